Source: an optimization exercise on an open RTL-to-GDS flow (aim: small area and a short achievable clock period). Production flows keep margins and buffers that such runs may drop. Where RTL was checked, it was by simulation tests only, not by an equivalence proof against the original. Order is by start time. A run may have started before the one above it ended, and the first run may already hold edits. Not every run is shown, and edits may drop behaviour that the tests do not exercise. No functional check of the RTL was part of runs 1, 3, 5 and 8.

===== design/flow/constraint.sdc =====
create_clock -name core_clock -period 80.0 [get_ports {clk}]
set_input_delay 16.0000 -clock core_clock [delete_from_list [all_inputs] [get_ports {clk}]]
set_output_delay 16.0000 -clock core_clock [all_outputs]
set_load 0.01 [all_outputs]

===== design/flow/run.sh =====
#!/bin/bash
# synth_recipe.tcl (not shown) runs the flow's synth.tcl, then flattens the netlist and writes it again
# the make line also repeats each setting of config.mk as NAME=value (left out here)
make -C /OpenROAD-flow-scripts/flow DESIGN_CONFIG=/design/flow/config.mk WORK_HOME=/design/flow/orfs CLKGATE_MAP_FILE= SYNTH_SCRIPT=/design/flow/synth_recipe.tcl finish

===== design/flow/design.v =====
module fp32_round (
    input  wire               sign,
    input  wire signed [11:0] exp,
    input  wire        [47:0] mant,
    output reg         [31:0] y
);
    reg  [11:0] shift;
    reg  [47:0] m;
    reg         sticky_in;
    reg  [23:0] keep;
    reg         guard;
    reg         sticky;
    reg  [24:0] rounded;
    reg  [8:0]  exp_field;
    reg  [31:0] mag;
    integer     i;
    always @* begin
        if (exp >= 12'sd1) begin
            shift = 12'd0;
        end else begin
            shift = 12'd1 - exp;
        end
        if (shift > 12'd48) begin
            m         = 48'd0;
            sticky_in = |mant;
        end else begin
            m         = mant >> shift;
            sticky_in = 1'b0;
            for (i = 0; i < 48; i = i + 1) begin
                if (i < shift && mant[i]) sticky_in = 1'b1;
            end
        end
        keep    = m[47:24];
        guard   = m[23];
        sticky  = (|m[22:0]) | sticky_in;
        rounded = {1'b0, keep} + {24'd0, guard & (sticky | keep[0])};
        if (exp >= 12'sd1) begin
            exp_field = exp[8:0] - 9'd1;
        end else begin
            exp_field = 9'd0;
        end
        if (mant == 48'd0) begin
            y = {sign, 31'd0};
        end else if (exp > 12'sd254) begin
            y = {sign, 8'hff, 23'd0};
        end else begin
            mag = {exp_field, 23'd0} + {7'd0, rounded};
            if (mag >= 32'h7f80_0000) begin
                y = {sign, 8'hff, 23'd0};
            end else begin
                y = {sign, mag[30:0]};
            end
        end
    end
endmodule
module fp32_mul (
    input  wire [31:0] a,
    input  wire [31:0] b,
    output reg  [31:0] y
);
    wire        sa = a[31];
    wire        sb = b[31];
    wire [7:0]  ea = a[30:23];
    wire [7:0]  eb = b[30:23];
    wire [22:0] fa = a[22:0];
    wire [22:0] fb = b[22:0];
    wire a_nan  = (ea == 8'hff) && (fa != 23'd0);
    wire b_nan  = (eb == 8'hff) && (fb != 23'd0);
    wire a_inf  = (ea == 8'hff) && (fa == 23'd0);
    wire b_inf  = (eb == 8'hff) && (fb == 23'd0);
    wire a_zero = (ea == 8'h00) && (fa == 23'd0);
    wire b_zero = (eb == 8'h00) && (fb == 23'd0);
    wire [23:0] ma = {ea != 8'h00, fa};
    wire [23:0] mb = {eb != 8'h00, fb};
    wire [7:0]  ea_eff = (ea == 8'h00) ? 8'd1 : ea;
    wire [7:0]  eb_eff = (eb == 8'h00) ? 8'd1 : eb;
    wire [47:0] prod = ma * mb;
    reg  [5:0]         lz;
    reg  [47:0]        norm;
    reg  signed [11:0] exp;
    integer            i;
    always @* begin
        lz = 6'd0;
        for (i = 0; i < 48; i = i + 1) begin
            if (prod[i]) lz = 6'd47 - i[5:0];
        end
        norm = prod << lz;
        exp  = $signed({4'd0, ea_eff}) + $signed({4'd0, eb_eff}) - 12'sd126 - $signed({6'd0, lz});
    end
    wire [31:0] rounded;
    fp32_round u_round (
        .sign (sa ^ sb),
        .exp  (exp),
        .mant (norm),
        .y    (rounded)
    );
    always @* begin
        if (a_nan || b_nan || (a_inf && b_zero) || (b_inf && a_zero)) begin
            y = 32'h7fc0_0000;
        end else if (a_inf || b_inf) begin
            y = {sa ^ sb, 8'hff, 23'd0};
        end else begin
            y = rounded;
        end
    end
endmodule
module fp32_add (
    input  wire [31:0] a,
    input  wire [31:0] b,
    output reg  [31:0] y
);
    wire        sa = a[31];
    wire        sb = b[31];
    wire [7:0]  ea = a[30:23];
    wire [7:0]  eb = b[30:23];
    wire [22:0] fa = a[22:0];
    wire [22:0] fb = b[22:0];
    wire a_nan = (ea == 8'hff) && (fa != 23'd0);
    wire b_nan = (eb == 8'hff) && (fb != 23'd0);
    wire a_inf = (ea == 8'hff) && (fa == 23'd0);
    wire b_inf = (eb == 8'hff) && (fb == 23'd0);
    wire        swap = b[30:0] > a[30:0];
    wire [31:0] x = swap ? b : a;
    wire [31:0] z = swap ? a : b;
    wire [7:0]  ex = x[30:23];
    wire [7:0]  ez = z[30:23];
    wire [7:0]  ex_eff = (ex == 8'h00) ? 8'd1 : ex;
    wire [7:0]  ez_eff = (ez == 8'h00) ? 8'd1 : ez;
    wire [23:0] mx = {ex != 8'h00, x[22:0]};
    wire [23:0] mz = {ez != 8'h00, z[22:0]};
    wire [7:0]  diff = ex_eff - ez_eff;
    wire        subtract = x[31] ^ z[31];
    reg  [26:0]        mx_ext;
    reg  [26:0]        mz_ext;
    reg  [26:0]        mz_shift;
    reg                sticky;
    reg  [27:0]        sum;
    reg  [4:0]         lz;
    reg  [47:0]        norm;
    reg  signed [11:0] exp;
    integer            i;
    always @* begin
        mx_ext = {mx, 3'b000};
        mz_ext = {mz, 3'b000};
        if (diff > 8'd26) begin
            mz_shift = 27'd0;
            sticky   = |mz_ext;
        end else begin
            mz_shift = mz_ext >> diff;
            sticky   = 1'b0;
            for (i = 0; i < 27; i = i + 1) begin
                if (i < diff && mz_ext[i]) sticky = 1'b1;
            end
        end
        mz_shift[0] = mz_shift[0] | sticky;
        if (subtract) begin
            sum = {1'b0, mx_ext} - {1'b0, mz_shift};
        end else begin
            sum = {1'b0, mx_ext} + {1'b0, mz_shift};
        end
        lz = 5'd0;
        for (i = 0; i < 28; i = i + 1) begin
            if (sum[i]) lz = 5'd27 - i[4:0];
        end
        norm = {sum << lz, 20'd0};
        exp  = $signed({4'd0, ex_eff}) + 12'sd1 - $signed({7'd0, lz});
    end
    wire [31:0] rounded;
    fp32_round u_round (
        .sign (x[31]),
        .exp  (exp),
        .mant (norm),
        .y    (rounded)
    );
    always @* begin
        if (a_nan || b_nan || (a_inf && b_inf && (sa != sb))) begin
            y = 32'h7fc0_0000;
        end else if (a_inf) begin
            y = a;
        end else if (b_inf) begin
            y = b;
        end else if (sum == 28'd0) begin
            y = {sa & sb, 31'd0};
        end else begin
            y = rounded;
        end
    end
endmodule
module fft_butterfly_r2 (
    input  wire        clk,
    input  wire        rst,
    input  wire        in_valid,
    input  wire        inverse,
    input  wire [31:0] a_re,
    input  wire [31:0] a_im,
    input  wire [31:0] b_re,
    input  wire [31:0] b_im,
    input  wire [31:0] w_re,
    input  wire [31:0] w_im,
    output reg         out_valid,
    output reg  [31:0] x0_re,
    output reg  [31:0] x0_im,
    output reg  [31:0] x1_re,
    output reg  [31:0] x1_im
);
    wire [31:0] wi = {w_im[31] ^ inverse, w_im[30:0]};
    wire [31:0] p_rr, p_ii, p_ri, p_ir;
    fp32_mul u_mul_rr (.a(w_re), .b(b_re), .y(p_rr));
    fp32_mul u_mul_ii (.a(wi),   .b(b_im), .y(p_ii));
    fp32_mul u_mul_ri (.a(w_re), .b(b_im), .y(p_ri));
    fp32_mul u_mul_ir (.a(wi),   .b(b_re), .y(p_ir));
    wire [31:0] t_re, t_im;
    fp32_add u_add_tre (.a(p_rr), .b({~p_ii[31], p_ii[30:0]}), .y(t_re));
    fp32_add u_add_tim (.a(p_ri), .b(p_ir),                    .y(t_im));
    wire [31:0] s0_re, s0_im, s1_re, s1_im;
    fp32_add u_add_x0re (.a(a_re), .b(t_re),                    .y(s0_re));
    fp32_add u_add_x0im (.a(a_im), .b(t_im),                    .y(s0_im));
    fp32_add u_add_x1re (.a(a_re), .b({~t_re[31], t_re[30:0]}), .y(s1_re));
    fp32_add u_add_x1im (.a(a_im), .b({~t_im[31], t_im[30:0]}), .y(s1_im));
    always @(posedge clk) begin
        if (rst) begin
            out_valid <= 1'b0;
        end else begin
            out_valid <= in_valid;
        end
    end
    always @(posedge clk) begin
        if (in_valid) begin
            x0_re <= s0_re;
            x0_im <= s0_im;
            x1_re <= s1_re;
            x1_im <= s1_im;
        end
    end
endmodule

===== design/flow/config.mk =====
export PLATFORM = sky130hd
export DESIGN_NAME = fft_butterfly_r2
export DESIGN_NICKNAME = fft_butterfly_r2
export VERILOG_FILES = /design/flow/design.v
export SDC_FILE = /design/flow/constraint.sdc
export NUM_CORES = 8
export LEC_CHECK = 0
export CAP_MARGIN = 20
export CORE_MARGIN = 2
export CORE_UTILIZATION = 30
export SETUP_SLACK_MARGIN = 2
export SLEW_MARGIN = 20

==> results list, run 1 <==
* Synthesized area divided by synthesized cell count: approximately 7.0 sq um
* CORE AREA: 712,000 sq um
* Seq cells post-synth: 129
- For this run, the total global-route usage over all layers was measured as 0.302.
* Buffer cell driving the clock tree root: sky130_fd_sc_hd__clkbuf_16
- Required time reported for the critical path endpoint: between 80,000 and 90,000 ps
* Yosys Warn Count: 4
- The run finished with no timing, DRC or antenna violations.
- # hold bufs at CTS: 0
- For this configuration, the core starts out at a cell density of 0.301.
- Fmax achieved: 0.0135 GHz
- In this run the vertical extent of the chip is 848 microns.
* Post-synth top cells: sky130_fd_sc_hd__nand2_1 (2,798), sky130_fd_sc_hd__inv_1 (2,787), sky130_fd_sc_hd__nor2_1 (2,600)
- Number of nets in the layout: around 35,000
- The path class of the tightest hold or removal check is in2reg.
- The die covers 720,000 sq um.
- Post-synthesis to final-layout area growth: 13.1%
- Global-route wire length before repair: 1,670,000 microns
- In the finished design, the share of the clock period the worst path needs comes to 0.927.
- Max-cap violations: 0
* Source of the worst hold timing path: in_valid
- RSZ-0062 raised after global routing: no
- The die is roughly 850 microns wide.
* Clock transition at the register clock pins on the worst setup and hold paths after CTS: 70 ps
- Worst endpoint data arrival time: 74,490 ps
* Number of buffers between clock root and the deepest sink: 2
* First-pass DRT Iterations: 8
* Post-synthesis cell area: between 200,000 and 250,000 sq um
- For the final routed database, the setup TNS stands at 0 ps.
- Among all cell types in the netlist, the one instantiated most often is sky130_fd_sc_hd__nand2_1.
- Async S/R FF share, synth: 0
- Counting stages on the worst path, the most repeated cell is sky130_fd_sc_hd__nor2_1.
- Subtracting the final worst setup slack from the clock period gives 74,140 ps.
* Post-DP HPWL: ~900,000 microns
* Average via count per standard cell: roughly 6.2
- The critical path in this run is classified as in2reg.
- Of the cells placed in the final design, the portion with a size suffix greater than 1 is 0.120.
* Maximum fanout along the worst path: 39
- CTS built an H-tree with a depth of 4.
* Via total after detailed routing: about 250k
- Number of flops mapped to enable cells by yosys: 128
- TritonCTS built the clock tree.
- Port buffering added 324 buffers.
- The largest individual stage delay along the critical path comes from the cell sky130_fd_sc_hd__o21a_1.
* Largest net degree at the start of global routing: 84
- The filler cells instantiated in the layout total 76,996.
- Post-synthesis sequential area ratio: 0.0181
* Initial antenna violation count: 51
- Number of global-route vias before repair: 248,287
- The largest total area in the synthesized netlist belongs to sky130_fd_sc_hd__fa_1.
* Number of distinct library cells after synthesis: 178
- Number of DRC markers in iteration 0: between 30,000 and 40,000
* Critical Path Sink Type: flop
- DRC errors left: 0
- GRT overflow: 0
- Worst relative slew slack: 0.126
* Primary FF master, synth: sky130_fd_sc_hd__edfxtp_1
- Setup violations remaining at the end of the flow were counted as 0.
- Max Transition Viols Final: 0
- 325 I/O pins were placed.
* Synth top area share: 0.183
* Number of sinks driven by the clock tree: 129
- Number of routed nets with antenna violations: 0
* Global placer's final weighted congestion: between 1 and 1.5
- Dividing the detail-routed wire length by the instance count gives 27.9 microns.
- Top cells by area in the synthesized netlist: sky130_fd_sc_hd__fa_1 (18%), sky130_fd_sc_hd__ha_1 (7.5%), sky130_fd_sc_hd__and2_1 (7.0%)
- The hold violation total from the final report was 0.
- TritonCTS buffer count: 17
- Worst setup SP type: input pin
* Wire length after detailed routing: 1,140,000 microns
- Largest stage delay, worst path: 600 ps
- At the pin with the least slew margin, the transition time is roughly 1300 ps.
- Cell row count: 310
* Post-Synthesis Cells: 30,368
- The critical path starts at b_im[24].
cells in the final DEF, fill, tap and decap left out, types with 483 or more instances in the layout:
cell type and n:
sky130_fd_sc_hd__nor2_1 2563, sky130_fd_sc_hd__nor3_1 911, sky130_fd_sc_hd__o211ai_1 483, sky130_fd_sc_hd__and2_1 2381
sky130_fd_sc_hd__xnor2_1 499, sky130_fd_sc_hd__ha_1 1282, sky130_fd_sc_hd__a21oi_1 1845, sky130_fd_sc_hd__o21ai_0 1430
sky130_fd_sc_hd__buf_4 2514, sky130_fd_sc_hd__inv_1 2786, sky130_fd_sc_hd__fa_1 1950, sky130_fd_sc_hd__nand2_1 2779
sky130_fd_sc_hd__nand3_1 954
worst max-delay path, delay by kind of cell:
kind                       cells  cell delay, ps
AOI/OAI and AO/OA            102           20280
xor gates and xnor gates       8            1710
adders and majority gates     22            8400
buffers and inverters         29            5710
muxes                          5            1560
and+or+nand+nor              123           20580
final timing paths:
check | to | slack, ps | cells past startpoint
min | x1_re[1] | 15960 | 1
max | x0_im[0] | 5860 | 289
cell families after synthesis:
logic type,share of synthesized area
flops,0.0181
mux,0.0296
xor+xnor,0.0353
fa+ha+maj,0.258
simple gates,0.281
compound gates,0.289
buf+inv,0.0893
flip-flops by register name (all words and copies together), names as in the netlist:
| signal | flops |
|---|---|
| x0_re | 32 |
| x1_im | 32 |
| x0_im | 32 |
| x1_re | 32 |
| out_valid | 1 |
layout make-up:
type                       instances  area (sq um)  share of cell area
clock inverter                    15           186            0.000771
tap                             9516         11900              0.0492
sequential                       129          3860              0.0160
inverter                        2844         10700              0.0442
timing repair buffer            2869         22400              0.0924
clock buffer                      17           425             0.00176
multi-input combinational      25388        192000               0.795
antenna                           31          77.6            0.000321
layer usage:
| layer | GRT usage | vias to the layer above | share of wire |
|---|---|---|---|
| met5 | 0 | - | 0.00021 |
| met4 | 0.132 | 38 | 0.055 |
| met3 | 0.0596 | 3238 | 0.099 |
| met2 | 0.486 | 15326 | 0.44 |
| met1 | 0.393 | 124466 | 0.40 |
| li1 | - | 110608 | - |
stage by stage:
stage	setup slack, ps	std cells	hold slack, ps	instance area [sq um]	utilization
after floorplan	8560	30368	16070	214000	-
after global placement	3690	40717	16500	240000	0.338
after detailed placement	4420	40721	16510	240000	0.338
after CTS	4650	40753	15950	241000	0.338
after global routing	1960	40778	15980	242000	0.340
final	5860	40809	15960	242000	0.340
timing repair:
action | 4_1_cts | 5_1_grt
endpoints found under the hold margin | 0 | 0
setup endpoints to repair | 0 | 124
gates resized for setup | 0 | 145
setup buffers | 0 | 23
Power of run 1 is left out: the tool's default activity adds up to more than one toggle a clock period on the data nets, which glitch-free logic cannot reach.
--- run 2: outline of the changes from run 1 ---
design/flow/design.v: 235 -> 3029 lines; modules unchanged: 0
  fa_cell: new, 10 lines
  ha_cell: new, 9 lines
  fp32_opnd: new, 16 lines
  fp32_mul: edited, 51 -> 62 lines
  mul24x24: new, 2698 lines, shown in part
  fp32_align: new, 24 lines
  fp32_pack: new, 13 lines
  fp32_add: edited, 82 -> 48 lines
  fp32_addsub: new, 67 lines
  fft_butterfly_r2: edited, 47 -> 82 lines
  removed: fp32_round
==> module fa_cell as of run 2 <==
module fa_cell (
    input  wire a,
    input  wire b,
    input  wire c,
    output wire s,
    output wire co
);
    assign s  = a ^ b ^ c;
    assign co = (a & b) | (a & c) | (b & c);
endmodule
==> module ha_cell as of run 2 <==
module ha_cell (
    input  wire a,
    input  wire b,
    output wire s,
    output wire co
);
    assign s  = a ^ b;
    assign co = a & b;
endmodule
==> module fp32_opnd as of run 2 <==
module fp32_opnd (
    input  wire [31:0] x,
    output reg  [4:0]  lz,
    output reg  [4:0]  tz
);
    wire [23:0] m = {x[30:23] != 8'd0, x[22:0]};
    integer i;
    always @* begin
        lz = 5'd0;
        for (i = 0; i < 24; i = i + 1)
            if (m[i]) lz = 5'd23 - i[4:0];
        tz = 5'd0;
        for (i = 23; i >= 0; i = i - 1)
            if (m[i]) tz = i[4:0];
    end
endmodule
==> module fp32_mul as of run 2 <==
module fp32_mul (
    input  wire [31:0] a,
    input  wire [31:0] b,
    input  wire [4:0]  lza,
    input  wire [4:0]  tza,
    input  wire [4:0]  lzb,
    input  wire [4:0]  tzb,
    output reg  [31:0] y
);
    wire        s  = a[31] ^ b[31];
    wire [7:0]  ea = a[30:23];
    wire [7:0]  eb = b[30:23];
    wire [22:0] fa = a[22:0];
    wire [22:0] fb = b[22:0];
    wire a_sub  = (ea == 8'h00);
    wire b_sub  = (eb == 8'h00);
    wire a_max  = (ea == 8'hff);
    wire b_max  = (eb == 8'hff);
    wire a_fz   = (fa == 23'd0);
    wire b_fz   = (fb == 23'd0);
    wire a_nan  = a_max & ~a_fz;
    wire b_nan  = b_max & ~b_fz;
    wire a_inf  = a_max & a_fz;
    wire b_inf  = b_max & b_fz;
    wire a_zero = a_sub & a_fz;
    wire b_zero = b_sub & b_fz;
    wire [47:0] p;
    mul24x24 u_mul (.a({~a_sub, fa}), .b({~b_sub, fb}), .p(p));
    wire [4:0] lz = lza | lzb;
    wire [8:0] ee = {1'b0, ea[7:1], ea[0] | a_sub} + {1'b0, eb[7:1], eb[0] | b_sub};
    wire signed [10:0] e0 = $signed({2'b00, ee}) - 11'sd127 - $signed({6'd0, lz});
    wire normal0 = (e0 > 11'sd0);
    wire [8:0] sh_norm = 9'd23 - {4'd0, lz};
    wire [8:0] sh_sub  = 9'd151 - ee;
    wire [8:0] sh      = normal0 ? sh_norm : sh_sub;
    wire [5:0] shamt   = (sh[8:6] != 3'd0) ? 6'd63 : sh[5:0];
    wire [48:0] pe = {p, 1'b0};
    wire [25:0] v  = pe >> shamt;
    wire [6:0] tzp  = {2'b00, tza} + {2'b00, tzb} + 7'd1;
    wire       rest = ({2'b00, tzp} < sh);
    wire        h1 = normal0 & v[25];
    wire [23:0] m  = h1 ? v[25:2] : v[24:1];
    wire        g  = h1 ? v[1] : v[0];
    wire        st = h1 ? (v[0] | rest) : rest;
    wire [9:0]  em1 = normal0 ? (e0[9:0] - 10'd1 + {9'd0, h1}) : 10'd0;
    wire        up = g & (st | m[0]);
    wire [24:0] mr = {1'b0, m} + {24'd0, up};
    wire [9:0]  ef = em1 + {8'd0, mr[24:23]};
    always @* begin
        if (a_nan || b_nan || (a_inf && b_zero) || (b_inf && a_zero)) begin
            y = 32'h7fc0_0000;
        end else if (a_inf || b_inf) begin
            y = {s, 8'hff, 23'd0};
        end else if (a_zero || b_zero) begin
            y = {s, 31'd0};
        end else if (ef >= 10'd255) begin
            y = {s, 8'hff, 23'd0};
        end else begin
            y = {s, ef[7:0], mr[22:0]};
        end
    end
endmodule
==> module mul24x24 as of run 2, first 141 of 2698 lines <==
module mul24x24 (input wire [23:0] a, input wire [23:0] b, output wire [47:0] p);
  wire w1;
  wire w2;
  wire w3;
  wire w4;
  wire w5;
  wire w6;
  wire w7;
  wire w8;
  wire w9;
  wire w10;
  wire w11;
  wire w12;
  wire w13;
  wire w14;
  wire w15;
  wire w16;
  wire w17;
  wire w18;
  wire w19;
  wire w20;
  wire w21;
  wire w22;
  wire w23;
  wire w24;
  wire w25;
  wire w26;
  wire w27;
  wire w28;
  wire w29;
  wire w30;
  wire w31;
  wire w32;
  wire w33;
  wire w34;
  wire w35;
  wire w36;
  wire w37;
  wire w38;
  wire w39;
  wire w40;
  wire w41;
  wire w42;
  wire w43;
  wire w44;
  wire w45;
  wire w46;
  wire w47;
  wire w48;
  wire w49;
  wire w50;
  wire w51;
  wire w52;
  wire w53;
  wire w54;
  wire w55;
  wire w56;
  wire w57;
  wire w58;
  wire w59;
  wire w60;
  wire w61;
  wire w62;
  wire w63;
  wire w64;
  wire w65;
  wire w66;
  wire w67;
  wire w68;
  wire w69;
  wire w70;
  wire w71;
  wire w72;
  wire w73;
  wire w74;
  wire w75;
  wire w76;
  wire w77;
  wire w78;
  wire w79;
  wire w80;
  wire w81;
  wire w82;
  wire w83;
  wire w84;
  wire w85;
  wire w86;
  wire w87;
  wire w88;
  wire w89;
  wire w90;
  wire w91;
  wire w92;
  wire w93;
  wire w94;
  wire w95;
  wire w96;
  wire w97;
  wire w98;
  wire w99;
  wire w100;
  wire w101;
  wire w102;
  wire w103;
  wire w104;
  wire w105;
  wire w106;
  wire w107;
  wire w108;
  wire w109;
  wire w110;
  wire w111;
  wire w112;
  wire w113;
  wire w114;
  wire w115;
  wire w116;
  wire w117;
  wire w118;
  wire w119;
  wire w120;
  wire w121;
  wire w122;
  wire w123;
  wire w124;
  wire w125;
  wire w126;
  wire w127;
  wire w128;
  wire w129;
  wire w130;
  wire w131;
  wire w132;
  wire w133;
  wire w134;
  wire w135;
  wire w136;
  wire w137;
  wire w138;
  wire w139;
  wire w140;
==> module fp32_align as of run 2 <==
module fp32_align (
    input  wire [23:0] m,
    input  wire [7:0]  d,
    output wire [26:0] z
);
    reg [26:0] s;
    reg        st;
    integer    k;
    always @* begin
        s  = {m, 3'b000};
        st = 1'b0;
        for (k = 0; k < 5; k = k + 1) begin
            if (d[k]) begin
                st = st | |(s & ((27'd1 << (1 << k)) - 27'd1));
                s  = s >> (1 << k);
            end
        end
        if (d[7:5] != 3'd0) begin
            st = |m;
            s  = 27'd0;
        end
    end
    assign z = {s[26:1], s[0] | st};
endmodule
==> module fp32_pack as of run 2 <==
module fp32_pack (
    input  wire        sign,
    input  wire [9:0]  em1,
    input  wire [23:0] m,
    input  wire        g,
    input  wire        st,
    output wire [31:0] y
);
    wire        up = g & (st | m[0]);
    wire [24:0] mr = {1'b0, m} + {24'd0, up};
    wire [9:0]  ef = em1 + {8'd0, mr[24:23]};
    assign y = (ef >= 10'd255) ? {sign, 8'hff, 23'd0} : {sign, ef[7:0], mr[22:0]};
endmodule
==> module fp32_add as of run 2 <==
module fp32_add (
    input  wire [31:0] a,
    input  wire [31:0] b,
    output reg  [31:0] y
);
    wire sa = a[31];
    wire sb = b[31];
    wire a_nan = (a[30:23] == 8'hff) && (a[22:0] != 23'd0);
    wire b_nan = (b[30:23] == 8'hff) && (b[22:0] != 23'd0);
    wire a_inf = (a[30:23] == 8'hff) && (a[22:0] == 23'd0);
    wire b_inf = (b[30:23] == 8'hff) && (b[22:0] == 23'd0);
    wire        swap = b[30:0] > a[30:0];
    wire [31:0] x = swap ? b : a;
    wire [31:0] z = swap ? a : b;
    wire [7:0]  ex = {x[30:24], x[23] | (x[30:23] == 8'd0)};
    wire [7:0]  ez = {z[30:24], z[23] | (z[30:23] == 8'd0)};
    wire [23:0] mx = {x[30:23] != 8'd0, x[22:0]};
    wire [23:0] mz = {z[30:23] != 8'd0, z[22:0]};
    wire        sub = x[31] ^ z[31];
    wire [26:0] za;
    fp32_align u_align (.m(mz), .d(ex - ez), .z(za));
    wire [27:0] sum = {1'b0, mx, 3'b000} + ({1'b0, za} ^ {28{sub}}) + {27'd0, sub};
    reg  [4:0]  lz;
    integer     i;
    always @* begin
        lz = 5'd28;
        for (i = 0; i < 28; i = i + 1)
            if (sum[i]) lz = 5'd27 - i[4:0];
    end
    wire [4:0]  shl = ({3'd0, lz} > ex) ? ex[4:0] : lz;
    wire [27:0] n   = sum << shl;
    wire [9:0]  em1 = {2'b00, ex} - {5'd0, shl};
    wire [31:0] pk;
    fp32_pack u_pack (.sign(x[31]), .em1(em1), .m(n[27:4]), .g(n[3]), .st(|n[2:0]), .y(pk));
    always @* begin
        if (a_nan || b_nan || (a_inf && b_inf && (sa != sb))) begin
            y = 32'h7fc0_0000;
        end else if (a_inf) begin
            y = a;
        end else if (b_inf) begin
            y = b;
        end else if (sum == 28'd0) begin
            y = {sa & sb, 31'd0};
        end else begin
            y = pk;
        end
    end
endmodule
==> module fp32_addsub as of run 2 <==
module fp32_addsub (
    input  wire [31:0] a,
    input  wire [31:0] b,
    output reg  [31:0] ys,    
    output reg  [31:0] yd     
);
    wire sa = a[31];
    wire sb = b[31];
    wire a_nan = (a[30:23] == 8'hff) && (a[22:0] != 23'd0);
    wire b_nan = (b[30:23] == 8'hff) && (b[22:0] != 23'd0);
    wire a_inf = (a[30:23] == 8'hff) && (a[22:0] == 23'd0);
    wire b_inf = (b[30:23] == 8'hff) && (b[22:0] == 23'd0);
    wire        swap = b[30:0] > a[30:0];
    wire [30:0] x = swap ? b[30:0] : a[30:0];
    wire [30:0] z = swap ? a[30:0] : b[30:0];
    wire [7:0]  ex = {x[30:24], x[23] | (x[30:23] == 8'd0)};
    wire [7:0]  ez = {z[30:24], z[23] | (z[30:23] == 8'd0)};
    wire [23:0] mx = {x[30:23] != 8'd0, x[22:0]};
    wire [23:0] mz = {z[30:23] != 8'd0, z[22:0]};
    wire [26:0] za;
    fp32_align u_align (.m(mz), .d(ex - ez), .z(za));
    wire [27:0] sum = {1'b0, mx, 3'b000} + {1'b0, za};
    wire [9:0]  em1_s = sum[27] ? {2'b00, ex} : {2'b00, ex} - 10'd1;
    wire [23:0] m_s   = sum[27] ? sum[27:4] : sum[26:3];
    wire        g_s   = sum[27] ? sum[3] : sum[2];
    wire        st_s  = sum[27] ? (sum[1] | sum[0] | sum[2]) : (sum[1] | sum[0]);
    wire [31:0] p_s;
    fp32_pack u_pack_s (.sign(sa), .em1(em1_s), .m(m_s), .g(g_s), .st(st_s), .y(p_s));
    wire [26:0] dif = {mx, 3'b000} - za;
    reg  [4:0]  lz;
    integer     i;
    always @* begin
        lz = 5'd27;
        for (i = 0; i < 27; i = i + 1)
            if (dif[i]) lz = 5'd26 - i[4:0];
    end
    wire [7:0]  exm1 = ex - 8'd1;
    wire [4:0]  shl  = ({3'd0, lz} > exm1) ? exm1[4:0] : lz;
    wire [26:0] n    = dif << shl;
    wire [9:0]  em1_d = {2'b00, exm1} - {5'd0, shl};
    wire [31:0] p_d;
    fp32_pack u_pack_d (.sign(sa ^ swap), .em1(em1_d), .m(n[26:3]), .g(n[2]), .st(n[1] | n[0]), .y(p_d));
    wire        same = (sa == sb);
    wire        dz   = (dif == 27'd0);
    wire [31:0] r_s  = p_s;
    wire [31:0] r_d  = dz ? 32'd0 : p_d;
    always @* begin
        if (a_nan || b_nan || (a_inf && b_inf && !same)) begin
            ys = 32'h7fc0_0000;
        end else if (a_inf) begin
            ys = a;
        end else if (b_inf) begin
            ys = b;
        end else begin
            ys = same ? r_s : r_d;
        end
        if (a_nan || b_nan || (a_inf && b_inf && same)) begin
            yd = 32'h7fc0_0000;
        end else if (a_inf) begin
            yd = a;
        end else if (b_inf) begin
            yd = {~sb, b[30:0]};
        end else begin
            yd = same ? r_d : r_s;
        end
    end
endmodule
==> module fft_butterfly_r2 as of run 2 <==
module fft_butterfly_r2 (
    input  wire        clk,
    input  wire        rst,
    input  wire        in_valid,
    input  wire        inverse,
    input  wire [31:0] a_re,
    input  wire [31:0] a_im,
    input  wire [31:0] b_re,
    input  wire [31:0] b_im,
    input  wire [31:0] w_re,
    input  wire [31:0] w_im,
    output reg         out_valid,
    output reg  [31:0] x0_re,
    output reg  [31:0] x0_im,
    output reg  [31:0] x1_re,
    output reg  [31:0] x1_im
);
    reg v0, v1, v2;
    always @(posedge clk) begin
        if (rst) begin
            v0        <= 1'b0;
            v1        <= 1'b0;
            v2        <= 1'b0;
            out_valid <= 1'b0;
        end else begin
            v0        <= in_valid;
            v1        <= v0;
            v2        <= v1;
            out_valid <= v2;
        end
    end
    reg [31:0] r0_are, r0_aim, r0_bre, r0_bim, r0_wre, r0_wim;
    reg        r0_inv;
    always @(posedge clk) begin
        r0_are <= a_re;
        r0_aim <= a_im;
        r0_bre <= b_re;
        r0_bim <= b_im;
        r0_wre <= w_re;
        r0_wim <= w_im;
        r0_inv <= inverse;
    end
    wire [31:0] wi = {r0_wim[31] ^ r0_inv, r0_wim[30:0]};
    wire [4:0]  lz_wr, tz_wr, lz_wi, tz_wi, lz_br, tz_br, lz_bi, tz_bi;
    fp32_opnd u_op_wr (.x(r0_wre), .lz(lz_wr), .tz(tz_wr));
    fp32_opnd u_op_wi (.x(r0_wim), .lz(lz_wi), .tz(tz_wi));
    fp32_opnd u_op_br (.x(r0_bre), .lz(lz_br), .tz(tz_br));
    fp32_opnd u_op_bi (.x(r0_bim), .lz(lz_bi), .tz(tz_bi));
    wire [31:0] p_rr, p_ii, p_ri, p_ir;
    fp32_mul u_mul_rr (.a(r0_wre), .b(r0_bre), .lza(lz_wr), .tza(tz_wr), .lzb(lz_br), .tzb(tz_br), .y(p_rr));
    fp32_mul u_mul_ii (.a(wi),     .b(r0_bim), .lza(lz_wi), .tza(tz_wi), .lzb(lz_bi), .tzb(tz_bi), .y(p_ii));
    fp32_mul u_mul_ri (.a(r0_wre), .b(r0_bim), .lza(lz_wr), .tza(tz_wr), .lzb(lz_bi), .tzb(tz_bi), .y(p_ri));
    fp32_mul u_mul_ir (.a(wi),     .b(r0_bre), .lza(lz_wi), .tza(tz_wi), .lzb(lz_br), .tzb(tz_br), .y(p_ir));
    reg [31:0] r1_rr, r1_ii, r1_ri, r1_ir, r1_are, r1_aim;
    always @(posedge clk) begin
        r1_rr  <= p_rr;
        r1_ii  <= p_ii;
        r1_ri  <= p_ri;
        r1_ir  <= p_ir;
        r1_are <= r0_are;
        r1_aim <= r0_aim;
    end
    wire [31:0] t_re, t_im;
    fp32_add u_add_tre (.a(r1_rr), .b({~r1_ii[31], r1_ii[30:0]}), .y(t_re));
    fp32_add u_add_tim (.a(r1_ri), .b(r1_ir),                     .y(t_im));
    reg [31:0] r2_tre, r2_tim, r2_are, r2_aim;
    always @(posedge clk) begin
        r2_tre <= t_re;
        r2_tim <= t_im;
        r2_are <= r1_are;
        r2_aim <= r1_aim;
    end
    wire [31:0] s0_re, s0_im, s1_re, s1_im;
    fp32_addsub u_as_re (.a(r2_are), .b(r2_tre), .ys(s0_re), .yd(s1_re));
    fp32_addsub u_as_im (.a(r2_aim), .b(r2_tim), .ys(s0_im), .yd(s1_im));
    always @(posedge clk) begin
        x0_re <= s0_re;
        x0_im <= s0_im;
        x1_re <= s1_re;
        x1_im <= s1_im;
    end
endmodule
--- a/design/flow/config.mk
+++ b/design/flow/config.mk
@@ -7,6 +7,7 @@
 export LEC_CHECK = 0
 export CAP_MARGIN = 20
 export CORE_MARGIN = 2
-export CORE_UTILIZATION = 30
+export CORE_UTILIZATION = 45
 export SETUP_SLACK_MARGIN = 2
 export SLEW_MARGIN = 20
+export SYNTH_HIERARCHICAL = 1
==> run 2 against run 1 <==
Setup slack better by 56000 ps. First-iteration DRC count is 48% lower. Non-clock buffer count is 2128 lower. Final cell count is 43% lower. Utilization is 14 points higher. Synthesized area is 28% lower. Largest cell class unchanged.
==> results list, run 2 <==
- Synthesized area divided by synthesized cell count: 8.08 sq um (+15%)
- The commonest cells after synthesis are sky130_fd_sc_hd__nand2_1 (3,418), sky130_fd_sc_hd__fa_1 (1,964), sky130_fd_sc_hd__nor2_1 (1,114).
* Type of the most critical hold path: reg2reg
- The data arrival at the endpoint of the critical path was 18,560 ps (-55,930 ps).
* Final core utilization: 0.481 (+0.141)
- The clock-pin slew of the registers on the worst-case setup and hold paths is 90 ps (+20 ps).
* Number of sinks driven by the clock tree: 645 (+400%)
* Dominant combinational cell family by area after synthesis: adder cells
* Largest net degree at the start of global routing: 70 (-17%)
- Leaving out fill and tap cells, the most frequent cell in the layout is sky130_fd_sc_hd__nand2_1.
* Total of buffers placed on input and output ports: 324 (unchanged)
* Initial antenna violation count: 15 (-71%)
* Setup Buffers After CTS: 0 (unchanged)
- The number of max-slew violations in the final report came to 0 (unchanged).
- The clock arrives with 66.6 ps of skew.
- Total of fill cells in the finished design: 33,691 (-56%)
- The fraction of post-synthesis cell area in the top cell type by area came to 0.256 (+0.0739).
* Leading cell types in the layout, fill and taps excluded: sky130_fd_sc_hd__nand2_1 (3,414), sky130_fd_sc_hd__fa_1 (1,964), sky130_fd_sc_hd__nor2_1 (1,108), sky130_fd_sc_hd__o21ai_0 (992), sky130_fd_sc_hd__a21oi_1 (922)
- The share of the clock period used by the worst path after layout was 0.224 (-0.703).
- The required time of the worst setup path was 80,670 ps (+320 ps).
* Max-cap violations: 0 (unchanged)
- Top cell family by delay on the critical path: simple AND/OR/NAND/NOR gates
- Area fraction in compound gates after synthesis: 0.204 (-0.0846)
- Floorplan die height: 588 microns (-31%)
- The maximum number of buffers from clock root to sink is 4 (+2).
- Number of nets in the layout: 21,511 (-38%)
* Largest stage delay, worst path: 830 ps (+230 ps)
- The most used flip-flop cell after synthesis is sky130_fd_sc_hd__dfxtp_1.
- Maximum fanout along the worst path: 60 (+54%)
- Outcome: timing/DRC/antenna clean
- CORE AREA: 340,000 sq um (-52%)
* Number of distinct library cells after synthesis: 143 (-20%)
* Post-cts resize count: 0 (unchanged)
- Area share of fa/ha/maj cells after synthesis: 0.316 (+0.0581)
* Final critical-path required period: 17,890 ps (-56,250 ps)
- The number of buffers inserted for hold repair after clock tree synthesis came to 0 (unchanged).
* Post-DP HPWL: 460,000 microns (-49%)
- Hold slack: 324 ps (-15,640 ps)
* Critical Path Sink Type: flop
- First-pass DRT Iterations: 7 (-1)
- Crit path buf inv count: 10 (-66%)
- After synthesis, the cell types taking the most area are sky130_fd_sc_hd__fa_1 (26%), sky130_fd_sc_hd__dfxtp_1 (8.4%), sky130_fd_sc_hd__nand2_1 (8.4%).
* Initial core utilization: 0.452 (+0.151)
- The flip-flop and latch count after synthesis came to 645 (+400%).
* Chip Width: 588 microns (-31%)
- Number of H-tree levels: 3 (-1)
- Total count of hold-check failures in the final report: 0 (unchanged)
- Transition time at the pin with the least slew margin: 1250 ps (-47.4 ps)
- Yosys Warn Count: 12 (+8)
* Number of DRC markers in iteration 0: 16,499 (-48%)
* Library cell with the highest instance count after synthesis: sky130_fd_sc_hd__nand2_1
- The final global-route overflow total was 0 (unchanged).
- Number of I/O pins: 325 (unchanged)
* Basic-gate share of the synthesized area counting and, or, nand and nor cells: 0.247 (-0.0345)
- Gr usage total: 0.341 (+0.0387)
* RSZ-0062 raised after global routing: no
* Reg-to-reg critical path startpoint: r2_are[28]
- Worst relative slew slack: 0.153 (+0.0272)
- DRC errors left: 0 (unchanged)
- The slowest stage of the critical path belongs to the cell sky130_fd_sc_hd__mux2i_1.
* Xor/xnor share of the synthesized area: 0.0371 (+0.00171)
- The area of the die was 345,000 sq um (-52%).
* Number of routed nets with antenna violations: 0 (unchanged)
- The aggregate negative setup slack was 0 ps (unchanged).
* Number of flops mapped to enable cells by yosys: 0 (-100%)
- sky130_fd_sc_hd__fa_1 takes more of the synthesized area than any other cell.
- The via count of the first global-routing pass is 146,171 (-41%).
- Post-synthesis cell area: 153,000 sq um (-28%)
* Global-route wire length before repair: 920,000 microns (-45%)
- The fraction of synthesized area in multiplexers came to 0.0579 (+0.0283).
* Worst setup SP type: flop
* Source of the worst hold timing path: r0_are[5]
* Async S/R FF share, synth: 0 (unchanged)
* Fmax achieved: 0.0559 GHz (+310%)
- TritonCTS buffer count: 83 (+66)
* Fraction of final layout cells sized beyond drive strength 1: 0.0833 (-0.0369)
- The sequential element share of the synthesized area was 0.0842 (+0.0662).
- The later pin in the worst-skew pair is clocked with a latency of around 840 ps.
- The total via count after detailed routing is 150,750 (-41%).
* Global placer's final weighted congestion: 1.01 (-0.66%)
- The ratio of routed vias to standard cells is 6.49 (+4.4%).
- Tracing the worst setup path back leads to its startpoint at r2_are[28].
* Buffer cell driving the clock tree root: sky130_fd_sc_hd__clkbuf_16
- The cell count after synthesis came to 18,965 (-38%).
- TritonCTS built the clock tree.
- Drt wl/cell: 26.3 microns (-5.9%)
- The number of placement rows came to 214 (-31%).
* Worst setup path class: reg2reg
* Post-synthesis to final-layout area growth: 6.48%
* Wire length after detailed routing: 611,000 microns (-46%)
- # setup viols final: 0 (unchanged)
==> run 2: cell families after synthesis <==
kind of cell,Yosys count
simple gates,7846
compound gates,4512
fa+ha+maj,2694
buf+inv,1941
mux,688
flops,645
xor+xnor,639
==> run 2: worst paths after layout <==
path	end	depth (start not counted)	slack, ps
min	r1_are[5]	0	320
max	x0_re[22]	58	62110
min reg2reg	r1_are[5]	0	320
max reg2reg	x0_re[22]	58	62110
==> run 2: metal layers <==
layer,up-vias,track usage,part of all wire
li1,66994,-,-
met1,74414,0.453,0.41
met2,7914,0.531,0.44
met3,1418,0.0611,0.088
met4,10,0.175,0.058
met5,-,0,0.00017
==> run 2: per-module statistics from Yosys, one instance, submodules excluded <==
module / area (sq um) / flip-flops and latches / cells
fft_butterfly_r2: 12900 / 645 / 651
fp32_pack: 1020 / 0 / 146
fp32_addsub: 8730 / 0 / 1389
mul24x24: 5770 / 0 / 1126
fa_cell: 20.0 / 0 / 1
fp32_mul: 8220 / 0 / 1251
fp32_add: 6780 / 0 / 1060
fp32_opnd: 528 / 0 / 81
fp32_align: 1620 / 0 / 194
==> run 2: area by class of cell <==
| cell class | instances | area [sq um] | area share |
|---|---|---|---|
| Multi-Input combinational cell | 16379 | 132000 | 0.811 |
| Sequential cell | 645 | 13000 | 0.0798 |
| Timing Repair Buffer | 741 | 6390 | 0.0392 |
| Tap cell | 4536 | 5680 | 0.0348 |
| Inverter | 775 | 2910 | 0.0178 |
| Clock buffer | 106 | 2320 | 0.0142 |
| Clock inverter | 40 | 447 | 0.00274 |
| Antenna cell | 3 | 7.51 | 0.0000460 |
==> run 2: through the flow <==
step	instance area (sq um)	setup slack [ps]	std cells
final	163000	62110	23225
after global routing	163000	60620	23223
after CTS	163000	62240	23218
after detailed placement	160000	62410	23072
after global placement	160000	62450	23071
after floorplan	153000	63670	18965
Power of run 2 is left out for the same reason.
--- run 3: outline of the changes from run 2 ---
design/flow/design.v: 3029 -> 4483 lines; modules unchanged: 2
  mux2i_cell: new, 8 lines
  fft_butterfly_r2: edited, 82 -> 4456 lines, shown in part
  removed: fp32_opnd, fp32_mul, mul24x24, fp32_align, fp32_pack, fp32_add, fp32_addsub
==> module mux2i_cell as of run 3 <==
module mux2i_cell (
    input  wire a,
    input  wire b,
    input  wire s,
    output wire y
);
    assign y = ~(s ? b : a);
endmodule
==> module fft_butterfly_r2, changes in run 3, first 36 of 4447 lines <==
@@ -41,42 +41,4416 @@
         r0_inv <= inverse;
     end
     wire [31:0] wi = {r0_wim[31] ^ r0_inv, r0_wim[30:0]};
-    wire [4:0]  lz_wr, tz_wr, lz_wi, tz_wi, lz_br, tz_br, lz_bi, tz_bi;
-    fp32_opnd u_op_wr (.x(r0_wre), .lz(lz_wr), .tz(tz_wr));
-    fp32_opnd u_op_wi (.x(r0_wim), .lz(lz_wi), .tz(tz_wi));
-    fp32_opnd u_op_br (.x(r0_bre), .lz(lz_br), .tz(tz_br));
-    fp32_opnd u_op_bi (.x(r0_bim), .lz(lz_bi), .tz(tz_bi));
-    wire [31:0] p_rr, p_ii, p_ri, p_ir;
-    fp32_mul u_mul_rr (.a(r0_wre), .b(r0_bre), .lza(lz_wr), .tza(tz_wr), .lzb(lz_br), .tzb(tz_br), .y(p_rr));
-    fp32_mul u_mul_ii (.a(wi),     .b(r0_bim), .lza(lz_wi), .tza(tz_wi), .lzb(lz_bi), .tzb(tz_bi), .y(p_ii));
-    fp32_mul u_mul_ri (.a(r0_wre), .b(r0_bim), .lza(lz_wr), .tza(tz_wr), .lzb(lz_bi), .tzb(tz_bi), .y(p_ri));
-    fp32_mul u_mul_ir (.a(wi),     .b(r0_bre), .lza(lz_wi), .tza(tz_wi), .lzb(lz_br), .tzb(tz_br), .y(p_ir));
-    reg [31:0] r1_rr, r1_ii, r1_ri, r1_ir, r1_are, r1_aim;
+    wire [127:0] opnd = {r0_bim, r0_bre, wi, r0_wre};
+    wire [19:0]  op_lz, op_tz;
+    genvar go;
+    generate
+        for (go = 0; go < 4; go = go + 1) begin : g_op
+            wire [31:0] xo = opnd[32*go +: 32];
+            wire [23:0] mo = {xo[30:23] != 8'd0, xo[22:0]};
+            reg  [4:0]  lzo, tzo;
+            integer     i;
+            always @* begin
+                lzo = 5'd0;
+                for (i = 0; i < 24; i = i + 1)
+                    if (mo[i]) lzo = 5'd23 - i[4:0];
+                tzo = 5'd0;
+                for (i = 23; i >= 0; i = i - 1)
+                    if (mo[i]) tzo = i[4:0];
+            end
+            assign op_lz[5*go +: 5] = lzo;
+            assign op_tz[5*go +: 5] = tzo;
+        end
+    endgenerate
==> run 3 against run 2 <==
Still clean. Setup slack got worse by 2700 ps. Via count fell by 22%. Global-route usage fell by 3.9 points. Clock skew rose by 80 ps. Hold slack got worse by 14 ps. First-iteration DRC count fell by 38%. Critical path depth rose by 15. Count of clock-buffer cells in the layout fell by 10. Sequential share of layout area rose by 1.1 points.
==> results list, run 3 <==
- Outcome: timing/DRC/antenna clean
- Number of global-route vias before repair: 117,042 (-20%)
* Largest stage delay, worst path: 1010 ps (+180 ps)
* Global placer's final weighted congestion: 0.983 (-3.1%)
- The number of nets in the final layout is 18,467 (-14%).
- The clock-pin slew of the registers on the worst-case setup and hold paths was 70 ps (-20 ps).
- Async S/R FF share, synth: 0 (unchanged)
- The overall die width came to 548 microns (-6.7%).
- The setup slack at placement was 60,190 ps (-2220 ps).
- Via total after detailed routing: 116,986 (-22%)
* Maximum fanout along the worst path: 98 (+63%)
- Initial core utilization: 0.453 (+0.00134)
- The global-route wire length before repair was 709,000 microns (-23%).
- The slowest stage of the critical path is the sky130_fd_sc_hd__clkinv_1 cell.
* Drt wl/cell: 23.6 microns (-10%)
* Number of DRC markers in iteration 0: 10,246 (-38%)
* DRC errors left: 0 (unchanged)
- Transition time at the pin with the least slew margin: 1120 ps (-139 ps)
- The number of levels in the clock H-tree is 3 (unchanged).
* Synth top area share: 0.295 (+0.0385)
* Leading cell types in the layout, fill and taps excluded: sky130_fd_sc_hd__nand2_1 (3,142), sky130_fd_sc_hd__fa_1 (1,964), sky130_fd_sc_hd__mux2i_1 (1,399), sky130_fd_sc_hd__nor2_1 (918), sky130_fd_sc_hd__inv_1 (790)
- The sequential element share of the synthesized area is 0.0969 (+0.0127).
- Yosys attributes the largest share of cell area to sky130_fd_sc_hd__fa_1 (30%), sky130_fd_sc_hd__mux2i_1 (11%), sky130_fd_sc_hd__dfxtp_1 (9.7%).
* Met1 capacity usage during global routing: 0.410 (-0.0435)
- Number of buffers between clock root and the deepest sink: 4 (unchanged)
- Post-synthesis cell area: 133,000 sq um (-13%)
- Setup Buffers After CTS: 0 (unchanged)
* Worst relative slew slack: 0.248 (+0.0953)
- The number of buffers inserted for hold repair after clock tree synthesis is 0 (unchanged).
- The data arrival at the endpoint of the critical path is 21,360 ps (+2800 ps).
- The worst clock skew on the final layout is 147 ps (+80.1 ps).
- The final worst-path setup slack is 59,440 ps (-2670 ps).
- The final global-route overflow total was 0 (unchanged).
- In the final layout, the registers with the most flip-flops are r1_prod (128), r2_t (64).
- Type of the most critical hold path: reg2reg
- Post-synthesis to final-layout area growth: 7.38%
- Fraction of final layout cells sized beyond drive strength 1: 0.0500 (-0.0333)
- Seq cells post-synth: 645 (unchanged)
* Synthesized area divided by synthesized cell count: 8.45 sq um (+4.5%)
- The total of max-cap violations was 0 (unchanged).
- The number of antenna violations at the first check in global routing is 23 (+8).
- The cell count after synthesis was 15,773 (-17%).
- The root buffer cell chosen for the clock tree is sky130_fd_sc_hd__clkbuf_16.
* Average via count per standard cell: 5.98 (-7.8%)
* Floorplan die height: 548 microns (-6.7%)
- Gr usage total: 0.302 (-0.0390)
* Met2 track utilization from global routing: 0.477 (-0.0541)
- Met3 capacity usage during global routing: 0.0517 (-0.00937)
- The setup slack of the most critical reg-to-reg path is 59,440 ps (-2670 ps).
- The biggest area contributor in the post-synthesis netlist is sky130_fd_sc_hd__fa_1.
- The worst setup path is launched from a flop.
- The sum of net half-perimeters after detailed placement is 353,000 microns (-23%).
- Layer carrying the most global-route usage: met2
* Summed area of non-filler cells in the final layout: 143,000 sq um (-12%)
- Number of routed nets with antenna violations: 0 (unchanged)
- Yosys Warn Count: 7 (-5)
- Most common library cell in the layout ignoring fill and taps: sky130_fd_sc_hd__nand2_1
* Total count of hold-check failures in the final report: 0 (unchanged)
- Most flop-heavy register: r1_prod
* Post-synth top cells: sky130_fd_sc_hd__nand2_1 (3,154), sky130_fd_sc_hd__fa_1 (1,964), sky130_fd_sc_hd__mux2i_1 (1,399)
- Largest net degree at the start of global routing: 99 (+41%)
* Required time reported for the critical path endpoint: 80,800 ps (+130 ps)
* Wire length after detailed routing: 460,000 microns (-25%)
* First-pass DRT Iterations: 6 (-1)
* Worst setup path class: reg2reg
- Number of flip-flops in the largest register: about 130
* Cell row count: 199 (-7.0%)
* Number of distinct library cells after synthesis: 131 (-8.4%)
* TritonCTS buffer count: 80 (-3.6%)
- The highest achievable clock rate is 0.0486 GHz (-13%).
- The shortest clock period the worst path allows after layout was 20,560 ps (+2670 ps).
- The share of the clock period used by the worst path after layout is 0.257 (+0.0334).
- The final standard cell utilization of the core was 0.486 (+0.00551).
- Clock latency reported for the late side of the worst-skew pair: 890 ps (+50 ps)
- RSZ-0062 raised after global routing: no
* Critical Path Sink Type: flop
- Among all cell types in the netlist, the one instantiated most often is sky130_fd_sc_hd__nand2_1.
- Library cell appearing most often on the critical path: sky130_fd_sc_hd__inv_1
- Primary FF master, synth: sky130_fd_sc_hd__dfxtp_1
* Post-cts resize count: 0 (unchanged)
- Total of buffers placed on input and output ports: 324 (unchanged)
* # setup viols final: 0 (unchanged)
* Number of I/O pins: 325 (unchanged)
- The clock sink count is 645 (unchanged).
- Max Transition Viols Final: 0 (unchanged)
* Sum of negative setup slack: 0 ps (unchanged)
- The number of enable-type register cells in the synthesized netlist was 0 (unchanged).
- TritonCTS clock tree: done
- Die area: 301,000 sq um (-13%)
- The core area is 294,000 sq um (-13%).
- The instance area after placement was 140,000 sq um (-13%).
==> run 3: cell types whose count changed in the layout (fill, tap and decap cells not counted), sizes merged, moves of 128 or more <==
| cell | change |
|---|---|
| nand3 | -430 |
| o21ai | -498 |
| nor2 | -208 |
| a31oi | -154 |
| nor3 | -268 |
| mux2i | +1049 |
| mux4 | -128 |
| nor4 | -153 |
| buf | -188 |
| a21oi | -283 |
| nand2 | -284 |
| a211oi | -254 |
==> run 3: cell type report <==
class / instances / area (sq um)
multi-input cells: 13471 / 114000
inverters: 797 / 2990
well taps: 3919 / 4900
flip-flops and latches: 645 / 13000
clock buffers: 96 / 2160
fillers: 28668 / 151000
repair buffers: 553 / 5020
clock inverters: 46 / 542
diodes: 23 / 57.6
==> run 3: layer usage <==
metal | routed length [microns] | up-vias
li1 | - | 53200
met1 | 197000 | 57947
met2 | 204000 | 4928
met3 | 38600 | 901
met4 | 20900 | 10
met5 | 70 | -
==> run 3: modules after synthesis, one instance, submodules excluded <==
module	cells	area, sq um	flip-flops and latches	copies in the design
fa_cell	1	20.0	0	1932
fft_butterfly_r2	12605	82200	645	1
mux2i_cell	1	10.0	0	1236
==> run 3: path summary, 6_finish.rpt <==
check              startpoint         end  cells after the start
setup / recovery  r1_prod[78]    r2_t[53]                     73
hold / removal     r1_are[30]  r2_are[30]                      0
setup reg to reg  r1_prod[78]    r2_t[53]                     73
hold reg to reg    r1_are[30]  r2_are[30]                      0
==> run 3: kinds of logic (layout without fill, tap and decap cells) <==
| kind of cell | Yosys count | after routing | share of synthesized area |
|---|---|---|---|
| AOI/OAI and AO/OA | 2495 | 2495 | 0.123 |
| xor gates and xnor gates | 713 | 713 | 0.0470 |
| buffers and inverters | 1660 | 1492 | 0.0471 |
| muxes | 1522 | 1522 | 0.115 |
| DFF | 645 | 645 | 0.0969 |
| adders and majority gates | 2723 | 2723 | 0.366 |
| other | 1 | 27 | 0.0000281 |
| and+or+nand+nor | 6014 | 6014 | 0.204 |
==> run 3: worst max-delay path, delay by kind of cell (launching register included) <==
kind | cells | cell delay (ps)
buffers and inverters | 12 | 3150
XOR/XNOR | 2 | 310
adder cells (fa/ha/maj) | 8 | 2390
multiplexers | 7 | 1650
AO/OA/AOI/OAI | 18 | 4940
flip-flops | 1 | 360
AND/OR/NAND/NOR | 26 | 7630
==> run 3: stage by stage <==
stage,hold slack (ps),cells
after floorplan,310,15776
after global routing,321,19547
final,310,19550
after CTS,304,19524
after global placement,311,19382
after detailed placement,312,19382
Power of run 3 is left out for the same reason.
==> inputs of run 4 (changes only) <==
--- a/design/flow/design.v
+++ b/design/flow/design.v
@@ -70,6 +70,7 @@
     wire [31:0] wi = {r0_wim[31] ^ r0_inv, r0_wim[30:0]};
     wire [127:0] opnd = {r0_bim, r0_bre, wi, r0_wre};
     wire [19:0]  op_lz, op_tz;
+    wire [23:0]  op_one, op_two, op_neg;
     genvar go;
     generate
         for (go = 0; go < 4; go = go + 1) begin : g_op
@@ -88,6 +89,19 @@
             assign op_lz[5*go +: 5] = lzo;
             assign op_tz[5*go +: 5] = tzo;
         end
+        for (go = 0; go < 2; go = go + 1) begin : g_enc
+            wire [31:0] xo = opnd[32*go +: 32];
+            wire [24:0] me = {xo[30:23] != 8'd0, xo[22:0], 1'b0};
+            genvar gd;
+            for (gd = 0; gd < 12; gd = gd + 1) begin : g_d
+                wire b2 = me[2*gd + 2];
+                wire b1 = me[2*gd + 1];
+                wire b0 = me[2*gd];
+                assign op_one[12*go + gd] = b1 ^ b0;
+                assign op_two[12*go + gd] = (b2 & ~b1 & ~b0) | (~b2 & b1 & b0);
+                assign op_neg[12*go + gd] = b2;
+            end
+        end
     endgenerate
     localparam [7:0] IA = {2'd1, 2'd0, 2'd1, 2'd0};    
     localparam [7:0] IB = {2'd2, 2'd3, 2'd3, 2'd2};
@@ -124,6 +138,9 @@
             wire b_zero = b_sub & b_fz;
         wire [23:0] ma = {~a_sub, fa};
         wire [23:0] mb = {~b_sub, fb};
+        wire [11:0] bone = op_one[12*JA +: 12];
+        wire [11:0] btwo = op_two[12*JA +: 12];
+        wire [11:0] bneg = op_neg[12*JA +: 12];
         wire pp1;
         assign pp1 = ~(ma[0] & mb[0]);
         wire pp2;
==> design/flow/flow/run.sh (new file) <==
#!/bin/bash
set -euo pipefail
SETUP_MARGIN=62.8
bash standard.sh synth > synth.log 2>&1
bash standard.sh "SETUP_SLACK_MARGIN=$SETUP_MARGIN" \
    "BUFFER_PORTS_ARGS=-buffer_cell sky130_fd_sc_hd__buf_2" \
    floorplan > floorplan.log 2>&1
bash standard.sh "SETUP_SLACK_MARGIN=$SETUP_MARGIN" \
    "BUFFER_PORTS_ARGS=-buffer_cell sky130_fd_sc_hd__buf_2" \
    place > place.log 2>&1
bash standard.sh "SETUP_SLACK_MARGIN=$SETUP_MARGIN" \
    "BUFFER_PORTS_ARGS=-buffer_cell sky130_fd_sc_hd__buf_2" \
    cts > cts.log 2>&1
bash standard.sh "SETUP_SLACK_MARGIN=$SETUP_MARGIN" \
    "BUFFER_PORTS_ARGS=-buffer_cell sky130_fd_sc_hd__buf_2" \
    finish > finish.log 2>&1
==> design/flow/standard.sh (new file) <==
#!/bin/bash
# synth_recipe.tcl (not shown) runs the flow's synth.tcl, then flattens the netlist and writes it again
# the make line also repeats each setting of config.mk as NAME=value (left out here)
make -C /OpenROAD-flow-scripts/flow DESIGN_CONFIG=/design/flow/config.mk WORK_HOME=/design/flow/orfs CLKGATE_MAP_FILE= SYNTH_SCRIPT=/design/flow/synth_recipe.tcl "${@:-finish}"
removed: design/flow/run.sh
==> run 4 against run 3 <==
Global-route usage is 1.1 points higher. Maximum frequency is 19% higher. Count of clock-buffer cells in the layout is 5 higher. Clock skew is 55 ps lower. Wire length is 2.7% higher. First-iteration DRC count is 4.3% lower. Via count is 0.31% lower. Setup slack better by 3200 ps. Die area is 1.3% lower. Critical endpoint is now x0_im[29].
==> results list, run 4 <==
- The aggregate negative setup slack was 0 ps (unchanged).
* Initial core utilization: 0.452 (-0.000613)
- Type of the most critical hold path: reg2reg
- The cell area after synthesis came to 132,000 sq um (-1.3%).
- Post-DP HPWL: 360,000 microns (+2.0%)
* Worst setup SP type: flop
- The count of cells along the worst hold path is 0 (unchanged).
- The count of fill cells added during filler insertion is 28,091 (-2.0%).
* Placed cell count: 19,230 (-0.78%)
- TritonCTS buffer count: 79 (-1.3%)
* Async S/R FF share, synth: 0 (unchanged)
- Largest net degree at the start of global routing: 73 (-26%)
* Average via count per standard cell: 5.96 (-0.34%)
- GRT overflow: 0 (unchanged)
- The worst setup path is captured at a primary output.
- Worst reg-to-reg path cell count: 73 (unchanged)
* Register area: 13,200 sq um (+1.4%)
- Outcome: timing/DRC/antenna clean
* Worst setup path class: reg2out
- The area of the die is 297,000 sq um (-1.3%).
* # hold bufs at CTS: 0 (unchanged)
- Post-synthesis to final-layout area growth: 9.41%
- Top cells by area in the synthesized netlist: sky130_fd_sc_hd__fa_1 (30%), sky130_fd_sc_hd__mux2i_1 (11%), sky130_fd_sc_hd__dfxtp_1 (9.8%)
* Reg-to-reg slack, setup: 63,550 ps (+4110 ps)
- CORE AREA: 291,000 sq um (-1.2%)
- sky130_fd_sc_hd__nand2_1 is the most common cell in the netlist.
* Buffer cell driving the clock tree root: sky130_fd_sc_hd__clkbuf_16
- First-pass DRT Iterations: 6 (unchanged)
- The final standard cell utilization of the core is 0.495 (+0.00853).
* Initial antenna violation count: 24 (+4.3%)
- By count the netlist is led by sky130_fd_sc_hd__nand2_1 (3,248), sky130_fd_sc_hd__fa_1 (1,964), sky130_fd_sc_hd__mux2i_1 (1,394).
* Number of global-route vias before repair: 117,054 (+0.010%)
* TritonCTS clock tree: done
* Max Transition Viols Final: 0 (unchanged)
* Clock latency reported for the late side of the worst-skew pair: 810 ps (-80 ps)
- Gr usage total: 0.313 (+0.0108)
- The number of enable-type register cells in the synthesized netlist was 0 (unchanged).
* Clock transition at the register clock pins on the worst setup and hold paths after CTS: 60 ps (about the same)
* Total count of hold-check failures in the final report: 0 (unchanged)
- The fraction of post-synthesis cell area in the top cell type by area was 0.299 (+0.00391).
- In this run the critical register-to-register path is launched from r1_prod[24].
- The fraction of layout cells with a size suffix above 1 was 0.102 (+0.0517).
- The count of routing violations after the opening detailed-route iteration was 9,804 (-4.3%).
- The worst register-to-register path ends at r2_t[16].
- Leading cell types in the layout, fill and taps excluded: sky130_fd_sc_hd__nand2_1 (3,226), sky130_fd_sc_hd__fa_1 (1,964), sky130_fd_sc_hd__mux2i_1 (1,348), sky130_fd_sc_hd__nor2_1 (934), sky130_fd_sc_hd__inv_1 (780)
* Worst relative slew slack: 0.226 (-0.0226)
- Critical path origin: x0_im[29]
- The residual DRC count came to 0 (unchanged).
* Most common library cell in the layout ignoring fill and taps: sky130_fd_sc_hd__nand2_1
- The mean cell area of the mapped netlist is 8.43 sq um (-0.26%).
- Required time reported for the critical path endpoint: 64,000 ps (-16,800 ps)
* Worst Hold End: r1_aim[14]
- Transition time at the pin with the least slew margin: 1160 ps (+45.6 ps)
- Number of routed nets with antenna violations: 0 (unchanged)
- The average wire per standard cell was 24.2 microns (+2.7%).
* Via total after detailed routing: 116,627 (-0.31%)
* Global-route wire length before repair: 716,000 microns (+1.0%)
- Final critical-path required period: 17,320 ps (-3240 ps)
- The number of distinct standard cells referenced by the synthesized netlist was 114 (-13%).
* Top cell family by delay on the critical path: flip-flops
- Number of H-tree levels: 3 (unchanged)
- The wire length after detailed routing is 473,000 microns (+2.7%).
* Seq cells post-synth: 645 (unchanged)
* Yosys Warn Count: 7 (unchanged)
* Clock Skew: 91.8 ps (-54.9 ps)
- The share of the clock period used by the worst path after layout is 0.216 (-0.0405).
* Max-cap violations: 0 (unchanged)
- The number of ports placed on the die boundary came to 325 (unchanged).
- Crit path buf inv count: 1 (-11)
- The maximum number of buffers from clock root to sink was 4 (unchanged).
- Setup repair after global routing could not meet its margin everywhere.
- The largest total area in the synthesized netlist belongs to sky130_fd_sc_hd__fa_1.
- The overall die width is 545 microns (-0.65%).
- The combined area of the multi-input logic cells was 114,000 sq um (about the same).
- # setup viols final: 0 (unchanged)
- List of cells traversed by the critical path: buf_6
* Source of the worst hold timing path: r0_aim[14]
- Total of buffers placed on input and output ports: 324 (unchanged)
- The number of placement rows is 198 (-0.50%).
- Primary FF master, synth: sky130_fd_sc_hd__dfxtp_1
* Registers with the most flip-flops: r1_prod (128), r2_t (64)
- The vertical die dimension came to 545 microns (-0.65%).
- The peak per-stage delay on the critical path was 370 ps (-640 ps).
- The global placement routability congestion was 0.983 (about the same).
* Max stage delay cell, worst path: sky130_fd_sc_hd__dfxtp_4
* Number of flip-flops in the largest register: 128 (unchanged)
- The non-filler instance count after layout is 19,556 (+0.031%).
- Post-Synthesis Cells: 15,607 (-1.1%)
- Most flop-heavy register: r1_prod
- Post-synthesis sequential area ratio: 0.0982 (+0.00129)
- The highest achievable clock rate was 0.0577 GHz (+19%).
* Worst endpoint data arrival time: 1320 ps (-20,040 ps)
- Number of sinks driven by the clock tree: 645 (unchanged)
- The number of nets in the final layout was 18,506 (+0.21%).
* Maximum fanout along the worst path: 1 (-99%)
run 4: changes by cell type after synthesis, moves of 26 or more:
cell | before | now
sky130_fd_sc_hd__a21o_1 | 197 | 161
sky130_fd_sc_hd__mux2_2 | 121 | 89
sky130_fd_sc_hd__a21oi_1 | 659 | 617
sky130_fd_sc_hd__nor2_1 | 920 | 946
sky130_fd_sc_hd__clkbuf_1 | 725 | 699
sky130_fd_sc_hd__nand2_1 | 3154 | 3248
sky130_fd_sc_hd__xnor2_1 | 425 | 456
sky130_fd_sc_hd__nor3_1 | 303 | 276
run 4: Yosys stat by module, one instance, submodules excluded:
module            flops+latches  area (sq um)
fa_cell                       0          20.0
fft_butterfly_r2            645         80500
mux2i_cell                    0          10.0
run 4: logic make-up (layout without fill, tap and decap cells):
kind of cell    count (synthesis)  after routing  synth area share
xor+xnor                      732            732            0.0490
other cells                     1             17         0.0000285
simple gates                 5977           5978             0.202
mux                          1484           1484             0.114
compound gates               2401           2401             0.119
buf+inv                      1644           1676            0.0471
flops                         645            645            0.0982
fa+ha+maj                    2723           2723             0.371
run 4: what timing repair did:
action                                  CTS  global route
gates cloned                              5            13
setup buffers                            42           116
endpoints found under the setup margin  338           384
pin swaps                                 6            45
resized for setup                       309           360
run 4: per-layer routing:
metal | GRT usage | up-vias | routed length (microns)
met5 | 0 | - | 56
met2 | 0.503 | 5053 | 214000
li1 | - | 52838 | -
met4 | 0.133 | 8 | 23200
met3 | 0.0549 | 984 | 39600
met1 | 0.414 | 57744 | 196000
run 4: worst max-delay path by stage:
stage          slack [ps]         to  cells after the start
2_1_floorplan       62820  x1_re[22]                     68
3_3_place_gp        60270   x0_im[0]                     67
3_5_place_dp        59900   x1_im[0]                     70
4_1_cts             62630   x0_re[9]                      1
5_1_grt             62580  x1_re[22]                     86
6_report            62680  x0_im[29]                      1
run 4: per-stage QoR:
step	hold WS (ps)	setup slack, ps	cell area (sq um)
after floorplan	310	62820	132000
after global placement	311	60270	137000
after detailed placement	312	59900	137000
after CTS	325	62630	141000
after global routing	330	62580	144000
final	322	62680	144000
run 4: final cells by class:
cell class | count | share of cell area
multi-input cells | 13322 | 0.795
flip-flops and latches | 645 | 0.0918
repair buffers | 725 | 0.0387
well taps | 3900 | 0.0339
inverters | 807 | 0.0215
clock buffers | 101 | 0.0154
clock inverters | 36 | 0.00357
repair inverters | 7 | 0.000330
diodes | 13 | 0.000226
Power of run 4 is left out for the same reason.
==> run 5: too many edits to list; what changed since run 4 <==
design/flow/design.v: 4500 -> 4237 lines; modules unchanged: 3
  o22a_cell: new, 9 lines
  inv_cell: new, 6 lines
  booth_enc: new, 10 lines
  o22ai_cell: new, 9 lines
  xnor2_cell: new, 7 lines
  fft_butterfly_r2: edited, 4473 -> 4169 lines, shown in part
==> module o22a_cell as of run 5 <==
module o22a_cell (
    input  wire a1,
    input  wire a2,
    input  wire b1,
    input  wire b2,
    output wire y
);
    assign y = (a1 | a2) & (b1 | b2);
endmodule
==> module inv_cell as of run 5 <==
module inv_cell (
    input  wire a,
    output wire y
);
    assign y = ~a;
endmodule
==> module booth_enc as of run 5 <==
module booth_enc (
    input  wire b2,
    input  wire b1,
    input  wire b0,
    output wire onen,
    output wire twon
);
    assign onen = ~(b1 ^ b0);
    assign twon = ~((b2 & ~b1 & ~b0) | (~b2 & b1 & b0));
endmodule
==> module o22ai_cell as of run 5 <==
module o22ai_cell (
    input  wire a1,
    input  wire a2,
    input  wire b1,
    input  wire b2,
    output wire y
);
    assign y = ~((a1 | a2) & (b1 | b2));
endmodule
==> module xnor2_cell as of run 5 <==
module xnor2_cell (
    input  wire a,
    input  wire b,
    output wire y
);
    assign y = ~(a ^ b);
endmodule
==> module fft_butterfly_r2, changes in run 5, first 47 of 7015 lines <==
@@ -43,7 +43,7 @@
     wire [31:0] wi = {r0_wim[31] ^ r0_inv, r0_wim[30:0]};
     wire [127:0] opnd = {r0_bim, r0_bre, wi, r0_wre};
     wire [19:0]  op_lz, op_tz;
-    wire [23:0]  op_one, op_two, op_neg;
+    wire [23:0]  op_onen, op_twon, op_neg;
     genvar go;
     generate
         for (go = 0; go < 4; go = go + 1) begin : g_op
@@ -70,8 +70,8 @@
                 wire b2 = me[2*gd + 2];
                 wire b1 = me[2*gd + 1];
                 wire b0 = me[2*gd];
-                assign op_one[12*go + gd] = b1 ^ b0;
-                assign op_two[12*go + gd] = (b2 & ~b1 & ~b0) | (~b2 & b1 & b0);
+                booth_enc u_enc (.b2(b2), .b1(b1), .b0(b0),
+                                 .onen(op_onen[12*go + gd]), .twon(op_twon[12*go + gd]));
                 assign op_neg[12*go + gd] = b2;
             end
         end
@@ -111,2704 +111,2146 @@
             wire b_zero = b_sub & b_fz;
         wire [23:0] ma = {~a_sub, fa};
         wire [23:0] mb = {~b_sub, fb};
-        wire [11:0] bone = op_one[12*JA +: 12];
-        wire [11:0] btwo = op_two[12*JA +: 12];
+        wire [23:0] mbn;
+        genvar gi;
+        for (gi = 0; gi < 24; gi = gi + 1) begin : g_inv
+            inv_cell u_inv (.a(mb[gi]), .y(mbn[gi]));
+        end
+        wire [11:0] bonen = op_onen[12*JA +: 12];
+        wire [11:0] btwon = op_twon[12*JA +: 12];
+        wire [11:0] bone = ~bonen;
+        wire [11:0] btwo = ~btwon;
         wire [11:0] bneg = op_neg[12*JA +: 12];
-        wire pp1;
-        assign pp1 = ~(ma[0] & mb[0]);
-        wire pp2;
-        assign pp2 = ~(ma[0] & mb[1]);
-        wire pp3;
-        assign pp3 = ~(ma[0] & mb[2]);
-        wire pp4;
-        assign pp4 = ~(ma[0] & mb[3]);
-        wire pp5;
-        assign pp5 = ~(ma[0] & mb[4]);
-        wire pp6;
--- a/design/flow/config.mk
+++ b/design/flow/config.mk
@@ -7,7 +7,9 @@
 export LEC_CHECK = 0
 export CAP_MARGIN = 20
 export CORE_MARGIN = 2
-export CORE_UTILIZATION = 45
+export CORE_UTILIZATION = 60
+export CTS_CLUSTER_DIAMETER = 80
+export CTS_CLUSTER_SIZE = 30
 export SETUP_SLACK_MARGIN = 2
 export SLEW_MARGIN = 20
 export SYNTH_HIERARCHICAL = 1
==> run 5 against run 4 <==
Count of clock-buffer cells in the layout decreased by 52. Design area decreased by 8.2%. Still clean. Non-clock buffer count increased by 3. First-iteration DRC count increased by 100%. Clock skew decreased by 2.4 ps.
==> results list, run 5 <==
* Clock transition at the register clock pins on the worst setup and hold paths after CTS: 110 ps (+50 ps)
- Fraction of final layout cells sized beyond drive strength 1: 0.0970 (-0.00467)
* Clock latency reported for the late side of the worst-skew pair: 800 ps (about the same)
- Number of cells in the finished layout apart from fillers: 18,346 (-6.2%)
- The share of synthesized registers carrying an async set or reset came to 0 (unchanged).
- RSZ-0062 raised after global routing: yes
- Outcome: timing/DRC/antenna clean
- The ratio of routed vias to standard cells came to 7.19 (+21%).
- The number of nets in the final layout was 17,697 (-4.4%).
* Placement Cell Area: 126,000 sq um (-8.0%)
- CORE AREA: 199,000 sq um (-32%)
- Post-Synthesis Cells: 15,156 (-2.9%)
* Top cells by area in the synthesized netlist: sky130_fd_sc_hd__fa_1 (18%), sky130_fd_sc_hd__o22ai_1 (13%), sky130_fd_sc_hd__xnor2_1 (12%)
- Portion of the clock cycle consumed by the worst path in the final layout: 0.216 (about the same)
- Number of I/O pins: 325 (unchanged)
- The count of endpoints failing setup in the final report came to 0 (unchanged).
- The number of buffers inserted for hold repair after clock tree synthesis came to 0 (unchanged).
- By instance count, the leading cell after synthesis is sky130_fd_sc_hd__o22ai_1.
* Largest stage delay, worst path: 440 ps (+70 ps)
- Top cell family by delay on the critical path: flip-flops
* List of cells traversed by the critical path: buf_6
* Initial antenna violation count: 23 (-4.2%)
- The final standard cell utilization of the core was 0.664 (+0.169).
* First-pass DRT Iterations: 12 (+6)
- Max-cap violations: 0 (unchanged)
* Max Transition Viols Final: 0 (unchanged)
- The sum of net half-perimeters after detailed placement is 363,000 microns (+0.86%).
* TritonCTS clock tree: done
- The number of enable-type register cells in the synthesized netlist was 0 (unchanged).
* Required time reported for the critical path endpoint: 64,000 ps (about the same)
* Global-route wire length before repair: 739,000 microns (+3.2%)
- Among all stages on the critical path, the largest delay is contributed by sky130_fd_sc_hd__dfxtp_4.
- The maximum number of buffers from clock root to sink came to 3 (-1).
* Leading cell types in the layout, fill and taps excluded: sky130_fd_sc_hd__o22ai_1 (2,446), sky130_fd_sc_hd__xnor2_1 (1,640), sky130_fd_sc_hd__nand2_1 (1,302), sky130_fd_sc_hd__inv_1 (1,189), sky130_fd_sc_hd__fa_1 (1,060)
- Chip Width: 451 microns (-17%)
- Total count of hold-check failures in the final report: 0 (unchanged)
* Total of fill cells in the finished design: 16,705 (-41%)
* Cell type with the largest total area after synthesis: sky130_fd_sc_hd__fa_1
- Buffer cell driving the clock tree root: sky130_fd_sc_hd__clkbuf_16
- The warning count from the yosys run came to 7 (unchanged).
* Gr usage total: 0.460 (+0.147)
- Number of distinct library cells after synthesis: 123 (+7.9%)
- The worst relative slew slack is 0.151 (-0.0752).
- Summed area of non-filler cells in the final layout: 132,000 sq um (-8.2%)
- By startpoint and endpoint, the worst setup path is classified as reg2out.
- In the final layout, the registers with the most flip-flops are r1_prod (128), r2_t (64).
- The count of buffers inserted at the top-level ports was 324 (unchanged).
* Clock Skew: 89.4 ps (-2.42 ps)
- Reg-to-reg slack, setup: 63,390 ps (-160 ps)
- Placed cell count: 18,069 (-6.0%)
* Crit path buf inv count: 1 (unchanged)
- The final global-route overflow total was 0 (unchanged).
* Post-synthesis sequential area ratio: 0.108 (+0.00961)
- The cell area after synthesis was 120,000 sq um (-8.9%).
* Seq cells post-synth: 645 (unchanged)
- The path class of the tightest hold or removal check is reg2reg.
- Fmax achieved: 0.0577 GHz (about the same)
* Number of DRC markers in iteration 0: 19,775 (+100%)
- The total via count after detailed routing is 131,867 (+13%).
- Post-synth top cells: sky130_fd_sc_hd__o22ai_1 (2,534), sky130_fd_sc_hd__xnor2_1 (1,672), sky130_fd_sc_hd__nand2_1 (1,312)
- Worst setup SP type: flop
* Most common library cell in the layout ignoring fill and taps: sky130_fd_sc_hd__o22ai_1
- Worst reg-to-reg path cell count: 75 (+2.7%)
- The number of levels in the clock H-tree was 2 (-1).
* Die area: 203,000 sq um (-31%)
- Source of the worst hold timing path: r1_aim[1]
- TritonCTS buffer count: 48 (-39%)
* Critical Path Sink Type: primary output
- The data arrival at the endpoint of the critical path came to 1320 ps (about the same).
- The worst register-to-register path begins at r1_prod[27].
- The average wire per standard cell came to 27.0 microns (+12%).
* Hold-critical path depth: 0 (unchanged)
- Synthesized area divided by synthesized cell count: 7.90 sq um (-6.2%)
- Number of flip-flops in the largest register: 128 (unchanged)
- The global placement routability congestion is 1.08 (+9.6%).
* Post-synthesis to final-layout area growth: 10.2%
* Maximum fanout along the worst path: 1 (unchanged)
* Number of sinks driven by the clock tree: 645 (unchanged)
* Worst Hold End: r2_aim[1]
- The worst register-to-register path ends at r2_t[0].
* Synth top area share: 0.177 (-0.122)
* Sum of negative setup slack: 0 ps (unchanged)
* Floorplan die height: 451 microns (-17%)
* Primary FF master, synth: sky130_fd_sc_hd__dfxtp_1
- Most flop-heavy register: r1_prod
- The transition at the pin with the smallest max-transition slack is 1270 ps (+111 ps).
* Wire length after detailed routing: 495,000 microns (+4.7%)
- Initial core utilization: 0.602 (+0.150)
* Number of global-route vias before repair: 126,820 (+8.3%)
* Cell row count: 164 (-17%)
* DRC errors left: 0 (unchanged)
- The final antenna-violating net count is 0 (unchanged).
- The maximum number of pins on one net before global-route repair was 79 (+8.2%).
* Final critical-path required period: 17,320 ps (-1.90 ps)
## run 5: cell families after synthesis
kind of cell,Yosys count,share of synthesized area
mux,97,0.00854
simple gates,3945,0.158
compound gates,5089,0.272
fa+ha+maj,1864,0.261
other cells,1,0.0000313
xor+xnor,1937,0.142
buf+inv,1578,0.0498
flops,645,0.108
## run 5: cell type report
| cell class | count | area (sq um) | share of cell area |
|---|---|---|---|
| Antenna cell | 16 | 40.0 | 0.000303 |
| Multi-Input combinational cell | 12950 | 103000 | 0.782 |
| Sequential cell | 645 | 13200 | 0.0996 |
| Clock buffer | 49 | 1230 | 0.00928 |
| Tap cell | 2656 | 3320 | 0.0252 |
| Timing Repair Buffer | 728 | 5380 | 0.0407 |
| Inverter | 1237 | 4770 | 0.0361 |
| Clock inverter | 38 | 723 | 0.00548 |
| Timing Repair inverter | 27 | 168 | 0.00127 |
## run 5: how the worst max path moves through the flow
stage / startpoint / end / slack, ps / cells after the start
floorplan: r1_prod[90] / r2_t[34] / 62830 / 73
global placement: r2_are[27] / x0_re[7] / 60260 / 70
detailed placement: r2_are[27] / x1_re[12] / 59930 / 71
CTS: x0_re[11] / x0_re[11] / 62650 / 1
global route: r1_prod[90] / r2_t[51] / 62620 / 82
finish: x0_re[11] / x0_re[11] / 62680 / 1
## run 5: metal layers
layer / up-vias / routed length [microns] / track usage
met5: - / 423 / 0.0107
met4: 24 / 45400 / 0.324
met3: 3167 / 67300 / 0.154
met2: 10436 / 205000 / 0.682
met1: 61747 / 177000 / 0.558
li1: 56493 / - / -
## run 5: through the flow
step	worst slack (ps)	hold WS [ps]
final	62680	325
after global routing	62620	336
after CTS	62650	331
after detailed placement	59930	312
after floorplan	62830	310
after global placement	60260	310
## run 5: what timing repair did
item,in CTS,in global routing
gates resized for setup,268,341
setup endpoints to repair,344,421
pin swaps,10,47
cloned,18,23
setup buffers,21,111
## run 5: Yosys stat by module (local to each module, per instance)
module,cell area [sq um],copies in the design
booth_enc,30.0,24
fa_cell,20.0,1032
o22ai_cell,6.26,2444
inv_cell,3.75,160
ha_cell,12.5,24
xnor2_cell,8.76,1104
fft_butterfly_r2,71200,1
o22a_cell,8.76,150
Power of run 5 is left out for the same reason.
--- run 6: outline of the changes from run 5 ---
design/flow/design.v: 4237 -> 6656 lines; modules unchanged: 8
  fft_butterfly_r2: edited, 4169 -> 6588 lines, shown in part
==> module fft_butterfly_r2, changes in run 6, first 48 of 2486 lines <==
@@ -2249,9 +2249,600 @@
         wire s1195;
         wire c1196;
         fa_cell u_s1195 (.a(bp587), .b(bneg[11]), .c(bt612), .s(s1195), .co(c1196));
+        wire s1197;
+        wire c1198;
+        ha_cell u_s1197 (.a(bp1), .b(bn49), .s(s1197), .co(c1198));
+        wire s1199;
+        wire c1200;
+        ha_cell u_s1199 (.a(hs1105), .b(bn98), .s(s1199), .co(c1200));
+        wire s1201;
+        wire c1202;
+        ha_cell u_s1201 (.a(hc1106), .b(hs1107), .s(s1201), .co(c1202));
+        wire s1203;
+        wire c1204;
+        ha_cell u_s1203 (.a(hc1108), .b(s1109), .s(s1203), .co(c1204));
+        wire s1205;
+        wire c1206;
+        ha_cell u_s1205 (.a(c1110), .b(s1111), .s(s1205), .co(c1206));
+        wire s1207;
+        wire c1208;
+        ha_cell u_s1207 (.a(c1112), .b(s1113), .s(s1207), .co(c1208));
+        wire s1209;
+        wire c1210;
+        ha_cell u_s1209 (.a(c1114), .b(s1115), .s(s1209), .co(c1210));
+        wire s1211;
+        wire c1212;
+        ha_cell u_s1211 (.a(c1116), .b(s1117), .s(s1211), .co(c1212));
+        wire s1213;
+        wire c1214;
+        ha_cell u_s1213 (.a(c1118), .b(s1119), .s(s1213), .co(c1214));
+        wire s1215;
+        wire c1216;
+        ha_cell u_s1215 (.a(c1120), .b(s1121), .s(s1215), .co(c1216));
+        wire s1217;
+        wire c1218;
+        ha_cell u_s1217 (.a(c1122), .b(s1123), .s(s1217), .co(c1218));
+        wire s1219;
+        wire c1220;
+        ha_cell u_s1219 (.a(c1124), .b(s1125), .s(s1219), .co(c1220));
+        wire s1221;
+        wire c1222;
+        ha_cell u_s1221 (.a(c1126), .b(s1127), .s(s1221), .co(c1222));
+        wire s1223;
+        wire c1224;
+        ha_cell u_s1223 (.a(c1128), .b(s1129), .s(s1223), .co(c1224));
+        wire s1225;
+        wire c1226;
==> run 6 against run 5 <==
Non-clock buffer count grew 78. Via count shrank 9.4%. Design area shrank 3.6%. Maximum frequency grew 0.48%. Synthesized area shrank 4.9%. Clock skew shrank 32 ps. Final cell count shrank 7.3%. First-iteration DRC count shrank 23%. Utilization grew 1.3 points. Wire length shrank 9.2%. Setup slack gained 83 ps. Flip-flop and latch count is the same.
==> results list, run 6 <==
* Leading cell types in the layout, fill and taps excluded: sky130_fd_sc_hd__o22ai_1 (2,392), sky130_fd_sc_hd__xnor2_1 (1,482), sky130_fd_sc_hd__inv_1 (1,156), sky130_fd_sc_hd__nand2_1 (1,148), sky130_fd_sc_hd__ha_1 (1,059)
- The vertical die dimension is 440 microns (-2.5%).
* Library cell with the highest instance count after synthesis: sky130_fd_sc_hd__o22ai_1
- Number of nets in the layout: 16,785 (-5.2%)
- The peak per-stage delay on the critical path was 340 ps (-100 ps).
- The flip-flop and latch count after synthesis was 645 (unchanged).
- On the critical path, the stage with the largest delay is an instance of sky130_fd_sc_hd__dfxtp_1.
* Global-route wire length before repair: 672,000 microns (-9.0%)
* Transition time at the pin with the least slew margin: 1210 ps (-62.9 ps)
* Average via count per standard cell: 7.03 (-2.2%)
* Number of sinks driven by the clock tree: 645 (unchanged)
- The required time of the worst setup path was 64,000 ps (about the same).
- Sum of negative setup slack: 0 ps (unchanged)
- Post-synthesis to final-layout area growth: 11.8%
- The final antenna-violating net count is 0 (unchanged).
- The via count of the first global-routing pass is 116,447 (-8.2%).
- The residual DRC count came to 0 (unchanged).
* Portion of the clock cycle consumed by the worst path in the final layout: 0.215 (-0.00103)
* Max-cap violations: 0 (unchanged)
- The number of enable-type register cells in the synthesized netlist came to 0 (unchanged).
- Cell type with the largest total area after synthesis: sky130_fd_sc_hd__fa_1
* Chip Width: 440 microns (-2.5%)
- Via total after detailed routing: 119,503 (-9.4%)
* Synthesized area divided by synthesized cell count: 8.25 sq um (+4.3%)
- In this design, the largest share of critical-path delay is due to flip-flops.
* Maximum fanout along the worst path: 1 (unchanged)
- Number of buffers between clock root and the deepest sink: 3 (unchanged)
- The number of buffers added by the clock tree synthesis step came to 51 (+6.3%).
* Number of H-tree levels: 2 (unchanged)
- Primary FF master, synth: sky130_fd_sc_hd__dfxtp_1
- Type of the most critical hold path: reg2reg
* Worst relative slew slack: 0.193 (+0.0428)
- TritonCTS built the clock tree.
* Most flop-heavy register: r1_prod
- The worst clock skew on the final layout came to 57.3 ps (-32.1 ps).
- Worst setup SP type: flop
* Number of distinct library cells after synthesis: 107 (-13%)
* # hold bufs at CTS: 0 (unchanged)
- The share of synthesized registers carrying an async set or reset came to 0 (unchanged).
- Total of buffers placed on input and output ports: 324 (unchanged)
* Final critical-path required period: 17,230 ps (-82.6 ps)
- # setup viols final: 0 (unchanged)
- The highest achievable clock rate came to 0.0580 GHz (+0.48%).
* Critical Path Sink Type: primary output
- First-pass DRT Iterations: 11 (-1)
- Post-synthesis sequential area ratio: 0.113 (+0.00560)
- The cell count after synthesis came to 13,808 (-8.9%).
- The overall routing resource usage came to 0.442 (-0.0182).
- Post-DP HPWL: 325,000 microns (-10%)
* Worst endpoint data arrival time: 1230 ps (-90 ps)
- Top cells by area in the synthesized netlist: sky130_fd_sc_hd__fa_1 (19%), sky130_fd_sc_hd__o22ai_1 (14%), sky130_fd_sc_hd__ha_1 (12%)
* Wire length after detailed routing: 450,000 microns (-9.2%)
* Fraction of final layout cells sized beyond drive strength 1: 0.111 (+0.0140)
- Post-synthesis cell area: 114,000 sq um (-4.9%)
- The average wire per standard cell is 26.5 microns (-2.0%).
- Yosys Warn Count: 7 (unchanged)
- Total count of hold-check failures in the final report: 0 (unchanged)
* Initial core utilization: 0.605 (+0.00323)
- The clock-pin slew of the registers on the worst-case setup and hold paths came to 100 ps (about the same).
* Registers with the most flip-flops: r1_prod (128), r2_t (64)
- Most common library cell in the layout ignoring fill and taps: sky130_fd_sc_hd__o22ai_1
- Buffer cell driving the clock tree root: sky130_fd_sc_hd__clkbuf_16
- CORE AREA: 188,000 sq um (-5.4%)
- The area of the die is 193,000 sq um (-4.9%).
- Cell row count: 159 (-3.0%)
- Synth top area share: 0.186 (+0.00886)
* Global placer's final weighted congestion: 1.05 (-3.0%)
- Setup repair after global routing could not meet its margin everywhere.
- The maximum number of pins on one net before global-route repair is 86 (+8.9%).
- The number of ports placed on the die boundary came to 325 (unchanged).
* Worst setup path class: reg2out
* Number of DRC markers in iteration 0: 15,259 (-23%)
* GRT overflow: 0 (unchanged)
- The number of buffers and inverters on the critical path was 1 (unchanged).
- The commonest cells after synthesis are sky130_fd_sc_hd__o22ai_1 (2,469), sky130_fd_sc_hd__xnor2_1 (1,527), sky130_fd_sc_hd__inv_1 (1,191).
- List of cells traversed by the critical path: buf_2
- The number of flip-flops under the largest register name came to 128 (unchanged).
- Initial antenna violation count: 21 (-8.7%)
- The insertion delay to the later sink of the worst-skew pair came to 750 ps (-50 ps).
- The flow ran to the end and the layout has no timing, DRC or antenna violations.
- The number of max-slew violations in the final report is 0 (unchanged).
[run 6: kinds of logic (layout without fill, tap and decap cells)]
| logic type | Yosys count | after routing | synth area share |
|---|---|---|---|
| AOI/OAI and AO/OA | 4208 | 4215 | 0.237 |
| and+or+nand+nor | 3371 | 3371 | 0.140 |
| adders and majority gates | 2143 | 2143 | 0.305 |
| xor gates and xnor gates | 1796 | 1796 | 0.138 |
| buffers and inverters | 1460 | 2123 | 0.0484 |
| DFF | 645 | 645 | 0.113 |
| muxes | 184 | 184 | 0.0173 |
| other | 1 | 26 | 0.0000329 |
[run 6: final timing paths]
path | from | end | slack (ps) | cells past startpoint
min | r1_aim[26] | r2_aim[26] | 320 | 0
min reg2reg | r1_aim[26] | r2_aim[26] | 320 | 0
max reg2reg | r1_prod[9] | r2_t[0] | 63340 | 88
max | x1_re[24] | x1_re[24] | 62770 | 1
[run 6: per-module statistics from Yosys, one instance, submodules excluded, a selection]
module	cell area [sq um]	copies in the design
fft_butterfly_r2	61200	1
fa_cell	20.0	1032
inv_cell	3.75	160
ha_cell	12.5	356
o22a_cell	8.76	150
o22ai_cell	6.26	2444
booth_enc	30.0	24
[run 6: routing by layer]
| metal | wire [microns] | track usage | share of wire |
|---|---|---|---|
| met1 | 163000 | 0.541 | 0.36 |
| met2 | 190000 | 0.674 | 0.42 |
| met3 | 56500 | 0.126 | 0.13 |
| met4 | 40300 | 0.297 | 0.090 |
| met5 | 179 | 0.00422 | 0.00040 |
[run 6: metrics by stage]
step / utilization / area (sq um) / worst slack (ps) / cells / hold slack (ps)
after floorplan: - / 114000 / 62860 / 13817 / 310
after global placement: 0.640 / 120000 / 60530 / 16657 / 311
after detailed placement: 0.640 / 120000 / 60220 / 16657 / 312
after CTS: 0.658 / 124000 / 62740 / 16816 / 323
after global routing: 0.676 / 127000 / 62510 / 16985 / 335
final: 0.676 / 127000 / 62770 / 16998 / 320
[run 6: area by class of cell]
class | count | area [sq um]
diodes | 16 | 40.0
inverters | 1199 | 4620
fillers | 15271 | 60900
well taps | 2495 | 3120
clock buffers | 53 | 1290
repair inverters | 25 | 133
multi-input cells | 11719 | 98000
flip-flops and latches | 645 | 13100
clock inverters | 40 | 798
repair buffers | 806 | 6170
[run 6: timing repair]
action | in CTS | in global routing
gates resized for setup | 181 | 432
endpoints found under the setup margin | 307 | 410
setup buffers | 46 | 141
gates cloned | 20 | 22
pin swaps | 13 | 95
Power of run 6 is left out for the same reason.
==> inputs of run 7 (changes only) <==
--- a/design/flow/flow/run.sh
+++ b/design/flow/flow/run.sh
@@ -1,6 +1,6 @@
 #!/bin/bash
 set -euo pipefail
-SETUP_MARGIN=62.8
+SETUP_MARGIN=62.5
 bash standard.sh synth > synth.log 2>&1
 bash standard.sh "SETUP_SLACK_MARGIN=$SETUP_MARGIN" \
     "BUFFER_PORTS_ARGS=-buffer_cell sky130_fd_sc_hd__buf_2" \
==> run 7 against run 6 <==
Via count shrank 1.4%. First-iteration DRC count shrank 4.9%. Non-clock buffer count shrank 60. Final cell count shrank 0.36%. Clock skew grew 10 ps. Critical endpoint is now x0_re[15]. Highest routed layer unchanged. Register-to-register slack lost 180 ps. Flip-flop and latch count is the same. Critical path depth is the same. Wire length shrank 1.8%.
==> results list, run 7 <==
* Worst setup SP type: flop
- Final critical-path required period: 17,230 ps (-3.10 ps)
* Worst relative slew slack: 0.216 (+0.0231)
- The count of cells along the worst hold path came to 0 (unchanged).
* First-pass DRT Iterations: 11 (unchanged)
- The largest registers in the layout are r1_prod (128), r2_t (64).
- Synth top area share: 0.186 (unchanged)
* Transition time at the pin with the least slew margin: 1170 ps (-41.9 ps)
- Wire length after detailed routing: 442,000 microns (-1.8%)
- The peak per-stage delay on the critical path is 350 ps (about the same).
* Worst Hold End: r2_aim[15]
* Number of flops mapped to enable cells by yosys: 0 (unchanged)
- RSZ-0062 raised after global routing: yes
* Critical Path Sink Type: primary output
- The number of antenna violations at the first check in global routing was 18 (-14%).
* Via total after detailed routing: 117,878 (-1.4%)
- Total count of hold-check failures in the final report: 0 (unchanged)
* TritonCTS buffer count: 51 (unchanged)
* Post-Synthesis Cells: 13,808 (unchanged)
- Worst endpoint data arrival time: 1230 ps (about the same)
- The number of max-slew violations in the final report was 0 (unchanged).
* Worst setup path class: reg2out
- Fraction of final layout cells sized beyond drive strength 1: 0.0972 (-0.0138)
- Die area: 193,000 sq um (unchanged)
* Clock transition at the register clock pins on the worst setup and hold paths after CTS: 110 ps (about the same)
- The sum of net half-perimeters after detailed placement came to 322,000 microns (-0.79%).
- Crit path buf inv count: 1 (unchanged)
- Number of flip-flops in the largest register: 128 (unchanged)
- Drt wl/cell: 26.1 microns (-1.4%)
* Average via count per standard cell: 6.96 (-1.0%)
- Worst R2R End: x1_im[22]
- Number of H-tree levels: 2 (unchanged)
* TritonCTS clock tree: done
- More flip-flops sit in one register than any other, and that register is r1_prod.
- The warning count from the yosys run was 7 (unchanged).
- The aggregate negative setup slack came to 0 ps (unchanged).
- The setup slack at placement was 60,160 ps (-66.3 ps).
* Primary FF master, synth: sky130_fd_sc_hd__dfxtp_1
* List of cells traversed by the critical path: buf_2
- The share of synthesized registers carrying an async set or reset was 0 (unchanged).
* Top cells by area in the synthesized netlist: sky130_fd_sc_hd__fa_1 (19%), sky130_fd_sc_hd__o22ai_1 (14%), sky130_fd_sc_hd__ha_1 (12%)
- The count of routing violations after the opening detailed-route iteration was 14,514 (-4.9%).
* Reg-to-reg slack, setup: 63,160 ps (-180 ps)
- The root buffer cell chosen for the clock tree is sky130_fd_sc_hd__clkbuf_16.
- The overall die width is 440 microns (unchanged).
- Outcome: timing/DRC/antenna clean
* Seq cells post-synth: 645 (unchanged)
- The vertical die dimension came to 440 microns (unchanged).
- Cell type with the largest total area after synthesis: sky130_fd_sc_hd__fa_1
- The global placement routability congestion came to 1.05 (+0.84%).
- Number of routed nets with antenna violations: 0 (unchanged)
- The number of nets in the final layout was 16,725 (-0.36%).
- The clock sink count came to 645 (unchanged).
- Global-route wire length before repair: 666,000 microns (-1.0%)
* Library cell with the highest instance count after synthesis: sky130_fd_sc_hd__o22ai_1
* Gr usage total: 0.438 (-0.00407)
- The number of placement rows came to 159 (unchanged).
- The depth of the worst register-to-register path came to 82 (-6.8%).
* Type of the most critical hold path: reg2reg
- The worst clock skew on the final layout came to 67.7 ps (+10.4 ps).
- The residual DRC count is 0 (unchanged).
- The highest achievable clock rate came to 0.0580 GHz (about the same).
* Synthesized area divided by synthesized cell count: 8.25 sq um (unchanged)
- Broken down by cell family, the worst path's largest delay share belongs to flip-flops.
- Clock latency reported for the late side of the worst-skew pair: 780 ps (+30 ps)
- The area growth from synthesis to layout is 10.4%.
- Hold slack: 317 ps (-3.12 ps)
- The cell area after synthesis came to 114,000 sq um (unchanged).
* Source of the worst hold timing path: r1_aim[15]
- The final global-route overflow total came to 0 (unchanged).
- Most common library cell in the layout ignoring fill and taps: sky130_fd_sc_hd__o22ai_1
- In the layout the commonest cells are sky130_fd_sc_hd__o22ai_1 (2,420), sky130_fd_sc_hd__xnor2_1 (1,487), sky130_fd_sc_hd__inv_1 (1,159), sky130_fd_sc_hd__nand2_1 (1,149), sky130_fd_sc_hd__ha_1 (1,075).
- The starting density of the core was 0.605 (unchanged).
- Number of buffers between clock root and the deepest sink: 3 (unchanged)
* Post-synth top cells: sky130_fd_sc_hd__o22ai_1 (2,469), sky130_fd_sc_hd__xnor2_1 (1,527), sky130_fd_sc_hd__inv_1 (1,191)
* Number of distinct library cells after synthesis: 107 (unchanged)
* # setup viols final: 0 (unchanged)
- Maximum fanout along the worst path: 1 (unchanged)
- Max-cap violations: 0 (unchanged)
- Number of global-route vias before repair: 116,425 (-0.019%)
- Largest net degree at the start of global routing: 86 (unchanged)
- Required time reported for the critical path endpoint: 64,000 ps (about the same)
- Portion of the clock cycle consumed by the worst path in the final layout: 0.215 (about the same)
- The sequential element share of the synthesized area was 0.113 (unchanged).
- Reg-to-reg critical path startpoint: r2_aim[14]
* CORE AREA: 188,000 sq um (unchanged)
- Worst setup margin: 62,770 ps (+3.10 ps)
- The critical path starts at x0_re[15].
- Number of I/O pins: 325 (unchanged)
* Max stage delay cell, worst path: sky130_fd_sc_hd__dfxtp_1
* Total of buffers placed on input and output ports: 324 (unchanged)
==> run 7: cell counts after synthesis <==
No cell type changed its count.
==> run 7: logic make-up after synthesis <==
kind of cell,synth area share
xor+xnor,0.138
other cells,0.0000329
mux,0.0173
compound gates,0.237
flops,0.113
fa+ha+maj,0.305
buf+inv,0.0484
simple gates,0.140
==> run 7: what timing repair did <==
item                       in CTS  in global routing
cloned                         19                 19
hold buffers                    0                  0
setup buffers                  21                110
gates resized for setup        84                259
setup endpoints to repair     186                273
pin swaps                      11                 54
==> run 7: area by class of cell <==
type	instances	area, sq um
diodes	14	35.0
repair buffers	746	5100
well taps	2495	3120
clock buffers	52	1290
inverters	1199	4610
flip-flops and latches	645	13000
multi-input cells	11719	97500
repair inverters	25	135
clock inverters	42	906
fillers	15613	62500
==> run 7: worst max path at each step <==
stage,slack [ps],cells past startpoint,endpoint
floorplan,62720,83,r2_t[11]
global placement,60580,82,r2_t[44]
detailed placement,60160,86,r2_t[0]
CTS,62440,85,r2_t[0]
global route,62170,85,r2_t[32]
finish,62770,1,x0_re[15]
==> run 7: through the flow <==
stage / cells / utilization / area, sq um
floorplan: 13817 / - / 114000
global placement: 16660 / 0.640 / 120000
detailed placement: 16660 / 0.640 / 120000
CTS: 16794 / 0.655 / 123000
global route: 16926 / 0.668 / 126000
finish: 16937 / 0.668 / 126000
==> run 7: layer usage <==
metal | share of wire | GRT usage
met5 | 0.00066 | 0.00769
met2 | 0.43 | 0.671
met4 | 0.088 | 0.306
met3 | 0.12 | 0.122
met1 | 0.36 | 0.530
==> run 7: modules after synthesis, one instance, submodules excluded <==
module	cells inside	area, sq um	flops+latches	times used
fa_cell	1	20.0	0	1032
o22a_cell	1	8.76	0	150
ha_cell	1	12.5	0	356
o22ai_cell	1	6.26	0	2444
inv_cell	1	3.75	0	160
fft_butterfly_r2	8466	61200	645	1
booth_enc	4	30.0	0	24
xnor2_cell	1	8.76	0	1104
Power of run 7 is left out for the same reason.
==> inputs of run 8 (changes only) <==
--- a/design/flow/design.v
+++ b/design/flow/design.v
@@ -4559,90 +4559,86 @@
         wire nl_m116;
         o22ai_cell u_nl_m116 (.a1(nl_m87), .a2(shl[3]), .b1(nl_m79), .b2(nl_sn96), .y(nl_m116));
         wire nl_l117;
-        assign nl_l117 = (~shl[4] & nl_l88);
+        assign nl_l117 = (~shl[4] & nl_l91);
         wire nl_l118;
-        assign nl_l118 = (~shl[4] & nl_l89);
+        assign nl_l118 = (~shl[4] & nl_l92);
         wire nl_l119;
-        assign nl_l119 = (~shl[4] & nl_l90);
+        assign nl_l119 = (~shl[4] & nl_l93);
         wire nl_l120;
-        assign nl_l120 = (~shl[4] & nl_l91);
+        assign nl_l120 = (~shl[4] & nl_l94);
         wire nl_l121;
-        assign nl_l121 = (~shl[4] & nl_l92);
+        assign nl_l121 = (~shl[4] & nl_l95);
         wire nl_l122;
-        assign nl_l122 = (~shl[4] & nl_l93);
+        assign nl_l122 = (~shl[4] & nl_m97);
         wire nl_l123;
-        assign nl_l123 = (~shl[4] & nl_l94);
+        assign nl_l123 = (~shl[4] & nl_m98);
         wire nl_l124;
-        assign nl_l124 = (~shl[4] & nl_l95);
+        assign nl_l124 = (~shl[4] & nl_m99);
         wire nl_l125;
-        assign nl_l125 = (~shl[4] & nl_m97);
+        assign nl_l125 = (~shl[4] & nl_m100);
         wire nl_l126;
-        assign nl_l126 = (~shl[4] & nl_m98);
+        assign nl_l126 = (~shl[4] & nl_m101);
         wire nl_l127;
-        assign nl_l127 = (~shl[4] & nl_m99);
+        assign nl_l127 = (~shl[4] & nl_m102);
         wire nl_l128;
-        assign nl_l128 = (~shl[4] & nl_m100);
+        assign nl_l128 = (~shl[4] & nl_m103);
         wire nl_l129;
-        assign nl_l129 = (~shl[4] & nl_m101);
-        wire nl_l130;
-        assign nl_l130 = (~shl[4] & nl_m102);
-        wire nl_l131;
-        assign nl_l131 = (~shl[4] & nl_m103);
+        assign nl_l129 = (~shl[4] & nl_m104);
+        wire nl_sn130;
+        inv_cell u_nl_sn130 (.a(shl[4]), .y(nl_sn130));
+        wire nl_m131;
+        o22a_cell u_nl_m131 (.a1(nl_m105), .a2(shl[4]), .b1(nl_l88), .b2(nl_sn130), .y(nl_m131));
         wire nl_l132;
-        assign nl_l132 = (~shl[4] & nl_m104);
-        wire nl_sn133;
-        inv_cell u_nl_sn133 (.a(shl[4]), .y(nl_sn133));
-        wire nl_m134;
-        o22a_cell u_nl_m134 (.a1(nl_m105), .a2(shl[4]), .b1(nl_l88), .b2(nl_sn133), .y(nl_m134));
-        wire nl_l135;
-        assign nl_l135 = nl_m134;
-        wire nl_m136;
-        o22a_cell u_nl_m136 (.a1(nl_m106), .a2(shl[4]), .b1(nl_l89), .b2(nl_sn133), .y(nl_m136));
-        wire nl_l137;
-        assign nl_l137 = nl_m136;
-        wire nl_m138;
-        o22a_cell u_nl_m138 (.a1(nl_m107), .a2(shl[4]), .b1(nl_l90), .b2(nl_sn133), .y(nl_m138));
-        wire nl_l139;
-        assign nl_l139 = nl_m138;
-        wire nl_m140;
-        o22a_cell u_nl_m140 (.a1(nl_m108), .a2(shl[4]), .b1(nl_l91), .b2(nl_sn133), .y(nl_m140));
-        wire nl_l141;
-        assign nl_l141 = nl_m140;
-        wire nl_m142;
-        o22a_cell u_nl_m142 (.a1(nl_m109), .a2(shl[4]), .b1(nl_l92), .b2(nl_sn133), .y(nl_m142));
-        wire nl_l143;
-        assign nl_l143 = nl_m142;
-        wire nl_m144;
-        o22a_cell u_nl_m144 (.a1(nl_m110), .a2(shl[4]), .b1(nl_l93), .b2(nl_sn133), .y(nl_m144));
-        wire nl_l145;
-        assign nl_l145 = nl_m144;
-        wire nl_m146;
-        o22a_cell u_nl_m146 (.a1(nl_m111), .a2(shl[4]), .b1(nl_l94), .b2(nl_sn133), .y(nl_m146));
-        wire nl_l147;
-        assign nl_l147 = nl_m146;
-        wire nl_m148;
-        o22a_cell u_nl_m148 (.a1(nl_m112), .a2(shl[4]), .b1(nl_l95), .b2(nl_sn133), .y(nl_m148));
-        wire nl_l149;
-        assign nl_l149 = nl_m148;
-        wire nl_m150;
-        o22a_cell u_nl_m150 (.a1(nl_m113), .a2(shl[4]), .b1(nl_m97), .b2(nl_sn133), .y(nl_m150));
-        wire nl_l151;
-        assign nl_l151 = nl_m150;
-        wire nl_m152;
-        o22a_cell u_nl_m152 (.a1(nl_m114), .a2(shl[4]), .b1(nl_m98), .b2(nl_sn133), .y(nl_m152));
-        wire nl_l153;
-        assign nl_l153 = nl_m152;
-        wire nl_m154;
-        o22a_cell u_nl_m154 (.a1(nl_m115), .a2(shl[4]), .b1(nl_m99), .b2(nl_sn133), .y(nl_m154));
-        wire nl_l155;
-        assign nl_l155 = nl_m154;
-        wire nl_m156;
-        o22a_cell u_nl_m156 (.a1(nl_m116), .a2(shl[4]), .b1(nl_m100), .b2(nl_sn133), .y(nl_m156));
-        wire nl_l157;
-        assign nl_l157 = nl_m156;
-        wire [27:0] n = {nl_l157, nl_l155, nl_l153, nl_l151, nl_l149, nl_l147, nl_l145, nl_l143, nl_l141, nl_l139, nl_l137, nl_l135, nl_l132, nl_l131, nl_l130, nl_l129, nl_l128, nl_l127, nl_l126, nl_l125, nl_l124, nl_l123, nl_l122, nl_l121, nl_l120, nl_l119, nl_l118, nl_l117};
+        assign nl_l132 = nl_m131;
+        wire nl_m133;
+        o22a_cell u_nl_m133 (.a1(nl_m106), .a2(shl[4]), .b1(nl_l89), .b2(nl_sn130), .y(nl_m133));
+        wire nl_l134;
+        assign nl_l134 = nl_m133;
+        wire nl_m135;
+        o22a_cell u_nl_m135 (.a1(nl_m107), .a2(shl[4]), .b1(nl_l90), .b2(nl_sn130), .y(nl_m135));
+        wire nl_l136;
+        assign nl_l136 = nl_m135;
+        wire nl_m137;
+        o22a_cell u_nl_m137 (.a1(nl_m108), .a2(shl[4]), .b1(nl_l91), .b2(nl_sn130), .y(nl_m137));
+        wire nl_l138;
+        assign nl_l138 = nl_m137;
+        wire nl_m139;
+        o22a_cell u_nl_m139 (.a1(nl_m109), .a2(shl[4]), .b1(nl_l92), .b2(nl_sn130), .y(nl_m139));
+        wire nl_l140;
+        assign nl_l140 = nl_m139;
+        wire nl_m141;
+        o22a_cell u_nl_m141 (.a1(nl_m110), .a2(shl[4]), .b1(nl_l93), .b2(nl_sn130), .y(nl_m141));
+        wire nl_l142;
+        assign nl_l142 = nl_m141;
+        wire nl_m143;
+        o22a_cell u_nl_m143 (.a1(nl_m111), .a2(shl[4]), .b1(nl_l94), .b2(nl_sn130), .y(nl_m143));
+        wire nl_l144;
+        assign nl_l144 = nl_m143;
+        wire nl_m145;
+        o22a_cell u_nl_m145 (.a1(nl_m112), .a2(shl[4]), .b1(nl_l95), .b2(nl_sn130), .y(nl_m145));
+        wire nl_l146;
+        assign nl_l146 = nl_m145;
+        wire nl_m147;
+        o22a_cell u_nl_m147 (.a1(nl_m113), .a2(shl[4]), .b1(nl_m97), .b2(nl_sn130), .y(nl_m147));
+        wire nl_l148;
+        assign nl_l148 = nl_m147;
+        wire nl_m149;
+        o22a_cell u_nl_m149 (.a1(nl_m114), .a2(shl[4]), .b1(nl_m98), .b2(nl_sn130), .y(nl_m149));
+        wire nl_l150;
+        assign nl_l150 = nl_m149;
+        wire nl_m151;
+        o22a_cell u_nl_m151 (.a1(nl_m115), .a2(shl[4]), .b1(nl_m99), .b2(nl_sn130), .y(nl_m151));
+        wire nl_l152;
+        assign nl_l152 = nl_m151;
+        wire nl_m153;
+        o22a_cell u_nl_m153 (.a1(nl_m116), .a2(shl[4]), .b1(nl_m100), .b2(nl_sn130), .y(nl_m153));
+        wire nl_l154;
+        assign nl_l154 = nl_m153;
+        wire [27:0] n = {nl_l154, nl_l152, nl_l150, nl_l148, nl_l146, nl_l144, nl_l142, nl_l140, nl_l138, nl_l136, nl_l134, nl_l132, nl_l129, nl_l128, nl_l127, nl_l126, nl_l125, nl_l124, nl_l123, nl_l122, nl_l121, nl_l120, nl_l119, nl_l118, nl_l117, 1'b0, 1'b0, 1'b0};
         wire [9:0]  em1 = {2'b00, ex} - {5'd0, shl};
-        wire        up  = n[3] & ((|n[2:0]) | n[4]);
+        wire        nst = (shl == 5'd0) ? (|sum[2:0]) : (shl == 5'd1) ? (|sum[1:0]) :
+                          (shl == 5'd2) ? sum[0] : 1'b0;
+        wire        up  = n[3] & (nst | n[4]);
         wire [23:0] nm = n[27:4];
         wire ic_g1;
         assign ic_g1 = 1'b0 | (nm[0] & up);
@@ -4874,7 +4870,7 @@
         assign y = (p_nan | q_nan | (p_inf & q_inf & (p[31] ^ q[31]))) ? 32'h7fc0_0000 :
                    p_inf ? p :
                    q_inf ? q :
-                   (sum == 28'd0) ? {p[31] & q[31], 31'd0} : pk;
+                   (lz == 5'd28) ? {p[31] & q[31], 31'd0} : pk;
         end
     endgenerate
     reg [63:0] r2_t;
@@ -6326,86 +6322,83 @@
         wire nl_m112;
         o22ai_cell u_nl_m112 (.a1(nl_m84), .a2(shl[3]), .b1(nl_m76), .b2(nl_sn93), .y(nl_m112));
         wire nl_l113;
-        assign nl_l113 = (~shl[4] & nl_l85);
+        assign nl_l113 = (~shl[4] & nl_l87);
         wire nl_l114;
-        assign nl_l114 = (~shl[4] & nl_l86);
+        assign nl_l114 = (~shl[4] & nl_l88);
         wire nl_l115;
-        assign nl_l115 = (~shl[4] & nl_l87);
+        assign nl_l115 = (~shl[4] & nl_l89);
         wire nl_l116;
-        assign nl_l116 = (~shl[4] & nl_l88);
+        assign nl_l116 = (~shl[4] & nl_l90);
         wire nl_l117;
-        assign nl_l117 = (~shl[4] & nl_l89);
+        assign nl_l117 = (~shl[4] & nl_l91);
         wire nl_l118;
-        assign nl_l118 = (~shl[4] & nl_l90);
+        assign nl_l118 = (~shl[4] & nl_l92);
         wire nl_l119;
-        assign nl_l119 = (~shl[4] & nl_l91);
+        assign nl_l119 = (~shl[4] & nl_m94);
         wire nl_l120;
-        assign nl_l120 = (~shl[4] & nl_l92);
+        assign nl_l120 = (~shl[4] & nl_m95);
         wire nl_l121;
-        assign nl_l121 = (~shl[4] & nl_m94);
+        assign nl_l121 = (~shl[4] & nl_m96);
         wire nl_l122;
-        assign nl_l122 = (~shl[4] & nl_m95);
+        assign nl_l122 = (~shl[4] & nl_m97);
         wire nl_l123;
-        assign nl_l123 = (~shl[4] & nl_m96);
+        assign nl_l123 = (~shl[4] & nl_m98);
         wire nl_l124;
-        assign nl_l124 = (~shl[4] & nl_m97);
+        assign nl_l124 = (~shl[4] & nl_m99);
         wire nl_l125;
-        assign nl_l125 = (~shl[4] & nl_m98);
+        assign nl_l125 = (~shl[4] & nl_m100);
         wire nl_l126;
-        assign nl_l126 = (~shl[4] & nl_m99);
-        wire nl_l127;
-        assign nl_l127 = (~shl[4] & nl_m100);
-        wire nl_l128;
-        assign nl_l128 = (~shl[4] & nl_m101);
-        wire nl_sn129;
-        inv_cell u_nl_sn129 (.a(shl[4]), .y(nl_sn129));
+        assign nl_l126 = (~shl[4] & nl_m101);
+        wire nl_sn127;
+        inv_cell u_nl_sn127 (.a(shl[4]), .y(nl_sn127));
+        wire nl_m128;
+        o22a_cell u_nl_m128 (.a1(nl_m102), .a2(shl[4]), .b1(nl_l85), .b2(nl_sn127), .y(nl_m128));
+        wire nl_l129;
+        assign nl_l129 = nl_m128;
         wire nl_m130;
-        o22a_cell u_nl_m130 (.a1(nl_m102), .a2(shl[4]), .b1(nl_l85), .b2(nl_sn129), .y(nl_m130));
+        o22a_cell u_nl_m130 (.a1(nl_m103), .a2(shl[4]), .b1(nl_l86), .b2(nl_sn127), .y(nl_m130));
         wire nl_l131;
         assign nl_l131 = nl_m130;
         wire nl_m132;
-        o22a_cell u_nl_m132 (.a1(nl_m103), .a2(shl[4]), .b1(nl_l86), .b2(nl_sn129), .y(nl_m132));
+        o22a_cell u_nl_m132 (.a1(nl_m104), .a2(shl[4]), .b1(nl_l87), .b2(nl_sn127), .y(nl_m132));
         wire nl_l133;
         assign nl_l133 = nl_m132;
         wire nl_m134;
-        o22a_cell u_nl_m134 (.a1(nl_m104), .a2(shl[4]), .b1(nl_l87), .b2(nl_sn129), .y(nl_m134));
+        o22a_cell u_nl_m134 (.a1(nl_m105), .a2(shl[4]), .b1(nl_l88), .b2(nl_sn127), .y(nl_m134));
         wire nl_l135;
         assign nl_l135 = nl_m134;
         wire nl_m136;
-        o22a_cell u_nl_m136 (.a1(nl_m105), .a2(shl[4]), .b1(nl_l88), .b2(nl_sn129), .y(nl_m136));
+        o22a_cell u_nl_m136 (.a1(nl_m106), .a2(shl[4]), .b1(nl_l89), .b2(nl_sn127), .y(nl_m136));
         wire nl_l137;
         assign nl_l137 = nl_m136;
         wire nl_m138;
-        o22a_cell u_nl_m138 (.a1(nl_m106), .a2(shl[4]), .b1(nl_l89), .b2(nl_sn129), .y(nl_m138));
+        o22a_cell u_nl_m138 (.a1(nl_m107), .a2(shl[4]), .b1(nl_l90), .b2(nl_sn127), .y(nl_m138));
         wire nl_l139;
         assign nl_l139 = nl_m138;
         wire nl_m140;
-        o22a_cell u_nl_m140 (.a1(nl_m107), .a2(shl[4]), .b1(nl_l90), .b2(nl_sn129), .y(nl_m140));
+        o22a_cell u_nl_m140 (.a1(nl_m108), .a2(shl[4]), .b1(nl_l91), .b2(nl_sn127), .y(nl_m140));
         wire nl_l141;
         assign nl_l141 = nl_m140;
         wire nl_m142;
-        o22a_cell u_nl_m142 (.a1(nl_m108), .a2(shl[4]), .b1(nl_l91), .b2(nl_sn129), .y(nl_m142));
+        o22a_cell u_nl_m142 (.a1(nl_m109), .a2(shl[4]), .b1(nl_l92), .b2(nl_sn127), .y(nl_m142));
         wire nl_l143;
         assign nl_l143 = nl_m142;
         wire nl_m144;
-        o22a_cell u_nl_m144 (.a1(nl_m109), .a2(shl[4]), .b1(nl_l92), .b2(nl_sn129), .y(nl_m144));
+        o22a_cell u_nl_m144 (.a1(nl_m110), .a2(shl[4]), .b1(nl_m94), .b2(nl_sn127), .y(nl_m144));
         wire nl_l145;
         assign nl_l145 = nl_m144;
         wire nl_m146;
-        o22a_cell u_nl_m146 (.a1(nl_m110), .a2(shl[4]), .b1(nl_m94), .b2(nl_sn129), .y(nl_m146));
+        o22a_cell u_nl_m146 (.a1(nl_m111), .a2(shl[4]), .b1(nl_m95), .b2(nl_sn127), .y(nl_m146));
         wire nl_l147;
         assign nl_l147 = nl_m146;
         wire nl_m148;
-        o22a_cell u_nl_m148 (.a1(nl_m111), .a2(shl[4]), .b1(nl_m95), .b2(nl_sn129), .y(nl_m148));
+        o22a_cell u_nl_m148 (.a1(nl_m112), .a2(shl[4]), .b1(nl_m96), .b2(nl_sn127), .y(nl_m148));
         wire nl_l149;
         assign nl_l149 = nl_m148;
-        wire nl_m150;
-        o22a_cell u_nl_m150 (.a1(nl_m112), .a2(shl[4]), .b1(nl_m96), .b2(nl_sn129), .y(nl_m150));
-        wire nl_l151;
-        assign nl_l151 = nl_m150;
-        wire [26:0] n = {nl_l151, nl_l149, nl_l147, nl_l145, nl_l143, nl_l141, nl_l139, nl_l137, nl_l135, nl_l133, nl_l131, nl_l128, nl_l127, nl_l126, nl_l125, nl_l124, nl_l123, nl_l122, nl_l121, nl_l120, nl_l119, nl_l118, nl_l117, nl_l116, nl_l115, nl_l114, nl_l113};
+        wire [26:0] n = {nl_l149, nl_l147, nl_l145, nl_l143, nl_l141, nl_l139, nl_l137, nl_l135, nl_l133, nl_l131, nl_l129, nl_l126, nl_l125, nl_l124, nl_l123, nl_l122, nl_l121, nl_l120, nl_l119, nl_l118, nl_l117, nl_l116, nl_l115, nl_l114, nl_l113, 1'b0, 1'b0};
         wire [9:0]  em1_d = {2'b00, exm1} - {5'd0, shl};
-        wire        up_d  = n[2] & ((n[1] | n[0]) | n[3]);
+        wire        nst_d = (shl == 5'd0) ? (dif[1] | dif[0]) : (shl == 5'd1) ? dif[0] : 1'b0;
+        wire        up_d  = n[2] & (nst_d | n[3]);
         wire [23:0] nm_d = n[26:3];
         wire id_g1;
         assign id_g1 = 1'b0 | (nm_d[0] & up_d);
@@ -6630,7 +6623,7 @@
         wire [24:0] mr_d = {id_s110, id_s109, id_s108, id_s107, id_s106, id_s105, id_s104, id_s103, id_s102, id_s101, id_s100, id_s99, id_s98, id_s97, id_s96, id_s95, id_s94, id_s93, id_s92, id_s91, id_s90, id_s89, id_s88, id_s87, id_s86};
         wire [9:0]  ef_d  = em1_d + {8'd0, mr_d[24:23]};
         wire        sg_d  = p[31] ^ swap;
-        wire [31:0] r_d   = (dif == 27'd0) ? 32'd0 :
+        wire [31:0] r_d   = (lz == 5'd27) ? 32'd0 :
                             (ef_d >= 10'd255) ? {sg_d, 8'hff, 23'd0} : {sg_d, ef_d[7:0], mr_d[22:0]};
         wire same  = ~(p[31] ^ q[31]);
         wire p_nan = (&p[30:23]) & (|p[22:0]);
--- a/design/flow/config.mk
+++ b/design/flow/config.mk
@@ -8,8 +8,8 @@
 export CAP_MARGIN = 20
 export CORE_MARGIN = 2
 export CORE_UTILIZATION = 60
-export CTS_CLUSTER_DIAMETER = 80
-export CTS_CLUSTER_SIZE = 30
+export CTS_CLUSTER_DIAMETER = 70
+export CTS_CLUSTER_SIZE = 25
 export SETUP_SLACK_MARGIN = 2
 export SLEW_MARGIN = 20
 export SYNTH_HIERARCHICAL = 1
==> run 8 against run 7 <==
Still clean. Hold slack worse by 3.8 ps. Via count rose by 0.35%. Clock skew increased by 10 ps. Count of clock-buffer cells in the layout grew 2. Register-to-register slack lost 380 ps. Synthesized area hardly changed. Highest routed layer unchanged.
==> results list, run 8 <==
- The data arrival at the endpoint of the critical path is 1240 ps (about the same).
* Most flop-heavy register: r1_prod
* RSZ-0062 raised after global routing: yes
- Max stage delay cell, worst path: sky130_fd_sc_hd__dfxtp_1
- Max Transition Viols Final: 0 (unchanged)
* List of cells traversed by the critical path: buf_2
* Summed area of non-filler cells in the final layout: 125,000 sq um (-0.59%)
* Register area: 13,000 sq um (about the same)
- The sum of net half-perimeters after detailed placement was 329,000 microns (+2.1%).
- The overall routing resource usage is 0.441 (+0.00363).
- TritonCTS clock tree: done
* Clock Skew: 78.0 ps (+10.3 ps)
* Final core utilization: 0.665 (-0.00321)
- The worst relative slew slack was 0.0769 (-0.140).
* Largest net degree at the start of global routing: 89 (+3.5%)
- The number of ports placed on the die boundary is 325 (unchanged).
- Total count of hold-check failures in the final report: 0 (unchanged)
- The count of endpoints failing setup in the final report was 0 (unchanged).
- The count of cells along the worst hold path was 0 (unchanged).
- The vertical die dimension came to 439 microns (about the same).
* Global-route wire length before repair: 670,000 microns (+0.67%)
* Number of flops mapped to enable cells by yosys: 0 (unchanged)
- The combined area of the multi-input logic cells is 97,200 sq um (-0.27%).
* Initial core utilization: 0.605 (about the same)
- Fmax achieved: 0.0580 GHz (about the same)
- Final critical-path required period: 17,240 ps (+11.4 ps)
- The fraction of layout cells with a size suffix above 1 was 0.0906 (-0.00669).
* Number of H-tree levels: 2 (unchanged)
* Type of the most critical hold path: reg2reg
- The number of antenna violations at the first check in global routing is 16 (-2).
* Maximum fanout along the worst path: 1 (unchanged)
- The wire length after detailed routing came to 447,000 microns (+1.2%).
- The share of the clock period used by the worst path after layout came to 0.216 (about the same).
- Buffer cell driving the clock tree root: sky130_fd_sc_hd__clkbuf_16
* First-pass DRT Iterations: 10 (-1)
- # hold bufs at CTS: 0 (unchanged)
- Number of stages on the worst setup path: 1 (unchanged)
* GRT overflow: 0 (unchanged)
* Most common library cell in the layout ignoring fill and taps: sky130_fd_sc_hd__o22ai_1
* Drt wl/cell: 26.4 microns (+1.3%)
- The cell area after synthesis was 114,000 sq um (about the same).
* Synthesized area divided by synthesized cell count: 8.23 sq um (-0.23%)
* Worst setup path class: reg2out
* Worst setup SP type: flop
- The final antenna-violating net count is 0 (unchanged).
- The flip-flop and latch count after synthesis is 645 (unchanged).
* Post-synth top cells: sky130_fd_sc_hd__o22ai_1 (2,452), sky130_fd_sc_hd__xnor2_1 (1,518), sky130_fd_sc_hd__inv_1 (1,193)
- After synthesis, the cell types taking the most area are sky130_fd_sc_hd__fa_1 (19%), sky130_fd_sc_hd__o22ai_1 (13%), sky130_fd_sc_hd__ha_1 (12%).
- The ratio of routed vias to standard cells came to 6.99 (+0.49%).
* Primary FF master, synth: sky130_fd_sc_hd__dfxtp_1
- Worst reg-to-reg path cell count: 58 (-29%)
* Post-Synthesis Cells: 13,826 (+0.13%)
* Yosys Warn Count: 7 (unchanged)
- The global placement routability congestion is 1.05 (-0.18%).
- Outcome: timing/DRC/antenna clean
* Registers with the most flip-flops: r1_prod (128), r2_t (64)
- Reg-to-reg slack, setup: 62,780 ps (-380 ps)
* Max-cap violations: 0 (unchanged)
* Die area: 193,000 sq um (about the same)
- Transition time at the pin with the least slew margin: 1370 ps (+207 ps)
- The maximum number of buffers from clock root to sink was 3 (unchanged).
- Relative to the synthesized area, the layout overhead comes to 9.83%.
* Number of distinct library cells after synthesis: 106 (-0.93%)
- Sum of negative setup slack: 0 ps (unchanged)
- The worst setup path is captured at a primary output.
- Largest stage delay, worst path: 360 ps (about the same)
- The fraction of post-synthesis cell area in the top cell type by area was 0.186 (about the same).
* Number of flip-flops in the largest register: 128 (unchanged)
* Library cell with the highest instance count after synthesis: sky130_fd_sc_hd__o22ai_1
- Summed over all instances, the cell type with the most area after synthesis is sky130_fd_sc_hd__fa_1.
* TritonCTS buffer count: 52 (+2.0%)
* Total of fill cells in the finished design: 15,630 (+0.11%)
- The clock-pin slew of the registers on the worst-case setup and hold paths came to 90 ps (-20 ps).
* Chip Width: 439 microns (about the same)
* Cell row count: 159 (unchanged)
- The share of synthesized registers carrying an async set or reset came to 0 (unchanged).
- Via total after detailed routing: 118,285 (+0.35%)
* Placement Cell Area: 120,000 sq um (-0.10%)
* Top cell family by delay on the critical path: flip-flops
- The clock sink count is 645 (unchanged).
* Leading cell types in the layout, fill and taps excluded: sky130_fd_sc_hd__o22ai_1 (2,422), sky130_fd_sc_hd__xnor2_1 (1,483), sky130_fd_sc_hd__inv_1 (1,158), sky130_fd_sc_hd__nand2_1 (1,157), sky130_fd_sc_hd__ha_1 (1,070)
- DRC errors left: 0 (unchanged)
- CORE AREA: 188,000 sq um (-0.11%)
* Post-synthesis sequential area ratio: 0.113 (about the same)
- The final worst-path setup slack came to 62,760 ps (-11.4 ps).
- The required time of the worst setup path is 64,000 ps (about the same).
- The number of nets in the final layout was 16,710 (-0.090%).
- The insertion delay to the later sink of the worst-skew pair is 790 ps (about the same).
* Number of DRC markers in iteration 0: 15,595 (+7.4%)
* Crit path buf inv count: 1 (unchanged)
- Placement Setup Slack: 59,830 ps (-327 ps)
- The via count of the first global-routing pass is 115,855 (-0.49%).
- The count of buffers inserted at the top-level ports came to 324 (unchanged).
## run 8: cell count changes in the layout (fill, tap and decap cells not counted), moves of 16 or more
cell                      before  now
sky130_fd_sc_hd__a21o_1      215  254
sky130_fd_sc_hd__and2_1      104  133
sky130_fd_sc_hd__and3_1      122  105
sky130_fd_sc_hd__buf_4       382  357
sky130_fd_sc_hd__mux2_2       90   42
sky130_fd_sc_hd__nand3_1     223  264
sky130_fd_sc_hd__nor2_1      838  793
sky130_fd_sc_hd__nor2b_1     170  150
sky130_fd_sc_hd__nor3_1      146  162
sky130_fd_sc_hd__o21ai_0     360  386
sky130_fd_sc_hd__o22ai_2      46   28
sky130_fd_sc_hd__or3_1        24   42
## run 8: routing by layer
layer	vias up	part of all wire	global-route usage
met3	2717	0.13	0.135
met4	18	0.093	0.325
met2	8595	0.43	0.682
met1	55519	0.35	0.516
li1	51436	-	-
met5	-	0.00086	0
## run 8: per-stage QoR
step                      hold WS (ps)  cells
after global routing               313  16909
after detailed placement           312  16669
after global placement             310  16669
final                              313  16913
after CTS                          310  16793
after floorplan                    310  13835
## run 8: worst paths after layout
path / to / start
worst max-delay path: x1_im[9] / x1_im[9]
worst min-delay path: r1_aim[14] / r0_aim[14]
worst max register to register: r1_prod[36] / r0_bim[29]
worst min register to register: r1_aim[14] / r0_aim[14]
## run 8: kinds of logic after synthesis
family / count (synthesis) / synth area share
multiplexers: 143 / 0.0131
AO/OA/AOI/OAI: 4277 / 0.242
AND/OR/NAND/NOR: 3379 / 0.140
XOR/XNOR: 1781 / 0.137
flip-flops: 645 / 0.113
buffers and inverters: 1460 / 0.0482
other: 1 / 0.0000330
adder cells (fa/ha/maj): 2140 / 0.305
## run 8: layout make-up
cell class | instances | share of cell area
diodes | 7 | 0.000140
well taps | 2495 | 0.0250
repair buffers | 716 | 0.0390
flip-flops and latches | 645 | 0.104
repair inverters | 20 | 0.000901
clock buffers | 54 | 0.0106
clock inverters | 37 | 0.00512
inverters | 1201 | 0.0371
multi-input cells | 11738 | 0.778
## run 8: per-module statistics from Yosys, one instance, submodules excluded, excerpt
| module | times used | area, sq um | cells inside | flip-flops and latches |
|---|---|---|---|---|
| fa_cell | 1032 | 20.0 | 1 | 0 |
| inv_cell | 160 | 3.75 | 1 | 0 |
| o22ai_cell | 2444 | 6.26 | 1 | 0 |
| o22a_cell | 150 | 8.76 | 1 | 0 |
| fft_butterfly_r2 | 1 | 61100 | 8484 | 645 |
| booth_enc | 24 | 30.0 | 4 | 0 |
## run 8: what timing repair did
action | in CTS | in global routing
pin swaps | 7 | 44
setup endpoints to repair | 199 | 292
setup buffers | 21 | 91
hold endpoints to repair | 0 | 0
resized for setup | 80 | 240
gates cloned | 12 | 21
Power of run 8 is left out for the same reason.
==> inputs of run 9 (changes only) <==
--- a/design/flow/design.v
+++ b/design/flow/design.v
@@ -2557,360 +2557,520 @@
         wire p1339;
         assign p1339 = s1289 & s1287;
         wire g1340;
-        assign g1340 = g1294 | (p1295 & g1292);
+        assign g1340 = c1200 | (s1199 & g1292);
         wire p1341;
-        assign p1341 = p1295 & p1293;
+        assign p1341 = s1199 & p1293;
         wire g1342;
-        assign g1342 = g1298 | (p1299 & g1296);
+        assign g1342 = g1294 | (p1295 & g1292);
         wire p1343;
-        assign p1343 = p1299 & p1297;
+        assign p1343 = p1295 & p1293;
         wire g1344;
-        assign g1344 = g1302 | (p1303 & g1300);
+        assign g1344 = c1208 | (s1207 & g1296);
         wire p1345;
-        assign p1345 = p1303 & p1301;
+        assign p1345 = s1207 & p1297;
         wire g1346;
-        assign g1346 = g1306 | (p1307 & g1304);
+        assign g1346 = g1298 | (p1299 & g1296);
         wire p1347;
-        assign p1347 = p1307 & p1305;
+        assign p1347 = p1299 & p1297;
         wire g1348;
-        assign g1348 = g1310 | (p1311 & g1308);
+        assign g1348 = c1216 | (s1215 & g1300);
         wire p1349;
-        assign p1349 = p1311 & p1309;
+        assign p1349 = s1215 & p1301;
         wire g1350;
-        assign g1350 = g1314 | (p1315 & g1312);
+        assign g1350 = g1302 | (p1303 & g1300);
         wire p1351;
-        assign p1351 = p1315 & p1313;
+        assign p1351 = p1303 & p1301;
         wire g1352;
-        assign g1352 = g1318 | (p1319 & g1316);
+        assign g1352 = c1224 | (s1223 & g1304);
         wire p1353;
-        assign p1353 = p1319 & p1317;
+        assign p1353 = s1223 & p1305;
         wire g1354;
-        assign g1354 = g1322 | (p1323 & g1320);
+        assign g1354 = g1306 | (p1307 & g1304);
         wire p1355;
-        assign p1355 = p1323 & p1321;
+        assign p1355 = p1307 & p1305;
         wire g1356;
-        assign g1356 = g1326 | (p1327 & g1324);
+        assign g1356 = c1232 | (s1231 & g1308);
         wire p1357;
-        assign p1357 = p1327 & p1325;
+        assign p1357 = s1231 & p1309;
         wire g1358;
-        assign g1358 = g1330 | (p1331 & g1328);
+        assign g1358 = g1310 | (p1311 & g1308);
         wire p1359;
-        assign p1359 = p1331 & p1329;
+        assign p1359 = p1311 & p1309;
         wire g1360;
-        assign g1360 = g1334 | (p1335 & g1332);
+        assign g1360 = c1240 | (s1239 & g1312);
         wire p1361;
-        assign p1361 = p1335 & p1333;
+        assign p1361 = s1239 & p1313;
         wire g1362;
-        assign g1362 = g1338 | (p1339 & g1336);
+        assign g1362 = g1314 | (p1315 & g1312);
         wire p1363;
-        assign p1363 = p1339 & p1337;
+        assign p1363 = p1315 & p1313;
         wire g1364;
-        assign g1364 = g1342 | (p1343 & g1340);
+        assign g1364 = c1248 | (s1247 & g1316);
         wire p1365;
-        assign p1365 = p1343 & p1341;
+        assign p1365 = s1247 & p1317;
         wire g1366;
-        assign g1366 = g1346 | (p1347 & g1344);
+        assign g1366 = g1318 | (p1319 & g1316);
         wire p1367;
-        assign p1367 = p1347 & p1345;
+        assign p1367 = p1319 & p1317;
         wire g1368;
-        assign g1368 = g1350 | (p1351 & g1348);
+        assign g1368 = c1256 | (s1255 & g1320);
         wire p1369;
-        assign p1369 = p1351 & p1349;
+        assign p1369 = s1255 & p1321;
         wire g1370;
-        assign g1370 = g1354 | (p1355 & g1352);
+        assign g1370 = g1322 | (p1323 & g1320);
         wire p1371;
-        assign p1371 = p1355 & p1353;
+        assign p1371 = p1323 & p1321;
         wire g1372;
-        assign g1372 = g1358 | (p1359 & g1356);
+        assign g1372 = c1264 | (s1263 & g1324);
         wire p1373;
-        assign p1373 = p1359 & p1357;
+        assign p1373 = s1263 & p1325;
         wire g1374;
-        assign g1374 = g1362 | (p1363 & g1360);
+        assign g1374 = g1326 | (p1327 & g1324);
         wire p1375;
-        assign p1375 = p1363 & p1361;
+        assign p1375 = p1327 & p1325;
         wire g1376;
-        assign g1376 = g1366 | (p1367 & g1364);
+        assign g1376 = c1272 | (s1271 & g1328);
         wire p1377;
-        assign p1377 = p1367 & p1365;
+        assign p1377 = s1271 & p1329;
         wire g1378;
-        assign g1378 = g1370 | (p1371 & g1368);
+        assign g1378 = g1330 | (p1331 & g1328);
         wire p1379;
-        assign p1379 = p1371 & p1369;
+        assign p1379 = p1331 & p1329;
         wire g1380;
-        assign g1380 = g1374 | (p1375 & g1372);
+        assign g1380 = c1280 | (s1279 & g1332);
         wire p1381;
-        assign p1381 = p1375 & p1373;
+        assign p1381 = s1279 & p1333;
         wire g1382;
-        assign g1382 = g1378 | (p1379 & g1376);
+        assign g1382 = g1334 | (p1335 & g1332);
         wire p1383;
-        assign p1383 = p1379 & p1377;
+        assign p1383 = p1335 & p1333;
         wire g1384;
-        assign g1384 = g1380 | (p1381 & g1382);
+        assign g1384 = c1288 | (s1287 & g1336);
         wire p1385;
-        assign p1385 = p1381 & p1383;
+        assign p1385 = s1287 & p1337;
         wire g1386;
-        assign g1386 = g1368 | (p1369 & g1376);
+        assign g1386 = g1338 | (p1339 & g1336);
         wire p1387;
-        assign p1387 = p1369 & p1377;
+        assign p1387 = p1339 & p1337;
         wire g1388;
-        assign g1388 = g1372 | (p1373 & g1382);
+        assign g1388 = c1204 | (s1203 & g1342);
         wire p1389;
-        assign p1389 = p1373 & p1383;
+        assign p1389 = s1203 & p1343;
         wire g1390;
-        assign g1390 = g1344 | (p1345 & g1364);
+        assign g1390 = g1296 | (p1297 & g1342);
         wire p1391;
-        assign p1391 = p1345 & p1365;
+        assign p1391 = p1297 & p1343;
         wire g1392;
-        assign g1392 = g1348 | (p1349 & g1376);
+        assign g1392 = g1344 | (p1345 & g1342);
         wire p1393;
-        assign p1393 = p1349 & p1377;
+        assign p1393 = p1345 & p1343;
         wire g1394;
-        assign g1394 = g1352 | (p1353 & g1386);
+        assign g1394 = g1346 | (p1347 & g1342);
         wire p1395;
-        assign p1395 = p1353 & p1387;
+        assign p1395 = p1347 & p1343;
         wire g1396;
-        assign g1396 = g1356 | (p1357 & g1382);
+        assign g1396 = c1220 | (s1219 & g1350);
         wire p1397;
-        assign p1397 = p1357 & p1383;
+        assign p1397 = s1219 & p1351;
         wire g1398;
-        assign g1398 = g1360 | (p1361 & g1388);
+        assign g1398 = g1304 | (p1305 & g1350);
         wire p1399;
-        assign p1399 = p1361 & p1389;
+        assign p1399 = p1305 & p1351;
         wire g1400;
-        assign g1400 = g1296 | (p1297 & g1340);
+        assign g1400 = g1352 | (p1353 & g1350);
         wire p1401;
-        assign p1401 = p1297 & p1341;
+        assign p1401 = p1353 & p1351;
         wire g1402;
-        assign g1402 = g1300 | (p1301 & g1364);
+        assign g1402 = g1354 | (p1355 & g1350);
         wire p1403;
-        assign p1403 = p1301 & p1365;
+        assign p1403 = p1355 & p1351;
         wire g1404;
-        assign g1404 = g1304 | (p1305 & g1390);
+        assign g1404 = c1236 | (s1235 & g1358);
         wire p1405;
-        assign p1405 = p1305 & p1391;
+        assign p1405 = s1235 & p1359;
         wire g1406;
-        assign g1406 = g1308 | (p1309 & g1376);
+        assign g1406 = g1312 | (p1313 & g1358);
         wire p1407;
-        assign p1407 = p1309 & p1377;
+        assign p1407 = p1313 & p1359;
         wire g1408;
-        assign g1408 = g1312 | (p1313 & g1392);
+        assign g1408 = g1360 | (p1361 & g1358);
         wire p1409;
-        assign p1409 = p1313 & p1393;
+        assign p1409 = p1361 & p1359;
         wire g1410;
-        assign g1410 = g1316 | (p1317 & g1386);
+        assign g1410 = g1362 | (p1363 & g1358);
         wire p1411;
-        assign p1411 = p1317 & p1387;
+        assign p1411 = p1363 & p1359;
         wire g1412;
-        assign g1412 = g1320 | (p1321 & g1394);
+        assign g1412 = c1252 | (s1251 & g1366);
         wire p1413;
-        assign p1413 = p1321 & p1395;
+        assign p1413 = s1251 & p1367;
         wire g1414;
-        assign g1414 = g1324 | (p1325 & g1382);
+        assign g1414 = g1320 | (p1321 & g1366);
         wire p1415;
-        assign p1415 = p1325 & p1383;
+        assign p1415 = p1321 & p1367;
         wire g1416;
-        assign g1416 = g1328 | (p1329 & g1396);
+        assign g1416 = g1368 | (p1369 & g1366);
         wire p1417;
-        assign p1417 = p1329 & p1397;
+        assign p1417 = p1369 & p1367;
         wire g1418;
-        assign g1418 = g1332 | (p1333 & g1388);
+        assign g1418 = g1370 | (p1371 & g1366);
         wire p1419;
-        assign p1419 = p1333 & p1389;
+        assign p1419 = p1371 & p1367;
         wire g1420;
-        assign g1420 = g1336 | (p1337 & g1398);
+        assign g1420 = c1268 | (s1267 & g1374);
         wire p1421;
-        assign p1421 = p1337 & p1399;
+        assign p1421 = s1267 & p1375;
         wire g1422;
-        assign g1422 = c1200 | (s1199 & g1292);
+        assign g1422 = g1328 | (p1329 & g1374);
         wire p1423;
-        assign p1423 = s1199 & p1293;
+        assign p1423 = p1329 & p1375;
         wire g1424;
-        assign g1424 = c1204 | (s1203 & g1340);
+        assign g1424 = g1376 | (p1377 & g1374);
         wire p1425;
-        assign p1425 = s1203 & p1341;
+        assign p1425 = p1377 & p1375;
         wire g1426;
-        assign g1426 = c1208 | (s1207 & g1400);
+        assign g1426 = g1378 | (p1379 & g1374);
         wire p1427;
-        assign p1427 = s1207 & p1401;
+        assign p1427 = p1379 & p1375;
         wire g1428;
-        assign g1428 = c1212 | (s1211 & g1364);
+        assign g1428 = c1284 | (s1283 & g1382);
         wire p1429;
-        assign p1429 = s1211 & p1365;
+        assign p1429 = s1283 & p1383;
         wire g1430;
-        assign g1430 = c1216 | (s1215 & g1402);
+        assign g1430 = g1336 | (p1337 & g1382);
         wire p1431;
-        assign p1431 = s1215 & p1403;
+        assign p1431 = p1337 & p1383;
         wire g1432;
-        assign g1432 = c1220 | (s1219 & g1390);
+        assign g1432 = g1384 | (p1385 & g1382);
         wire p1433;
-        assign p1433 = s1219 & p1391;
+        assign p1433 = p1385 & p1383;
         wire g1434;
-        assign g1434 = c1224 | (s1223 & g1404);
+        assign g1434 = g1386 | (p1387 & g1382);
         wire p1435;
-        assign p1435 = s1223 & p1405;
+        assign p1435 = p1387 & p1383;
         wire g1436;
-        assign g1436 = c1228 | (s1227 & g1376);
+        assign g1436 = c1212 | (s1211 & g1394);
         wire p1437;
-        assign p1437 = s1227 & p1377;
+        assign p1437 = s1211 & p1395;
         wire g1438;
-        assign g1438 = c1232 | (s1231 & g1406);
+        assign g1438 = g1300 | (p1301 & g1394);
         wire p1439;
-        assign p1439 = s1231 & p1407;
+        assign p1439 = p1301 & p1395;
         wire g1440;
-        assign g1440 = c1236 | (s1235 & g1392);
+        assign g1440 = g1348 | (p1349 & g1394);
         wire p1441;
-        assign p1441 = s1235 & p1393;
+        assign p1441 = p1349 & p1395;
         wire g1442;
-        assign g1442 = c1240 | (s1239 & g1408);
+        assign g1442 = g1350 | (p1351 & g1394);
         wire p1443;
-        assign p1443 = s1239 & p1409;
+        assign p1443 = p1351 & p1395;
         wire g1444;
-        assign g1444 = c1244 | (s1243 & g1386);
+        assign g1444 = g1396 | (p1397 & g1394);
         wire p1445;
-        assign p1445 = s1243 & p1387;
+        assign p1445 = p1397 & p1395;
         wire g1446;
-        assign g1446 = c1248 | (s1247 & g1410);
+        assign g1446 = g1398 | (p1399 & g1394);
         wire p1447;
-        assign p1447 = s1247 & p1411;
+        assign p1447 = p1399 & p1395;
         wire g1448;
-        assign g1448 = c1252 | (s1251 & g1394);
+        assign g1448 = g1400 | (p1401 & g1394);
         wire p1449;
-        assign p1449 = s1251 & p1395;
+        assign p1449 = p1401 & p1395;
         wire g1450;
-        assign g1450 = c1256 | (s1255 & g1412);
+        assign g1450 = g1402 | (p1403 & g1394);
         wire p1451;
-        assign p1451 = s1255 & p1413;
+        assign p1451 = p1403 & p1395;
         wire g1452;
-        assign g1452 = c1260 | (s1259 & g1382);
+        assign g1452 = c1244 | (s1243 & g1410);
         wire p1453;
-        assign p1453 = s1259 & p1383;
+        assign p1453 = s1243 & p1411;
         wire g1454;
-        assign g1454 = c1264 | (s1263 & g1414);
+        assign g1454 = g1316 | (p1317 & g1410);
         wire p1455;
-        assign p1455 = s1263 & p1415;
+        assign p1455 = p1317 & p1411;
         wire g1456;
-        assign g1456 = c1268 | (s1267 & g1396);
+        assign g1456 = g1364 | (p1365 & g1410);
         wire p1457;
-        assign p1457 = s1267 & p1397;
+        assign p1457 = p1365 & p1411;
         wire g1458;
-        assign g1458 = c1272 | (s1271 & g1416);
+        assign g1458 = g1366 | (p1367 & g1410);
         wire p1459;
-        assign p1459 = s1271 & p1417;
+        assign p1459 = p1367 & p1411;
         wire g1460;
-        assign g1460 = c1276 | (s1275 & g1388);
+        assign g1460 = g1412 | (p1413 & g1410);
         wire p1461;
-        assign p1461 = s1275 & p1389;
+        assign p1461 = p1413 & p1411;
         wire g1462;
-        assign g1462 = c1280 | (s1279 & g1418);
+        assign g1462 = g1414 | (p1415 & g1410);
         wire p1463;
-        assign p1463 = s1279 & p1419;
+        assign p1463 = p1415 & p1411;
         wire g1464;
-        assign g1464 = c1284 | (s1283 & g1398);
+        assign g1464 = g1416 | (p1417 & g1410);
         wire p1465;
-        assign p1465 = s1283 & p1399;
+        assign p1465 = p1417 & p1411;
         wire g1466;
-        assign g1466 = c1288 | (s1287 & g1420);
+        assign g1466 = g1418 | (p1419 & g1410);
         wire p1467;
-        assign p1467 = s1287 & p1421;
-        wire s1468;
-        assign s1468 = ~s1197;
-        wire s1469;
-        assign s1469 = ~bp3 ^ g1291;
-        wire s1470;
-        assign s1470 = s1199 ^ g1292;
-        wire s1471;
-        assign s1471 = s1201 ^ g1422;
-        wire s1472;
-        assign s1472 = s1203 ^ g1340;
-        wire s1473;
-        assign s1473 = s1205 ^ g1424;
-        wire s1474;
-        assign s1474 = s1207 ^ g1400;
-        wire s1475;
-        assign s1475 = s1209 ^ g1426;
-        wire s1476;
-        assign s1476 = s1211 ^ g1364;
-        wire s1477;
-        assign s1477 = s1213 ^ g1428;
-        wire s1478;
-        assign s1478 = s1215 ^ g1402;
-        wire s1479;
-        assign s1479 = s1217 ^ g1430;
-        wire s1480;
-        assign s1480 = s1219 ^ g1390;
-        wire s1481;
-        assign s1481 = s1221 ^ g1432;
-        wire s1482;
-        assign s1482 = s1223 ^ g1404;
-        wire s1483;
-        assign s1483 = s1225 ^ g1434;
-        wire s1484;
-        assign s1484 = s1227 ^ g1376;
-        wire s1485;
-        assign s1485 = s1229 ^ g1436;
-        wire s1486;
-        assign s1486 = s1231 ^ g1406;
-        wire s1487;
-        assign s1487 = s1233 ^ g1438;
-        wire s1488;
-        assign s1488 = s1235 ^ g1392;
-        wire s1489;
-        assign s1489 = s1237 ^ g1440;
-        wire s1490;
-        assign s1490 = s1239 ^ g1408;
-        wire s1491;
-        assign s1491 = s1241 ^ g1442;
-        wire s1492;
-        assign s1492 = s1243 ^ g1386;
-        wire s1493;
-        assign s1493 = s1245 ^ g1444;
-        wire s1494;
-        assign s1494 = s1247 ^ g1410;
-        wire s1495;
-        assign s1495 = s1249 ^ g1446;
-        wire s1496;
-        assign s1496 = s1251 ^ g1394;
-        wire s1497;
-        assign s1497 = s1253 ^ g1448;
-        wire s1498;
-        assign s1498 = s1255 ^ g1412;
-        wire s1499;
-        assign s1499 = s1257 ^ g1450;
-        wire s1500;
-        assign s1500 = s1259 ^ g1382;
-        wire s1501;
-        assign s1501 = s1261 ^ g1452;
-        wire s1502;
-        assign s1502 = s1263 ^ g1414;
-        wire s1503;
-        assign s1503 = s1265 ^ g1454;
-        wire s1504;
-        assign s1504 = s1267 ^ g1396;
-        wire s1505;
-        assign s1505 = s1269 ^ g1456;
-        wire s1506;
-        assign s1506 = s1271 ^ g1416;
-        wire s1507;
-        assign s1507 = s1273 ^ g1458;
-        wire s1508;
-        assign s1508 = s1275 ^ g1388;
-        wire s1509;
-        assign s1509 = s1277 ^ g1460;
-        wire s1510;
-        assign s1510 = s1279 ^ g1418;
-        wire s1511;
-        assign s1511 = s1281 ^ g1462;
-        wire s1512;
-        assign s1512 = s1283 ^ g1398;
-        wire s1513;
-        assign s1513 = s1285 ^ g1464;
-        wire s1514;
-        assign s1514 = s1287 ^ g1420;
-        wire s1515;
-        assign s1515 = s1289 ^ g1466;
+        assign p1467 = p1419 & p1411;
+        wire g1468;
+        assign g1468 = c1276 | (s1275 & g1426);
+        wire p1469;
+        assign p1469 = s1275 & p1427;
+        wire g1470;
+        assign g1470 = g1332 | (p1333 & g1426);
+        wire p1471;
+        assign p1471 = p1333 & p1427;
+        wire g1472;
+        assign g1472 = g1380 | (p1381 & g1426);
+        wire p1473;
+        assign p1473 = p1381 & p1427;
+        wire g1474;
+        assign g1474 = g1382 | (p1383 & g1426);
+        wire p1475;
+        assign p1475 = p1383 & p1427;
+        wire g1476;
+        assign g1476 = g1428 | (p1429 & g1426);
+        wire p1477;
+        assign p1477 = p1429 & p1427;
+        wire g1478;
+        assign g1478 = g1430 | (p1431 & g1426);
+        wire p1479;
+        assign p1479 = p1431 & p1427;
+        wire g1480;
+        assign g1480 = g1432 | (p1433 & g1426);
+        wire p1481;
+        assign p1481 = p1433 & p1427;
+        wire g1482;
+        assign g1482 = g1434 | (p1435 & g1426);
+        wire p1483;
+        assign p1483 = p1435 & p1427;
+        wire g1484;
+        assign g1484 = c1228 | (s1227 & g1450);
+        wire p1485;
+        assign p1485 = s1227 & p1451;
+        wire g1486;
+        assign g1486 = g1308 | (p1309 & g1450);
+        wire p1487;
+        assign p1487 = p1309 & p1451;
+        wire g1488;
+        assign g1488 = g1356 | (p1357 & g1450);
+        wire p1489;
+        assign p1489 = p1357 & p1451;
+        wire g1490;
+        assign g1490 = g1358 | (p1359 & g1450);
+        wire p1491;
+        assign p1491 = p1359 & p1451;
+        wire g1492;
+        assign g1492 = g1404 | (p1405 & g1450);
+        wire p1493;
+        assign p1493 = p1405 & p1451;
+        wire g1494;
+        assign g1494 = g1406 | (p1407 & g1450);
+        wire p1495;
+        assign p1495 = p1407 & p1451;
+        wire g1496;
+        assign g1496 = g1408 | (p1409 & g1450);
+        wire p1497;
+        assign p1497 = p1409 & p1451;
+        wire g1498;
+        assign g1498 = g1410 | (p1411 & g1450);
+        wire p1499;
+        assign p1499 = p1411 & p1451;
+        wire g1500;
+        assign g1500 = g1452 | (p1453 & g1450);
+        wire p1501;
+        assign p1501 = p1453 & p1451;
+        wire g1502;
+        assign g1502 = g1454 | (p1455 & g1450);
+        wire p1503;
+        assign p1503 = p1455 & p1451;
+        wire g1504;
+        assign g1504 = g1456 | (p1457 & g1450);
+        wire p1505;
+        assign p1505 = p1457 & p1451;
+        wire g1506;
+        assign g1506 = g1458 | (p1459 & g1450);
+        wire p1507;
+        assign p1507 = p1459 & p1451;
+        wire g1508;
+        assign g1508 = g1460 | (p1461 & g1450);
+        wire p1509;
+        assign p1509 = p1461 & p1451;
+        wire g1510;
+        assign g1510 = g1462 | (p1463 & g1450);
+        wire p1511;
+        assign p1511 = p1463 & p1451;
+        wire g1512;
+        assign g1512 = g1464 | (p1465 & g1450);
+        wire p1513;
+        assign p1513 = p1465 & p1451;
+        wire g1514;
+        assign g1514 = g1466 | (p1467 & g1450);
+        wire p1515;
+        assign p1515 = p1467 & p1451;
+        wire g1516;
+        assign g1516 = c1260 | (s1259 & g1514);
+        wire p1517;
+        assign p1517 = s1259 & p1515;
+        wire g1518;
+        assign g1518 = g1324 | (p1325 & g1514);
+        wire p1519;
+        assign p1519 = p1325 & p1515;
+        wire g1520;
+        assign g1520 = g1372 | (p1373 & g1514);
+        wire p1521;
+        assign p1521 = p1373 & p1515;
+        wire g1522;
+        assign g1522 = g1374 | (p1375 & g1514);
+        wire p1523;
+        assign p1523 = p1375 & p1515;
+        wire g1524;
+        assign g1524 = g1420 | (p1421 & g1514);
+        wire p1525;
+        assign p1525 = p1421 & p1515;
+        wire g1526;
+        assign g1526 = g1422 | (p1423 & g1514);
+        wire p1527;
+        assign p1527 = p1423 & p1515;
+        wire g1528;
+        assign g1528 = g1424 | (p1425 & g1514);
+        wire p1529;
+        assign p1529 = p1425 & p1515;
+        wire g1530;
+        assign g1530 = g1426 | (p1427 & g1514);
+        wire p1531;
+        assign p1531 = p1427 & p1515;
+        wire g1532;
+        assign g1532 = g1468 | (p1469 & g1514);
+        wire p1533;
+        assign p1533 = p1469 & p1515;
+        wire g1534;
+        assign g1534 = g1470 | (p1471 & g1514);
+        wire p1535;
+        assign p1535 = p1471 & p1515;
+        wire g1536;
+        assign g1536 = g1472 | (p1473 & g1514);
+        wire p1537;
+        assign p1537 = p1473 & p1515;
+        wire g1538;
+        assign g1538 = g1474 | (p1475 & g1514);
+        wire p1539;
+        assign p1539 = p1475 & p1515;
+        wire g1540;
+        assign g1540 = g1476 | (p1477 & g1514);
+        wire p1541;
+        assign p1541 = p1477 & p1515;
+        wire g1542;
+        assign g1542 = g1478 | (p1479 & g1514);
+        wire p1543;
+        assign p1543 = p1479 & p1515;
+        wire g1544;
+        assign g1544 = g1480 | (p1481 & g1514);
+        wire p1545;
+        assign p1545 = p1481 & p1515;
+        wire g1546;
+        assign g1546 = g1482 | (p1483 & g1514);
+        wire p1547;
+        assign p1547 = p1483 & p1515;
+        wire s1548;
+        assign s1548 = ~s1197;
+        wire s1549;
+        assign s1549 = ~bp3 ^ g1291;
+        wire s1550;
+        assign s1550 = s1199 ^ g1292;
+        wire s1551;
+        assign s1551 = s1201 ^ g1340;
+        wire s1552;
+        assign s1552 = s1203 ^ g1342;
+        wire s1553;
+        assign s1553 = s1205 ^ g1388;
+        wire s1554;
+        assign s1554 = s1207 ^ g1390;
+        wire s1555;
+        assign s1555 = s1209 ^ g1392;
+        wire s1556;
+        assign s1556 = s1211 ^ g1394;
+        wire s1557;
+        assign s1557 = s1213 ^ g1436;
+        wire s1558;
+        assign s1558 = s1215 ^ g1438;
+        wire s1559;
+        assign s1559 = s1217 ^ g1440;
+        wire s1560;
+        assign s1560 = s1219 ^ g1442;
+        wire s1561;
+        assign s1561 = s1221 ^ g1444;
+        wire s1562;
+        assign s1562 = s1223 ^ g1446;
+        wire s1563;
+        assign s1563 = s1225 ^ g1448;
+        wire s1564;
+        assign s1564 = s1227 ^ g1450;
+        wire s1565;
+        assign s1565 = s1229 ^ g1484;
+        wire s1566;
+        assign s1566 = s1231 ^ g1486;
+        wire s1567;
+        assign s1567 = s1233 ^ g1488;
+        wire s1568;
+        assign s1568 = s1235 ^ g1490;
+        wire s1569;
+        assign s1569 = s1237 ^ g1492;
+        wire s1570;
+        assign s1570 = s1239 ^ g1494;
+        wire s1571;
+        assign s1571 = s1241 ^ g1496;
+        wire s1572;
+        assign s1572 = s1243 ^ g1498;
+        wire s1573;
+        assign s1573 = s1245 ^ g1500;
+        wire s1574;
+        assign s1574 = s1247 ^ g1502;
+        wire s1575;
+        assign s1575 = s1249 ^ g1504;
+        wire s1576;
+        assign s1576 = s1251 ^ g1506;
+        wire s1577;
+        assign s1577 = s1253 ^ g1508;
+        wire s1578;
+        assign s1578 = s1255 ^ g1510;
+        wire s1579;
+        assign s1579 = s1257 ^ g1512;
+        wire s1580;
+        assign s1580 = s1259 ^ g1514;
+        wire s1581;
+        assign s1581 = s1261 ^ g1516;
+        wire s1582;
+        assign s1582 = s1263 ^ g1518;
+        wire s1583;
+        assign s1583 = s1265 ^ g1520;
+        wire s1584;
+        assign s1584 = s1267 ^ g1522;
+        wire s1585;
+        assign s1585 = s1269 ^ g1524;
+        wire s1586;
+        assign s1586 = s1271 ^ g1526;
+        wire s1587;
+        assign s1587 = s1273 ^ g1528;
+        wire s1588;
+        assign s1588 = s1275 ^ g1530;
+        wire s1589;
+        assign s1589 = s1277 ^ g1532;
+        wire s1590;
+        assign s1590 = s1279 ^ g1534;
+        wire s1591;
+        assign s1591 = s1281 ^ g1536;
+        wire s1592;
+        assign s1592 = s1283 ^ g1538;
+        wire s1593;
+        assign s1593 = s1285 ^ g1540;
+        wire s1594;
+        assign s1594 = s1287 ^ g1542;
+        wire s1595;
+        assign s1595 = s1289 ^ g1544;
         wire [47:0] tx = {c1194, c1192, c1190, c1188, c1186, c1184, c1182, c1180, c1178, c1176, c1174, c1172, c1170, c1168, c1166, c1164, c1162, c1160, c1158, c1156, c1154, c1152, c1150, c1148, c1146, c1144, c1142, c1140, c1138, c1136, c1134, c1132, c1130, c1128, c1126, c1124, c1122, c1120, c1118, c1116, c1114, c1112, c1110, hc1108, hc1106, hs1105, bp3, bp1};
         wire [47:0] ty = {s1195, s1193, s1191, s1189, s1187, s1185, s1183, s1181, s1179, s1177, s1175, s1173, s1171, s1169, s1167, s1165, s1163, s1161, s1159, s1157, s1155, s1153, s1151, s1149, s1147, s1145, s1143, s1141, s1139, s1137, s1135, s1133, s1131, s1129, s1127, s1125, s1123, s1121, s1119, s1117, s1115, s1113, s1111, s1109, hs1107, bn98, 1'b1, bn49};
-        wire [47:0] p = ~{s1515, s1514, s1513, s1512, s1511, s1510, s1509, s1508, s1507, s1506, s1505, s1504, s1503, s1502, s1501, s1500, s1499, s1498, s1497, s1496, s1495, s1494, s1493, s1492, s1491, s1490, s1489, s1488, s1487, s1486, s1485, s1484, s1483, s1482, s1481, s1480, s1479, s1478, s1477, s1476, s1475, s1474, s1473, s1472, s1471, s1470, s1469, s1468};
+        wire [47:0] p = ~{s1595, s1594, s1593, s1592, s1591, s1590, s1589, s1588, s1587, s1586, s1585, s1584, s1583, s1582, s1581, s1580, s1579, s1578, s1577, s1576, s1575, s1574, s1573, s1572, s1571, s1570, s1569, s1568, s1567, s1566, s1565, s1564, s1563, s1562, s1561, s1560, s1559, s1558, s1557, s1556, s1555, s1554, s1553, s1552, s1551, s1550, s1549, s1548};
         wire [4:0] lz = lza | lzb;
         wire [8:0] ee = {1'b0, ea[7:1], ea[0] | a_sub} + {1'b0, eb[7:1], eb[0] | b_sub};
         wire signed [10:0] e0 = $signed({2'b00, ee}) - 11'sd127 - $signed({6'd0, lz});
==> design/flow/flow/run.sh (replaced) <==
#!/bin/bash
# Layout flow: the standard synthesis, then the standard layout
# steps (floorplan, place, cts, route, finish) with these settings changed:
#  - ports are buffered with buf_1 cells (repair upsizes them where the
#    timing needs it) instead of the resizer's default choice, a slow
#    delay cell;
#  - the clock tree clusters at most 15 flip-flops within 50 um under each
#    leaf buffer (clkbuf_8).
# Each step's full output goes to a log file of its own in this folder.
set -euo pipefail
SETUP_MARGIN=62.6
KNOBS=("SETUP_SLACK_MARGIN=$SETUP_MARGIN"
       "BUFFER_PORTS_ARGS=-buffer_cell sky130_fd_sc_hd__buf_1"
       "CTS_ARGS=-sink_clustering_enable -repair_clock_nets -sink_clustering_size 15 -sink_clustering_max_diameter 50 -sink_clustering_buffer sky130_fd_sc_hd__clkbuf_8")
bash standard.sh synth > synth.log 2>&1
bash standard.sh "${KNOBS[@]}" floorplan > floorplan.log 2>&1
bash standard.sh "${KNOBS[@]}" place > place.log 2>&1
bash standard.sh "${KNOBS[@]}" cts > cts.log 2>&1
bash standard.sh "${KNOBS[@]}" finish > finish.log 2>&1
--- a/design/flow/config.mk
+++ b/design/flow/config.mk
@@ -8,8 +8,6 @@
 export CAP_MARGIN = 20
 export CORE_MARGIN = 2
 export CORE_UTILIZATION = 60
-export CTS_CLUSTER_DIAMETER = 70
-export CTS_CLUSTER_SIZE = 25
 export SETUP_SLACK_MARGIN = 2
 export SLEW_MARGIN = 20
 export SYNTH_HIERARCHICAL = 1
==> run 9 against run 8 <==
Still clean on timing, DRC and antenna. Global-route usage is 0.12 points lower. Register-to-register slack better by 350 ps. Critical path depth stayed put. Synthesized area hardly changed. Die area hardly changed. Count of clock-buffer cells in the layout is 37 higher. Final cell count is 0.52% higher. Synthesized cell count is 0.20% lower. Wire length is 0.77% lower. Hold slack better by 6.2 ps. Design area is 0.12% lower. Setup slack worse by 26 ps.
==> results list, run 9 <==
- GRT overflow: 0 (unchanged)
- In the post-synthesis netlist, the cell with the most instances is sky130_fd_sc_hd__o22ai_1.
- The via count of the first global-routing pass came to 115,731 (-0.11%).
* Worst setup path class: reg2out
- Drt wl/cell: 26.1 microns (-1.3%)
* Number of sinks driven by the clock tree: 645 (unchanged)
- Primary FF master, synth: sky130_fd_sc_hd__dfxtp_1
- The global-route wire length before repair was 667,000 microns (-0.40%).
- Outcome: timing/DRC/antenna clean
- The overall die width was 439 microns (about the same).
- List of cells traversed by the critical path: buf_1
- Maximum fanout along the worst path: 1 (unchanged)
* Number of I/O pins: 325 (unchanged)
- The total of max-cap violations was 0 (unchanged).
* Post-synth top cells: sky130_fd_sc_hd__o22ai_1 (2,483), sky130_fd_sc_hd__xnor2_1 (1,568), sky130_fd_sc_hd__inv_1 (1,165)
- The ratio of routed vias to standard cells is 6.92 (-1.0%).
* Post-DP HPWL: 319,000 microns (-3.0%)
- Clock Skew: 67.5 ps (-10.5 ps)
- # setup viols final: 0 (unchanged)
* Worst setup margin: 62,730 ps (-25.7 ps)
- Synth top area share: 0.186 (about the same)
- Worst endpoint data arrival time: 1270 ps (+30 ps)
- The area of the die was 193,000 sq um (about the same).
- Required time reported for the critical path endpoint: 64,000 ps (about the same)
* Type of the most critical hold path: reg2reg
- The maximum number of buffers from clock root to sink was 3 (unchanged).
* Max stage delay cell, worst path: sky130_fd_sc_hd__dfxtp_1
- STA classifies the critical path endpoint as a primary output.
- Cell type with the largest total area after synthesis: sky130_fd_sc_hd__fa_1
- Total count of hold-check failures in the final report: 0 (unchanged)
- The number of buffers added by the clock tree synthesis step came to 77 (+48%).
- The number of buffers and inverters on the critical path is 1 (unchanged).
- The detailed-routing iteration count for the pre-antenna-repair pass was 8 (-2).
* Post-synthesis cell area: 114,000 sq um (about the same)
- The clock-pin slew of the registers on the worst-case setup and hold paths came to 90 ps (about the same).
- Clock latency reported for the late side of the worst-skew pair: 740 ps (-50 ps)
- The hold slack is 320 ps (+6.22 ps).
* Largest net degree at the start of global routing: 75 (-16%)
- The growth of design area from synthesis to finish was 9.78% (about the same).
- The worst relative slew slack was 0.110 (+0.0333).
- The overall routing resource usage is 0.440 (-0.00120).
- The number of antenna violations at the first check in global routing came to 34 (+18).
- CORE AREA: 188,000 sq um (unchanged)
- The flip-flop and latch count after synthesis is 645 (unchanged).
- Fmax achieved: 0.0579 GHz (-0.15%)
- The aggregate negative setup slack was 0 ps (unchanged).
- Number of DRC markers in iteration 0: 14,503 (-7.0%)
* Cell row count: 159 (unchanged)
- Async S/R FF share, synth: 0 (unchanged)
- Buffer cell driving the clock tree root: sky130_fd_sc_hd__clkbuf_16
- The cell count after synthesis is 13,798 (-0.20%).
- TritonCTS clock tree: done
* Synthesized area divided by synthesized cell count: 8.24 sq um (+0.13%)
- Transition time at the pin with the least slew margin: 1330 ps (-49.6 ps)
- The sequential element share of the synthesized area is 0.114 (about the same).
* Initial core utilization: 0.605 (about the same)
- Fraction of final layout cells sized beyond drive strength 1: 0.0835 (-0.00708)
- The number of enable-type register cells in the synthesized netlist came to 0 (unchanged).
- Leading cell types in the layout, fill and taps excluded: sky130_fd_sc_hd__o22ai_1 (2,419), sky130_fd_sc_hd__xnor2_1 (1,528), sky130_fd_sc_hd__nand2_1 (1,152), sky130_fd_sc_hd__inv_1 (1,128), sky130_fd_sc_hd__fa_1 (1,056)
- Setup repair after global routing could not meet its margin everywhere.
- Summed area of non-filler cells in the final layout: 125,000 sq um (-0.12%)
- Placement Cell Area: 120,000 sq um (-0.56%)
- The wire length after detailed routing was 444,000 microns (-0.77%).
* Most common library cell in the layout ignoring fill and taps: sky130_fd_sc_hd__o22ai_1
- Yosys attributes the largest share of cell area to sky130_fd_sc_hd__fa_1 (19%), sky130_fd_sc_hd__o22ai_1 (14%), sky130_fd_sc_hd__xnor2_1 (12%).
- DRC errors left: 0 (unchanged)
* Number of routed nets with antenna violations: 0 (unchanged)
* Top cell family by delay on the critical path: flip-flops
- Placement Setup Slack: 60,190 ps (+361 ps)
* Global placer's final weighted congestion: 1.05 (-0.25%)
- Portion of the clock cycle consumed by the worst path in the final layout: 0.216 (+0.000321)
- The number of max-slew violations in the final report was 0 (unchanged).
- The number of nets in the final layout came to 16,693 (-0.10%).
- Total of buffers placed on input and output ports: 324 (unchanged)
* Yosys Warn Count: 7 (unchanged)
- Counting flops per register, the top entry is r1_prod.
- Via total after detailed routing: 117,683 (-0.51%)
* Floorplan die height: 439 microns (about the same)
* Number of distinct library cells after synthesis: 131 (+24%)
- Number of flip-flops in the largest register: 128 (unchanged)
- Registers with the most flip-flops: r1_prod (128), r2_t (64)
- The number of levels in the clock H-tree is 3 (+1).
- STA classifies the critical path startpoint as a flop.
- Largest stage delay, worst path: 360 ps (about the same)
- Final critical-path required period: 17,270 ps (+25.7 ps)
==> run 9: cell types whose count changed after synthesis, sizes merged, moves of 29 or more <==
cell / previous run / this run
a21o: 256 / 219
mux2: 44 / 73
buf: 32 / 64
clkbuf: 227 / 188
o22ai: 2452 / 2483
nor2b: 152 / 188
ha: 1082 / 1010
nand3: 270 / 221
xnor2: 1519 / 1570
==> run 9: per-stage QoR <==
step,cells,utilization
6_report,17001,0.664
3_5_place_dp,16649,0.637
5_1_grt,16990,0.664
3_3_place_gp,16649,0.636
4_1_cts,16827,0.651
2_1_floorplan,13807,-
==> run 9: kinds of logic after synthesis <==
logic type | synth area share
XOR/XNOR | 0.140
adder cells (fa/ha/maj) | 0.297
buffers and inverters | 0.0483
AND/OR/NAND/NOR | 0.142
AO/OA/AOI/OAI | 0.244
flip-flops | 0.114
multiplexers | 0.0155
other | 0.0000330
==> run 9: area by class of cell <==
type / count / area [sq um]
clock buffers: 91 / 1310
diodes: 22 / 55.1
flip-flops and latches: 645 / 13000
fillers: 15974 / 63200
multi-input cells: 11739 / 97300
well taps: 2495 / 3120
repair buffers: 762 / 4760
inverters: 1178 / 4540
clock inverters: 43 / 541
repair inverters: 26 / 138
==> run 9: timing repair <==
action / in CTS / in global routing
cloned: 18 / 24
resized for setup: 108 / 258
endpoints found under the setup margin: 186 / 232
setup buffers: 26 / 127
pin swaps: 10 / 95
hold buffers: 0 / 0
==> run 9: final timing paths <==
check | startpoint | end | slack [ps] | depth (start not counted)
worst max-delay path | x1_im[6] | x1_im[6] | 62730 | 1
worst min-delay path | r1_aim[29] | r2_aim[29] | 320 | 0
worst max register to register | r0_bim[24] | r1_prod[36] | 63130 | 57
worst min register to register | r1_aim[29] | r2_aim[29] | 320 | 0
==> run 9: per-layer routing <==
metal,up-vias,track usage,share of wire
met5,-,0.00298,0.00030
met2,8373,0.676,0.43
met1,55452,0.530,0.36
met4,10,0.307,0.084
met3,2300,0.127,0.13
li1,51548,-,-
==> run 9: Yosys stat by module, one instance, submodules excluded <==
module | area, sq um | times used
booth_enc | 30.0 | 24
inv_cell | 3.75 | 160
ha_cell | 12.5 | 356
fft_butterfly_r2 | 61000 | 1
o22a_cell | 8.76 | 150
fa_cell | 20.0 | 1032
xnor2_cell | 8.76 | 1104
o22ai_cell | 6.26 | 2444
Power of run 9 is left out for the same reason.
==> inputs of run 10 (changes only) <==
--- a/design/flow/design.v
+++ b/design/flow/design.v
@@ -3784,11 +3784,16 @@
         wire ic_s110;
         assign ic_s110 = 1'b0 ^ ic_g46;
         wire [24:0] mr = {ic_s110, ic_s109, ic_s108, ic_s107, ic_s106, ic_s105, ic_s104, ic_s103, ic_s102, ic_s101, ic_s100, ic_s99, ic_s98, ic_s97, ic_s96, ic_s95, ic_s94, ic_s93, ic_s92, ic_s91, ic_s90, ic_s89, ic_s88, ic_s87, ic_s86};
-        wire [9:0]  ef  = em1 + {8'd0, mr[24:23]};
+        wire [9:0]  ef_p1 = em1 + 10'd1;
+        wire [9:0]  ef_p2 = em1 + 10'd2;
+        wire        ef_o1 = (em1 >= 10'd254);
+        wire        ef_o2 = (em1 >= 10'd253);
+        wire [9:0]  ef = mr[24] ? ef_p2 : mr[23] ? ef_p1 : em1;
+        wire        ef_ovf = mr[24] ? ef_o2 : (mr[23] & ef_o1);
         assign y = (a_nan | b_nan | (a_inf & b_zero) | (b_inf & a_zero)) ? 32'h7fc0_0000 :
                    (a_inf | b_inf)  ? {s, 8'hff, 23'd0} :
                    (a_zero | b_zero) ? {s, 31'd0} :
-                   (ef >= 10'd255)  ? {s, 8'hff, 23'd0} :
+                   ef_ovf           ? {s, 8'hff, 23'd0} :
                                       {s, ef[7:0], mr[22:0]};
         end
     endgenerate
@@ -5021,8 +5026,13 @@
         wire ic_s110;
         assign ic_s110 = 1'b0 ^ ic_g46;
         wire [24:0] mr = {ic_s110, ic_s109, ic_s108, ic_s107, ic_s106, ic_s105, ic_s104, ic_s103, ic_s102, ic_s101, ic_s100, ic_s99, ic_s98, ic_s97, ic_s96, ic_s95, ic_s94, ic_s93, ic_s92, ic_s91, ic_s90, ic_s89, ic_s88, ic_s87, ic_s86};
-        wire [9:0]  ef  = em1 + {8'd0, mr[24:23]};
-        wire [31:0] pk  = (ef >= 10'd255) ? {x[31], 8'hff, 23'd0} : {x[31], ef[7:0], mr[22:0]};
+        wire [9:0]  ef_p1 = em1 + 10'd1;
+        wire [9:0]  ef_p2 = em1 + 10'd2;
+        wire        ef_o1 = (em1 >= 10'd254);
+        wire        ef_o2 = (em1 >= 10'd253);
+        wire [9:0]  ef = mr[24] ? ef_p2 : mr[23] ? ef_p1 : em1;
+        wire        ef_ovf = mr[24] ? ef_o2 : (mr[23] & ef_o1);
+        wire [31:0] pk  = ef_ovf ? {x[31], 8'hff, 23'd0} : {x[31], ef[7:0], mr[22:0]};
         wire p_nan = (&p[30:23]) & (|p[22:0]);
         wire q_nan = (&q[30:23]) & (|q[22:0]);
         wire p_inf = (&p[30:23]) & ~(|p[22:0]);
@@ -6246,8 +6256,13 @@
         wire is_s110;
         assign is_s110 = 1'b0 ^ is_g46;
         wire [24:0] mr_s = {is_s110, is_s109, is_s108, is_s107, is_s106, is_s105, is_s104, is_s103, is_s102, is_s101, is_s100, is_s99, is_s98, is_s97, is_s96, is_s95, is_s94, is_s93, is_s92, is_s91, is_s90, is_s89, is_s88, is_s87, is_s86};
-        wire [9:0]  ef_s  = em1_s + {8'd0, mr_s[24:23]};
-        wire [31:0] r_s   = (ef_s >= 10'd255) ? {p[31], 8'hff, 23'd0} : {p[31], ef_s[7:0], mr_s[22:0]};
+        wire [9:0]  ef_s_p1 = em1_s + 10'd1;
+        wire [9:0]  ef_s_p2 = em1_s + 10'd2;
+        wire        ef_s_o1 = (em1_s >= 10'd254);
+        wire        ef_s_o2 = (em1_s >= 10'd253);
+        wire [9:0]  ef_s = mr_s[24] ? ef_s_p2 : mr_s[23] ? ef_s_p1 : em1_s;
+        wire        ef_s_ovf = mr_s[24] ? ef_s_o2 : (mr_s[23] & ef_s_o1);
+        wire [31:0] r_s   = ef_s_ovf ? {p[31], 8'hff, 23'd0} : {p[31], ef_s[7:0], mr_s[22:0]};
         reg  [4:0]  lz;
         integer     i;
         always @* begin
@@ -6781,10 +6796,15 @@
         wire id_s110;
         assign id_s110 = 1'b0 ^ id_g46;
         wire [24:0] mr_d = {id_s110, id_s109, id_s108, id_s107, id_s106, id_s105, id_s104, id_s103, id_s102, id_s101, id_s100, id_s99, id_s98, id_s97, id_s96, id_s95, id_s94, id_s93, id_s92, id_s91, id_s90, id_s89, id_s88, id_s87, id_s86};
-        wire [9:0]  ef_d  = em1_d + {8'd0, mr_d[24:23]};
+        wire [9:0]  ef_d_p1 = em1_d + 10'd1;
+        wire [9:0]  ef_d_p2 = em1_d + 10'd2;
+        wire        ef_d_o1 = (em1_d >= 10'd254);
+        wire        ef_d_o2 = (em1_d >= 10'd253);
+        wire [9:0]  ef_d = mr_d[24] ? ef_d_p2 : mr_d[23] ? ef_d_p1 : em1_d;
+        wire        ef_d_ovf = mr_d[24] ? ef_d_o2 : (mr_d[23] & ef_d_o1);
         wire        sg_d  = p[31] ^ swap;
         wire [31:0] r_d   = (lz == 5'd27) ? 32'd0 :
-                            (ef_d >= 10'd255) ? {sg_d, 8'hff, 23'd0} : {sg_d, ef_d[7:0], mr_d[22:0]};
+                            ef_d_ovf ? {sg_d, 8'hff, 23'd0} : {sg_d, ef_d[7:0], mr_d[22:0]};
         wire same  = ~(p[31] ^ q[31]);
         wire p_nan = (&p[30:23]) & (|p[22:0]);
         wire q_nan = (&q[30:23]) & (|q[22:0]);
==> run 10 against run 9 <==
Critical path depth unchanged. Still clean. Die area increased by 1.4%. Flip-flop and latch count unchanged. Clock skew increased by 1.3 ps. Sequential share of layout area about the same. Final cell count increased by 0.64%. Highest routed layer unchanged. Design area decreased by 0.62%. Non-clock buffer count decreased by 160. Register-to-register slack improved by 390 ps.
==> results list, run 10 <==
- By instance count, the leading cell after synthesis is sky130_fd_sc_hd__o22ai_1.
- The data arrival at the endpoint of the critical path is 1300 ps (+30 ps).
- Portion of the clock cycle consumed by the worst path in the final layout: 0.216 (+0.000391)
* CORE AREA: 191,000 sq um (+1.4%)
- Primary FF master, synth: sky130_fd_sc_hd__dfxtp_1
* Type of the most critical hold path: reg2reg
- The maximum number of buffers from clock root to sink came to 3 (unchanged).
- The worst relative slew slack is 0.143 (+0.0330).
* Global-route wire length before repair: 682,000 microns (+2.2%)
- First-pass DRT Iterations: 13 (+5)
- The number of max-slew violations in the final report came to 0 (unchanged).
- The peak per-stage delay on the critical path is 410 ps (+50 ps).
- Post-synth top cells: sky130_fd_sc_hd__o22ai_1 (2,502), sky130_fd_sc_hd__xnor2_1 (1,599), sky130_fd_sc_hd__nand2_1 (1,245)
* Worst setup SP type: flop
- Cell row count: 160 (+0.63%)
* Maximum fanout along the worst path: 1 (unchanged)
- Crit path buf inv count: 1 (unchanged)
* Floorplan die height: 442 microns (+0.70%)
* Async S/R FF share, synth: 0 (unchanged)
* Worst setup path class: reg2out
- Max-cap violations: 0 (unchanged)
* Number of distinct library cells after synthesis: 120 (-8.4%)
* TritonCTS clock tree: done
- The sequential element share of the synthesized area is 0.112 (-0.00159).
- The total via count after detailed routing came to 119,576 (+1.6%).
* Number of H-tree levels: 3 (unchanged)
- Total of buffers placed on input and output ports: 324 (unchanged)
- The hold violation total from the final report is 0 (unchanged).
- Chip Width: 442 microns (+0.70%)
- The library cell used most frequently in the layout, excluding fill and tap cells, is sky130_fd_sc_hd__o22ai_1.
* Clock Skew: 68.7 ps (+1.29 ps)
- Leading cell types in the layout, fill and taps excluded: sky130_fd_sc_hd__o22ai_1 (2,495), sky130_fd_sc_hd__xnor2_1 (1,572), sky130_fd_sc_hd__nand2_1 (1,239), sky130_fd_sc_hd__inv_1 (1,154), sky130_fd_sc_hd__fa_1 (1,048)
* Fmax achieved: 0.0578 GHz (-0.18%)
* Number of flops mapped to enable cells by yosys: 0 (unchanged)
- The area of the die is 196,000 sq um (+1.4%).
* Total of fill cells in the finished design: 16,426 (+2.8%)
- Top cells by area in the synthesized netlist: sky130_fd_sc_hd__fa_1 (18%), sky130_fd_sc_hd__o22ai_1 (14%), sky130_fd_sc_hd__xnor2_1 (12%)
- RSZ-0062 raised after global routing: no
* Synthesized area divided by synthesized cell count: 8.19 sq um (-0.56%)
- Traced cell by cell, the critical path runs through buf_1.
- The worst setup path is captured at a primary output.
- Drt wl/cell: 26.4 microns (+1.3%)
- The final antenna-violating net count was 0 (unchanged).
* Post-Synthesis Cells: 14,073 (+2.0%)
* Transition time at the pin with the least slew margin: 1280 ps (-41.4 ps)
- The ratio of routed vias to standard cells came to 6.99 (+0.97%).
* Initial antenna violation count: 16 (-53%)
- Outcome: timing/DRC/antenna clean
* Gr usage total: 0.441 (+0.00152)
- Cell type with the largest total area after synthesis: sky130_fd_sc_hd__fa_1
- For this design, the slowest cell found on the critical path is sky130_fd_sc_hd__dfxtp_1.
- Relative to the synthesized area, the layout overhead comes to 7.57%.
- The design area was 124,000 sq um (-0.62%).
- The shortest clock period the worst path allows after layout is 17,300 ps (+31.3 ps).
- Largest net degree at the start of global routing: 105 (+40%)
- The clock sink count is 645 (unchanged).
* Placement Setup Slack: 61,750 ps (+1560 ps)
- GRT overflow: 0 (unchanged)
- The number of nets in the final layout is 16,816 (+0.74%).
* Top cell family by delay on the critical path: flip-flops
- Buffer cell driving the clock tree root: sky130_fd_sc_hd__clkbuf_16
- The combined area of the multi-input logic cells came to 98,000 sq um (+0.67%).
* Wire length after detailed routing: 452,000 microns (+1.9%)
- Seq cells post-synth: 645 (unchanged)
- The count of routing violations after the opening detailed-route iteration is 15,851 (+9.3%).
* Register area: 13,000 sq um (-0.30%)
- Number of global-route vias before repair: 116,740 (+0.87%)
- Synth top area share: 0.182 (-0.00434)
- The number of ports placed on the die boundary came to 325 (unchanged).
* Number of flip-flops in the largest register: 128 (unchanged)
- Post-synthesis cell area: 115,000 sq um (+1.4%)
- Post-DP HPWL: 330,000 microns (+3.5%)
- The fraction of layout cells with a size suffix above 1 came to 0.0551 (-0.0284).
- Initial core utilization: 0.605 (about the same)
* Yosys Warn Count: 7 (unchanged)
- Worst setup margin: 62,700 ps (-31.3 ps)
- The hold slack was 331 ps (+11.7 ps).
- The clock-pin slew of the registers on the worst-case setup and hold paths was 80 ps (about the same).
* Clock latency reported for the late side of the worst-skew pair: 740 ps (about the same)
* Placement Cell Area: 121,000 sq um (+1.3%)
- The global placement routability congestion was 1.03 (-2.3%).
- TritonCTS buffer count: 77 (unchanged)
- DRC errors left: 0 (unchanged)
* Most flop-heavy register: r1_prod
- In the final layout, the registers with the most flip-flops are r1_prod (128), r2_t (64).
* Required time reported for the critical path endpoint: 64,000 ps (about the same)
- The number of buffers inserted for hold repair after clock tree synthesis came to 0 (unchanged).
- Sum of negative setup slack: 0 ps (unchanged)
- The count of endpoints failing setup in the final report came to 0 (unchanged).
## run 10: changes by cell type in the layout (fill, tap and decap cells not counted), sizes merged, moves of 39 or more
| cell | change |
|---|---|
| buf | -155 |
| o21ai | +90 |
| nand2 | +89 |
| nand3 | -58 |
| and2 | +40 |
| a21boi | +39 |
## run 10: final cells by class
cell class	instances	share of cell area
Clock inverter	50	0.00554
Timing Repair inverter	16	0.000646
Tap cell	2511	0.0253
Multi-Input combinational cell	12006	0.790
Clock buffer	86	0.00971
Inverter	1182	0.0364
Sequential cell	645	0.105
Antenna cell	11	0.000222
Timing Repair Buffer	602	0.0276
## run 10: layer usage
layer	share of wire	track usage	vias up
met5	0.00034	0.000488	-
met4	0.083	0.294	14
met3	0.13	0.134	2428
met2	0.42	0.664	8526
met1	0.37	0.545	56336
li1	-	-	52272
## run 10: worst paths after layout
| check | cells after the start | from | to | slack, ps |
|---|---|---|---|---|
| worst max-delay path | 1 | x0_re[2] | x0_re[2] | 62700 |
| worst min register to register | 0 | r1_aim[12] | r2_aim[12] | 330 |
| worst min-delay path | 0 | r1_aim[12] | r2_aim[12] | 330 |
| worst max register to register | 76 | r1_prod[25] | r2_t[27] | 63520 |
## run 10: Yosys stat by module (local to each module, per instance), a selection
module | cells | flip-flops and latches
fa_cell | 1 | 0
ha_cell | 1 | 0
fft_butterfly_r2 | 8731 | 645
o22ai_cell | 1 | 0
booth_enc | 4 | 0
o22a_cell | 1 | 0
## run 10: cells by family after synthesis
kind of cell	after synthesis	share of synthesized area
AOI/OAI and AO/OA	4487	0.251
and+or+nand+nor	3442	0.142
adders and majority gates	2090	0.295
xor gates and xnor gates	1840	0.141
buffers and inverters	1431	0.0470
DFF	645	0.112
muxes	137	0.0125
other	1	0.0000325
## run 10: repair_timing
action / CTS / global route
endpoints found under the setup margin: 146 / 186
setup buffers: 2 / 31
pin swaps: 3 / 8
gates resized for setup: 24 / 96
cloned: 4 / 13
## run 10: per-stage QoR
step,util,std cells
floorplan,-,14082
global placement,0.636,16910
detailed placement,0.636,16910
CTS,0.646,17052
global route,0.651,17099
finish,0.651,17109
Power of run 10 is left out for the same reason.
==> inputs of run 11 (changes only) <==
--- a/design/flow/design.v
+++ b/design/flow/design.v
@@ -98,17 +98,15 @@
         end
     end
     reg [31:0] r0_are, r0_aim, r0_bre, r0_bim, r0_wre, r0_wim;
-    reg        r0_inv;
     always @(posedge clk) begin
         r0_are <= a_re;
         r0_aim <= a_im;
         r0_bre <= b_re;
         r0_bim <= b_im;
         r0_wre <= w_re;
-        r0_wim <= w_im;
-        r0_inv <= inverse;
+        r0_wim <= {w_im[31] ^ inverse, w_im[30:0]};
     end
-    wire [31:0] wi = {r0_wim[31] ^ r0_inv, r0_wim[30:0]};
+    wire [31:0] wi = r0_wim;
     wire [127:0] opnd = {r0_bim, r0_bre, wi, r0_wre};
     wire [19:0]  op_lz, op_tz;
     wire [23:0]  op_onen, op_twon, op_neg;
@@ -3070,7 +3068,7 @@
         assign s1595 = s1289 ^ g1544;
         wire [47:0] tx = {c1194, c1192, c1190, c1188, c1186, c1184, c1182, c1180, c1178, c1176, c1174, c1172, c1170, c1168, c1166, c1164, c1162, c1160, c1158, c1156, c1154, c1152, c1150, c1148, c1146, c1144, c1142, c1140, c1138, c1136, c1134, c1132, c1130, c1128, c1126, c1124, c1122, c1120, c1118, c1116, c1114, c1112, c1110, hc1108, hc1106, hs1105, bp3, bp1};
         wire [47:0] ty = {s1195, s1193, s1191, s1189, s1187, s1185, s1183, s1181, s1179, s1177, s1175, s1173, s1171, s1169, s1167, s1165, s1163, s1161, s1159, s1157, s1155, s1153, s1151, s1149, s1147, s1145, s1143, s1141, s1139, s1137, s1135, s1133, s1131, s1129, s1127, s1125, s1123, s1121, s1119, s1117, s1115, s1113, s1111, s1109, hs1107, bn98, 1'b1, bn49};
-        wire [47:0] p = ~{s1595, s1594, s1593, s1592, s1591, s1590, s1589, s1588, s1587, s1586, s1585, s1584, s1583, s1582, s1581, s1580, s1579, s1578, s1577, s1576, s1575, s1574, s1573, s1572, s1571, s1570, s1569, s1568, s1567, s1566, s1565, s1564, s1563, s1562, s1561, s1560, s1559, s1558, s1557, s1556, s1555, s1554, s1553, s1552, s1551, s1550, s1549, s1548};
+        wire [47:0] ps = {s1595, s1594, s1593, s1592, s1591, s1590, s1589, s1588, s1587, s1586, s1585, s1584, s1583, s1582, s1581, s1580, s1579, s1578, s1577, s1576, s1575, s1574, s1573, s1572, s1571, s1570, s1569, s1568, s1567, s1566, s1565, s1564, s1563, s1562, s1561, s1560, s1559, s1558, s1557, s1556, s1555, s1554, s1553, s1552, s1551, s1550, s1549, s1548};
         wire [4:0] lz = lza | lzb;
         wire [8:0] ee = {1'b0, ea[7:1], ea[0] | a_sub} + {1'b0, eb[7:1], eb[0] | b_sub};
         wire signed [10:0] e0 = $signed({2'b00, ee}) - 11'sd127 - $signed({6'd0, lz});
@@ -3079,111 +3077,110 @@
         wire [8:0] sh_sub  = 9'd151 - ee;
         wire [8:0] sh      = normal0 ? sh_norm : sh_sub;
         wire [5:0] shamt   = (sh[8:6] != 3'd0) ? 6'd63 : sh[5:0];
-        wire [48:0] pe = {p, 1'b0};
-        wire sn1;
-        inv_cell u_sn1 (.a(shamt[5]), .y(sn1));
-        wire m2;
-        o22ai_cell u_m2 (.a1(pe[0]), .a2(shamt[5]), .b1(pe[32]), .b2(sn1), .y(m2));
+        wire r1;
+        assign r1 = ~(~shamt[5] | ps[31]);
+        wire sn2;
+        inv_cell u_sn2 (.a(shamt[5]), .y(sn2));
         wire m3;
-        o22ai_cell u_m3 (.a1(pe[1]), .a2(shamt[5]), .b1(pe[33]), .b2(sn1), .y(m3));
+        o22ai_cell u_m3 (.a1(ps[0]), .a2(shamt[5]), .b1(ps[32]), .b2(sn2), .y(m3));
         wire m4;
-        o22ai_cell u_m4 (.a1(pe[2]), .a2(shamt[5]), .b1(pe[34]), .b2(sn1), .y(m4));
+        o22ai_cell u_m4 (.a1(ps[1]), .a2(shamt[5]), .b1(ps[33]), .b2(sn2), .y(m4));
         wire m5;
-        o22ai_cell u_m5 (.a1(pe[3]), .a2(shamt[5]), .b1(pe[35]), .b2(sn1), .y(m5));
+        o22ai_cell u_m5 (.a1(ps[2]), .a2(shamt[5]), .b1(ps[34]), .b2(sn2), .y(m5));
         wire m6;
-        o22ai_cell u_m6 (.a1(pe[4]), .a2(shamt[5]), .b1(pe[36]), .b2(sn1), .y(m6));
+        o22ai_cell u_m6 (.a1(ps[3]), .a2(shamt[5]), .b1(ps[35]), .b2(sn2), .y(m6));
         wire m7;
-        o22ai_cell u_m7 (.a1(pe[5]), .a2(shamt[5]), .b1(pe[37]), .b2(sn1), .y(m7));
+        o22ai_cell u_m7 (.a1(ps[4]), .a2(shamt[5]), .b1(ps[36]), .b2(sn2), .y(m7));
         wire m8;
-        o22ai_cell u_m8 (.a1(pe[6]), .a2(shamt[5]), .b1(pe[38]), .b2(sn1), .y(m8));
+        o22ai_cell u_m8 (.a1(ps[5]), .a2(shamt[5]), .b1(ps[37]), .b2(sn2), .y(m8));
         wire m9;
-        o22ai_cell u_m9 (.a1(pe[7]), .a2(shamt[5]), .b1(pe[39]), .b2(sn1), .y(m9));
+        o22ai_cell u_m9 (.a1(ps[6]), .a2(shamt[5]), .b1(ps[38]), .b2(sn2), .y(m9));
         wire m10;
-        o22ai_cell u_m10 (.a1(pe[8]), .a2(shamt[5]), .b1(pe[40]), .b2(sn1), .y(m10));
+        o22ai_cell u_m10 (.a1(ps[7]), .a2(shamt[5]), .b1(ps[39]), .b2(sn2), .y(m10));
         wire m11;
-        o22ai_cell u_m11 (.a1(pe[9]), .a2(shamt[5]), .b1(pe[41]), .b2(sn1), .y(m11));
+        o22ai_cell u_m11 (.a1(ps[8]), .a2(shamt[5]), .b1(ps[40]), .b2(sn2), .y(m11));
         wire m12;
-        o22ai_cell u_m12 (.a1(pe[10]), .a2(shamt[5]), .b1(pe[42]), .b2(sn1), .y(m12));
+        o22ai_cell u_m12 (.a1(ps[9]), .a2(shamt[5]), .b1(ps[41]), .b2(sn2), .y(m12));
         wire m13;
-        o22ai_cell u_m13 (.a1(pe[11]), .a2(shamt[5]), .b1(pe[43]), .b2(sn1), .y(m13));
+        o22ai_cell u_m13 (.a1(ps[10]), .a2(shamt[5]), .b1(ps[42]), .b2(sn2), .y(m13));
         wire m14;
-        o22ai_cell u_m14 (.a1(pe[12]), .a2(shamt[5]), .b1(pe[44]), .b2(sn1), .y(m14));
+        o22ai_cell u_m14 (.a1(ps[11]), .a2(shamt[5]), .b1(ps[43]), .b2(sn2), .y(m14));
         wire m15;
-        o22ai_cell u_m15 (.a1(pe[13]), .a2(shamt[5]), .b1(pe[45]), .b2(sn1), .y(m15));
+        o22ai_cell u_m15 (.a1(ps[12]), .a2(shamt[5]), .b1(ps[44]), .b2(sn2), .y(m15));
         wire m16;
-        o22ai_cell u_m16 (.a1(pe[14]), .a2(shamt[5]), .b1(pe[46]), .b2(sn1), .y(m16));
+        o22ai_cell u_m16 (.a1(ps[13]), .a2(shamt[5]), .b1(ps[45]), .b2(sn2), .y(m16));
         wire m17;
-        o22ai_cell u_m17 (.a1(pe[15]), .a2(shamt[5]), .b1(pe[47]), .b2(sn1), .y(m17));
+        o22ai_cell u_m17 (.a1(ps[14]), .a2(shamt[5]), .b1(ps[46]), .b2(sn2), .y(m17));
         wire m18;
-        o22ai_cell u_m18 (.a1(pe[16]), .a2(shamt[5]), .b1(pe[48]), .b2(sn1), .y(m18));
+        o22ai_cell u_m18 (.a1(ps[15]), .a2(shamt[5]), .b1(ps[47]), .b2(sn2), .y(m18));
         wire r19;
-        assign r19 = ~(~shamt[5] & pe[17]);
+        assign r19 = ~(shamt[5] | ps[16]);
         wire r20;
-        assign r20 = ~(~shamt[5] & pe[18]);
+        assign r20 = ~(shamt[5] | ps[17]);
         wire r21;
-        assign r21 = ~(~shamt[5] & pe[19]);
+        assign r21 = ~(shamt[5] | ps[18]);
         wire r22;
-        assign r22 = ~(~shamt[5] & pe[20]);
+        assign r22 = ~(shamt[5] | ps[19]);
         wire r23;
-        assign r23 = ~(~shamt[5] & pe[21]);
+        assign r23 = ~(shamt[5] | ps[20]);
         wire r24;
-        assign r24 = ~(~shamt[5] & pe[22]);
+        assign r24 = ~(shamt[5] | ps[21]);
         wire r25;
-        assign r25 = ~(~shamt[5] & pe[23]);
+        assign r25 = ~(shamt[5] | ps[22]);
         wire r26;
-        assign r26 = ~(~shamt[5] & pe[24]);
+        assign r26 = ~(shamt[5] | ps[23]);
         wire r27;
-        assign r27 = ~(~shamt[5] & pe[25]);
+        assign r27 = ~(shamt[5] | ps[24]);
         wire r28;
-        assign r28 = ~(~shamt[5] & pe[26]);
+        assign r28 = ~(shamt[5] | ps[25]);
         wire r29;
-        assign r29 = ~(~shamt[5] & pe[27]);
+        assign r29 = ~(shamt[5] | ps[26]);
         wire r30;
-        assign r30 = ~(~shamt[5] & pe[28]);
+        assign r30 = ~(shamt[5] | ps[27]);
         wire r31;
-        assign r31 = ~(~shamt[5] & pe[29]);
+        assign r31 = ~(shamt[5] | ps[28]);
         wire r32;
-        assign r32 = ~(~shamt[5] & pe[30]);
+        assign r32 = ~(shamt[5] | ps[29]);
         wire r33;
-        assign r33 = ~(~shamt[5] & pe[31]);
+        assign r33 = ~(shamt[5] | ps[30]);
         wire r34;
-        assign r34 = ~(~shamt[5] & pe[32]);
+        assign r34 = ~(shamt[5] | ps[31]);
         wire r35;
-        assign r35 = ~(~shamt[5] & pe[33]);
+        assign r35 = ~(shamt[5] | ps[32]);
         wire r36;
-        assign r36 = ~(~shamt[5] & pe[34]);
+        assign r36 = ~(shamt[5] | ps[33]);
         wire r37;
-        assign r37 = ~(~shamt[5] & pe[35]);
+        assign r37 = ~(shamt[5] | ps[34]);
         wire r38;
-        assign r38 = ~(~shamt[5] & pe[36]);
+        assign r38 = ~(shamt[5] | ps[35]);
         wire r39;
-        assign r39 = ~(~shamt[5] & pe[37]);
+        assign r39 = ~(shamt[5] | ps[36]);
         wire r40;
-        assign r40 = ~(~shamt[5] & pe[38]);
+        assign r40 = ~(shamt[5] | ps[37]);
         wire r41;
-        assign r41 = ~(~shamt[5] & pe[39]);
+        assign r41 = ~(shamt[5] | ps[38]);
         wire r42;
-        assign r42 = ~(~shamt[5] & pe[40]);
+        assign r42 = ~(shamt[5] | ps[39]);
         wire r43;
-        assign r43 = ~(~shamt[5] & pe[41]);
+        assign r43 = ~(shamt[5] | ps[40]);
         wire r44;
-        assign r44 = ~(~shamt[5] & pe[42]);
+        assign r44 = ~(shamt[5] | ps[41]);
         wire r45;
-        assign r45 = ~(~shamt[5] & pe[43]);
+        assign r45 = ~(shamt[5] | ps[42]);
         wire r46;
-        assign r46 = ~(~shamt[5] & pe[44]);
+        assign r46 = ~(shamt[5] | ps[43]);
         wire r47;
-        assign r47 = ~(~shamt[5] & pe[45]);
+        assign r47 = ~(shamt[5] | ps[44]);
         wire r48;
-        assign r48 = ~(~shamt[5] & pe[46]);
+        assign r48 = ~(shamt[5] | ps[45]);
         wire r49;
-        assign r49 = ~(~shamt[5] & pe[47]);
+        assign r49 = ~(shamt[5] | ps[46]);
         wire r50;
-        assign r50 = ~(~shamt[5] & pe[48]);
+        assign r50 = ~(shamt[5] | ps[47]);
         wire sn51;
         inv_cell u_sn51 (.a(shamt[4]), .y(sn51));
         wire m52;
-        o22ai_cell u_m52 (.a1(m2), .a2(shamt[4]), .b1(m18), .b2(sn51), .y(m52));
+        o22ai_cell u_m52 (.a1(r1), .a2(shamt[4]), .b1(m18), .b2(sn51), .y(m52));
         wire m53;
         o22ai_cell u_m53 (.a1(m3), .a2(shamt[4]), .b1(r19), .b2(sn51), .y(m53));
         wire m54;
@@ -3249,21 +3246,21 @@
         wire m84;
         o22ai_cell u_m84 (.a1(r34), .a2(shamt[4]), .b1(r50), .b2(sn51), .y(m84));
         wire r85;
-        assign r85 = ~(shamt[4] | r35);
+        assign r85 = ~(~shamt[4] & r35);
         wire r86;
-        assign r86 = ~(shamt[4] | r36);
+        assign r86 = ~(~shamt[4] & r36);
         wire r87;
-        assign r87 = ~(shamt[4] | r37);
+        assign r87 = ~(~shamt[4] & r37);
         wire r88;
-        assign r88 = ~(shamt[4] | r38);
+        assign r88 = ~(~shamt[4] & r38);
         wire r89;
-        assign r89 = ~(shamt[4] | r39);
+        assign r89 = ~(~shamt[4] & r39);
         wire r90;
-        assign r90 = ~(shamt[4] | r40);
+        assign r90 = ~(~shamt[4] & r40);
         wire r91;
-        assign r91 = ~(shamt[4] | r41);
+        assign r91 = ~(~shamt[4] & r41);
         wire r92;
-        assign r92 = ~(shamt[4] | r42);
+        assign r92 = ~(~shamt[4] & r42);
         wire sn93;
         inv_cell u_sn93 (.a(shamt[3]), .y(sn93));
         wire m94;
@@ -3451,107 +3448,107 @@
         wire sn185;
         inv_cell u_sn185 (.a(shamt[0]), .y(sn185));
         wire m186;
-        o22ai_cell u_m186 (.a1(m158), .a2(shamt[0]), .b1(m159), .b2(sn185), .y(m186));
+        o22a_cell u_m186 (.a1(m158), .a2(shamt[0]), .b1(m159), .b2(sn185), .y(m186));
         wire r187;
         assign r187 = m186;
         wire m188;
-        o22ai_cell u_m188 (.a1(m159), .a2(shamt[0]), .b1(m160), .b2(sn185), .y(m188));
+        o22a_cell u_m188 (.a1(m159), .a2(shamt[0]), .b1(m160), .b2(sn185), .y(m188));
         wire r189;
         assign r189 = m188;
         wire m190;
-        o22ai_cell u_m190 (.a1(m160), .a2(shamt[0]), .b1(m161), .b2(sn185), .y(m190));
+        o22a_cell u_m190 (.a1(m160), .a2(shamt[0]), .b1(m161), .b2(sn185), .y(m190));
         wire r191;
         assign r191 = m190;
         wire m192;
-        o22ai_cell u_m192 (.a1(m161), .a2(shamt[0]), .b1(m162), .b2(sn185), .y(m192));
+        o22a_cell u_m192 (.a1(m161), .a2(shamt[0]), .b1(m162), .b2(sn185), .y(m192));
         wire r193;
         assign r193 = m192;
         wire m194;
-        o22ai_cell u_m194 (.a1(m162), .a2(shamt[0]), .b1(m163), .b2(sn185), .y(m194));
+        o22a_cell u_m194 (.a1(m162), .a2(shamt[0]), .b1(m163), .b2(sn185), .y(m194));
         wire r195;
         assign r195 = m194;
         wire m196;
-        o22ai_cell u_m196 (.a1(m163), .a2(shamt[0]), .b1(m164), .b2(sn185), .y(m196));
+        o22a_cell u_m196 (.a1(m163), .a2(shamt[0]), .b1(m164), .b2(sn185), .y(m196));
         wire r197;
         assign r197 = m196;
         wire m198;
-        o22ai_cell u_m198 (.a1(m164), .a2(shamt[0]), .b1(m165), .b2(sn185), .y(m198));
+        o22a_cell u_m198 (.a1(m164), .a2(shamt[0]), .b1(m165), .b2(sn185), .y(m198));
         wire r199;
         assign r199 = m198;
         wire m200;
-        o22ai_cell u_m200 (.a1(m165), .a2(shamt[0]), .b1(m166), .b2(sn185), .y(m200));
+        o22a_cell u_m200 (.a1(m165), .a2(shamt[0]), .b1(m166), .b2(sn185), .y(m200));
         wire r201;
         assign r201 = m200;
         wire m202;
-        o22ai_cell u_m202 (.a1(m166), .a2(shamt[0]), .b1(m167), .b2(sn185), .y(m202));
+        o22a_cell u_m202 (.a1(m166), .a2(shamt[0]), .b1(m167), .b2(sn185), .y(m202));
         wire r203;
         assign r203 = m202;
         wire m204;
-        o22ai_cell u_m204 (.a1(m167), .a2(shamt[0]), .b1(m168), .b2(sn185), .y(m204));
+        o22a_cell u_m204 (.a1(m167), .a2(shamt[0]), .b1(m168), .b2(sn185), .y(m204));
         wire r205;
         assign r205 = m204;
         wire m206;
-        o22ai_cell u_m206 (.a1(m168), .a2(shamt[0]), .b1(m169), .b2(sn185), .y(m206));
+        o22a_cell u_m206 (.a1(m168), .a2(shamt[0]), .b1(m169), .b2(sn185), .y(m206));
         wire r207;
         assign r207 = m206;
         wire m208;
-        o22ai_cell u_m208 (.a1(m169), .a2(shamt[0]), .b1(m170), .b2(sn185), .y(m208));
+        o22a_cell u_m208 (.a1(m169), .a2(shamt[0]), .b1(m170), .b2(sn185), .y(m208));
         wire r209;
         assign r209 = m208;
         wire m210;
-        o22ai_cell u_m210 (.a1(m170), .a2(shamt[0]), .b1(m171), .b2(sn185), .y(m210));
+        o22a_cell u_m210 (.a1(m170), .a2(shamt[0]), .b1(m171), .b2(sn185), .y(m210));
         wire r211;
         assign r211 = m210;
         wire m212;
-        o22ai_cell u_m212 (.a1(m171), .a2(shamt[0]), .b1(m172), .b2(sn185), .y(m212));
+        o22a_cell u_m212 (.a1(m171), .a2(shamt[0]), .b1(m172), .b2(sn185), .y(m212));
         wire r213;
         assign r213 = m212;
         wire m214;
-        o22ai_cell u_m214 (.a1(m172), .a2(shamt[0]), .b1(m173), .b2(sn185), .y(m214));
+        o22a_cell u_m214 (.a1(m172), .a2(shamt[0]), .b1(m173), .b2(sn185), .y(m214));
         wire r215;
         assign r215 = m214;
         wire m216;
-        o22ai_cell u_m216 (.a1(m173), .a2(shamt[0]), .b1(m174), .b2(sn185), .y(m216));
+        o22a_cell u_m216 (.a1(m173), .a2(shamt[0]), .b1(m174), .b2(sn185), .y(m216));
         wire r217;
         assign r217 = m216;
         wire m218;
-        o22ai_cell u_m218 (.a1(m174), .a2(shamt[0]), .b1(m175), .b2(sn185), .y(m218));
+        o22a_cell u_m218 (.a1(m174), .a2(shamt[0]), .b1(m175), .b2(sn185), .y(m218));
         wire r219;
         assign r219 = m218;
         wire m220;
-        o22ai_cell u_m220 (.a1(m175), .a2(shamt[0]), .b1(m176), .b2(sn185), .y(m220));
+        o22a_cell u_m220 (.a1(m175), .a2(shamt[0]), .b1(m176), .b2(sn185), .y(m220));
         wire r221;
         assign r221 = m220;
         wire m222;
-        o22ai_cell u_m222 (.a1(m176), .a2(shamt[0]), .b1(m177), .b2(sn185), .y(m222));
+        o22a_cell u_m222 (.a1(m176), .a2(shamt[0]), .b1(m177), .b2(sn185), .y(m222));
         wire r223;
         assign r223 = m222;
         wire m224;
-        o22ai_cell u_m224 (.a1(m177), .a2(shamt[0]), .b1(m178), .b2(sn185), .y(m224));
+        o22a_cell u_m224 (.a1(m177), .a2(shamt[0]), .b1(m178), .b2(sn185), .y(m224));
         wire r225;
         assign r225 = m224;
         wire m226;
-        o22ai_cell u_m226 (.a1(m178), .a2(shamt[0]), .b1(m179), .b2(sn185), .y(m226));
+        o22a_cell u_m226 (.a1(m178), .a2(shamt[0]), .b1(m179), .b2(sn185), .y(m226));
         wire r227;
         assign r227 = m226;
         wire m228;
-        o22ai_cell u_m228 (.a1(m179), .a2(shamt[0]), .b1(m180), .b2(sn185), .y(m228));
+        o22a_cell u_m228 (.a1(m179), .a2(shamt[0]), .b1(m180), .b2(sn185), .y(m228));
         wire r229;
         assign r229 = m228;
         wire m230;
-        o22ai_cell u_m230 (.a1(m180), .a2(shamt[0]), .b1(m181), .b2(sn185), .y(m230));
+        o22a_cell u_m230 (.a1(m180), .a2(shamt[0]), .b1(m181), .b2(sn185), .y(m230));
         wire r231;
         assign r231 = m230;
         wire m232;
-        o22ai_cell u_m232 (.a1(m181), .a2(shamt[0]), .b1(m182), .b2(sn185), .y(m232));
+        o22a_cell u_m232 (.a1(m181), .a2(shamt[0]), .b1(m182), .b2(sn185), .y(m232));
         wire r233;
         assign r233 = m232;
         wire m234;
-        o22ai_cell u_m234 (.a1(m182), .a2(shamt[0]), .b1(m183), .b2(sn185), .y(m234));
+        o22a_cell u_m234 (.a1(m182), .a2(shamt[0]), .b1(m183), .b2(sn185), .y(m234));
         wire r235;
         assign r235 = m234;
         wire m236;
-        o22ai_cell u_m236 (.a1(m183), .a2(shamt[0]), .b1(m184), .b2(sn185), .y(m236));
+        o22a_cell u_m236 (.a1(m183), .a2(shamt[0]), .b1(m184), .b2(sn185), .y(m236));
         wire r237;
         assign r237 = m236;
         wire [25:0] v = {r237, r235, r233, r231, r229, r227, r225, r223, r221, r219, r217, r215, r213, r211, r209, r207, r205, r203, r201, r199, r197, r195, r193, r191, r189, r187};
--- a/design/flow/flow/run.sh
+++ b/design/flow/flow/run.sh
@@ -5,13 +5,13 @@
 #    timing needs it) instead of the resizer's default choice, a slow
 #    delay cell;
 #  - the clock tree clusters at most 15 flip-flops within 50 um under each
-#    leaf buffer (clkbuf_8).
+#    leaf buffer (clkbuf_8), and adds no dummy loads.
 # Each step's full output goes to a log file of its own in this folder.
 set -euo pipefail
-SETUP_MARGIN=62.6
+SETUP_MARGIN=62.3
 KNOBS=("SETUP_SLACK_MARGIN=$SETUP_MARGIN"
        "BUFFER_PORTS_ARGS=-buffer_cell sky130_fd_sc_hd__buf_1"
-       "CTS_ARGS=-sink_clustering_enable -repair_clock_nets -sink_clustering_size 15 -sink_clustering_max_diameter 50 -sink_clustering_buffer sky130_fd_sc_hd__clkbuf_8")
+       "CTS_ARGS=-sink_clustering_enable -repair_clock_nets -sink_clustering_size 15 -sink_clustering_max_diameter 50 -sink_clustering_buffer sky130_fd_sc_hd__clkbuf_8 -dont_use_dummy_load")
 bash standard.sh synth > synth.log 2>&1
 bash standard.sh "${KNOBS[@]}" floorplan > floorplan.log 2>&1
 bash standard.sh "${KNOBS[@]}" place > place.log 2>&1
--- a/design/flow/config.mk
+++ b/design/flow/config.mk
@@ -5,9 +5,9 @@
 export SDC_FILE = /design/flow/constraint.sdc
 export NUM_CORES = 8
 export LEC_CHECK = 0
-export CAP_MARGIN = 20
+export CAP_MARGIN = 5
 export CORE_MARGIN = 2
 export CORE_UTILIZATION = 60
 export SETUP_SLACK_MARGIN = 2
-export SLEW_MARGIN = 20
+export SLEW_MARGIN = 5
 export SYNTH_HIERARCHICAL = 1
==> run 11 against run 10 <==
Wire length is 0.27% higher. Maximum frequency grew 0.17%. Setup slack better by 29 ps. Synthesized cell count down 1.1%. Largest cell class unchanged. Non-clock buffer count rose by 47. Still clean on timing, DRC and antenna.
==> results list, run 11 <==
- Number of buffers between clock root and the deepest sink: 3 (unchanged)
- The critical path goes through buf_1.
- The vertical die dimension was 441 microns (-0.35%).
- Post-synthesis cell area: 114,000 sq um (-0.70%)
- The starting density of the core came to 0.603 (-0.00233).
- Yosys Warn Count: 7 (unchanged)
* Synth top area share: 0.183 (+0.00128)
* Max-cap violations: 0 (unchanged)
- Most common library cell in the layout ignoring fill and taps: sky130_fd_sc_hd__o22ai_1
- RSZ-0062 raised after global routing: no
- The count of fill cells added during filler insertion came to 16,431 (+0.030%).
* Number of global-route vias before repair: 116,657 (-0.071%)
- The worst clock skew on the final layout was 85.9 ps (+17.1 ps).
* Met3 Wirelength: 60,500 microns (+4.3%)
* Wire length after detailed routing: 453,000 microns (+0.27%)
- Worst relative slew slack: 0.123 (-0.0199)
* Number of H-tree levels: 3 (unchanged)
- Portion of the clock cycle consumed by the worst path in the final layout: 0.216 (-0.000364)
* Number of nets in the layout: 16,689 (-0.76%)
* Library cell with the highest instance count after synthesis: sky130_fd_sc_hd__o22ai_1
* Worst endpoint data arrival time: 1270 ps (-30 ps)
* Primary FF master, synth: sky130_fd_sc_hd__dfxtp_1
- Number of I/O pins: 325 (unchanged)
- The insertion delay to the later sink of the worst-skew pair is 720 ps (-20 ps).
- The global placement routability congestion was 1.02 (-0.51%).
- Top cell family by delay on the critical path: flip-flops
* Post-synthesis to final-layout area growth: 7.25%
- Async S/R FF share, synth: 0 (unchanged)
- Number of distinct library cells after synthesis: 116 (-3.3%)
- The sequential element share of the synthesized area came to 0.113 (+0.000613).
* Post-Synthesis Cells: 13,913 (-1.1%)
- The total via count after detailed routing is 118,791 (-0.66%).
* Routed wl met2: 191,000 microns (+0.20%)
* Die area: 194,000 sq um (-0.69%)
* Worst setup margin: 62,730 ps (+29.1 ps)
- The clock sink count came to 644 (-0.16%).
* Required time reported for the critical path endpoint: 64,000 ps (about the same)
- Drt wl/cell: 26.8 microns (+1.4%)
- Outcome: timing/DRC/antenna clean
- # hold bufs at CTS: 0 (unchanged)
* Maximum fanout along the worst path: 1 (unchanged)
* Largest net degree at the start of global routing: 83 (-21%)
- The global-route wire length before repair came to 682,000 microns (about the same).
- The number of buffers and inverters on the critical path is 1 (unchanged).
* Placement Setup Slack: 61,810 ps (+56.1 ps)
- Number of DRC markers in iteration 0: 14,661 (-7.5%)
- The flip-flop and latch count after synthesis was 644 (-0.16%).
- The instance area after placement came to 121,000 sq um (-0.36%).
- In the layout the commonest cells are sky130_fd_sc_hd__o22ai_1 (2,380), sky130_fd_sc_hd__xnor2_1 (1,601), sky130_fd_sc_hd__nand2_1 (1,141), sky130_fd_sc_hd__inv_1 (1,112), sky130_fd_sc_hd__fa_1 (1,048).
- The hold violation total from the final report is 0 (unchanged).
* Fmax achieved: 0.0579 GHz (+0.17%)
- The final global-route overflow total came to 0 (unchanged).
- The number of enable-type register cells in the synthesized netlist came to 0 (unchanged).
- Cell row count: 160 (unchanged)
* DRC errors left: 0 (unchanged)
- Chip Width: 441 microns (-0.35%)
* Worst setup SP type: flop
- The number of antenna violations at the first check in global routing came to 13 (-3).
* Critical Path Sink Type: primary output
* # setup viols final: 0 (unchanged)
- The design area is 123,000 sq um (-0.99%).
- The count of buffers inserted at the top-level ports was 324 (unchanged).
* Max stage delay cell, worst path: sky130_fd_sc_hd__dfxtp_1
* Registers with the most flip-flops: r1_prod (128), r2_t (64)
- Type of the most critical hold path: reg2reg
* Post-synth top cells: sky130_fd_sc_hd__o22ai_1 (2,385), sky130_fd_sc_hd__xnor2_1 (1,632), sky130_fd_sc_hd__nand2_1 (1,147)
- Transition time at the pin with the least slew margin: 1310 ps (+21.9 ps)
- Highest signal layer in the routed design: met5
- The number of buffers added by the clock tree synthesis step came to 76 (-1.3%).
* Buffer cell driving the clock tree root: sky130_fd_sc_hd__clkbuf_16
* Sum of negative setup slack: 0 ps (unchanged)
- Worst setup path class: reg2out
* Final critical-path required period: 17,270 ps (-29.1 ps)
- First-pass DRT Iterations: 8 (-5)
- By area the synthesized netlist is led by sky130_fd_sc_hd__fa_1 (18%), sky130_fd_sc_hd__o22ai_1 (13%), sky130_fd_sc_hd__xnor2_1 (12%).
- Gr usage total: 0.450 (+0.00832)
* Clock transition at the register clock pins on the worst setup and hold paths after CTS: 90 ps (about the same)
- The core area is 190,000 sq um (-0.32%).
- The mean cell area of the mapped netlist was 8.23 sq um (+0.44%).
- The number of flip-flops under the largest register name is 128 (unchanged).
- Wire length on met1: 161,000 microns (-2.9%)
* Most flop-heavy register: r1_prod
- Cell type with the largest total area after synthesis: sky130_fd_sc_hd__fa_1
- Average via count per standard cell: 7.02 (+0.47%)
* Fraction of final layout cells sized beyond drive strength 1: 0.0528 (-0.00234)
- TritonCTS built the clock tree.
- Number of routed nets with antenna violations: 0 (unchanged)
- The sum of net half-perimeters after detailed placement was 335,000 microns (+1.3%).
- The peak per-stage delay on the critical path came to 390 ps (-20 ps).
- The number of max-slew violations in the final report is 0 (unchanged).
-- run 11: cell count changes in the layout (fill, tap and decap cells not counted), moves of 19 or more --
cell | before | now
sky130_fd_sc_hd__nor2_1 | 788 | 924
sky130_fd_sc_hd__o22ai_1 | 2495 | 2380
sky130_fd_sc_hd__o22a_1 | 158 | 257
sky130_fd_sc_hd__nand2_1 | 1239 | 1141
sky130_fd_sc_hd__o21ai_0 | 490 | 408
sky130_fd_sc_hd__buf_4 | 267 | 311
sky130_fd_sc_hd__inv_1 | 1154 | 1112
sky130_fd_sc_hd__xor2_1 | 229 | 190
sky130_fd_sc_hd__xnor2_1 | 1572 | 1601
sky130_fd_sc_hd__nand2b_1 | 96 | 122
sky130_fd_sc_hd__nor3_1 | 188 | 207
-- run 11: final timing paths --
check	start	end	slack, ps	cells after the start
min	r1_are[31]	r2_are[31]	270	0
min reg2reg	r1_are[31]	r2_are[31]	270	0
max	x1_im[28]	x1_im[28]	62730	1
max reg2reg	r0_wim[1]	r1_prod[44]	63200	58
-- run 11: what timing repair did --
action | CTS | global route
endpoints found under the setup margin | 54 | 186
cloned | 0 | 16
setup buffers | 0 | 27
gates resized for setup | 9 | 102
pin swaps | 0 | 9
-- run 11: cell families (layout without fill, tap and decap cells) --
group	count (synthesis)	in the layout	synth area share
adder cells (fa/ha/maj)	2090	2090	0.297
XOR/XNOR	1829	1829	0.140
AND/OR/NAND/NOR	3454	3454	0.142
flip-flops	644	644	0.113
multiplexers	158	159	0.0145
other	1	11	0.0000328
buffers and inverters	1390	1871	0.0460
AO/OA/AOI/OAI	4347	4348	0.247
-- run 11: area by class of cell --
cell class	instances	area, sq um	share of cell area
timing repair buffer	649	3820	0.0311
tap	2511	3140	0.0256
timing repair inverter	11	60.1	0.000489
inverter	1135	4320	0.0352
antenna	5	12.5	0.000102
clock buffer	76	1150	0.00934
sequential	644	13000	0.106
multi-input combinational	11886	97300	0.793
-- run 11: per-module statistics from Yosys, one instance, submodules excluded, a selection --
module,times used,cells inside
xnor2_cell,1104,1
o22a_cell,254,1
fa_cell,1032,1
fft_butterfly_r2,1,8575
ha_cell,356,1
booth_enc,24,4
inv_cell,160,1
-- run 11: metal layers --
metal,global-route usage,vias up
li1,-,51629
met1,0.532,56060
met2,0.680,8510
met3,0.156,2572
met4,0.319,20
met5,0.00695,-
-- run 11: through the flow --
stage | instances | utilization | hold slack (ps)
floorplan | 13918 | - | 310
global placement | 16791 | 0.636 | 310
detailed placement | 16791 | 0.636 | 312
CTS | 16867 | 0.642 | 269
global route | 16912 | 0.646 | 278
finish | 16917 | 0.646 | 267
Power of run 11 is left out for the same reason.
==> inputs of run 12 (changes only) <==
==> design/flow/design.v: back to that of run 10 <==
--- a/design/flow/config.mk
+++ b/design/flow/config.mk
@@ -5,9 +5,9 @@
 export SDC_FILE = /design/flow/constraint.sdc
 export NUM_CORES = 8
 export LEC_CHECK = 0
-export CAP_MARGIN = 5
+export CAP_MARGIN = 10
 export CORE_MARGIN = 2
 export CORE_UTILIZATION = 60
 export SETUP_SLACK_MARGIN = 2
-export SLEW_MARGIN = 5
+export SLEW_MARGIN = 10
 export SYNTH_HIERARCHICAL = 1
==> run 12 against run 11 <==
Setup slack improved by 32 ps. Maximum frequency increased by 0.19%. First-iteration DRC count is 5.5% higher. Critical endpoint is now x0_re[4].
==> results list, run 12 <==
* Outcome: timing/DRC/antenna clean
- Drt wl/cell: 26.5 microns (-1.2%)
- Total count of hold-check failures in the final report: 0 (unchanged)
- Dominant combinational cell family by area after synthesis: adder cells
* Top cell family by delay on the critical path: flip-flops
- Cell type with the largest total area after synthesis: sky130_fd_sc_hd__fa_1
- Number of flip-flops in the largest register: 128 (unchanged)
- TritonCTS buffer count: 77 (+1.3%)
- Worst endpoint data arrival time: 1240 ps (-30 ps)
* # hold bufs at CTS: 0 (unchanged)
- The adder-cell share of the synthesized area came to 0.295 (-0.00208).
* Number of H-tree levels: 3 (unchanged)
- Required time reported for the critical path endpoint: 64,000 ps (about the same)
* First-pass DRT Iterations: 10 (+2)
- After synthesis, the most frequently instantiated cells are sky130_fd_sc_hd__o22ai_1 (2,502), sky130_fd_sc_hd__xnor2_1 (1,599), sky130_fd_sc_hd__nand2_1 (1,245).
- Buffer cell driving the clock tree root: sky130_fd_sc_hd__clkbuf_16
* Global-route wire length before repair: 680,000 microns (-0.17%)
- The share of the clock period used by the worst path after layout was 0.215 (-0.000399).
- Library cell with the highest instance count after synthesis: sky130_fd_sc_hd__o22ai_1
- Registers with the most flip-flops: r1_prod (128), r2_t (64)
* Transition time at the pin with the least slew margin: 1350 ps (+42.1 ps)
- GRT overflow: 0 (unchanged)
* Top cells by area in the synthesized netlist: sky130_fd_sc_hd__fa_1 (18%), sky130_fd_sc_hd__o22ai_1 (14%), sky130_fd_sc_hd__xnor2_1 (12%)
- Post-Synthesis Cells: 14,073 (+1.2%)
- The sequential element share of the synthesized area is 0.112 (-0.000613).
- The count of cells along the worst hold path is 0 (unchanged).
- The number of placement rows was 160 (unchanged).
* Clock latency reported for the late side of the worst-skew pair: 710 ps (about the same)
- Number of buffers between clock root and the deepest sink: 3 (unchanged)
* Critical Path Sink Type: primary output
* Clock transition at the register clock pins on the worst setup and hold paths after CTS: 90 ps (about the same)
- Via total after detailed routing: 119,280 (+0.41%)
* Initial core utilization: 0.605 (+0.00233)
* Chip Width: 442 microns (+0.35%)
* Average via count per standard cell: 7.00 (-0.31%)
- The global placement routability congestion came to 1.03 (+0.51%).
- Reg-to-reg slack, setup: 63,320 ps (+120 ps)
* Largest net degree at the start of global routing: 105 (+27%)
- The cell area after synthesis is 115,000 sq um (+0.70%).
* Final core utilization: 0.646 (about the same)
- The parity-gate share of the synthesized area counting xor and xnor cells was 0.141 (+0.000169).
- Clock Skew: 83.0 ps (-2.87 ps)
- TritonCTS clock tree: done
- The number of distinct standard cells referenced by the synthesized netlist is 120 (+3.4%).
- The overall routing resource usage came to 0.441 (-0.00913).
- RSZ-0062 raised after global routing: no
* Fmax achieved: 0.0580 GHz (+0.19%)
- Number of flops mapped to enable cells by yosys: 0 (unchanged)
- The share of synthesized registers carrying an async set or reset came to 0 (unchanged).
- Reg-to-reg critical path startpoint: r1_prod[26]
- The number of ports placed on the die boundary is 325 (unchanged).
- The final antenna-violating net count was 0 (unchanged).
- Number of DRC markers in iteration 0: 15,464 (+5.5%)
- Number of global-route vias before repair: 116,526 (-0.11%)
* Placed cell count: 16,910 (+0.71%)
* Worst setup SP type: flop
- Number of nets in the layout: 16,811 (+0.73%)
* Floorplan die height: 442 microns (+0.35%)
- The depth of the worst register-to-register path is 75 (+29%).
- Worst R2R End: r2_t[27]
* Worst Hold End: r2_aim[21]
* Die area: 196,000 sq um (+0.70%)
- Worst setup path class: reg2out
- The share of the synthesized area in compound gates (AO/OA/AOI/OAI) is 0.251 (+0.00344).
- The residual DRC count came to 0 (unchanged).
- Source of the worst hold timing path: r1_aim[21]
- List of cells traversed by the critical path: buf_1
- Seq cells post-synth: 645 (+0.16%)
- The peak per-stage delay on the critical path was 380 ps (about the same).
- Fraction of final layout cells sized beyond drive strength 1: 0.0501 (-0.00265)
- Total of buffers placed on input and output ports: 324 (unchanged)
- Type of the most critical hold path: reg2reg
- Number of cells in the finished layout apart from fillers: 17,039 (+0.72%)
- Fraction of synthesized area in multiplexers: 0.0125 (-0.00207)
- The count of endpoints failing setup in the final report came to 0 (unchanged).
* Placement Cell Area: 121,000 sq um (+0.36%)
- Crit path buf inv count: 1 (unchanged)
- The total of max-cap violations was 0 (unchanged).
* Basic-gate share of the synthesized area counting and, or, nand and nor cells: 0.142 (+0.000157)
- Post-synthesis to final-layout area growth: 6.77%
- Most common library cell in the layout ignoring fill and taps: sky130_fd_sc_hd__o22ai_1
* Leading cell types in the layout, fill and taps excluded: sky130_fd_sc_hd__o22ai_1 (2,500), sky130_fd_sc_hd__xnor2_1 (1,572), sky130_fd_sc_hd__nand2_1 (1,239), sky130_fd_sc_hd__inv_1 (1,158), sky130_fd_sc_hd__fa_1 (1,048)
* Post-DP HPWL: 330,000 microns (-1.3%)
- Synthesized area divided by synthesized cell count: 8.19 sq um (-0.44%)
- The core area is 191,000 sq um (+0.32%).
- The clock sink count is 645 (+0.16%).
* Sum of negative setup slack: 0 ps (unchanged)
* Most flop-heavy register: r1_prod
- The shortest clock period the worst path allows after layout came to 17,240 ps (-31.9 ps).
* Worst relative slew slack: 0.100 (-0.0228)
- The design area came to 123,000 sq um (+0.25%).
- The warning count from the yosys run is 7 (unchanged).
- Maximum fanout along the worst path: 1 (unchanged)
- The number of max-slew violations in the final report is 0 (unchanged).
- For this run, the leading register cell type out of synthesis is sky130_fd_sc_hd__dfxtp_1.
* Initial antenna violation count: 18 (+5)
- Max stage delay cell, worst path: sky130_fd_sc_hd__dfxtp_1
- The fraction of post-synthesis cell area in the top cell type by area was 0.182 (-0.00128).
- The wire length after detailed routing came to 451,000 microns (-0.50%).
[run 12: cell types whose count changed after synthesis, moves of 13 or more]
| cell | before | now |
|---|---|---|
| sky130_fd_sc_hd__nor2_1 | 926 | 795 |
| sky130_fd_sc_hd__o22ai_1 | 2385 | 2502 |
| sky130_fd_sc_hd__o22a_1 | 258 | 158 |
| sky130_fd_sc_hd__nand2_1 | 1147 | 1245 |
| sky130_fd_sc_hd__o21ai_0 | 412 | 498 |
| sky130_fd_sc_hd__inv_1 | 1130 | 1178 |
| sky130_fd_sc_hd__xor2_1 | 192 | 233 |
| sky130_fd_sc_hd__xnor2_1 | 1632 | 1599 |
| sky130_fd_sc_hd__nand2b_1 | 122 | 96 |
| sky130_fd_sc_hd__nor3_1 | 214 | 192 |
| sky130_fd_sc_hd__a21o_1 | 220 | 205 |
| sky130_fd_sc_hd__a32oi_1 | 24 | 11 |
[run 12: final cells by class]
type / count / area (sq um)
clock buffers: 77 / 1160
repair inverters: 14 / 70.1
repair buffers: 599 / 3360
flip-flops and latches: 645 / 13000
well taps: 2511 / 3140
diodes: 5 / 12.5
inverters: 1182 / 4510
fillers: 16545 / 67500
multi-input cells: 12006 / 97900
[run 12: per-layer routing]
metal | track usage | up-vias | part of all wire
met4 | 0.300 | 20 | 0.084
met3 | 0.133 | 2451 | 0.13
li1 | - | 52178 | -
met1 | 0.545 | 56104 | 0.37
met5 | 0.00440 | - | 0.00043
met2 | 0.660 | 8527 | 0.42
[run 12: Yosys stat by module, one instance, submodules excluded]
module            cells inside  flip-flops and latches
o22a_cell                    1                       0
fft_butterfly_r2          8731                     645
ha_cell                      1                       0
booth_enc                    4                       0
xnor2_cell                   1                       0
o22ai_cell                   1                       0
inv_cell                     1                       0
fa_cell                      1                       0
[run 12: worst max path at each step]
stage	startpoint	endpoint	slack [ps]	cells past startpoint
6_report	x0_re[4]	x0_re[4]	62760	1
5_1_grt	r1_prod[90]	r2_t[62]	62260	77
4_1_cts	r2_are[29]	x0_re[3]	62240	79
3_5_place_dp	r2_are[29]	x0_re[3]	61750	77
3_3_place_gp	r2_are[29]	x0_re[3]	61920	79
2_1_floorplan	out_valid	out_valid	63670	0
[run 12: logic make-up after synthesis]
kind of cell	Yosys count
flops	645
xor+xnor	1840
compound gates	4487
simple gates	3442
buf+inv	1431
mux	137
fa+ha+maj	2090
other cells	1
[run 12: repair_timing]
item	4_1_cts	5_1_grt
resized for setup	14	83
endpoints found under the setup margin	98	186
setup buffers	0	32
cloned	3	11
pin swaps	0	8
[run 12: through the flow]
| stage | worst slack (ps) | hold WS [ps] |
|---|---|---|
| 5_1_grt | 62260 | 324 |
| 3_3_place_gp | 61920 | 310 |
| 4_1_cts | 62240 | 318 |
| 3_5_place_dp | 61750 | 312 |
| 6_report | 62760 | 318 |
| 2_1_floorplan | 63670 | 310 |
Power of run 12 is left out for the same reason.
==> inputs of run 13 (changes only) <==
==> design/flow/design.v: back to that of run 11 <==
--- a/design/flow/flow/run.sh
+++ b/design/flow/flow/run.sh
@@ -8,7 +8,7 @@
 #    leaf buffer (clkbuf_8), and adds no dummy loads.
 # Each step's full output goes to a log file of its own in this folder.
 set -euo pipefail
-SETUP_MARGIN=62.3
+SETUP_MARGIN=62.45
 KNOBS=("SETUP_SLACK_MARGIN=$SETUP_MARGIN"
        "BUFFER_PORTS_ARGS=-buffer_cell sky130_fd_sc_hd__buf_1"
        "CTS_ARGS=-sink_clustering_enable -repair_clock_nets -sink_clustering_size 15 -sink_clustering_max_diameter 50 -sink_clustering_buffer sky130_fd_sc_hd__clkbuf_8 -dont_use_dummy_load")
--- a/design/flow/config.mk
+++ b/design/flow/config.mk
@@ -5,9 +5,9 @@
 export SDC_FILE = /design/flow/constraint.sdc
 export NUM_CORES = 8
 export LEC_CHECK = 0
-export CAP_MARGIN = 10
+export CAP_MARGIN = 5
 export CORE_MARGIN = 2
 export CORE_UTILIZATION = 60
 export SETUP_SLACK_MARGIN = 2
-export SLEW_MARGIN = 10
+export SLEW_MARGIN = 5
 export SYNTH_HIERARCHICAL = 1
==> run 13 against run 12 <==
Die area decreased by 0.69%. Critical path depth is the same. Count of clock-buffer cells in the layout decreased by 1. Synthesized cell count is 1.1% lower. Design area shrank 0.10%. First-iteration DRC count is 4.0% lower. Still clean on timing, DRC and antenna. Hold slack worse by 50 ps. Wire length grew 0.70%. Utilization grew 0.14 points. Via count down 0.48%.
==> results list, run 13 <==
- CORE AREA: 190,000 sq um (-0.32%)
- Basic-gate share of the synthesized area counting and, or, nand and nor cells: 0.142 (-0.000157)
- Primary FF master, synth: sky130_fd_sc_hd__dfxtp_1
* Worst endpoint data arrival time: 1270 ps (+30 ps)
- Critical Path Sink Type: primary output
* Buffer cell driving the clock tree root: sky130_fd_sc_hd__clkbuf_16
- The wire length after detailed routing is 454,000 microns (+0.70%).
- Xor/xnor share of the synthesized area: 0.140 (-0.000169)
- The synthesized design spends more area on one cell type than any other, namely sky130_fd_sc_hd__fa_1.
- Post-Synthesis Cells: 13,913 (-1.1%)
- The count of routing violations after the opening detailed-route iteration came to 14,841 (-4.0%).
- Total count of hold-check failures in the final report: 0 (unchanged)
* Global placer's final weighted congestion: 1.02 (-0.51%)
- The overall die width was 441 microns (-0.35%).
* Seq cells post-synth: 644 (-0.16%)
- Post-synthesis sequential area ratio: 0.113 (+0.000613)
- The fraction of synthesized area in multiplexers came to 0.0145 (+0.00207).
- Transition time at the pin with the least slew margin: 1400 ps (+48.2 ps)
* # setup viols final: 0 (unchanged)
* Post-synthesis to final-layout area growth: 7.41%
- Post-synth top cells: sky130_fd_sc_hd__o22ai_1 (2,385), sky130_fd_sc_hd__xnor2_1 (1,632), sky130_fd_sc_hd__nand2_1 (1,147)
- Max Transition Viols Final: 0 (unchanged)
- The critical path is of the reg2out type.
- The mean cell area of the mapped netlist was 8.23 sq um (+0.44%).
- The highest achievable clock rate came to 0.0579 GHz (-0.16%).
* Worst setup SP type: flop
- Async S/R FF share, synth: 0 (unchanged)
- The number of nets in the final layout was 16,705 (-0.63%).
- Registers with the most flip-flops: r1_prod (128), r2_t (64)
- Library cell with the highest instance count after synthesis: sky130_fd_sc_hd__o22ai_1
* Die area: 194,000 sq um (-0.69%)
- The number of buffers inserted for hold repair after clock tree synthesis was 0 (unchanged).
* TritonCTS clock tree: done
- The ratio of routed vias to standard cells came to 7.01 (+0.15%).
- The shortest clock period the worst path allows after layout came to 17,270 ps (+28.3 ps).
- Largest stage delay, worst path: 390 ps (about the same)
- Number of H-tree levels: 3 (unchanged)
* Fraction of final layout cells sized beyond drive strength 1: 0.0542 (+0.00411)
- The sum of net half-perimeters after detailed placement was 335,000 microns (+1.3%).
- Cell row count: 160 (unchanged)
- Yosys attributes the largest share of cell area to sky130_fd_sc_hd__fa_1 (18%), sky130_fd_sc_hd__o22ai_1 (13%), sky130_fd_sc_hd__xnor2_1 (12%).
- The maximum number of buffers from clock root to sink is 3 (unchanged).
- The warning count from the yosys run came to 7 (unchanged).
- The global-route wire length before repair came to 682,000 microns (+0.28%).
- The slowest stage of the critical path is the sky130_fd_sc_hd__dfxtp_1 cell.
- The average wire per standard cell was 26.8 microns (+1.3%).
- Clock latency reported for the late side of the worst-skew pair: 710 ps (about the same)
* Sum of negative setup slack: 0 ps (unchanged)
- Dominant combinational cell family by area after synthesis: adder cells
* Area share of fa/ha/maj cells after synthesis: 0.297 (+0.00208)
- Placement Setup Slack: 61,810 ps (+56.1 ps)
* DRC errors left: 0 (unchanged)
- The cell area after synthesis was 114,000 sq um (-0.70%).
- Number of cells in the finished layout apart from fillers: 16,932 (-0.63%)
- The total of max-cap violations came to 0 (unchanged).
* Leading cell types in the layout, fill and taps excluded: sky130_fd_sc_hd__o22ai_1 (2,380), sky130_fd_sc_hd__xnor2_1 (1,601), sky130_fd_sc_hd__nand2_1 (1,141), sky130_fd_sc_hd__inv_1 (1,111), sky130_fd_sc_hd__fa_1 (1,048)
- r1_prod holds more flip-flops than any other register.
- The final worst-path setup slack was 62,730 ps (-28.3 ps).
- Crit path buf inv count: 1 (unchanged)
- Clock transition at the register clock pins on the worst setup and hold paths after CTS: 80 ps (about the same)
- The final standard cell utilization of the core is 0.647 (+0.00138).
* Number of sinks driven by the clock tree: 644 (-0.16%)
* Worst relative slew slack: 0.0621 (-0.0383)
- Type of the most critical hold path: reg2reg
- Outcome: timing/DRC/antenna clean
- The maximum number of pins on one net before global-route repair is 83 (-21%).
* Number of global-route vias before repair: 116,755 (+0.20%)
- Number of routed nets with antenna violations: 0 (unchanged)
* Via total after detailed routing: 118,712 (-0.48%)
- Initial core utilization: 0.603 (-0.00233)
- The number of antenna violations at the first check in global routing was 12 (-6).
- RSZ-0062 raised after global routing: no
* Most common library cell in the layout ignoring fill and taps: sky130_fd_sc_hd__o22ai_1
- The required time of the worst setup path was 64,000 ps (about the same).
* Number of I/O pins: 325 (unchanged)
- The placed instance count is 16,791 (-0.70%).
* Number of distinct library cells after synthesis: 116 (-3.3%)
- Gr usage total: 0.450 (+0.00965)
* Number of flip-flops in the largest register: 128 (unchanged)
- Number of flops mapped to enable cells by yosys: 0 (unchanged)
- TritonCTS buffer count: 76 (-1.3%)
- The vertical die dimension is 441 microns (-0.35%).
* Maximum fanout along the worst path: 1 (unchanged)
* Portion of the clock cycle consumed by the worst path in the final layout: 0.216 (+0.000354)
* Synth top area share: 0.183 (+0.00128)
* Total of buffers placed on input and output ports: 324 (unchanged)
- List of cells traversed by the critical path: buf_1
- The final global-route overflow total is 0 (unchanged).
- Area fraction in compound gates after synthesis: 0.247 (-0.00344)
- The kind of cell with the highest combined delay along the critical path is flip-flops.
- Clock Skew: 81.3 ps (-1.72 ps)
- First-pass DRT Iterations: 10 (unchanged)
[run 13: changes by cell type after synthesis, sizes merged, moves of 31 or more]
cell,delta
inv,-48
o22ai,-116
xnor2,+31
nand2,-101
nor2,+120
o22a,+100
xor2,-40
o21ai,-92
[run 13: routing by layer]
metal  GRT usage  share of wire
met3       0.155           0.13
met1       0.534           0.36
met5     0.00695        0.00064
met4       0.321          0.089
met2       0.679           0.42
[run 13: final timing paths]
kind | to | start | slack [ps] | cells past startpoint
setup reg to reg | x1_re[23] | r2_are[27] | 63430 | 71
hold / removal | r2_are[31] | r1_are[31] | 270 | 0
setup / recovery | x1_im[28] | x1_im[28] | 62730 | 1
hold reg to reg | r2_are[31] | r1_are[31] | 270 | 0
[run 13: layout make-up]
cell class | instances | area (sq um)
Sequential cell | 644 | 13000
Tap cell | 2511 | 3140
Inverter | 1135 | 4330
Timing Repair inverter | 13 | 70.1
Multi-Input combinational cell | 11886 | 97400
Clock buffer | 76 | 1150
Fill cell | 16419 | 67000
Timing Repair Buffer | 663 | 3940
Antenna cell | 4 | 10.0
[run 13: modules after synthesis, one instance, submodules excluded]
module | copies in the design | cells inside | flip-flops and latches
booth_enc | 24 | 4 | 0
fa_cell | 1032 | 1 | 0
fft_butterfly_r2 | 1 | 8575 | 644
ha_cell | 356 | 1 | 0
inv_cell | 160 | 1 | 0
o22a_cell | 254 | 1 | 0
o22ai_cell | 2336 | 1 | 0
xnor2_cell | 1104 | 1 | 0
[run 13: kinds of logic after synthesis]
group                    after synthesis
buffers and inverters               1390
AND/OR/NAND/NOR                     3454
multiplexers                         158
AO/OA/AOI/OAI                       4347
flip-flops                           644
XOR/XNOR                            1829
other                                  1
adder cells (fa/ha/maj)             2090
[run 13: repair_timing]
| action | 4_1_cts | 5_1_grt |
|---|---|---|
| endpoints found under the setup margin | 133 | 203 |
| cloned | 4 | 14 |
| setup buffers | 3 | 38 |
| pin swaps | 1 | 12 |
| resized for setup | 19 | 102 |
| endpoints found under the hold margin | 0 | 0 |
[run 13: stage by stage]
step	hold slack, ps	instance area [sq um]
3_5_place_dp	312	121000
4_1_cts	269	122000
6_report	269	123000
5_1_grt	278	123000
3_3_place_gp	310	121000
2_1_floorplan	310	115000
Power of run 13 is left out for the same reason.
==> inputs of run 14 (changes only) <==
==> design/flow/flow/run.sh (replaced) <==
#!/bin/bash
# Layout flow: the standard synthesis, then the standard layout
# steps (floorplan, place, cts, route, finish) with these changes:
#  - ports are buffered with buf_1 cells instead of the resizer's default
#    choice, a slow delay cell;
#  - before detailed placement, the output port buffers and the
#    flip-flops that drive them are upsized to drive strength 2
#    (flow/size_outputs.tcl);
#  - the clock tree clusters at most 15 flip-flops within 50 um under each
#    leaf buffer (clkbuf_8), and adds no dummy loads.
# Each step's full output goes to a log file of its own in this folder.
set -euo pipefail
SETUP_MARGIN=62.45
KNOBS=("SETUP_SLACK_MARGIN=$SETUP_MARGIN"
       "BUFFER_PORTS_ARGS=-buffer_cell sky130_fd_sc_hd__buf_1"
       "CTS_ARGS=-sink_clustering_enable -repair_clock_nets -sink_clustering_size 15 -sink_clustering_max_diameter 50 -sink_clustering_buffer sky130_fd_sc_hd__clkbuf_8 -dont_use_dummy_load")
RES="$PWD/orfs/results/$FLOW_PLATFORM/fft_butterfly_r2/base"
bash standard.sh synth > synth.log 2>&1
bash standard.sh "${KNOBS[@]}" floorplan > floorplan.log 2>&1
bash standard.sh "${KNOBS[@]}" "$RES/3_4_place_resized.odb" > place_gp.log 2>&1
SIZE_LIB="$FLOW_HOME/platforms/$FLOW_PLATFORM/lib/sky130_fd_sc_hd__tt_025C_1v80.lib" \
SIZE_ODB="$RES/3_4_place_resized.odb" \
    openroad -no_init -exit flow/size_outputs.tcl > size_outputs.log 2>&1
bash standard.sh "${KNOBS[@]}" place > place.log 2>&1
bash standard.sh "${KNOBS[@]}" cts > cts.log 2>&1
bash standard.sh "${KNOBS[@]}" finish > finish.log 2>&1
==> design/flow/flow/size_outputs.tcl (new file) <==
# Upsize the flip-flops that drive output ports, and the output port
# buffers, from drive strength 1 to 2 (cell types unchanged). Runs on the
# placement before detailed placement, which then legalizes it.
read_liberty $::env(SIZE_LIB)
read_db $::env(SIZE_ODB)
set nbuf 0
set nff 0
foreach port [get_ports -filter "direction==output"] {
  set net [get_nets [get_full_name $port]]
  foreach pin [get_pins -of_objects $net -filter "direction==output"] {
    set inst [get_cells -of_objects $pin]
    if {[get_property $inst ref_name] eq "sky130_fd_sc_hd__buf_1"} {
      replace_cell $inst sky130_fd_sc_hd__buf_2
      incr nbuf
    }
    foreach ipin [get_pins -of_objects $inst -filter "direction==input"] {
      set inet [get_nets -of_objects $ipin]
      foreach dpin [get_pins -of_objects $inet -filter "direction==output"] {
        set ff [get_cells -of_objects $dpin]
        if {[get_property $ff ref_name] eq "sky130_fd_sc_hd__dfxtp_1"} {
          replace_cell $ff sky130_fd_sc_hd__dfxtp_2
          incr nff
        }
      }
    }
  }
}
puts "resized $nbuf output buffers and $nff flip-flops"
write_db $::env(SIZE_ODB)
==> run 14 against run 13 <==
Design area is 0.24% higher. Critical path depth unchanged. Clock skew barely moved. Count of clock-buffer cells in the layout is 1 lower. Global-route usage down 0.14 points. Synthesized area did not move. Utilization is 0.16 points higher. Synthesized cell count stayed put. Setup slack improved by 58 ps. Sequential share of layout area rose by 0.10 points. Final cell count barely moved. Non-clock buffer count decreased by 2. Still clean on timing, DRC and antenna.
==> results list, run 14 <==
- Outcome: timing/DRC/antenna clean
* Global placer's final weighted congestion: 1.02 (unchanged)
* Number of global-route vias before repair: 116,697 (-0.050%)
- TritonCTS buffer count: 75 (-1.3%)
- More flip-flops sit in one register than any other, and that register is r1_prod.
* Required time reported for the critical path endpoint: 64,000 ps (about the same)
- The number of nets in the final layout was 16,701 (-0.024%).
- Summed area of non-filler cells in the final layout: 123,000 sq um (+0.24%)
* Number of I/O pins: 325 (unchanged)
- Fmax achieved: 0.0581 GHz (+0.34%)
- Wire length after detailed routing: 453,000 microns (-0.29%)
- CORE AREA: 190,000 sq um (unchanged)
- The residual DRC count is 0 (unchanged).
- Grouping stages by cell kind, the critical path spends the most delay in flip-flops.
* Most common library cell in the layout ignoring fill and taps: sky130_fd_sc_hd__o22ai_1
- The top cell types in the final layout, fill and taps aside, are sky130_fd_sc_hd__o22ai_1 (2,378), sky130_fd_sc_hd__xnor2_1 (1,599), sky130_fd_sc_hd__nand2_1 (1,142), sky130_fd_sc_hd__inv_1 (1,110), sky130_fd_sc_hd__fa_1 (1,048).
- The hold violation total from the final report is 0 (unchanged).
* Post-synthesis to final-layout area growth: 7.67%
- Worst relative slew slack: 0.0880 (+0.0258)
- In the post-synthesis netlist, the biggest area contributors are sky130_fd_sc_hd__fa_1 (18%), sky130_fd_sc_hd__o22ai_1 (13%), sky130_fd_sc_hd__xnor2_1 (12%).
- Number of routed nets with antenna violations: 0 (unchanged)
- The maximum number of buffers from clock root to sink came to 3 (unchanged).
* Post-Synthesis Cells: 13,913 (unchanged)
- The worst setup path is captured at a primary output.
* Seq cells post-synth: 644 (unchanged)
* Synthesized area divided by synthesized cell count: 8.23 sq um (unchanged)
- In this run the clock root is driven by a sky130_fd_sc_hd__clkbuf_16.
* Yosys Warn Count: 7 (unchanged)
* Clock Skew: 81.3 ps (+0.0321 ps)
* Initial antenna violation count: 11 (-1)
- Async S/R FF share, synth: 0 (unchanged)
- The count of endpoints failing setup in the final report is 0 (unchanged).
- The fraction of post-synthesis cell area in the top cell type by area came to 0.183 (unchanged).
- The largest registers in the layout are r1_prod (128), r2_t (64).
* Final critical-path required period: 17,210 ps (-57.9 ps)
- Fraction of final layout cells sized beyond drive strength 1: 0.0719 (+0.0177)
- The largest total area in the synthesized netlist belongs to sky130_fd_sc_hd__fa_1.
- The commonest cells after synthesis are sky130_fd_sc_hd__o22ai_1 (2,385), sky130_fd_sc_hd__xnor2_1 (1,632), sky130_fd_sc_hd__nand2_1 (1,147).
- The critical path goes through buf_2.
* Clock transition at the register clock pins on the worst setup and hold paths after CTS: 80 ps (about the same)
- Worst endpoint data arrival time: 1210 ps (-60 ps)
* Type of the most critical hold path: reg2reg
- The number of flip-flops under the largest register name came to 128 (unchanged).
- Average via count per standard cell: 7.01 (about the same)
- Largest net degree at the start of global routing: 83 (unchanged)
- Number of sinks driven by the clock tree: 644 (unchanged)
- Die area: 194,000 sq um (unchanged)
- STA classifies the critical path startpoint as a flop.
- Global-route wire length before repair: 680,000 microns (-0.36%)
- First-pass DRT Iterations: 13 (+3)
- The total of max-cap violations was 0 (unchanged).
- # hold bufs at CTS: 0 (unchanged)
* Number of H-tree levels: 3 (unchanged)
- Drt wl/cell: 26.8 microns (-0.26%)
- Max stage delay cell, worst path: sky130_fd_sc_hd__dfxtp_2
* RSZ-0062 raised after global routing: no
* Transition time at the pin with the least slew margin: 1360 ps (-38.4 ps)
- Largest stage delay, worst path: 360 ps (-30 ps)
- For this run, the leading register cell type out of synthesis is sky130_fd_sc_hd__dfxtp_1.
- Portion of the clock cycle consumed by the worst path in the final layout: 0.215 (-0.000724)
* Cell row count: 160 (unchanged)
- The final global-route overflow total was 0 (unchanged).
- TritonCTS clock tree: done
- Post-synthesis cell area: 114,000 sq um (unchanged)
* Library cell with the highest instance count after synthesis: sky130_fd_sc_hd__o22ai_1
- Post-synthesis sequential area ratio: 0.113 (unchanged)
- The starting density of the core was 0.603 (unchanged).
* Sum of negative setup slack: 0 ps (unchanged)
* Via total after detailed routing: 118,638 (-0.062%)
- Floorplan die height: 441 microns (unchanged)
- Chip Width: 441 microns (unchanged)
* Gr usage total: 0.449 (-0.00138)
* Clock latency reported for the late side of the worst-skew pair: 720 ps (about the same)
- Number of distinct library cells after synthesis: 116 (unchanged)
* Maximum fanout along the worst path: 1 (unchanged)
- Post-DP HPWL: 335,000 microns (about the same)
* Max Transition Viols Final: 0 (unchanged)
* Placement Cell Area: 121,000 sq um (+0.27%)
- Number of DRC markers in iteration 0: 15,031 (+1.3%)
* Total of buffers placed on input and output ports: 324 (unchanged)
- Worst setup path class: reg2out
* Crit path buf inv count: 1 (unchanged)
- Number of flops mapped to enable cells by yosys: 0 (unchanged)
==> run 14: cell counts after synthesis <==
Identical to the previous run, type by type.
==> run 14: timing repair <==
item	CTS	global route
setup buffers	2	38
resized for setup	20	100
pin swaps	1	12
setup endpoints to repair	139	209
cloned	2	15
==> run 14: layout make-up <==
| cell class | count | area (sq um) |
|---|---|---|
| Tap cell | 2511 | 3140 |
| Clock buffer | 75 | 1130 |
| Sequential cell | 644 | 13100 |
| Timing Repair Buffer | 661 | 4100 |
| Timing Repair inverter | 12 | 62.6 |
| Inverter | 1135 | 4330 |
| Antenna cell | 4 | 10.0 |
| Fill cell | 16332 | 66700 |
| Multi-Input combinational cell | 11886 | 97400 |
==> run 14: final timing paths <==
kind	from	to	slack, ps	depth (start not counted)
max	x0_im[23]	x0_im[23]	62790	1
min	r1_aim[2]	r2_aim[2]	270	0
max reg2reg	r2_aim[24]	x1_im[13]	63360	72
min reg2reg	r1_aim[2]	r2_aim[2]	270	0
==> run 14: routing by layer <==
metal	GRT usage	vias to the layer above	wire (microns)
met4	0.316	20	39700
li1	-	51620	-
met1	0.529	55938	160000
met3	0.156	2536	60100
met5	0.00893	-	376
met2	0.682	8524	193000
==> run 14: cell families (layout without fill, tap and decap cells) <==
logic type,Yosys count,in the layout,synth area share
muxes,158,159,0.0145
other,1,10,0.0000328
buffers and inverters,1390,1883,0.0460
AOI/OAI and AO/OA,4347,4348,0.247
adders and majority gates,2090,2090,0.297
and+or+nand+nor,3454,3454,0.142
xor gates and xnor gates,1829,1829,0.140
DFF,644,644,0.113
==> run 14: through the flow <==
stage,setup WS [ps],utilization,hold slack (ps),instances
2_1_floorplan,63380,-,310,13918
3_3_place_gp,62250,0.636,310,16791
3_5_place_dp,61710,0.637,312,16791
4_1_cts,62480,0.644,268,16870
5_1_grt,62370,0.649,265,16924
6_report,62790,0.649,265,16928
==> run 14: Yosys stat by module (local to each module, per instance), a selection <==
module	times used	area [sq um]
o22ai_cell	2336	6.26
inv_cell	160	3.75
fa_cell	1032	20.0
ha_cell	356	12.5
booth_enc	24	30.0
xnor2_cell	1104	8.76
o22a_cell	254	8.76
Power of run 14 is left out for the same reason.
==> inputs of run 15 (changes only) <==
==> design/flow/flow/run.sh (replaced) <==
#!/bin/bash
# Layout flow: the standard synthesis, then the standard layout
# steps (floorplan, place, cts, route, finish) with these settings changed:
#  - ports are buffered with buf_1 cells (repair upsizes them where the
#    timing needs it) instead of the resizer's default choice, a slow
#    delay cell;
#  - the clock tree clusters at most 15 flip-flops within 50 um under each
#    leaf buffer (clkbuf_8), and adds no dummy loads.
# Each step's full output goes to a log file of its own in this folder.
set -euo pipefail
SETUP_MARGIN=62.45
KNOBS=("SETUP_SLACK_MARGIN=$SETUP_MARGIN"
       "BUFFER_PORTS_ARGS=-buffer_cell sky130_fd_sc_hd__buf_1"
       "CTS_ARGS=-sink_clustering_enable -repair_clock_nets -sink_clustering_size 15 -sink_clustering_max_diameter 50 -sink_clustering_buffer sky130_fd_sc_hd__clkbuf_8 -dont_use_dummy_load")
bash standard.sh synth > synth.log 2>&1
bash standard.sh "${KNOBS[@]}" floorplan > floorplan.log 2>&1
bash standard.sh "${KNOBS[@]}" place > place.log 2>&1
bash standard.sh "${KNOBS[@]}" cts > cts.log 2>&1
bash standard.sh "${KNOBS[@]}" finish > finish.log 2>&1
--- a/design/flow/config.mk
+++ b/design/flow/config.mk
@@ -7,7 +7,7 @@
 export LEC_CHECK = 0
 export CAP_MARGIN = 5
 export CORE_MARGIN = 2
-export CORE_UTILIZATION = 60
+export CORE_UTILIZATION = 63
 export SETUP_SLACK_MARGIN = 2
 export SLEW_MARGIN = 5
 export SYNTH_HIERARCHICAL = 1
removed: design/flow/flow/size_outputs.tcl
==> run 15 against run 14 <==
Still clean on timing, DRC and antenna. Critical path depth is the same. First-iteration DRC count up 1.8%. Count of clock-buffer cells in the layout is 1 higher. Die area down 4.7%. Synthesized area stayed put. Setup slack worse by 51 ps. Maximum frequency shrank 0.30%. Wire length is 1.7% lower. Via count up 0.25%. Flip-flop and latch count did not move. Critical path type unchanged. Largest cell class unchanged.
==> results list, run 15 <==
* Reg-to-reg slack, setup: 63,300 ps (-60 ps)
- # hold bufs at CTS: 0 (unchanged)
- The tree is rooted in a sky130_fd_sc_hd__clkbuf_16.
- The count of routing violations after the opening detailed-route iteration is 15,299 (+1.8%).
- TritonCTS buffer count: 76 (+1.3%)
* Library cell with the highest instance count after synthesis: sky130_fd_sc_hd__o22ai_1
* Seq cells post-synth: 644 (unchanged)
* Total of buffers placed on input and output ports: 324 (unchanged)
- Number of nets in the layout: 16,665 (-0.22%)
* Largest stage delay, worst path: 360 ps (about the same)
- The startpoint identified for the worst hold timing path is r1_are[0].
- TritonCTS built the clock tree.
- The maximum number of buffers from clock root to sink came to 3 (unchanged).
- STA classifies the critical path endpoint as a primary output.
* Gr usage total: 0.460 (+0.0111)
- The data arrival at the endpoint of the critical path was 1260 ps (+50 ps).
- The transition at the pin with the smallest max-transition slack was 1300 ps (-55.1 ps).
- Sum of negative setup slack: 0 ps (unchanged)
- The number of levels in the clock H-tree is 3 (unchanged).
- The fraction of layout cells with a size suffix above 1 is 0.0516 (-0.0203).
* Worst reg-to-reg path cell count: 57 (-21%)
- The number of buffers and inverters on the critical path was 1 (unchanged).
- The setup path with the least slack is of type reg2out.
* Initial antenna violation count: 16 (+5)
* Worst setup margin: 62,740 ps (-51.0 ps)
* Worst Hold End: r2_are[0]
- The final global-route overflow total is 0 (unchanged).
- Number of sinks driven by the clock tree: 644 (unchanged)
* Number of distinct library cells after synthesis: 116 (unchanged)
- Post-Synthesis Cells: 13,913 (unchanged)
* Worst R2R End: r1_prod[36]
* Leading cell types in the layout, fill and taps excluded: sky130_fd_sc_hd__o22ai_1 (2,378), sky130_fd_sc_hd__xnor2_1 (1,602), sky130_fd_sc_hd__nand2_1 (1,141), sky130_fd_sc_hd__inv_1 (1,111), sky130_fd_sc_hd__fa_1 (1,048)
- Number of global-route vias before repair: 116,745 (+0.041%)
- The share of synthesized registers carrying an async set or reset was 0 (unchanged).
* Fmax achieved: 0.0579 GHz (-0.30%)
- The setup slack at placement was 61,080 ps (-627 ps).
- Global placer's final weighted congestion: 1.04 (+2.1%)
- Top cell family by delay on the critical path: flip-flops
- The library cell used most frequently in the layout, excluding fill and tap cells, is sky130_fd_sc_hd__o22ai_1.
* Post-DP HPWL: 327,000 microns (-2.4%)
* Summed area of non-filler cells in the final layout: 123,000 sq um (-0.61%)
- Worst setup SP type: flop
- The worst relative slew slack is 0.131 (+0.0427).
- Outcome: timing/DRC/antenna clean
* Clock latency reported for the late side of the worst-skew pair: 690 ps (-30 ps)
* Max stage delay cell, worst path: sky130_fd_sc_hd__dfxtp_1
- The area of the die was 185,000 sq um (-4.7%).
- The signal on the critical path passes through buf_1.
- The final standard cell utilization of the core came to 0.678 (+0.0290).
- CORE AREA: 181,000 sq um (-4.9%)
* Initial core utilization: 0.633 (+0.0308)
- Floorplan die height: 430 microns (-2.4%)
- The path class of the tightest hold or removal check is reg2reg.
- Post-synthesis cell area: 114,000 sq um (unchanged)
- Top cells by area in the synthesized netlist: sky130_fd_sc_hd__fa_1 (18%), sky130_fd_sc_hd__o22ai_1 (13%), sky130_fd_sc_hd__xnor2_1 (12%)
- Chip Width: 430 microns (-2.4%)
- The number of max-slew violations in the final report is 0 (unchanged).
- Reg-to-reg critical path startpoint: r0_wim[3]
- In the synthesized netlist the dominant register cell turns out to be sky130_fd_sc_hd__dfxtp_1.
- Post-synth top cells: sky130_fd_sc_hd__o22ai_1 (2,385), sky130_fd_sc_hd__xnor2_1 (1,632), sky130_fd_sc_hd__nand2_1 (1,147)
- Yosys Warn Count: 7 (unchanged)
* Wire length after detailed routing: 445,000 microns (-1.7%)
- Largest net degree at the start of global routing: 88 (+6.0%)
- The mean cell area of the mapped netlist was 8.23 sq um (unchanged).
- The count of endpoints failing setup in the final report came to 0 (unchanged).
- Clock Skew: 77.7 ps (-3.60 ps)
* Final critical-path required period: 17,260 ps (+51.0 ps)
* Number of routed nets with antenna violations: 0 (unchanged)
- The number of placement rows came to 156 (-2.5%).
* Max-cap violations: 0 (unchanged)
- Cell type with the largest total area after synthesis: sky130_fd_sc_hd__fa_1
- Maximum fanout along the worst path: 1 (unchanged)
* Most flop-heavy register: r1_prod
- DRC errors left: 0 (unchanged)
- Average via count per standard cell: 7.10 (+1.3%)
* Global-route wire length before repair: 670,000 microns (-1.4%)
- The total via count after detailed routing is 118,930 (+0.25%).
- Portion of the clock cycle consumed by the worst path in the final layout: 0.216 (+0.000638)
- The sequential element share of the synthesized area was 0.113 (unchanged).
- The count of cells along the worst hold path is 0 (unchanged).
* Synth top area share: 0.183 (unchanged)
* Required time reported for the critical path endpoint: 64,000 ps (about the same)
* Total of fill cells in the finished design: 15,015 (-8.1%)
- Total count of hold-check failures in the final report: 0 (unchanged)
- Placement Cell Area: 120,000 sq um (-0.58%)
- Drt wl/cell: 26.6 microns (-0.66%)
* Post-synthesis to final-layout area growth: 7.01%
- The number of enable-type register cells in the synthesized netlist was 0 (unchanged).
* Number of flip-flops in the largest register: 128 (unchanged)
- RSZ-0062 raised after global routing: no
- The largest registers in the layout are r1_prod (128), r2_t (64).
* First-pass DRT Iterations: 10 (-3)
- The clock-pin slew of the registers on the worst-case setup and hold paths is 90 ps (about the same).
* Number of I/O pins: 325 (unchanged)
-- run 15: cell counts after synthesis --
No cell type changed its count.
-- run 15: kinds of logic after synthesis --
logic type      after synthesis  share of synthesized area
compound gates             4347                      0.247
xor+xnor                   1829                      0.140
fa+ha+maj                  2090                      0.297
buf+inv                    1390                     0.0460
flops                       644                      0.113
mux                         158                     0.0145
other cells                   1                  0.0000328
simple gates               3454                      0.142
-- run 15: worst max-delay path by stage --
stage,from,cells after the start,slack (ps),endpoint
after floorplan,r2_are[26],70,63380,x0_re[27]
after global placement,r1_prod[92],78,61620,r2_t[32]
after detailed placement,r1_prod[92],78,61080,r2_t[32]
after CTS,r1_prod[28],77,62450,r2_t[0]
after global routing,r1_prod[93],77,62340,r2_t[59]
final,x0_im[24],1,62740,x0_im[24]
-- run 15: layer usage --
metal	wire [microns]	track usage	vias up	share of wire
met5	276	0.00781	-	0.00062
met4	39500	0.328	12	0.089
met3	60400	0.153	2584	0.14
met2	188000	0.698	8842	0.42
met1	157000	0.547	55918	0.35
li1	-	-	51574	-
-- run 15: what timing repair did --
item,4_1_cts,5_1_grt
pin swaps,3,9
setup buffers,4,28
cloned,5,13
endpoints found under the hold margin,0,0
resized for setup,22,104
endpoints found under the setup margin,124,186
-- run 15: per-stage QoR --
stage / cells / hold slack, ps
final: 16757 / 270
after global routing: 16750 / 268
after global placement: 16619 / 309
after detailed placement: 16619 / 312
after CTS: 16704 / 270
after floorplan: 13918 / 310
-- run 15: area by class of cell --
cell class                 instances  area [sq um]  area share
antenna                           10          25.0    0.000204
clock buffer                      76          1150     0.00936
inverter                        1135          4320      0.0353
multi-input combinational      11887         97400       0.795
sequential                       644         13000       0.106
tap                             2370          2970      0.0242
timing repair buffer             623          3600      0.0294
timing repair inverter            12          62.6    0.000511
-- run 15: Yosys stat by module, one instance, submodules excluded --
module / area, sq um / times used / flops+latches
booth_enc: 30.0 / 24 / 0
xnor2_cell: 8.76 / 1104 / 0
o22ai_cell: 6.26 / 2336 / 0
ha_cell: 12.5 / 356 / 0
o22a_cell: 8.76 / 254 / 0
inv_cell: 3.75 / 160 / 0
fa_cell: 20.0 / 1032 / 0
fft_butterfly_r2: 61600 / 1 / 644
Power of run 15 is left out for the same reason.
==> inputs of run 16 (changes only) <==
--- a/design/flow/config.mk
+++ b/design/flow/config.mk
@@ -7,7 +7,7 @@
 export LEC_CHECK = 0
 export CAP_MARGIN = 5
 export CORE_MARGIN = 2
-export CORE_UTILIZATION = 63
+export CORE_UTILIZATION = 62
 export SETUP_SLACK_MARGIN = 2
 export SLEW_MARGIN = 5
 export SYNTH_HIERARCHICAL = 1
==> run 16 against run 15 <==
Flip-flop and latch count unchanged. Design area rose by 0.26%. Synthesized area is the same. Critical path type unchanged. Critical endpoint is now x1_im[25]. Largest cell class unchanged.
==> results list, run 16 <==
- Crit path buf inv count: 1 (unchanged)
* Number of nets in the layout: 16,702 (+0.22%)
- GRT overflow: 0 (unchanged)
* Total of buffers placed on input and output ports: 324 (unchanged)
- The cell area after synthesis was 114,000 sq um (unchanged).
- Worst endpoint data arrival time: 1270 ps (about the same)
* Worst setup SP type: flop
* Number of flops mapped to enable cells by yosys: 0 (unchanged)
* Post-synth top cells: sky130_fd_sc_hd__o22ai_1 (2,385), sky130_fd_sc_hd__xnor2_1 (1,632), sky130_fd_sc_hd__nand2_1 (1,147)
- r1_prod holds more flip-flops than any other register.
- RSZ-0062 raised after global routing: yes
- Wire length after detailed routing: 446,000 microns (+0.17%)
- Number of global-route vias before repair: 116,992 (+0.21%)
- The highest achievable clock rate is 0.0579 GHz (about the same).
- Library cell with the highest instance count after synthesis: sky130_fd_sc_hd__o22ai_1
* Synthesized area divided by synthesized cell count: 8.23 sq um (unchanged)
* Max stage delay cell, worst path: sky130_fd_sc_hd__dfxtp_1
- Top cells by area in the synthesized netlist: sky130_fd_sc_hd__fa_1 (18%), sky130_fd_sc_hd__o22ai_1 (13%), sky130_fd_sc_hd__xnor2_1 (12%)
- Async S/R FF share, synth: 0 (unchanged)
* Transition time at the pin with the least slew margin: 1350 ps (+50.6 ps)
* Number of routed nets with antenna violations: 0 (unchanged)
- Leading cell types in the layout, fill and taps excluded: sky130_fd_sc_hd__o22ai_1 (2,382), sky130_fd_sc_hd__xnor2_1 (1,602), sky130_fd_sc_hd__nand2_1 (1,141), sky130_fd_sc_hd__inv_1 (1,110), sky130_fd_sc_hd__fa_1 (1,048)
- The clock-pin slew of the registers on the worst-case setup and hold paths was 80 ps (about the same).
- The required time of the worst setup path is 64,000 ps (about the same).
* Worst relative slew slack: 0.0914 (-0.0393)
* Clock Skew: 104 ps (+25.9 ps)
- Synth top area share: 0.183 (unchanged)
* Primary FF master, synth: sky130_fd_sc_hd__dfxtp_1
- Buffer cell driving the clock tree root: sky130_fd_sc_hd__clkbuf_16
- Initial antenna violation count: 19 (+3)
- The global-route wire length before repair came to 672,000 microns (+0.29%).
- Average via count per standard cell: 7.02 (-1.1%)
- TritonCTS built the clock tree.
* Max-cap violations: 0 (unchanged)
- TritonCTS buffer count: 79 (+3.9%)
- The number of distinct standard cells referenced by the synthesized netlist came to 116 (unchanged).
- The aggregate negative setup slack came to 0 ps (unchanged).
- The number of levels in the clock H-tree came to 3 (unchanged).
- The biggest area contributor in the post-synthesis netlist is sky130_fd_sc_hd__fa_1.
- The maximum net fanout on the critical path was 1 (unchanged).
- Post-synthesis sequential area ratio: 0.113 (unchanged)
* Total of fill cells in the finished design: 15,340 (+2.2%)
- Outcome: timing/DRC/antenna clean
* Via total after detailed routing: 118,560 (-0.31%)
* List of cells traversed by the critical path: buf_1
- Number of sinks driven by the clock tree: 644 (unchanged)
- The global placement routability congestion came to 1.04 (-0.16%).
- Floorplan die height: 434 microns (+0.80%)
* Registers with the most flip-flops: r1_prod (128), r2_t (64)
- Seq cells post-synth: 644 (unchanged)
* Register area: 13,000 sq um (about the same)
* Clock latency reported for the late side of the worst-skew pair: 730 ps (+40 ps)
- The core area came to 183,000 sq um (+1.4%).
- Chip Width: 434 microns (+0.80%)
- Fraction of final layout cells sized beyond drive strength 1: 0.0535 (+0.00188)
* Most common library cell in the layout ignoring fill and taps: sky130_fd_sc_hd__o22ai_1
* Top cell family by delay on the critical path: flip-flops
- Largest stage delay, worst path: 390 ps (+30 ps)
- DRC errors left: 0 (unchanged)
* Final critical-path required period: 17,270 ps (+12.0 ps)
- The count of routing violations after the opening detailed-route iteration came to 15,146 (-1.0%).
- The sum of net half-perimeters after detailed placement came to 328,000 microns (+0.23%).
- Area occupied by multi-input gates: 97,300 sq um (about the same)
- The worst hold path belongs to the class reg2reg.
- The average wire per standard cell is 26.4 microns (-0.60%).
- The maximum number of buffers from clock root to sink came to 3 (unchanged).
* Portion of the clock cycle consumed by the worst path in the final layout: 0.216 (about the same)
- # hold bufs at CTS: 0 (unchanged)
* Post-synthesis to final-layout area growth: 7.29%
- First-pass DRT Iterations: 13 (+3)
* Cell row count: 157 (+0.64%)
- Initial core utilization: 0.625 (-0.00876)
- The worst setup path is of the reg2out kind.
- The number of ports placed on the die boundary came to 325 (unchanged).
- Largest net degree at the start of global routing: 79 (-10%)
- Post-Synthesis Cells: 13,913 (unchanged)
- The hold violation total from the final report is 0 (unchanged).
* Max Transition Viols Final: 0 (unchanged)
- The overall routing resource usage came to 0.456 (-0.00357).
* Critical Path Sink Type: primary output
- The count of endpoints failing setup in the final report is 0 (unchanged).
- Number of flip-flops in the largest register: 128 (unchanged)
- Yosys Warn Count: 7 (unchanged)
* Die area: 188,000 sq um (+1.6%)
run 16: per-module statistics from Yosys (local to each module, per instance):
module            flip-flops and latches  area, sq um
fa_cell                                0         20.0
inv_cell                               0         3.75
o22a_cell                              0         8.76
booth_enc                              0         30.0
xnor2_cell                             0         8.76
ha_cell                                0         12.5
o22ai_cell                             0         6.26
fft_butterfly_r2                     644        61600
run 16: kinds of logic after synthesis:
| group | count (synthesis) | synth area share |
|---|---|---|
| buffers and inverters | 1390 | 0.0460 |
| xor gates and xnor gates | 1829 | 0.140 |
| muxes | 158 | 0.0145 |
| and+or+nand+nor | 3454 | 0.142 |
| DFF | 644 | 0.113 |
| other | 1 | 0.0000328 |
| AOI/OAI and AO/OA | 4347 | 0.247 |
| adders and majority gates | 2090 | 0.297 |
run 16: worst paths after layout:
path | start | end | slack [ps] | cells past startpoint
setup / recovery | x1_im[25] | x1_im[25] | 62730 | 1
hold / removal | r1_are[25] | r2_are[25] | 280 | 0
setup reg to reg | r2_are[26] | x1_re[3] | 63240 | 70
hold reg to reg | r1_are[25] | r2_are[25] | 280 | 0
run 16: area by class of cell:
cell class / instances / share of cell area
timing repair buffer: 656 / 0.0313
antenna: 9 / 0.000183
multi-input combinational: 11887 / 0.792
inverter: 1135 / 0.0352
tap: 2464 / 0.0251
sequential: 644 / 0.106
timing repair inverter: 13 / 0.000550
clock buffer: 79 / 0.00968
run 16: metrics by stage:
| stage | hold slack, ps | instances | utilization | setup slack [ps] | instance area, sq um |
|---|---|---|---|---|---|
| finish | 284 | 16887 | 0.670 | 62730 | 123000 |
| global route | 277 | 16880 | 0.670 | 62300 | 123000 |
| CTS | 287 | 16811 | 0.665 | 62450 | 122000 |
| detailed placement | 312 | 16722 | 0.657 | 61380 | 120000 |
| global placement | 310 | 16722 | 0.657 | 61760 | 120000 |
| floorplan | 310 | 13918 | - | 63380 | 115000 |
run 16: timing repair:
item,in CTS,in global routing
endpoints found under the setup margin,120,186
gates cloned,6,13
pin swaps,3,12
setup buffers,4,53
resized for setup,26,95
run 16: layer usage:
metal,global-route usage,part of all wire,routed length [microns],up-vias
met1,0.526,0.35,154000,55452
met2,0.699,0.43,190000,8703
met3,0.158,0.13,60000,2739
met4,0.341,0.094,42000,14
li1,-,-,-,51652
met5,0.00234,0.00017,78,-
Power of run 16 is left out for the same reason.
==> inputs of run 17 (changes only) <==
--- a/design/flow/flow/run.sh
+++ b/design/flow/flow/run.sh
@@ -8,7 +8,7 @@
 #    leaf buffer (clkbuf_8), and adds no dummy loads.
 # Each step's full output goes to a log file of its own in this folder.
 set -euo pipefail
-SETUP_MARGIN=62.45
+SETUP_MARGIN=62.35
 KNOBS=("SETUP_SLACK_MARGIN=$SETUP_MARGIN"
        "BUFFER_PORTS_ARGS=-buffer_cell sky130_fd_sc_hd__buf_1"
        "CTS_ARGS=-sink_clustering_enable -repair_clock_nets -sink_clustering_size 15 -sink_clustering_max_diameter 50 -sink_clustering_buffer sky130_fd_sc_hd__clkbuf_8 -dont_use_dummy_load")
--- a/design/flow/config.mk
+++ b/design/flow/config.mk
@@ -7,7 +7,7 @@
 export LEC_CHECK = 0
 export CAP_MARGIN = 5
 export CORE_MARGIN = 2
-export CORE_UTILIZATION = 62
+export CORE_UTILIZATION = 63
 export SETUP_SLACK_MARGIN = 2
 export SLEW_MARGIN = 5
 export SYNTH_HIERARCHICAL = 1
==> run 17 against run 16 <==
Still clean. Utilization up 0.72 points. Global-route usage up 0.36 points. Synthesized cell count unchanged. Die area down 1.6%. Hold slack worse by 13 ps. Maximum frequency about the same. Sequential share of layout area about the same.
==> results list, run 17 <==
* Wire length after detailed routing: 445,000 microns (-0.31%)
- The final worst-path setup slack was 62,740 ps (+9.70 ps).
* Number of H-tree levels: 3 (unchanged)
- The detailed-routing iteration count for the pre-antenna-repair pass is 12 (-1).
* Critical Path Sink Type: primary output
* List of cells traversed by the critical path: buf_1
- RSZ-0062 raised after global routing: yes
* Gr usage total: 0.460 (+0.00355)
- Drt wl/cell: 26.5 microns (+0.46%)
* Post-synth top cells: sky130_fd_sc_hd__o22ai_1 (2,385), sky130_fd_sc_hd__xnor2_1 (1,632), sky130_fd_sc_hd__nand2_1 (1,147)
- Total of fill cells in the finished design: 15,025 (-2.1%)
- Post-Synthesis Cells: 13,913 (unchanged)
* Async S/R FF share, synth: 0 (unchanged)
* TritonCTS buffer count: 76 (-3.8%)
* Max-cap violations: 0 (unchanged)
- The number of nets in the final layout is 16,662 (-0.24%).
- The vertical die dimension was 430 microns (-0.79%).
* Library cell with the highest instance count after synthesis: sky130_fd_sc_hd__o22ai_1
- Number of buffers between clock root and the deepest sink: 3 (unchanged)
- Clock latency reported for the late side of the worst-skew pair: 700 ps (-30 ps)
- The data arrival at the endpoint of the critical path was 1260 ps (about the same).
- Most flop-heavy register: r1_prod
* Buffer cell driving the clock tree root: sky130_fd_sc_hd__clkbuf_16
- The fraction of layout cells with a size suffix above 1 is 0.0510 (-0.00249).
* Post-synthesis cell area: 114,000 sq um (unchanged)
* Post-synthesis to final-layout area growth: 6.94%
- Top cell family by delay on the critical path: flip-flops
- The number of flip-flops under the largest register name came to 128 (unchanged).
- Among all stages on the critical path, the largest delay is contributed by sky130_fd_sc_hd__dfxtp_1.
- Die area: 185,000 sq um (-1.6%)
- Placed cell count: 16,619 (-0.62%)
- Leaving out fill and tap cells, the most frequent cell in the layout is sky130_fd_sc_hd__o22ai_1.
- By area the synthesized netlist is led by sky130_fd_sc_hd__fa_1 (18%), sky130_fd_sc_hd__o22ai_1 (13%), sky130_fd_sc_hd__xnor2_1 (12%).
* Transition time at the pin with the least slew margin: 1300 ps (-51.1 ps)
- Number of sinks driven by the clock tree: 644 (unchanged)
* Initial core utilization: 0.633 (+0.00876)
* Final critical-path required period: 17,260 ps (-9.70 ps)
- Global placer's final weighted congestion: 1.04 (+0.16%)
- The adder-cell share of the synthesized area is 0.297 (unchanged).
- Outcome: timing/DRC/antenna clean
- Synthesized area divided by synthesized cell count: 8.23 sq um (unchanged)
* Type of the most critical hold path: reg2reg
- The residual DRC count is 0 (unchanged).
- The post-synthesis share of cell area spent on and, or, nand and nor gates was 0.142 (unchanged).
* Largest net degree at the start of global routing: 88 (+11%)
- The final antenna-violating net count came to 0 (unchanged).
* CORE AREA: 181,000 sq um (-1.4%)
* Sum of negative setup slack: 0 ps (unchanged)
- Largest stage delay, worst path: 380 ps (about the same)
* Placement Setup Slack: 61,080 ps (-303 ps)
* Cell type with the largest total area after synthesis: sky130_fd_sc_hd__fa_1
- The fraction of post-synthesis cell area in the top cell type by area was 0.183 (unchanged).
- The largest registers in the layout are r1_prod (128), r2_t (64).
- The overall die width came to 430 microns (-0.79%).
- The combined area of the multi-input logic cells was 97,400 sq um (about the same).
- Clock transition at the register clock pins on the worst setup and hold paths after CTS: 90 ps (about the same)
* Clock Skew: 74.8 ps (-28.7 ps)
* TritonCTS clock tree: done
* Register area: 13,000 sq um (about the same)
* Primary FF master, synth: sky130_fd_sc_hd__dfxtp_1
- Maximum fanout along the worst path: 1 (unchanged)
- The number of max-slew violations in the final report came to 0 (unchanged).
- GRT overflow: 0 (unchanged)
- Area fraction in compound gates after synthesis: 0.247 (unchanged)
* Post-synthesis sequential area ratio: 0.113 (unchanged)
- Initial antenna violation count: 16 (-3)
- The parity-gate share of the synthesized area counting xor and xnor cells is 0.140 (unchanged).
* Number of I/O pins: 325 (unchanged)
* Yosys Warn Count: 7 (unchanged)
- Portion of the clock cycle consumed by the worst path in the final layout: 0.216 (about the same)
- The global-route wire length before repair was 670,000 microns (-0.29%).
- Worst relative slew slack: 0.131 (+0.0396)
- The number of enable-type register cells in the synthesized netlist is 0 (unchanged).
- The count of routing violations after the opening detailed-route iteration is 15,487 (+2.3%).
* Worst setup SP type: flop
* Post-DP HPWL: 327,000 microns (-0.23%)
* Number of distinct library cells after synthesis: 116 (unchanged)
- Cell row count: 156 (-0.64%)
* Number of cells in the finished layout apart from fillers: 16,757 (-0.77%)
* Via total after detailed routing: 119,036 (+0.40%)
- The flip-flop and latch count after synthesis was 644 (unchanged).
- Total count of hold-check failures in the final report: 0 (unchanged)
- Fraction of synthesized area in multiplexers: 0.0145 (unchanged)
- The number of buffers and inverters on the critical path came to 1 (unchanged).
- Fmax achieved: 0.0579 GHz (about the same)
* Average via count per standard cell: 7.10 (+1.2%)
- Required time reported for the critical path endpoint: 64,000 ps (about the same)
* Leading cell types in the layout, fill and taps excluded: sky130_fd_sc_hd__o22ai_1 (2,379), sky130_fd_sc_hd__xnor2_1 (1,603), sky130_fd_sc_hd__nand2_1 (1,141), sky130_fd_sc_hd__inv_1 (1,111), sky130_fd_sc_hd__fa_1 (1,048)
- By area, the combinational part of the netlist is dominated by adder cells.
- # setup viols final: 0 (unchanged)
- Number of global-route vias before repair: 116,745 (-0.21%)
- Final core utilization: 0.677 (+0.00717)
- The worst setup path is of the reg2out kind.
- Total of buffers placed on input and output ports: 324 (unchanged)
==> run 17: cell counts after synthesis <==
No cell type changed its count.
==> run 17: stage by stage <==
step / hold WS (ps) / instance area (sq um)
after CTS: 270 / 122000
final: 271 / 122000
after global placement: 309 / 120000
after floorplan: 310 / 115000
after detailed placement: 312 / 120000
after global routing: 268 / 122000
==> run 17: cell families (layout without fill, tap and decap cells) <==
kind of cell,count (synthesis),after routing
adder cells (fa/ha/maj),2090,2090
AND/OR/NAND/NOR,3454,3454
multiplexers,158,159
XOR/XNOR,1829,1829
flip-flops,644,644
buffers and inverters,1390,1843
AO/OA/AOI/OAI,4347,4349
other,1,19
==> run 17: path summary, 6_finish.rpt <==
path | from | end | slack, ps | cells past startpoint
worst max-delay path | x1_im[23] | x1_im[23] | 62740 | 1
worst max register to register | r0_wim[3] | r1_prod[36] | 63280 | 57
worst min register to register | r1_are[0] | r2_are[0] | 270 | 0
worst min-delay path | r1_are[0] | r2_are[0] | 270 | 0
==> run 17: what timing repair did <==
action                     4_1_cts  5_1_grt
setup endpoints to repair      119      186
gates cloned                     5       14
hold buffers                     0        0
setup buffers                    3       25
gates resized for setup         19       95
pin swaps                        2        9
==> run 17: cell type report <==
cell class / count / area share
clock buffers: 76 / 0.00937
diodes: 13 / 0.000266
well taps: 2370 / 0.0242
inverters: 1135 / 0.0353
flip-flops and latches: 644 / 0.106
repair buffers: 619 / 0.0291
multi-input cells: 11887 / 0.795
repair inverters: 13 / 0.000552
==> run 17: layer usage <==
metal | vias up | share of wire | track usage
met3 | 2628 | 0.14 | 0.153
li1 | 51592 | - | -
met2 | 8924 | 0.42 | 0.698
met5 | - | 0.00073 | 0.00781
met4 | 14 | 0.090 | 0.328
met1 | 55878 | 0.35 | 0.546
==> run 17: modules after synthesis, one instance, submodules excluded <==
module | times used | cell area [sq um] | cells
booth_enc | 24 | 30.0 | 4
fa_cell | 1032 | 20.0 | 1
fft_butterfly_r2 | 1 | 61600 | 8575
ha_cell | 356 | 12.5 | 1
inv_cell | 160 | 3.75 | 1
o22a_cell | 254 | 8.76 | 1
o22ai_cell | 2336 | 6.26 | 1
xnor2_cell | 1104 | 8.76 | 1
Power of run 17 is left out for the same reason.

==> separate check: timing with driven ports <==
The results above use ideal ports. As a check the final layouts listed here were re-extracted and re-timed, cells and wires unchanged.
Step 1 sets driving cells, clkbuf_16 on the clock port and buf_2 on the other inputs (assumed; they add their load-dependent delay and slew).
Step 2, shift: input delay + t, output delay - t, t = (earliest + latest rising clock arrival at the registers) / 2. This alone moves slack from input paths to output paths.
Three values: no drivers, after step 1, after step 2; two values: the first two.
| run | t, ns | slack for setup (ns) | worst setup path after step 2 |
|---|---|---|---|
| run 1 | 0.590 | 5.861 / 5.926 / 5.336 | input to register |
| run 2 | 0.921 | 62.113 / 62.113 / 62.113 | register to register |
| run 3 | 0.930 | 59.438 / 59.438 / 59.438 | register to register |
| run 4 | 0.853 | 62.681 / 62.601 / 63.454 | register to output |
| run 5 | 0.858 | 62.683 / 62.577 / 63.391 | register to register |
| run 6 | 0.834 | 62.766 / 62.662 / 63.344 | register to register |
| run 7 | 0.863 | 62.769 / 62.653 / 63.161 | register to register |
| run 8 | 0.857 | 62.757 / 62.653 / 62.781 | register to register |
| run 9 | 0.807 | 62.732 / 62.629 / 63.134 | register to register |
| run 10 | 0.812 | 62.700 / 62.597 / 63.409 | register to output |
| run 11 | 0.775 | 62.730 / 62.632 / 63.198 | register to register |
| run 12 | 0.769 | 62.762 / 62.658 / 63.322 | register to register |
| run 13 | 0.776 | 62.733 / 62.634 / 63.410 | register to output |
| run 14 | 0.782 | 62.791 / 62.694 / 63.357 | register to register |
| run 15 | 0.764 | 62.740 / 62.634 / 63.303 | register to register |
| run 16 | 0.776 | 62.728 / 62.629 / 63.238 | register to register |
| run 17 | 0.764 | 62.738 / 62.632 / 63.279 | register to register |
After both steps every run listed still meets setup and hold. For run 1, which loses most, drivers alone change the setup slack by +0.065 ns; drivers and shift together by -0.525 ns.
